Background: an optimization exercise with open tools, aiming at small area, a short achievable clock period and few clock cycles. Do not read the settings as production practice.
At most, simulation tests tie the RTL to the original design; equivalence was not proved.
The runs stand in the order in which they began. Some may have run side by side, so a run need not build on the results above it, and the first need not be the original design.
Not every run is shown, and edits may drop behaviour that the tests do not exercise.
No functional check of the RTL was part of runs 2, 3 and 5.
Power is estimated from default activity; no workload was simulated.

[design.v]
module shamac80 (
    input  wire        clk,
    input  wire        rst,         
    input  wire        cmd_valid,
    input  wire [31:0] cmd,
    input  wire [23:0] rnd,
    output wire        cmd_ready,
    output reg         resp_valid,
    output reg  [7:0]  res,
    output reg  [7:0]  rdata
);
    localparam [7:0] E_CRC     = 8'h03;
    localparam [7:0] E_VERIFY  = 8'h0A;
    localparam [7:0] E_ILLEGAL = 8'hE0;
    localparam [7:0] E_ADDR    = 8'hE1;
    localparam [7:0] E_ACCESS  = 8'hE2;
    localparam [7:0] E_STATE   = 8'hE3;
    localparam [7:0] E_FAMILY  = 8'hE4;
    localparam [7:0] OP_NOP    = 8'h00;
    localparam [7:0] OP_LD     = 8'h01;
    localparam [7:0] OP_ST     = 8'h02;
    localparam [7:0] OP_CLRERR = 8'h03;
    localparam [7:0] OP_SRST   = 8'h04;
    localparam [7:0] OP_COMP   = 8'h10;
    localparam [7:0] OP_FOLD   = 8'h11;
    localparam [7:0] OP_NSEC   = 8'h12;
    localparam [7:0] OP_C8SEED = 8'h20;
    localparam [7:0] OP_C8B    = 8'h21;
    localparam [7:0] OP_C8CHK  = 8'h22;
    localparam [7:0] OP_C8ID   = 8'h23;
    localparam [7:0] OP_C16SEED= 8'h28;
    localparam [7:0] OP_C16B   = 8'h29;
    localparam [7:0] OP_C16CHK = 8'h2A;
    localparam [7:0] OP_ISSUE  = 8'h30;
    localparam [7:0] OP_VERIFY = 8'h31;
    localparam [7:0] OP_ACLR   = 8'h32;
    localparam [1:0] ST_IDLE   = 2'd0;
    localparam [1:0] ST_ROUND  = 2'd1;
    localparam [1:0] ST_FIN    = 2'd2;
    localparam [1:0] ST_ABUILD = 2'd3;
    localparam [2:0] J_COMP   = 3'd0;
    localparam [2:0] J_FOLD   = 3'd1;
    localparam [2:0] J_NSEC   = 3'd2;
    localparam [2:0] J_BIND   = 3'd3;
    localparam [2:0] J_VERIFY = 3'd4;
    reg [511:0] m_q;
    reg [255:0] page_q;
    reg [119:0] tail_q;
    reg [255:0] sec_q;        
    reg [159:0] h_q;          
    reg [7:0]   crc8_q;
    reg [15:0]  crc16_q;
    reg [1:0]   authst_q;
    reg [23:0]  chal_q;
    reg [159:0] resp_q;
    reg [255:0] acct_q;
    reg [255:0] bdata_q;
    reg [55:0]  bcode_q;
    reg [63:0]  devaddr_q;
    reg [31:0]  ctr_q;
    reg [7:0]   pageno_q;
    reg         ef_q;
    reg         rfr_q;
    reg [7:0]   err_q;
    reg [1:0]   state_q;
    reg [2:0]   job_q;
    reg [1:0]   dslot_q;      
    reg [6:0]   t_q;          
    reg [511:0] w_q;          
    reg [31:0]  a_q, b_q, c_q, d_q, e_q;
    assign cmd_ready = (state_q == ST_IDLE);
    wire accept = cmd_valid && cmd_ready;
    function [31:0] rotl;
        input [31:0] x;
        input [4:0]  n;
        begin
            rotl = (x << n) | (x >> (6'd32 - {1'b0, n}));
        end
    endfunction
    function [7:0] crc8_byte;
        input [7:0] c_in;
        input [7:0] b_in;
        integer k;
        reg [7:0] c;
        reg [7:0] bb;
        reg mix;
        begin
            c = c_in;
            bb = b_in;
            for (k = 0; k < 8; k = k + 1) begin
                mix = c[0] ^ bb[0];
                c = c >> 1;
                if (mix) c = c ^ 8'h8C;
                bb = bb >> 1;
            end
            crc8_byte = c;
        end
    endfunction
    function [15:0] crc16_byte;
        input [15:0] c_in;
        input [7:0]  b_in;
        integer k;
        reg [15:0] c;
        reg [7:0]  bb;
        reg mix;
        begin
            c = c_in;
            bb = b_in;
            for (k = 0; k < 8; k = k + 1) begin
                mix = c[0] ^ bb[0];
                c = c >> 1;
                if (mix) c = c ^ 16'hA001;
                bb = bb >> 1;
            end
            crc16_byte = c;
        end
    endfunction
    function [511:0] build_block;
        input [63:0]  sec;
        input [255:0] page;
        input [119:0] tail;
        input [1:0]   mx;
        begin
            build_block = 512'd0;
            build_block[31:0]    = sec[31:0];                    
            build_block[287:32]  = page;                         
            build_block[319:288] = tail[31:0];                   
            build_block[327:320] = {mx, tail[37:32]};            
            build_block[407:328] = tail[119:40];                 
            build_block[439:408] = sec[63:32];                   
            build_block[447:440] = 8'h80;                        
            build_block[503:496] = 8'h01;                        
            build_block[511:504] = 8'hB8;                        
        end
    endfunction
    wire [159:0] mac_v = {h_q[31:0], h_q[63:32], h_q[95:64], h_q[127:96], h_q[159:128]};
    wire [159:0] hb_v;
    genvar gk;
    generate
        for (gk = 0; gk < 5; gk = gk + 1) begin : g_hb
            assign hb_v[32*gk +: 32] = {h_q[32*gk +: 8], h_q[32*gk+8 +: 8],
                                        h_q[32*gk+16 +: 8], h_q[32*gk+24 +: 8]};
        end
    endgenerate
    wire [7:0] fam_v = (devaddr_q[7:0] == 8'h18) ? 8'd1 :
                       (devaddr_q[6:0] == 7'h33) ? 8'd2 : 8'd0;
    wire [119:0] bind_tail = {bcode_q[55:32], devaddr_q[55:0], pageno_q, bcode_q[31:0]};
    wire [31:0]  auth_ctr  = (fam_v == 8'd1) ? ctr_q : 32'hFFFF_FFFF;
    wire [119:0] auth_tail = {chal_q, devaddr_q[55:0], pageno_q, auth_ctr};
    wire [1:0]   auth_mx   = (fam_v == 8'd1) ? 2'd0 : 2'd1;
    wire [7:0]  op   = cmd[31:24];
    wire [15:0] addr = cmd[23:8];
    wire [7:0]  dbyte = cmd[7:0];
    reg legal;
    always @(*) begin
        case (op)
            OP_NOP, OP_CLRERR, OP_SRST, OP_COMP, OP_C8CHK, OP_C8ID,
            OP_C16CHK, OP_ISSUE, OP_ACLR:  legal = (cmd[23:0] == 24'd0);
            OP_LD:                         legal = (cmd[7:0] == 8'd0);
            OP_ST:                         legal = 1'b1;
            OP_FOLD:                       legal = (cmd[23:8] == 16'd0) && (cmd[5:2] == 4'd0);
            OP_NSEC:                       legal = (cmd[23:8] == 16'd0) && (cmd[5:4] == 2'd0);
            OP_C8SEED, OP_C8B, OP_C16B:    legal = (cmd[23:8] == 16'd0);
            OP_C16SEED:                    legal = (cmd[23:16] == 8'd0);
            OP_VERIFY:                     legal = (cmd[23:1] == 23'd0);
            default:                       legal = 1'b0;
        endcase
    end
    reg [7:0] rd_byte;
    reg       mapped;
    reg       writable;
    always @(*) begin
        rd_byte  = 8'h00;
        mapped   = 1'b1;
        writable = 1'b1;
        if (addr <= 16'h003F) begin
            rd_byte = m_q[8*addr[5:0] +: 8];
        end else if (addr <= 16'h005F) begin
            rd_byte = page_q[8*(addr - 16'h0040) +: 8];
        end else if (addr <= 16'h006E) begin
            rd_byte = tail_q[8*(addr - 16'h0060) +: 8];
        end else if (addr == 16'h006F) begin
            mapped = 1'b0;
        end else if (addr <= 16'h008F) begin
            rd_byte = sec_q[8*(addr - 16'h0070) +: 8];
        end else if (addr <= 16'h00A3) begin
            rd_byte  = hb_v[8*(addr - 16'h0090) +: 8];
            writable = 1'b0;
        end else if (addr <= 16'h00B7) begin
            rd_byte  = mac_v[8*(addr - 16'h00A4) +: 8];
            writable = 1'b0;
        end else if (addr <= 16'h00BF) begin
            mapped = 1'b0;
        end else if (addr <= 16'h00DF) begin
            rd_byte = acct_q[8*(addr - 16'h00C0) +: 8];
        end else if (addr <= 16'h00FF) begin
            rd_byte = bdata_q[8*(addr - 16'h00E0) +: 8];
        end else if (addr <= 16'h0106) begin
            rd_byte = bcode_q[8*(addr - 16'h0100) +: 8];
        end else if (addr == 16'h0107) begin
            mapped = 1'b0;
        end else if (addr <= 16'h010F) begin
            rd_byte = devaddr_q[8*(addr - 16'h0108) +: 8];
        end else if (addr <= 16'h0113) begin
            rd_byte = ctr_q[8*(addr - 16'h0110) +: 8];
        end else if (addr == 16'h0114) begin
            rd_byte = pageno_q;
        end else if (addr <= 16'h0117) begin
            rd_byte  = chal_q[8*(addr - 16'h0115) +: 8];
            writable = 1'b0;
        end else if (addr <= 16'h012B) begin
            rd_byte = resp_q[8*(addr - 16'h0118) +: 8];
        end else if (addr <= 16'h012F) begin
            mapped = 1'b0;
        end else begin
            writable = 1'b0;
            case (addr)
                16'h0130: rd_byte = {6'd0, rfr_q, ef_q};
                16'h0131: rd_byte = err_q;
                16'h0132: rd_byte = {6'd0, authst_q};
                16'h0133: rd_byte = fam_v;
                16'h0134: rd_byte = crc8_q;
                16'h0136: rd_byte = crc16_q[7:0];
                16'h0137: rd_byte = crc16_q[15:8];
                default:  mapped = 1'b0;
            endcase
        end
    end
    wire [7:0]  crc8_next  = crc8_byte(crc8_q, cmd[7:0]);
    wire [15:0] crc16_next = crc16_byte(crc16_q, cmd[7:0]);
    reg [7:0] crc8_id;
    integer ii;
    always @(*) begin
        crc8_id = 8'h00;
        for (ii = 0; ii < 8; ii = ii + 1)
            crc8_id = crc8_byte(crc8_id, devaddr_q[8*ii +: 8]);
    end
    reg [511:0] blk;
    always @(*) begin
        if (state_q == ST_ABUILD)
            blk = build_block(sec_q[8*16 +: 64], acct_q, auth_tail, auth_mx);
        else if (op == OP_VERIFY)
            blk = build_block(sec_q[8*8 +: 64], bdata_q, bind_tail, 2'd0);
        else
            blk = build_block(sec_q[64*cmd[1:0] +: 64], page_q, tail_q, cmd[7:6]);
    end
    reg [511:0] start_src;
    reg [511:0] w_init;
    integer wi;
    always @(*) begin
        start_src = (state_q == ST_IDLE && op == OP_COMP) ? m_q : blk;
        for (wi = 0; wi < 16; wi = wi + 1)
            w_init[32*wi +: 32] = {start_src[32*wi +: 8], start_src[32*wi+8 +: 8],
                                   start_src[32*wi+16 +: 8], start_src[32*wi+24 +: 8]};
    end
    reg [31:0] f_v, k_v;
    always @(*) begin
        if (t_q < 7'd20) begin
            f_v = (b_q & c_q) | (~b_q & d_q);
            k_v = 32'h5A827999;
        end else if (t_q < 7'd40) begin
            f_v = b_q ^ c_q ^ d_q;
            k_v = 32'h6ED9EBA1;
        end else if (t_q < 7'd60) begin
            f_v = (b_q & c_q) | (b_q & d_q) | (c_q & d_q);
            k_v = 32'h8F1BBCDC;
        end else begin
            f_v = b_q ^ c_q ^ d_q;
            k_v = 32'hCA62C1D6;
        end
    end
    wire [31:0] t_sum = rotl(a_q, 5'd5) + f_v + e_q + k_v + w_q[31:0];
    wire [31:0] w_new = rotl(w_q[32*13 +: 32] ^ w_q[32*8 +: 32] ^ w_q[32*2 +: 32] ^ w_q[31:0], 5'd1);
    wire mac_match = (mac_v == resp_q);
    wire do_srst = accept && legal && (op == OP_SRST);
    always @(posedge clk) begin
        if (rst || do_srst) begin
            m_q       <= 512'd0;
            page_q    <= 256'd0;
            tail_q    <= 120'd0;
            sec_q     <= 256'd0;
            h_q       <= 160'd0;
            crc8_q    <= 8'd0;
            crc16_q   <= 16'd0;
            authst_q  <= 2'd0;
            chal_q    <= 24'd0;
            resp_q    <= 160'd0;
            acct_q    <= 256'd0;
            bdata_q   <= 256'd0;
            bcode_q   <= 56'd0;
            devaddr_q <= 64'd0;
            ctr_q     <= 32'd0;
            pageno_q  <= 8'd0;
            ef_q      <= 1'b0;
            rfr_q     <= 1'b0;
            err_q     <= 8'd0;
        end else begin
            case (state_q)
                ST_IDLE: if (accept) begin
                    if (!legal) begin
                        err_q <= E_ILLEGAL;
                        ef_q  <= 1'b1;
                    end else begin
                        case (op)
                            OP_LD: if (!mapped) begin
                                err_q <= E_ADDR;
                                ef_q  <= 1'b1;
                            end
                            OP_ST: begin
                                if (!mapped) begin
                                    err_q <= E_ADDR;
                                    ef_q  <= 1'b1;
                                end else if (!writable) begin
                                    err_q <= E_ACCESS;
                                    ef_q  <= 1'b1;
                                end else if (addr <= 16'h003F)
                                    m_q[8*addr[5:0] +: 8] <= dbyte;
                                else if (addr <= 16'h005F)
                                    page_q[8*(addr - 16'h0040) +: 8] <= dbyte;
                                else if (addr <= 16'h006E)
                                    tail_q[8*(addr - 16'h0060) +: 8] <= dbyte;
                                else if (addr <= 16'h008F)
                                    sec_q[8*(addr - 16'h0070) +: 8] <= dbyte;
                                else if (addr <= 16'h00DF)
                                    acct_q[8*(addr - 16'h00C0) +: 8] <= dbyte;
                                else if (addr <= 16'h00FF)
                                    bdata_q[8*(addr - 16'h00E0) +: 8] <= dbyte;
                                else if (addr <= 16'h0106)
                                    bcode_q[8*(addr - 16'h0100) +: 8] <= dbyte;
                                else if (addr <= 16'h010F)
                                    devaddr_q[8*(addr - 16'h0108) +: 8] <= dbyte;
                                else if (addr <= 16'h0113)
                                    ctr_q[8*(addr - 16'h0110) +: 8] <= dbyte;
                                else if (addr == 16'h0114)
                                    pageno_q <= dbyte;
                                else
                                    resp_q[8*(addr - 16'h0118) +: 8] <= dbyte;
                            end
                            OP_CLRERR: begin
                                err_q <= 8'd0;
                                ef_q  <= 1'b0;
                            end
                            OP_FOLD, OP_NSEC: m_q <= blk;
                            OP_C8SEED: crc8_q  <= cmd[7:0];
                            OP_C8B:    crc8_q  <= crc8_next;
                            OP_C8CHK: if (crc8_q != 8'h00) begin
                                err_q <= E_CRC;
                                ef_q  <= 1'b1;
                            end
                            OP_C8ID: begin
                                crc8_q <= crc8_id;
                                if (crc8_id != 8'h00) begin
                                    err_q <= E_CRC;
                                    ef_q  <= 1'b1;
                                end
                            end
                            OP_C16SEED: crc16_q <= cmd[15:0];
                            OP_C16B:    crc16_q <= crc16_next;
                            OP_C16CHK: if (crc16_q != 16'hB001) begin
                                err_q <= E_CRC;
                                ef_q  <= 1'b1;
                            end
                            OP_ISSUE: begin
                                chal_q   <= {rnd[7:0], rnd[15:8], rnd[23:16]};
                                authst_q <= 2'd1;
                            end
                            OP_VERIFY: begin
                                if (authst_q != 2'd1) begin
                                    err_q <= E_STATE;
                                    ef_q  <= 1'b1;
                                end else if (fam_v == 8'd0) begin
                                    err_q <= E_FAMILY;
                                    ef_q  <= 1'b1;
                                end else if (cmd[0]) begin
                                    m_q <= blk;
                                end
                            end
                            OP_ACLR: begin
                                authst_q <= 2'd0;
                                rfr_q    <= 1'b0;
                                chal_q   <= 24'd0;
                            end
                            default: ;
                        endcase
                    end
                end
                ST_ROUND: if (t_q == 7'd79) begin
                    h_q <= {d_q, c_q, rotl(b_q, 5'd30), a_q, t_sum};
                end
                ST_FIN: begin
                    case (job_q)
                        J_NSEC: sec_q[64*dslot_q +: 64] <= mac_v[63:0];
                        J_BIND: sec_q[8*16 +: 64] <= mac_v[63:0];
                        J_VERIFY: begin
                            if (mac_match) begin
                                authst_q <= 2'd2;
                            end else begin
                                authst_q <= 2'd3;
                                if (fam_v == 8'd2) rfr_q <= 1'b1;
                                err_q <= E_VERIFY;
                                ef_q  <= 1'b1;
                            end
                        end
                        default: ;
                    endcase
                end
                ST_ABUILD: m_q <= blk;
                default: ;
            endcase
        end
    end
    always @(posedge clk) begin
        if (rst) begin
            state_q    <= ST_IDLE;
            job_q      <= J_COMP;
            dslot_q    <= 2'd0;
            resp_valid <= 1'b0;
            res        <= 8'd0;
            rdata      <= 8'd0;
        end else begin
            resp_valid <= 1'b0;
            case (state_q)
                ST_IDLE: if (accept) begin
                    res   <= 8'd0;
                    rdata <= 8'd0;
                    if (!legal) begin
                        res <= E_ILLEGAL;
                        resp_valid <= 1'b1;
                    end else begin
                        resp_valid <= 1'b1;
                        case (op)
                            OP_LD: if (!mapped) res <= E_ADDR; else rdata <= rd_byte;
                            OP_ST: if (!mapped) res <= E_ADDR;
                                   else if (!writable) res <= E_ACCESS;
                            OP_C8CHK: if (crc8_q != 8'h00) res <= E_CRC;
                            OP_C8ID:  if (crc8_id != 8'h00) res <= E_CRC;
                            OP_C16CHK: if (crc16_q != 16'hB001) res <= E_CRC;
                            OP_COMP, OP_FOLD, OP_NSEC: begin
                                resp_valid <= 1'b0;
                                state_q    <= ST_ROUND;
                                job_q      <= (op == OP_COMP) ? J_COMP :
                                              (op == OP_FOLD) ? J_FOLD : J_NSEC;
                                dslot_q    <= cmd[3:2];
                            end
                            OP_VERIFY: begin
                                if (authst_q != 2'd1) begin
                                    res <= E_STATE;
                                end else if (fam_v == 8'd0) begin
                                    res <= E_FAMILY;
                                end else begin
                                    resp_valid <= 1'b0;
                                    if (cmd[0]) begin
                                        state_q <= ST_ROUND;
                                        job_q   <= J_BIND;
                                    end else begin
                                        state_q <= ST_ABUILD;
                                    end
                                end
                            end
                            default: ;
                        endcase
                    end
                end
                ST_ROUND: if (t_q == 7'd79) state_q <= ST_FIN;
                ST_FIN: begin
                    if (job_q == J_BIND) begin
                        state_q <= ST_ABUILD;
                    end else begin
                        state_q    <= ST_IDLE;
                        resp_valid <= 1'b1;
                        res        <= 8'd0;
                        rdata      <= 8'd0;
                        if (job_q == J_VERIFY && !mac_match) res <= E_VERIFY;
                    end
                end
                ST_ABUILD: begin
                    state_q <= ST_ROUND;
                    job_q   <= J_VERIFY;
                end
                default: state_q <= ST_IDLE;
            endcase
        end
    end
    wire start = (state_q == ST_IDLE && accept && legal &&
                  (op == OP_COMP || op == OP_FOLD || op == OP_NSEC ||
                   (op == OP_VERIFY && cmd[0] && authst_q == 2'd1 && fam_v != 8'd0))) ||
                 (state_q == ST_ABUILD);
    always @(posedge clk) begin
        if (start) begin
            w_q <= w_init;
            a_q <= 32'h67452301;
            b_q <= 32'hEFCDAB89;
            c_q <= 32'h98BADCFE;
            d_q <= 32'h10325476;
            e_q <= 32'hC3D2E1F0;
            t_q <= 7'd0;
        end else if (state_q == ST_ROUND) begin
            w_q <= {w_new, w_q[511:32]};
            e_q <= d_q;
            d_q <= c_q;
            c_q <= rotl(b_q, 5'd30);
            b_q <= a_q;
            a_q <= t_sum;
            t_q <= t_q + 7'd1;
        end
    end
endmodule
[run.sh]
#!/bin/bash
# synth_recipe.tcl (not shown) runs the flow's synth.tcl, then flattens the netlist and writes it again
# the make line also repeats each setting of config.mk as NAME=value (left out here)
make -C /OpenROAD-flow-scripts/flow DESIGN_CONFIG=/design/flow/config.mk WORK_HOME=/design/flow/orfs CLKGATE_MAP_FILE= SYNTH_SCRIPT=/design/flow/synth_recipe.tcl finish
[config.mk]
export PLATFORM = sky130hd
export DESIGN_NAME = shamac80
export DESIGN_NICKNAME = shamac80
export VERILOG_FILES = /design/flow/design.v
export SDC_FILE = /design/flow/constraint.sdc
export NUM_CORES = 8
export LEC_CHECK = 0
export CAP_MARGIN = 20
export CORE_MARGIN = 2
export CORE_UTILIZATION = 28
export PLACE_DENSITY = 0.42
export SLEW_MARGIN = 20
[constraint.sdc]
create_clock -name core_clock -period 12.0 [get_ports {clk}]
set_input_delay 2.4000 -clock core_clock [delete_from_list [all_inputs] [get_ports {clk}]]
set_output_delay 2.4000 -clock core_clock [all_outputs]
set_load 0.01 [all_outputs]
==> impl_metrics.csv, run 1 <==
group,metric,value,unit
setup_path,crit_path_end_kind,"register",
timing,timing.fmax,0.107,GHz
clock_network,cts_made_buffers,372,
setup_path,path_buf_inv,3,
detailed_routing,dr.pass1.iters,10,
cells_and_area,area.sequential,63000,µm²
setup_path,cp_cell_sequence,"clkdlybuf4s50_1 -> clkinv_1 -> ha_1 -> nor3b_1 -> nand2_1 -> o32a_1 -> nor2_1 -> o2111ai_1 -> nor2_1 -> nor2_1 -> nor3_1 -> o41ai_1 -> buf_4 -> nand2_1 -> a21o_1 -> or3_1 -> or3_1 -> nor2_1 -> nand2_1 -> a21oi_1",
clock_network,tritoncts,"done",
detailed_routing,wl_per_cell,41.8,µm
placed_design,hpwl,846,mm
setup_path,crit_type,"input port to register",
setup_path,startpoint_type,"input port",
synth,syn_area_per_cell,8.34,µm²
setup_path,crit_path_frequent_cell,"nor2_1",
cells_and_area,drive_above_1_share,11.3,%
power_and_ir_drop,power_leakage,66.4,nW
min_path,hold_class,"register to register",
floorplan,fp.dieW,778,µm
setup_path,path_delay_family,"simple AND/OR/NAND/NOR gates",
power_and_ir_drop,comb_power_share,37.0,%
detailed_routing,drt.antenna.violating_nets,0,
timing,worst-slew-pin-transition,1360,ps
clock_network,cts_root_buffer,"clkbuf_16",
power_and_ir_drop,max-vdd-ir-drop,0.000767,V
detailed_routing,num_vias,175000,
floorplan,ios,77,
setup_path,required,12890,ps
synth,syn_nets,20400,
synth,synth_seq_area_share,37.6,%
synth,syn_area,168000,µm²
clock_network,clockBufferDepth,4,
timing,setup_viol,0,
global_route,track_usage,36.7,%
floorplan,die_y,778,µm
synth,synth_seq_cells,2893,
cells_and_area,area_delta_synth_final,14.7,%
timing,rsz0062_at_grt,"no",
global_route,first_global_vias,156000,
power_and_ir_drop,clkPwrFrac,32.2,%
clock_network,cts-resized-gates,0,
global_route,grt_pass1_wl,1520,mm
power_and_ir_drop,power_frac_seq,30.9,%
clock_network,clock_latency,1110,ps
timing,hold_violations,0,
setup_path,cp.arrival,10230,ps
timing,finalCritPeriodShare,77.8,%
cells_and_area,final_util,32.2,%
placed_design,gp_congestion,1.06,
clock_network,clkSlewWorstSetupHoldPaths,60,ps
clock_network,holdBufCountCts,0,
detailed_routing,via_per_inst,6.30,
clock_network,htreeDepth,5,
timing,skew,115,ps
clock_network,cts_post_setup_buffers_inserted,0,
timing,tns,0,ps
timing,slew_headroom,8.88,%
floorplan,start_util,28.1,%
cells_and_area,multi_input_area,98000,µm²
setup_path,crit_path_max_incr_delay,870,ps
global_route,grt_max_degree,166,
setup_path,crit_fanout,29,
synth,synth_cell_types,88,
floorplan,coreArea,598000,µm²
power_and_ir_drop,p_per_area,199,nW/µm²
clock_network,cts_sinks,2893,
floorplan,die-area,605000,µm²
job,drv_cap,0,
power_and_ir_drop,power.switching,0.0156,W
cells_and_area,fillCellCount,63300,
detailed_routing,dr.first_iter.drc_count,28900,
outcome,status,"timing/DRC/antenna clean",
global_route,antenna_found_initial,165,
detailed_routing,remaining_drc_errors,0,
detailed_routing,routed_wirelength,1160,mm
cells_and_area,final_net_count,19700,
synth,synth_flop_cell,"dfxtp_1",
placed_design,portBuffers,75,
synth,synthArstFlopShare,0,%
floorplan,rows,284,
synth,synthCells,20100,
timing,finalCriticalPeriod,9340,ps
power_and_ir_drop,swShare,40.8,%
timing,slew_violations,0,
synth,yosys_warnings,1,
setup_path,critical_path.slowest_cell,"or3_1",
global_route,grt_overflow,0,
synth,synth_edf_count,512,
power_and_ir_drop,p_int,0.0226,W
[sequential cells by signal (all words and copies together), names as in the netlist, 56 cells and up]
signal and cells:
page_q 256, acct_q 256, bdata_q 256, bcode_q 56, w_q 512, sec_q 256, tail_q 120, devaddr_q 64
m_q 512, resp_q 160, h_q 160
[synth_stat cells, drive strengths merged (35+ instances only)]
library cell	instances	share of area, %
o22ai	215	0.80
mux2	73	0.49
ha	86	0.64
mux4	506	6.8
nand2b	35	0.13
mux2i	1372	8.2
fa	120	1.4
nor2	2924	6.5
o21ai	1127	3.4
nand3	307	0.92
a22oi	242	1.1
nor4	61	0.24
xor2	193	1.0
a311oi	173	0.90
buf	236	0.57
edfxtp	512	9.2
a21oi	1723	5.1
nand2	3170	7.1
o221ai	77	0.40
a211oi	346	1.5
nand4	99	0.37
and2	40	0.15
clkbuf	1627	3.6
nor2b	60	0.22
inv	204	0.46
and3	45	0.17
or3	41	0.15
o211ai	134	0.60
dfxtp	2381	28
a31oi	281	1.0
a221oi	385	2.0
o311ai	37	0.19
xnor2	363	2.0
nor3	429	1.3
a222oi	68	0.41
[placed cells by master (no fill, tap or decap), drive strengths merged, types with 242 or more instances in the layout]
| cell type | instances |
|---|---|
| a211oi | 346 |
| a31oi | 281 |
| buf | 740 |
| o21ai | 1127 |
| a22oi | 242 |
| nor3 | 429 |
| dfxtp | 2381 |
| a221oi | 385 |
| edfxtp | 512 |
| mux4 | 506 |
| xnor2 | 363 |
| nor2 | 2924 |
| nand3 | 307 |
| a21oi | 1723 |
| clkbuf | 536 |
| nand2 | 3170 |
| mux2i | 1372 |
[routing by layer]
layer  GRT usage (%)  routed length [µm]  vias up
li1                -                   -    71200
met1            46.7              450000    88500
met2            51.5              469000    12700
met3            12.8              144000     2944
met4            26.4              101000       88
met5           0.149                 747        -
[final cells by class]
| cell class | instances | area share [%] |
|---|---|---|
| Multi-Input combinational cell | 15200 | 50.9 |
| Sequential cell | 2893 | 32.8 |
| Clock buffer | 535 | 5.61 |
| Tap cell | 8008 | 5.21 |
| Timing Repair Buffer | 801 | 3.73 |
| Clock inverter | 157 | 1.18 |
| Inverter | 207 | 0.418 |
| Antenna cell | 104 | 0.135 |
[cell families (layout without fill, tap and decap cells)]
kind of cell    Yosys count  after routing  synth area share, %
buf+inv                2070           1700                 4.67
flops                  2893           2893                 37.6
mux                    1951           1951                 15.5
fa+ha+maj               206            206                 2.07
simple gates           7284           7284                 17.6
xor+xnor                581            581                 3.38
other cells               1            105              0.00224
compound gates         5130           5130                 19.2
[through the flow]
step	area (µm²)	instances	hold slack, ps	total power (W)	setup slack [ps]
floorplan	168000	20100	431	0.0203	1390
detailed placement	179000	27100	448	0.0258	2080
global route	192000	27800	479	0.0398	2670
CTS	192000	27700	454	0.0380	3160
finish	192000	27900	458	0.0382	2660
global placement	179000	27000	438	0.0258	2200
[power by group through the flow]
stage	Clock, W	Combinational, W	Sequential (W)
final	0.0123	0.0141	0.0118
after global routing	0.0127	0.0153	0.0118
after CTS	0.0124	0.0139	0.0118
after detailed placement	0	0.0138	0.0120
after global placement	0	0.0139	0.0120
after floorplan	0	0.00890	0.0114
[worst paths after layout]
kind | from | to | slack (ps) | cells after the start
worst max-delay path | cmd[17] | bdata_q[231] | 2660 | 20
worst min-delay path | h_q[117] | h_q[117] | 460 | 2
worst max register to register | t_q[2] | a_q[31] | 3660 | 31
worst min register to register | h_q[117] | h_q[117] | 460 | 2
[worst register-to-register path, delay by kind of cell, from the launching register on]
kind	cells	cell delay, ps
adder cells (fa/ha/maj)	4	1770
flip-flops	1	380
AO/OA/AOI/OAI	17	3810
buffers and inverters	4	1240
AND/OR/NAND/NOR	6	1000
Testbench counts, summed over its fixed seeds: cycles 14,863.
==> run 2: changes to the inputs <==
==> design.v (replaced) <==
module shamac80 (
    input  wire        clk,
    input  wire        rst,         
    input  wire        cmd_valid,
    input  wire [31:0] cmd,
    input  wire [23:0] rnd,
    output wire        cmd_ready,
    output reg         resp_valid,
    output reg  [7:0]  res,
    output reg  [7:0]  rdata
);
    localparam [7:0] E_CRC     = 8'h03;
    localparam [7:0] E_VERIFY  = 8'h0A;
    localparam [7:0] E_ILLEGAL = 8'hE0;
    localparam [7:0] E_ADDR    = 8'hE1;
    localparam [7:0] E_ACCESS  = 8'hE2;
    localparam [7:0] E_STATE   = 8'hE3;
    localparam [7:0] E_FAMILY  = 8'hE4;
    localparam [2:0] C_NONE = 3'd0, C_CRC = 3'd1, C_VERIFY = 3'd2, C_ILLEGAL = 3'd3,
                     C_ADDR = 3'd4, C_ACCESS = 3'd5, C_STATE = 3'd6, C_FAMILY = 3'd7;
    function [7:0] err_byte;
        input [2:0] c;
        begin
            case (c)
                C_NONE:    err_byte = 8'h00;
                C_CRC:     err_byte = E_CRC;
                C_VERIFY:  err_byte = E_VERIFY;
                C_ILLEGAL: err_byte = E_ILLEGAL;
                C_ADDR:    err_byte = E_ADDR;
                C_ACCESS:  err_byte = E_ACCESS;
                C_STATE:   err_byte = E_STATE;
                default:   err_byte = E_FAMILY;
            endcase
        end
    endfunction
    localparam [7:0] OP_NOP    = 8'h00;
    localparam [7:0] OP_LD     = 8'h01;
    localparam [7:0] OP_ST     = 8'h02;
    localparam [7:0] OP_CLRERR = 8'h03;
    localparam [7:0] OP_SRST   = 8'h04;
    localparam [7:0] OP_COMP   = 8'h10;
    localparam [7:0] OP_FOLD   = 8'h11;
    localparam [7:0] OP_NSEC   = 8'h12;
    localparam [7:0] OP_C8SEED = 8'h20;
    localparam [7:0] OP_C8B    = 8'h21;
    localparam [7:0] OP_C8CHK  = 8'h22;
    localparam [7:0] OP_C8ID   = 8'h23;
    localparam [7:0] OP_C16SEED= 8'h28;
    localparam [7:0] OP_C16B   = 8'h29;
    localparam [7:0] OP_C16CHK = 8'h2A;
    localparam [7:0] OP_ISSUE  = 8'h30;
    localparam [7:0] OP_VERIFY = 8'h31;
    localparam [7:0] OP_ACLR   = 8'h32;
    localparam [1:0] J_PLAIN  = 2'd0;    
    localparam [1:0] J_NSEC   = 2'd1;
    localparam [1:0] J_BIND   = 2'd2;
    localparam [1:0] J_VERIFY = 2'd3;
    reg [511:0] m_q;
    reg [255:0] page_q;
    reg [119:0] tail_q;
    reg [255:0] sec_q;        
    reg [7:0]   crc8_q;
    reg [15:0]  crc16_q;
    reg [1:0]   authst_q;
    reg [23:0]  chal_q;       
    reg [159:0] resp_q;
    reg [255:0] acct_q;
    reg [255:0] bdata_q;
    reg [55:0]  bcode_q;
    reg [63:0]  devaddr_q;
    reg [31:0]  ctr_q;
    reg [7:0]   pageno_q;
    reg         ef_q;
    reg         rfr_q;
    reg [2:0]   err_q;
    reg [31:0]  a_q, b_q, c_q, d_q, e_q;
    reg         ready_q;      
    reg         clr_q;        
    reg         busy_q;       
    reg         abuild_q;     
    reg         fin_q;        
    reg [1:0]   job_q;
    reg [1:0]   dslot_q;
    reg [5:0]   rc_q;         
    reg [511:0] w_q;          
    assign cmd_ready = ready_q;
    wire accept = cmd_valid & ready_q;
    function [31:0] rotl;
        input [31:0] x;
        input integer n;
        begin
            rotl = (x << n) | (x >> (32 - n));
        end
    endfunction
    function [7:0] crc8_byte;
        input [7:0] c_in;
        input [7:0] b_in;
        integer k;
        reg [7:0] c;
        reg [7:0] bb;
        reg mix;
        begin
            c = c_in;
            bb = b_in;
            for (k = 0; k < 8; k = k + 1) begin
                mix = c[0] ^ bb[0];
                c = c >> 1;
                if (mix) c = c ^ 8'h8C;
                bb = bb >> 1;
            end
            crc8_byte = c;
        end
    endfunction
    function [15:0] crc16_byte;
        input [15:0] c_in;
        input [7:0]  b_in;
        integer k;
        reg [15:0] c;
        reg [7:0]  bb;
        reg mix;
        begin
            c = c_in;
            bb = b_in;
            for (k = 0; k < 8; k = k + 1) begin
                mix = c[0] ^ bb[0];
                c = c >> 1;
                if (mix) c = c ^ 16'hA001;
                bb = bb >> 1;
            end
            crc16_byte = c;
        end
    endfunction
    function [511:0] build_block;
        input [63:0]  sec;
        input [255:0] page;
        input [119:0] tail;
        input [1:0]   mx;
        begin
            build_block = 512'd0;
            build_block[31:0]    = sec[31:0];
            build_block[287:32]  = page;
            build_block[319:288] = tail[31:0];
            build_block[327:320] = {mx, tail[37:32]};
            build_block[407:328] = tail[119:40];
            build_block[439:408] = sec[63:32];
            build_block[447:440] = 8'h80;
            build_block[503:496] = 8'h01;
            build_block[511:504] = 8'hB8;
        end
    endfunction
    wire [159:0] h_v   = {e_q, d_q, c_q, b_q, a_q};                
    wire [159:0] mac_v = {a_q, b_q, c_q, d_q, e_q};                
    wire [159:0] hb_v;
    genvar gk;
    generate
        for (gk = 0; gk < 5; gk = gk + 1) begin : g_hb
            assign hb_v[32*gk +: 32] = {h_v[32*gk +: 8], h_v[32*gk+8 +: 8],
                                        h_v[32*gk+16 +: 8], h_v[32*gk+24 +: 8]};
        end
    endgenerate
    wire fam1 = (devaddr_q[7:0] == 8'h18);
    wire fam2 = (devaddr_q[6:0] == 7'h33);
    wire [7:0] fam_v = fam1 ? 8'd1 : fam2 ? 8'd2 : 8'd0;
    wire fam_ok = fam1 | fam2;
    wire [119:0] bind_tail = {bcode_q[55:32], devaddr_q[55:0], pageno_q, bcode_q[31:0]};
    wire [119:0] auth_tail = {chal_q, devaddr_q[55:0], pageno_q, fam1 ? ctr_q : 32'hFFFF_FFFF};
    wire [1:0]   auth_mx   = fam1 ? 2'd0 : 2'd1;
    wire [7:0]  op    = cmd[31:24];
    wire [15:0] addr  = cmd[23:8];
    wire [7:0]  dbyte = cmd[7:0];
    reg legal;
    always @(*) begin
        case (op)
            OP_NOP, OP_CLRERR, OP_SRST, OP_COMP, OP_C8CHK, OP_C8ID,
            OP_C16CHK, OP_ISSUE, OP_ACLR:  legal = (cmd[23:0] == 24'd0);
            OP_LD:                         legal = (cmd[7:0] == 8'd0);
            OP_ST:                         legal = 1'b1;
            OP_FOLD:                       legal = (cmd[23:8] == 16'd0) && (cmd[5:2] == 4'd0);
            OP_NSEC:                       legal = (cmd[23:8] == 16'd0) && (cmd[5:4] == 2'd0);
            OP_C8SEED, OP_C8B, OP_C16B:    legal = (cmd[23:8] == 16'd0);
            OP_C16SEED:                    legal = (cmd[23:16] == 8'd0);
            OP_VERIFY:                     legal = (cmd[23:1] == 23'd0);
            default:                       legal = 1'b0;
        endcase
    end
    wire go      = accept & legal;
    wire go_ld   = go & (op == OP_LD);
    wire go_st   = go & (op == OP_ST);
    wire [8:0] la = addr[8:0];
    wire hi0 = (addr[15:9] == 7'd0);
    wire [4095:0] rarr;
    function is_mapped;
        input integer ai;
        begin
            is_mapped = (ai <= 'h06E) || (ai >= 'h070 && ai <= 'h0B7) ||
                        (ai >= 'h0C0 && ai <= 'h106) || (ai >= 'h108 && ai <= 'h12B) ||
                        (ai >= 'h130 && ai <= 'h134) || (ai >= 'h136 && ai <= 'h137);
        end
    endfunction
    function is_writable;
        input integer ai;
        begin
            is_writable = (ai <= 'h06E) || (ai >= 'h070 && ai <= 'h08F) ||
                          (ai >= 'h0C0 && ai <= 'h106) || (ai >= 'h108 && ai <= 'h114) ||
                          (ai >= 'h118 && ai <= 'h12B);
        end
    endfunction
    wire [511:0] map_c, wr_c;
    genvar ga;
    generate
        for (ga = 0; ga < 512; ga = ga + 1) begin : g_rd
            assign map_c[ga] = is_mapped(ga);
            assign wr_c[ga]  = is_writable(ga);
            if (ga <= 'h03F)                    assign rarr[8*ga +: 8] = m_q[8*ga +: 8];
            else if (ga <= 'h05F)               assign rarr[8*ga +: 8] = page_q[8*(ga-'h040) +: 8];
            else if (ga <= 'h06E)               assign rarr[8*ga +: 8] = tail_q[8*(ga-'h060) +: 8];
            else if (ga >= 'h070 && ga <= 'h08F) assign rarr[8*ga +: 8] = sec_q[8*(ga-'h070) +: 8];
            else if (ga >= 'h090 && ga <= 'h0A3) assign rarr[8*ga +: 8] = hb_v[8*(ga-'h090) +: 8];
            else if (ga >= 'h0A4 && ga <= 'h0B7) assign rarr[8*ga +: 8] = mac_v[8*(ga-'h0A4) +: 8];
            else if (ga >= 'h0C0 && ga <= 'h0DF) assign rarr[8*ga +: 8] = acct_q[8*(ga-'h0C0) +: 8];
            else if (ga >= 'h0E0 && ga <= 'h0FF) assign rarr[8*ga +: 8] = bdata_q[8*(ga-'h0E0) +: 8];
            else if (ga >= 'h100 && ga <= 'h106) assign rarr[8*ga +: 8] = bcode_q[8*(ga-'h100) +: 8];
            else if (ga >= 'h108 && ga <= 'h10F) assign rarr[8*ga +: 8] = devaddr_q[8*(ga-'h108) +: 8];
            else if (ga >= 'h110 && ga <= 'h113) assign rarr[8*ga +: 8] = ctr_q[8*(ga-'h110) +: 8];
            else if (ga == 'h114)               assign rarr[8*ga +: 8] = pageno_q;
            else if (ga >= 'h115 && ga <= 'h117) assign rarr[8*ga +: 8] = chal_q[8*(ga-'h115) +: 8];
            else if (ga >= 'h118 && ga <= 'h12B) assign rarr[8*ga +: 8] = resp_q[8*(ga-'h118) +: 8];
            else if (ga == 'h130)               assign rarr[8*ga +: 8] = {6'd0, rfr_q, ef_q};
            else if (ga == 'h131)               assign rarr[8*ga +: 8] = err_byte(err_q);
            else if (ga == 'h132)               assign rarr[8*ga +: 8] = {6'd0, authst_q};
            else if (ga == 'h133)               assign rarr[8*ga +: 8] = fam_v;
            else if (ga == 'h134)               assign rarr[8*ga +: 8] = crc8_q;
            else if (ga == 'h136)               assign rarr[8*ga +: 8] = crc16_q[7:0];
            else if (ga == 'h137)               assign rarr[8*ga +: 8] = crc16_q[15:8];
            else                                assign rarr[8*ga +: 8] = 8'h00;
        end
    endgenerate
    wire [7:0] rd_byte  = rarr[8*la +: 8];
    wire       mapped   = hi0 & map_c[la];
    wire       writable = wr_c[la];
    wire st_ok = go_st & mapped & writable;
    wire [7:0] wbus = clr_q ? 8'h00 : dbyte;
    wire [511:0] st_en;
    generate
        for (ga = 0; ga < 512; ga = ga + 1) begin : g_we
            assign st_en[ga] = clr_q | (st_ok & (la == ga));
        end
    endgenerate
    wire [7:0]  crc8_next  = crc8_byte(crc8_q, dbyte);
    wire [15:0] crc16_next = crc16_byte(crc16_q, dbyte);
    reg [7:0] crc8_id;
    integer ii;
    always @(*) begin
        crc8_id = 8'h00;
        for (ii = 0; ii < 8; ii = ii + 1)
            crc8_id = crc8_byte(crc8_id, devaddr_q[8*ii +: 8]);
    end
    wire verify_ok = (authst_q == 2'd1) & fam_ok;
    wire go_comp   = go & (op == OP_COMP);
    wire go_fold   = go & (op == OP_FOLD || op == OP_NSEC);
    wire go_verify = go & (op == OP_VERIFY) & verify_ok;
    wire start     = go_comp | go_fold | go_verify | abuild_q;
    wire ld_blk    = go_fold | go_verify | abuild_q;
    wire sel_bind = go_verify & cmd[0];
    wire sel_auth = abuild_q | (go_verify & ~cmd[0]);
    wire [1:0] sslot = sel_bind ? 2'd1 : sel_auth ? 2'd2 : cmd[1:0];
    wire [63:0]  b_sec  = sec_q[64*sslot +: 64];
    wire [255:0] b_page = sel_bind ? bdata_q : sel_auth ? acct_q : page_q;
    wire [119:0] b_tail = sel_bind ? bind_tail : sel_auth ? auth_tail : tail_q;
    wire [1:0]   b_mx   = sel_bind ? 2'd0 : sel_auth ? auth_mx : cmd[7:6];
    wire [511:0] blk    = build_block(b_sec, b_page, b_tail, b_mx);
    wire [511:0] src = go_comp ? m_q : blk;
    reg  [511:0] w_init;
    integer wi;
    always @(*) begin
        for (wi = 0; wi < 16; wi = wi + 1)
            w_init[32*wi +: 32] = {src[32*wi +: 8], src[32*wi+8 +: 8],
                                   src[32*wi+16 +: 8], src[32*wi+24 +: 8]};
    end
    reg [31:0] k_v;
    reg [1:0]  ft;
    always @(*) begin
        if (rc_q < 6'd10)      begin ft = 2'd0; k_v = 32'h5A827999; end
        else if (rc_q < 6'd20) begin ft = 2'd1; k_v = 32'h6ED9EBA1; end
        else if (rc_q < 6'd30) begin ft = 2'd2; k_v = 32'h8F1BBCDC; end
        else                   begin ft = 2'd1; k_v = 32'hCA62C1D6; end
    end
    function [31:0] fsel;
        input [1:0]  t;
        input [31:0] x, y, z;
        begin
            case (t)
                2'd0:    fsel = (x & y) | (~x & z);
                2'd2:    fsel = (x & y) | (x & z) | (y & z);
                default: fsel = x ^ y ^ z;
            endcase
        end
    endfunction
    wire [31:0] w0 = w_q[31:0];
    wire [31:0] w1 = w_q[63:32];
    wire [31:0] t1 = rotl(a_q, 5) + fsel(ft, b_q, c_q, d_q) + e_q + k_v + w0;
    wire [31:0] t2 = rotl(t1, 5) + fsel(ft, a_q, rotl(b_q, 30), c_q) + d_q + k_v + w1;
    wire [31:0] n16 = rotl(w_q[32*13 +: 32] ^ w_q[32*8 +: 32] ^ w_q[32*2 +: 32] ^ w_q[32*0 +: 32], 1);
    wire [31:0] n17 = rotl(w_q[32*14 +: 32] ^ w_q[32*9 +: 32] ^ w_q[32*3 +: 32] ^ w_q[32*1 +: 32], 1);
    wire last = busy_q & (rc_q == 6'd39);
    wire [63:0] mac8_next = {rotl(b_q, 30), c_q};
    wire mac_match = (mac_v == resp_q);
    wire sec_wr = last & (job_q == J_NSEC || job_q == J_BIND);
    wire [1:0] sec_wslot = (job_q == J_BIND) ? 2'd2 : dslot_q;
    wire [63:0] sbus = sec_wr ? mac8_next : {8{wbus}};
    genvar gb;
    generate
        for (gb = 0; gb < 64; gb = gb + 1) begin : g_m
            always @(posedge clk)
                if (st_en[gb] | ld_blk)
                    m_q[8*gb +: 8] <= ld_blk ? blk[8*gb +: 8] : wbus;
        end
        for (gb = 0; gb < 32; gb = gb + 1) begin : g_s
            always @(posedge clk)
                if (st_en['h070 + gb] | (sec_wr & (sec_wslot == gb / 8)))
                    sec_q[8*gb +: 8] <= sbus[8*(gb % 8) +: 8];
            always @(posedge clk) if (st_en['h040 + gb]) page_q[8*gb +: 8]  <= wbus;
            always @(posedge clk) if (st_en['h0C0 + gb]) acct_q[8*gb +: 8]  <= wbus;
            always @(posedge clk) if (st_en['h0E0 + gb]) bdata_q[8*gb +: 8] <= wbus;
        end
        for (gb = 0; gb < 15; gb = gb + 1) begin : g_t
            always @(posedge clk) if (st_en['h060 + gb]) tail_q[8*gb +: 8] <= wbus;
        end
        for (gb = 0; gb < 7; gb = gb + 1) begin : g_bc
            always @(posedge clk) if (st_en['h100 + gb]) bcode_q[8*gb +: 8] <= wbus;
        end
        for (gb = 0; gb < 8; gb = gb + 1) begin : g_dv
            always @(posedge clk) if (st_en['h108 + gb]) devaddr_q[8*gb +: 8] <= wbus;
        end
        for (gb = 0; gb < 4; gb = gb + 1) begin : g_ct
            always @(posedge clk) if (st_en['h110 + gb]) ctr_q[8*gb +: 8] <= wbus;
        end
        for (gb = 0; gb < 20; gb = gb + 1) begin : g_rs
            always @(posedge clk) if (st_en['h118 + gb]) resp_q[8*gb +: 8] <= wbus;
        end
    endgenerate
    always @(posedge clk) if (st_en['h114]) pageno_q <= wbus;
    always @(posedge clk) begin
        if (clr_q) begin
            a_q <= 32'd0; b_q <= 32'd0; c_q <= 32'd0; d_q <= 32'd0; e_q <= 32'd0;
        end else if (start) begin
            a_q <= 32'h67452301;
            b_q <= 32'hEFCDAB89;
            c_q <= 32'h98BADCFE;
            d_q <= 32'h10325476;
            e_q <= 32'hC3D2E1F0;
        end else if (busy_q) begin
            a_q <= t2;
            b_q <= t1;
            c_q <= rotl(a_q, 30);
            d_q <= rotl(b_q, 30);
            e_q <= c_q;
        end
    end
    always @(posedge clk) begin
        if (start) w_q <= w_init;
        else       w_q <= {n17, n16, w_q[511:64]};
        if (start) rc_q <= 6'd0;
        else       rc_q <= rc_q + 6'd1;
    end
    wire op_c8id = (op == OP_C8ID);
    always @(posedge clk) begin
        if (clr_q) begin
            crc8_q   <= 8'd0;
            crc16_q  <= 16'd0;
            authst_q <= 2'd0;
            chal_q   <= 24'd0;
            ef_q     <= 1'b0;
            rfr_q    <= 1'b0;
            err_q    <= C_NONE;
        end else begin
            if (accept & !legal) begin
                err_q <= C_ILLEGAL; ef_q <= 1'b1;
            end
            if (go) begin
                case (op)
                    OP_LD: if (!mapped) begin err_q <= C_ADDR; ef_q <= 1'b1; end
                    OP_ST: if (!mapped) begin err_q <= C_ADDR; ef_q <= 1'b1; end
                           else if (!writable) begin err_q <= C_ACCESS; ef_q <= 1'b1; end
                    OP_CLRERR: begin err_q <= C_NONE; ef_q <= 1'b0; end
                    OP_C8SEED: crc8_q <= dbyte;
                    OP_C8B:    crc8_q <= crc8_next;
                    OP_C8CHK:  if (crc8_q != 8'h00) begin err_q <= C_CRC; ef_q <= 1'b1; end
                    OP_C8ID: begin
                        crc8_q <= crc8_id;
                        if (crc8_id != 8'h00) begin err_q <= C_CRC; ef_q <= 1'b1; end
                    end
                    OP_C16SEED: crc16_q <= cmd[15:0];
                    OP_C16B:    crc16_q <= crc16_next;
                    OP_C16CHK:  if (crc16_q != 16'hB001) begin err_q <= C_CRC; ef_q <= 1'b1; end
                    OP_ISSUE: begin
                        chal_q   <= {rnd[7:0], rnd[15:8], rnd[23:16]};
                        authst_q <= 2'd1;
                    end
                    OP_VERIFY: begin
                        if (authst_q != 2'd1) begin err_q <= C_STATE; ef_q <= 1'b1; end
                        else if (!fam_ok) begin err_q <= C_FAMILY; ef_q <= 1'b1; end
                    end
                    OP_ACLR: begin
                        authst_q <= 2'd0;
                        rfr_q    <= 1'b0;
                        chal_q   <= 24'd0;
                    end
                    default: ;
                endcase
            end
            if (fin_q) begin
                if (mac_match) authst_q <= 2'd2;
                else begin
                    authst_q <= 2'd3;
                    if (fam2 & ~fam1) rfr_q <= 1'b1;
                    err_q <= C_VERIFY; ef_q <= 1'b1;
                end
            end
        end
    end
    always @(posedge clk) begin
        if (rst) begin
            ready_q    <= 1'b0;
            clr_q      <= 1'b1;
            busy_q     <= 1'b0;
            abuild_q   <= 1'b0;
            fin_q      <= 1'b0;
            resp_valid <= 1'b0;
            res        <= 8'd0;
            rdata      <= 8'd0;
        end else begin
            resp_valid <= 1'b0;
            clr_q      <= 1'b0;
            abuild_q   <= 1'b0;
            fin_q      <= 1'b0;
            if (clr_q) ready_q <= 1'b1;
            if (accept) begin
                resp_valid <= 1'b1;
                res   <= 8'd0;
                rdata <= 8'd0;
                if (!legal) res <= E_ILLEGAL;
                else case (op)
                    OP_LD: if (!mapped) res <= E_ADDR; else rdata <= rd_byte;
                    OP_ST: if (!mapped) res <= E_ADDR; else if (!writable) res <= E_ACCESS;
                    OP_SRST: begin ready_q <= 1'b0; clr_q <= 1'b1; end
                    OP_C8CHK:  if (crc8_q != 8'h00) res <= E_CRC;
                    OP_C8ID:   if (crc8_id != 8'h00) res <= E_CRC;
                    OP_C16CHK: if (crc16_q != 16'hB001) res <= E_CRC;
                    OP_COMP, OP_FOLD, OP_NSEC: begin
                        resp_valid <= 1'b0;
                        ready_q    <= 1'b0;
                        busy_q     <= 1'b1;
                        job_q      <= (op == OP_NSEC) ? J_NSEC : J_PLAIN;
                        dslot_q    <= cmd[3:2];
                    end
                    OP_VERIFY: begin
                        if (authst_q != 2'd1) res <= E_STATE;
                        else if (!fam_ok) res <= E_FAMILY;
                        else begin
                            resp_valid <= 1'b0;
                            ready_q    <= 1'b0;
                            busy_q     <= 1'b1;
                            job_q      <= cmd[0] ? J_BIND : J_VERIFY;
                        end
                    end
                    default: ;
                endcase
            end
            if (abuild_q) begin
                busy_q <= 1'b1;
                job_q  <= J_VERIFY;
            end
            if (last) begin
                busy_q <= 1'b0;
                case (job_q)
                    J_BIND:   abuild_q <= 1'b1;
                    J_VERIFY: fin_q <= 1'b1;
                    default: begin
                        resp_valid <= 1'b1;
                        res        <= 8'd0;
                        rdata      <= 8'd0;
                        ready_q    <= 1'b1;
                    end
                endcase
            end
            if (fin_q) begin
                resp_valid <= 1'b1;
                res        <= mac_match ? 8'd0 : E_VERIFY;
                rdata      <= 8'd0;
                ready_q    <= 1'b1;
            end
        end
    end
endmodule
==> run 2 against run 1 <==
  * Still clean on timing, DRC and antenna
  * Flip-flop and latch count fell by 158
  * Sequential power rose by 14%
  * Synthesized area fell by 19%
  * Cell area fell by 18%
  * Setup slack got worse by 2000 ps
  * Maximum frequency fell by 18%
  * Clock power fell by 14%
  * Non-clock buffer count fell by 157
  * Via count fell by 41%
  * First-iteration DRC count fell by 43%
  * Register-to-register slack got worse by 3000 ps
  * Synthesized cell count fell by 45%
  * Highest routed layer unchanged
==> impl_metrics.csv, run 2 <==
group,metric,value,unit
placed_design,gp_congestion,0.997,
synth,synth_cell_types,83,
setup_path,crit_fanout,5,
detailed_routing,dr.first_iter.drc_count,16400,
cells_and_area,layout.cells.most_common,"edfxtp_1",
synth,synth.top_cells.by_count,"edfxtp_1, o21ai_0, nand2_1",
global_route,track_usage,28.7,%
timing,setup_viol,0,
min_path,whs_path_depth,2,
synth,syn_nets,11500,
global_route,antenna_found_initial,97,
job,drv_cap,0,
floorplan,ios,77,
cells_and_area,final_net_count,11500,
detailed_routing,num_vias,103000,
timing,holdWs,415,ps
synth,synthArstFlopShare,0,%
outcome,status,"timing/DRC/antenna clean",
timing,slew_headroom,10.8,%
floorplan,die_y,702,µm
floorplan,fp.dieW,702,µm
clock_network,cts_root_buffer,"clkbuf_16",
placed_design,portBuffers,76,
synth,synthTopCellsByArea,"edfxtp_1, mux4_2, dfxtp_1",
synth,syn_area,136000,µm²
synth,synth_flop_cell,"edfxtp_1",
min_path,whs_endpoint,"w_q[452]",
clock_network,clkSlewWorstSetupHoldPaths,60,ps
setup_path,cp.arrival,12270,ps
floorplan,die-area,492000,µm²
setup_path,crit_path_end_kind,"register",
setup_path,path_buf_inv,5,
timing,worst-slew-pin-transition,1320,ps
power_and_ir_drop,max-vdd-ir-drop,0.00166,V
setup_path,critical_path.slowest_cell,"fa_1",
synth,yosys_warnings,1,
global_route,first_global_vias,98000,
synth,synth_area_leader_cell,"edfxtp_1",
placed_design,dp_slack,-18.4,ps
floorplan,start_util,28.1,%
placed_design,hpwl,549,mm
synth,synthCells,11100,
detailed_routing,routed_wirelength,727,mm
detailed_routing,remaining_drc_errors,0,
synth,post-synth-top-count-cell,"edfxtp_1",
floorplan,coreArea,486000,µm²
detailed_routing,dr.pass1.iters,6,
synth,synth_edf_count,1980,
setup_path,r2r_start,"rc_q[4]",
timing,finalCritPeriodShare,94.9,%
power_and_ir_drop,p_per_area,352,nW/µm²
timing,setup_slack,612,ps
timing,hold_violations,0,
clock_network,htreeDepth,5,
cells_and_area,area_delta_synth_final,16.0,%
clock_network,cts_post_setup_buffers_inserted,0,
timing,skew,104,ps
clock_network,tritoncts,"done",
setup_path,reg2reg_to,"a_q[31]",
synth,syn_area_per_cell,12.3,µm²
setup_path,crit_path_frequent_cell,"fa_1",
setup_path,path_delay_family,"compound AO/OA/AOI/OAI gates",
detailed_routing,wl_per_cell,40.6,µm
clock_network,cts_sinks,2735,
setup_path,ff2ff_path_depth,48,
synth,synth_top_area_share,43.6,%
power_and_ir_drop,power_leakage,55.7,nW
clock_network,clock_latency,1050,ps
timing,timing.fmax,0.0878,GHz
synth,synth_seq_area_share,54.7,%
synth,synth_seq_cells,2735,
global_route,grt_pass1_wl,946,mm
detailed_routing,drt.antenna.violating_nets,0,
setup_path,crit_path_max_incr_delay,600,ps
detailed_routing,via_per_inst,5.75,
timing,slew_violations,0,
min_path,hold_class,"register to register",
global_route,grt_max_degree,202,
cells_and_area,drive_above_1_share,17.3,%
setup_path,reg2reg_slack,610,ps
timing,finalCriticalPeriod,11390,ps
clock_network,cts_made_buffers,332,
clock_network,clockBufferDepth,4,
floorplan,rows,256,
setup_path,startpoint_type,"register",
cells_and_area,final_util,32.6,%
min_path,hp-start,"m_q[476]",
timing,rsz0062_at_grt,"no",
setup_path,crit_type,"register to register",
timing,tns,0,ps
cells_and_area,largestRegisters,"m_q (512), w_q (512)",
global_route,grt_overflow,0,
cells_and_area,most-common-layout-cells,"edfxtp_1, o21ai_0, nand2_1",
setup_path,required,12880,ps
-- run 2: cell count changes after synthesis, sizes merged, moves of 226 or more --
cell    before   now
nor2      2924   713
nand2     3170  1014
clkbuf    1627   792
a21oi     1723   648
a211oi     346    27
o22a        19   279
mux2i     1372   301
a31oi      281    45
a22oi      242    16
edfxtp     512  1980
nor3       429    65
dfxtp     2381   755
a221oi     385    12
o21ai     1127  1548
-- run 2: per-stage QoR --
step | area, µm² | cells | total power, W
after global placement | 147000 | 17200 | 0.0447
after floorplan | 136000 | 11100 | 0.0338
after CTS | 158000 | 17800 | 0.0551
after global routing | 158000 | 17800 | 0.0581
after detailed placement | 147000 | 17200 | 0.0444
final | 158000 | 17900 | 0.0556
-- run 2: worst max path at each step --
stage / depth (start not counted) / slack [ps] / startpoint / end
finish: 48 / 610 / rc_q[4] / a_q[31]
global route: 51 / 20 / rc_q[4] / a_q[30]
CTS: 48 / 80 / rc_q[4] / a_q[29]
detailed placement: 48 / -20 / rc_q[4] / a_q[29]
global placement: 48 / -40 / rc_q[4] / a_q[29]
floorplan: 44 / 1600 / rc_q[3] / a_q[30]
-- run 2: kinds of logic (layout without fill, tap and decap cells) --
family                   after synthesis  count (layout)  synth area share, %
AO/OA/AOI/OAI                       3032            3032                 12.9
flip-flops                          2735            2735                 54.7
AND/OR/NAND/NOR                     2117            2117                 6.45
buffers and inverters               1263            1556                 3.49
multiplexers                        1007            1007                 13.8
XOR/XNOR                             625             625                 4.37
adder cells (fa/ha/maj)              321             321                 4.27
other                                  0              51                    0
-- run 2: timing repair --
item                                   4_1_cts  5_1_grt
hold buffers                                 0        0
endpoints found under the hold margin        0        0
gates resized for setup                      1       12
pin swaps                                    0        0
setup endpoints to repair                    1       15
-- run 2: cell type report --
class,instances,area (µm²)
Timing Repair Buffer,644,5250
Antenna cell,51,128
Multi-Input combinational cell,7102,57700
Clock inverter,165,2020
Fill cell,48500,327000
Inverter,308,1190
Tap cell,6450,8070
Clock buffer,439,9190
Sequential cell,2735,74600
-- run 2: worst register-to-register path, delay by kind of cell, from the launching register on --
family / cells / cell delay (ps)
adder cells (fa/ha/maj): 8 / 3460
XOR/XNOR: 2 / 250
flip-flops: 1 / 350
AO/OA/AOI/OAI: 26 / 5410
AND/OR/NAND/NOR: 7 / 1250
buffers and inverters: 5 / 610
-- run 2: per-layer routing --
layer	vias to the layer above	part of all wire [%]	wire length, µm	track usage (%)
met2	6107	44	323000	44.2
met3	1284	9.4	68600	6.54
met4	46	6.2	44800	14.7
met1	54000	40	290000	37.7
li1	41500	-	-	-
met5	-	0.041	301	0
-- run 2: power breakdown --
group | internal, W | switching (W)
clock | 0.00619 | 0.00443
combinational | 0.0124 | 0.0191
sequential | 0.0117 | 0.00178
==> run 3: changes to the inputs <==
--- a/design.v
+++ b/design.v
@@ -79,6 +79,7 @@
     reg         busy_q;       
     reg         abuild_q;     
     reg         fin_q;        
+    reg         prep_q;       
     reg [1:0]   job_q;
     reg [1:0]   dslot_q;
     reg [5:0]   rc_q;         
@@ -259,7 +260,6 @@
     wire go_comp   = go & (op == OP_COMP);
     wire go_fold   = go & (op == OP_FOLD || op == OP_NSEC);
     wire go_verify = go & (op == OP_VERIFY) & verify_ok;
-    wire start     = go_comp | go_fold | go_verify | abuild_q;
     wire ld_blk    = go_fold | go_verify | abuild_q;
     wire sel_bind = go_verify & cmd[0];
     wire sel_auth = abuild_q | (go_verify & ~cmd[0]);
@@ -269,22 +269,26 @@
     wire [119:0] b_tail = sel_bind ? bind_tail : sel_auth ? auth_tail : tail_q;
     wire [1:0]   b_mx   = sel_bind ? 2'd0 : sel_auth ? auth_mx : cmd[7:6];
     wire [511:0] blk    = build_block(b_sec, b_page, b_tail, b_mx);
-    wire [511:0] src = go_comp ? m_q : blk;
-    reg  [511:0] w_init;
+    reg  [511:0] m_be;
     integer wi;
     always @(*) begin
         for (wi = 0; wi < 16; wi = wi + 1)
-            w_init[32*wi +: 32] = {src[32*wi +: 8], src[32*wi+8 +: 8],
-                                   src[32*wi+16 +: 8], src[32*wi+24 +: 8]};
-    end
-    reg [31:0] k_v;
-    reg [1:0]  ft;
-    always @(*) begin
-        if (rc_q < 6'd10)      begin ft = 2'd0; k_v = 32'h5A827999; end
-        else if (rc_q < 6'd20) begin ft = 2'd1; k_v = 32'h6ED9EBA1; end
-        else if (rc_q < 6'd30) begin ft = 2'd2; k_v = 32'h8F1BBCDC; end
-        else                   begin ft = 2'd1; k_v = 32'hCA62C1D6; end
+            m_be[32*wi +: 32] = {m_q[32*wi +: 8], m_q[32*wi+8 +: 8],
+                                 m_q[32*wi+16 +: 8], m_q[32*wi+24 +: 8]};
     end
+    reg [31:0] p_q, q_q;
+    reg [1:0]  kst_q;         
+    function [31:0] kval;
+        input [1:0] st;
+        begin
+            case (st)
+                2'd0:    kval = 32'h5A827999;
+                2'd1:    kval = 32'h6ED9EBA1;
+                2'd2:    kval = 32'h8F1BBCDC;
+                default: kval = 32'hCA62C1D6;
+            endcase
+        end
+    endfunction
     function [31:0] fsel;
         input [1:0]  t;
         input [31:0] x, y, z;
@@ -296,15 +300,57 @@
             endcase
         end
     endfunction
-    wire [31:0] w0 = w_q[31:0];
-    wire [31:0] w1 = w_q[63:32];
-    wire [31:0] t1 = rotl(a_q, 5) + fsel(ft, b_q, c_q, d_q) + e_q + k_v + w0;
-    wire [31:0] t2 = rotl(t1, 5) + fsel(ft, a_q, rotl(b_q, 30), c_q) + d_q + k_v + w1;
+    function [31:0] add32;
+        input [31:0] x, y;
+        reg [31:0] g, p, gn, pn;
+        integer i, d;
+        begin
+            g = x & y;
+            p = x ^ y;
+            for (d = 1; d < 32; d = d * 2) begin
+                gn = g; pn = p;
+                for (i = d; i < 32; i = i + 1) begin
+                    gn[i] = g[i] | (p[i] & g[i-d]);
+                    pn[i] = p[i] & p[i-d];
+                end
+                g = gn; p = pn;
+            end
+            add32 = (x ^ y) ^ {g[30:0], 1'b0};
+        end
+    endfunction
+    function [31:0] add3;
+        input [31:0] x, y, z;
+        reg [31:0] sv, cv;
+        begin
+            sv = x ^ y ^ z;
+            cv = (x & y) | (x & z) | (y & z);
+            add3 = add32(sv, {cv[30:0], 1'b0});
+        end
+    endfunction
+    wire [31:0] t1  = add3(rotl(a_q, 5), fsel(kst_q, b_q, c_q, d_q), p_q);
+    wire [31:0] f2q = add32(fsel(kst_q, a_q, rotl(b_q, 30), c_q), q_q);
+    wire [31:0] t2  = add32(rotl(t1, 5), f2q);
     wire [31:0] n16 = rotl(w_q[32*13 +: 32] ^ w_q[32*8 +: 32] ^ w_q[32*2 +: 32] ^ w_q[32*0 +: 32], 1);
     wire [31:0] n17 = rotl(w_q[32*14 +: 32] ^ w_q[32*9 +: 32] ^ w_q[32*3 +: 32] ^ w_q[32*1 +: 32], 1);
+    wire kst_step = (rc_q == 6'd9) | (rc_q == 6'd19) | (rc_q == 6'd29);
+    wire [1:0] kst_next = prep_q ? 2'd0 : kst_q + {1'b0, kst_step};
+    wire [31:0] k_next  = kval(kst_next);
+    wire [31:0] pe  = prep_q ? 32'hC3D2E1F0 : c_q;
+    wire [31:0] pd  = prep_q ? 32'h10325476 : rotl(b_q, 30);
+    wire [31:0] pw0 = prep_q ? m_be[31:0]  : w_q[95:64];
+    wire [31:0] pw1 = prep_q ? m_be[63:32] : w_q[127:96];
     wire last = busy_q & (rc_q == 6'd39);
     wire [63:0] mac8_next = {rotl(b_q, 30), c_q};
     wire mac_match = (mac_v == resp_q);
+    always @(posedge clk) begin
+        p_q   <= pe + k_next + pw0;
+        q_q   <= pd + k_next + pw1;
+        kst_q <= kst_next;
+        if (prep_q) w_q <= m_be;
+        else        w_q <= {n17, n16, w_q[511:64]};
+        if (prep_q) rc_q <= 6'd0;
+        else        rc_q <= rc_q + 6'd1;
+    end
     wire sec_wr = last & (job_q == J_NSEC || job_q == J_BIND);
     wire [1:0] sec_wslot = (job_q == J_BIND) ? 2'd2 : dslot_q;
     wire [63:0] sbus = sec_wr ? mac8_next : {8{wbus}};
@@ -343,7 +389,7 @@
     always @(posedge clk) begin
         if (clr_q) begin
             a_q <= 32'd0; b_q <= 32'd0; c_q <= 32'd0; d_q <= 32'd0; e_q <= 32'd0;
-        end else if (start) begin
+        end else if (prep_q) begin
             a_q <= 32'h67452301;
             b_q <= 32'hEFCDAB89;
             c_q <= 32'h98BADCFE;
@@ -357,12 +403,6 @@
             e_q <= c_q;
         end
     end
-    always @(posedge clk) begin
-        if (start) w_q <= w_init;
-        else       w_q <= {n17, n16, w_q[511:64]};
-        if (start) rc_q <= 6'd0;
-        else       rc_q <= rc_q + 6'd1;
-    end
     wire op_c8id = (op == OP_C8ID);
     always @(posedge clk) begin
         if (clr_q) begin
@@ -426,6 +466,7 @@
             busy_q     <= 1'b0;
             abuild_q   <= 1'b0;
             fin_q      <= 1'b0;
+            prep_q     <= 1'b0;
             resp_valid <= 1'b0;
             res        <= 8'd0;
             rdata      <= 8'd0;
@@ -434,6 +475,7 @@
             clr_q      <= 1'b0;
             abuild_q   <= 1'b0;
             fin_q      <= 1'b0;
+            prep_q     <= 1'b0;
             if (clr_q) ready_q <= 1'b1;
             if (accept) begin
                 resp_valid <= 1'b1;
@@ -450,7 +492,7 @@
                     OP_COMP, OP_FOLD, OP_NSEC: begin
                         resp_valid <= 1'b0;
                         ready_q    <= 1'b0;
-                        busy_q     <= 1'b1;
+                        prep_q     <= 1'b1;
                         job_q      <= (op == OP_NSEC) ? J_NSEC : J_PLAIN;
                         dslot_q    <= cmd[3:2];
                     end
@@ -460,7 +502,7 @@
                         else begin
                             resp_valid <= 1'b0;
                             ready_q    <= 1'b0;
-                            busy_q     <= 1'b1;
+                            prep_q     <= 1'b1;
                             job_q      <= cmd[0] ? J_BIND : J_VERIFY;
                         end
                     end
@@ -468,9 +510,10 @@
                 endcase
             end
             if (abuild_q) begin
-                busy_q <= 1'b1;
+                prep_q <= 1'b1;
                 job_q  <= J_VERIFY;
             end
+            if (prep_q) busy_q <= 1'b1;
             if (last) begin
                 busy_q <= 1'b0;
                 case (job_q)
--- a/config.mk
+++ b/config.mk
@@ -9,4 +9,5 @@
 export CORE_MARGIN = 2
 export CORE_UTILIZATION = 28
 export PLACE_DENSITY = 0.42
+export SETUP_SLACK_MARGIN = 5
 export SLEW_MARGIN = 20
==> run 3 against run 2 <==
  * Highest routed layer unchanged
  * Still clean on timing, DRC and antenna
  * Cell area is 0.83% higher
  * Sequential share of layout area grew 0.49 points
  * Setup slack better by 3400 ps
  * Critical endpoint unchanged
  * Cell count down 5.3%
  * Register-to-register slack improved by 3400 ps
  * Routed wire length fell by 4.9%
  * Sequential power about the same
==> impl_metrics.csv, run 3 <==
group,metric,value,unit
placed_design,gp_congestion,0.984,
cells_and_area,final_net_count,10600,
timing,setup_viol,0,
cells_and_area,layout.cells.most_common,"edfxtp_1",
setup_path,ff2ff_path_depth,39,
cells_and_area,most-common-layout-cells,"edfxtp_1, dfxtp_1, mux4_2",
detailed_routing,drt.antenna.violating_nets,0,
detailed_routing,wl_per_cell,40.8,µm
synth,synth_area_leader_cell,"edfxtp_1",
floorplan,fp.dieW,703,µm
cells_and_area,final_cell_count_no_fill,16900,
timing,slew_violations,0,
clock_network,holdBufCountCts,0,
min_path,hp-start,"rc_q[0]",
setup_path,required,12850,ps
clock_network,clockBufferDepth,4,
setup_path,crit_type,"register to register",
detailed_routing,dr.pass1.iters,7,
setup_path,r2r_start,"b_q[2]",
placed_design,dp_slack,3180,ps
timing,finalCriticalPeriod,7970,ps
placed_design,hpwl,511,mm
power_and_ir_drop,comb_power_share,41.2,%
placed_design,place_area,147000,µm²
timing,timing.fmax,0.125,GHz
synth,synth_edf_count,1980,
setup_path,cp.arrival,8820,ps
cells_and_area,finalInstanceArea,159000,µm²
power_and_ir_drop,swShare,39.9,%
setup_path,crit_fanout,4,
global_route,grt_pass1_wl,895,mm
power_and_ir_drop,p_int,0.0241,W
clock_network,htreeDepth,5,
setup_path,critical_path.slowest_cell,"fa_1",
synth,synth_top_area_share,43.4,%
synth,synthCells,9990,
synth,synth_flop_cell,"edfxtp_1",
setup_path,crit_path_end_kind,"register",
synth,syn_area,137000,µm²
clock_network,clock_latency,1020,ps
cells_and_area,fillCellCount,47600,
clock_network,tritoncts,"done",
synth,synth_cell_types,83,
clock_network,cts_root_buffer,"clkbuf_16",
timing,worst-slew-pin-transition,1280,ps
power_and_ir_drop,p_per_area,252,nW/µm²
timing,slew_headroom,14.3,%
timing,tns,0,ps
min_path,whs_endpoint,"rc_q[0]",
floorplan,rows,256,
setup_path,crit_path_max_incr_delay,460,ps
min_path,hold_class,"register to register",
timing,setup_slack,4030,ps
synth,yosys_warnings,1,
detailed_routing,num_vias,95800,
floorplan,die-area,494000,µm²
synth,synthTopCellsByArea,"edfxtp_1, mux4_2, dfxtp_1",
global_route,grt_overflow,0,
setup_path,startpoint_type,"register",
global_route,track_usage,27.1,%
cells_and_area,final_util,32.8,%
synth,syn_nets,10400,
floorplan,ios,77,
min_path,whs_path_depth,1,
synth,synth_seq_area_share,55.5,%
timing,rsz0062_at_grt,"yes",
outcome,status,"timing/DRC/antenna clean",
power_and_ir_drop,power_frac_seq,33.9,%
detailed_routing,via_per_inst,5.66,
floorplan,coreArea,487000,µm²
global_route,first_global_vias,92100,
clock_network,clkSlewWorstSetupHoldPaths,60,ps
power_and_ir_drop,max-vdd-ir-drop,0.00202,V
job,drv_cap,0,
detailed_routing,dr.first_iter.drc_count,14000,
timing,finalCritPeriodShare,66.4,%
synth,post-synth-top-count-cell,"edfxtp_1",
detailed_routing,remaining_drc_errors,0,
power_and_ir_drop,power.switching,0.0160,W
detailed_routing,routed_wirelength,691,mm
setup_path,reg2reg_to,"a_q[31]",
synth,synth_seq_cells,2802,
setup_path,crit_path_frequent_cell,"a21oi_2",
synth,synth.top_cells.by_count,"edfxtp_1, dfxtp_1, mux4_2",
timing,skew,105,ps
timing,hold_violations,0,
clock_network,cts_made_buffers,327,
floorplan,die_y,703,µm
floorplan,start_util,28.1,%
cells_and_area,drive_above_1_share,24.6,%
clock_network,cts_sinks,2802,
setup_path,reg2reg_slack,4030,ps
global_route,grt_max_degree,166,
synth,syn_area_per_cell,13.7,µm²
global_route,antenna_found_initial,108,
placed_design,dpl.cell_count,16200,
placed_design,portBuffers,76,
power_and_ir_drop,clkPwrFrac,24.9,%
cells_and_area,area_delta_synth_final,16.5,%
synth,synthArstFlopShare,0,%
cells_and_area,largestRegisters,"m_q (512), w_q (512)",
power_and_ir_drop,power_leakage,55.0,nW
[run 3: cell types whose count changed after synthesis, moves of 59 or more]
cell / delta
nor2_1: -261
a21oi_1: +85
nand2_1: -570
dfxtp_1: +67
a21o_1: +59
o21ai_0: -836
o22a_1: -276
ha_1: +97
mux2i_1: +266
clkbuf_1: -196
mux2_2: +426
fa_1: -86
xor2_1: +89
o22ai_1: -78
[run 3: worst max-delay path, delay by kind of cell (launching register included)]
kind | cells | cell delay, ps
AOI/OAI and AO/OA | 27 | 5000
xor gates and xnor gates | 2 | 500
adders and majority gates | 4 | 1360
buffers and inverters | 3 | 370
DFF | 1 | 360
and+or+nand+nor | 3 | 260
[run 3: power groups by stage]
| stage | logic [W] | registers [W] | clock network [W] |
|---|---|---|---|
| 3_3_place_gp | 0.0151 | 0.0137 | 0 |
| 6_report | 0.0165 | 0.0136 | 0.0100 |
| 5_1_grt | 0.0172 | 0.0136 | 0.0104 |
| 4_1_cts | 0.0159 | 0.0135 | 0.0101 |
| 3_5_place_dp | 0.0152 | 0.0137 | 0 |
| 2_1_floorplan | 0.0109 | 0.0128 | 0 |
[run 3: per-stage QoR]
stage / hold WS [ps] / power (W)
global route: 434 / 0.0413
detailed placement: 441 / 0.0289
CTS: 437 / 0.0395
global placement: 432 / 0.0288
floorplan: 418 / 0.0237
finish: 430 / 0.0401
[run 3: area by class of cell]
cell class / instances / area [µm²] / area share [%]
diodes: 51 / 128 / 0.0801
well taps: 6450 / 8070 / 5.06
multi-input cells: 6101 / 58500 / 36.7
clock inverters: 167 / 1530 / 0.959
repair buffers: 600 / 5090 / 3.20
clock buffers: 432 / 8850 / 5.55
flip-flops and latches: 2802 / 76000 / 47.7
inverters: 335 / 1320 / 0.826
[run 3: what timing repair did]
| item | in CTS | in global routing |
|---|---|---|
| pin swaps | 65 | 79 |
| setup buffers | 43 | 36 |
| endpoints found under the setup margin | 482 | 415 |
| cloned | 4 | 1 |
| endpoints found under the hold margin | 0 | 0 |
| gates resized for setup | 125 | 90 |
[run 3: worst max path at each step]
stage	end	slack, ps	cells after the start	startpoint
final	a_q[31]	4030	39	b_q[2]
after global routing	a_q[31]	3630	41	b_q[1]
after CTS	a_q[30]	3990	40	b_q[2]
after detailed placement	a_q[31]	3180	36	c_q[2]
after global placement	a_q[31]	3100	38	kst_q[1]
after floorplan	a_q[31]	4750	40	kst_q[1]
[run 3: kinds of logic (layout without fill, tap and decap cells)]
family          count (synthesis)  in the layout  share of synthesized area [%]
flops                        2802           2802                           55.5
compound gates               2006           2006                           8.43
other cells                     0             51                              0
simple gates                 1334           1338                           4.34
fa+ha+maj                     332            332                           3.88
xor+xnor                      669            669                           4.75
mux                          1756           1756                           20.1
buf+inv                      1091           1534                           3.01
[run 3: layer usage]
metal / GRT usage, % / up-vias / wire, µm
li1: - / 38200 / -
met1: 36.1 / 50900 / 281000
met2: 42.1 / 5588 / 310000
met3: 5.55 / 1132 / 61500
met4: 13.0 / 24 / 38700
met5: 0 / - / 164
==> run 4: changes to the inputs <==
--- a/design.v
+++ b/design.v
@@ -51,11 +51,12 @@
     localparam [7:0] OP_ISSUE  = 8'h30;
     localparam [7:0] OP_VERIFY = 8'h31;
     localparam [7:0] OP_ACLR   = 8'h32;
-    localparam [1:0] J_PLAIN  = 2'd0;    
-    localparam [1:0] J_NSEC   = 2'd1;
-    localparam [1:0] J_BIND   = 2'd2;
-    localparam [1:0] J_VERIFY = 2'd3;
-    reg [511:0] m_q;
+    localparam [2:0] J_COMP   = 3'd0;
+    localparam [2:0] J_FOLD   = 3'd1;
+    localparam [2:0] J_NSEC   = 3'd2;
+    localparam [2:0] J_BIND   = 3'd3;
+    localparam [2:0] J_VERIFY = 3'd4;
+    reg [511:0] m_q;          
     reg [255:0] page_q;
     reg [119:0] tail_q;
     reg [255:0] sec_q;        
@@ -77,13 +78,19 @@
     reg         ready_q;      
     reg         clr_q;        
     reg         busy_q;       
-    reg         abuild_q;     
+    reg         pst_v;        
+    reg  [8:0]  pst_a;
+    reg  [7:0]  pst_d;
     reg         fin_q;        
     reg         prep_q;       
-    reg [1:0]   job_q;
+    reg [2:0]   job_q;
     reg [1:0]   dslot_q;
     reg [5:0]   rc_q;         
-    reg [511:0] w_q;          
+    reg         rest_q;       
+    reg [7:0]   rr_q;         
+    reg [2:0]   ph_q;         
+    reg         bq_bind, bq_auth;   
+    reg [1:0]   bq_slot, bq_mx;
     assign cmd_ready = ready_q;
     wire accept = cmd_valid & ready_q;
     function [31:0] rotl;
@@ -131,22 +138,30 @@
             crc16_byte = c;
         end
     endfunction
-    function [511:0] build_block;
+    function [511:0] build_block_le;
         input [63:0]  sec;
         input [255:0] page;
         input [119:0] tail;
         input [1:0]   mx;
         begin
-            build_block = 512'd0;
-            build_block[31:0]    = sec[31:0];
-            build_block[287:32]  = page;
-            build_block[319:288] = tail[31:0];
-            build_block[327:320] = {mx, tail[37:32]};
-            build_block[407:328] = tail[119:40];
-            build_block[439:408] = sec[63:32];
-            build_block[447:440] = 8'h80;
-            build_block[503:496] = 8'h01;
-            build_block[511:504] = 8'hB8;
+            build_block_le = 512'd0;
+            build_block_le[31:0]    = sec[31:0];
+            build_block_le[287:32]  = page;
+            build_block_le[319:288] = tail[31:0];
+            build_block_le[327:320] = {mx, tail[37:32]};
+            build_block_le[407:328] = tail[119:40];
+            build_block_le[439:408] = sec[63:32];
+            build_block_le[447:440] = 8'h80;
+            build_block_le[503:496] = 8'h01;
+            build_block_le[511:504] = 8'hB8;
+        end
+    endfunction
+    function [511:0] to_be;
+        input [511:0] x;
+        integer i;
+        begin
+            for (i = 0; i < 16; i = i + 1)
+                to_be[32*i +: 32] = {x[32*i +: 8], x[32*i+8 +: 8], x[32*i+16 +: 8], x[32*i+24 +: 8]};
         end
     endfunction
     wire [159:0] h_v   = {e_q, d_q, c_q, b_q, a_q};                
@@ -159,10 +174,19 @@
                                         h_v[32*gk+16 +: 8], h_v[32*gk+24 +: 8]};
         end
     endgenerate
+    reg [63:0] dev_eff;
+    integer di;
+    always @(*) begin
+        dev_eff = devaddr_q;
+        for (di = 0; di < 8; di = di + 1)
+            if (pst_v && pst_a == 9'h108 + di) dev_eff[8*di +: 8] = pst_d;
+    end
     wire fam1 = (devaddr_q[7:0] == 8'h18);
     wire fam2 = (devaddr_q[6:0] == 7'h33);
-    wire [7:0] fam_v = fam1 ? 8'd1 : fam2 ? 8'd2 : 8'd0;
-    wire fam_ok = fam1 | fam2;
+    wire efam1 = (dev_eff[7:0] == 8'h18);
+    wire efam2 = (dev_eff[6:0] == 7'h33);
+    wire [7:0] fam_v = efam1 ? 8'd1 : efam2 ? 8'd2 : 8'd0;
+    wire fam_ok = efam1 | efam2;
     wire [119:0] bind_tail = {bcode_q[55:32], devaddr_q[55:0], pageno_q, bcode_q[31:0]};
     wire [119:0] auth_tail = {chal_q, devaddr_q[55:0], pageno_q, fam1 ? ctr_q : 32'hFFFF_FFFF};
     wire [1:0]   auth_mx   = fam1 ? 2'd0 : 2'd1;
@@ -189,7 +213,6 @@
     wire go_st   = go & (op == OP_ST);
     wire [8:0] la = addr[8:0];
     wire hi0 = (addr[15:9] == 7'd0);
-    wire [4095:0] rarr;
     function is_mapped;
         input integer ai;
         begin
@@ -212,72 +235,138 @@
         for (ga = 0; ga < 512; ga = ga + 1) begin : g_rd
             assign map_c[ga] = is_mapped(ga);
             assign wr_c[ga]  = is_writable(ga);
-            if (ga <= 'h03F)                    assign rarr[8*ga +: 8] = m_q[8*ga +: 8];
-            else if (ga <= 'h05F)               assign rarr[8*ga +: 8] = page_q[8*(ga-'h040) +: 8];
-            else if (ga <= 'h06E)               assign rarr[8*ga +: 8] = tail_q[8*(ga-'h060) +: 8];
-            else if (ga >= 'h070 && ga <= 'h08F) assign rarr[8*ga +: 8] = sec_q[8*(ga-'h070) +: 8];
-            else if (ga >= 'h090 && ga <= 'h0A3) assign rarr[8*ga +: 8] = hb_v[8*(ga-'h090) +: 8];
-            else if (ga >= 'h0A4 && ga <= 'h0B7) assign rarr[8*ga +: 8] = mac_v[8*(ga-'h0A4) +: 8];
-            else if (ga >= 'h0C0 && ga <= 'h0DF) assign rarr[8*ga +: 8] = acct_q[8*(ga-'h0C0) +: 8];
-            else if (ga >= 'h0E0 && ga <= 'h0FF) assign rarr[8*ga +: 8] = bdata_q[8*(ga-'h0E0) +: 8];
-            else if (ga >= 'h100 && ga <= 'h106) assign rarr[8*ga +: 8] = bcode_q[8*(ga-'h100) +: 8];
-            else if (ga >= 'h108 && ga <= 'h10F) assign rarr[8*ga +: 8] = devaddr_q[8*(ga-'h108) +: 8];
-            else if (ga >= 'h110 && ga <= 'h113) assign rarr[8*ga +: 8] = ctr_q[8*(ga-'h110) +: 8];
-            else if (ga == 'h114)               assign rarr[8*ga +: 8] = pageno_q;
-            else if (ga >= 'h115 && ga <= 'h117) assign rarr[8*ga +: 8] = chal_q[8*(ga-'h115) +: 8];
-            else if (ga >= 'h118 && ga <= 'h12B) assign rarr[8*ga +: 8] = resp_q[8*(ga-'h118) +: 8];
-            else if (ga == 'h130)               assign rarr[8*ga +: 8] = {6'd0, rfr_q, ef_q};
-            else if (ga == 'h131)               assign rarr[8*ga +: 8] = err_byte(err_q);
-            else if (ga == 'h132)               assign rarr[8*ga +: 8] = {6'd0, authst_q};
-            else if (ga == 'h133)               assign rarr[8*ga +: 8] = fam_v;
-            else if (ga == 'h134)               assign rarr[8*ga +: 8] = crc8_q;
-            else if (ga == 'h136)               assign rarr[8*ga +: 8] = crc16_q[7:0];
-            else if (ga == 'h137)               assign rarr[8*ga +: 8] = crc16_q[15:8];
-            else                                assign rarr[8*ga +: 8] = 8'h00;
         end
     endgenerate
-    wire [7:0] rd_byte  = rarr[8*la +: 8];
     wire       mapped   = hi0 & map_c[la];
     wire       writable = wr_c[la];
     wire st_ok = go_st & mapped & writable;
-    wire [7:0] wbus = clr_q ? 8'h00 : dbyte;
+    wire [7:0] wbus = clr_q ? 8'h00 : pst_d;
     wire [511:0] st_en;
     generate
         for (ga = 0; ga < 512; ga = ga + 1) begin : g_we
-            assign st_en[ga] = clr_q | (st_ok & (la == ga));
+            assign st_en[ga] = clr_q | (pst_v & (pst_a == ga));
+        end
+    endgenerate
+    function [15:0] crc8_mask;           
+        input integer j;
+        integer i;
+        reg [15:0] u;
+        reg [7:0] r;
+        begin
+            for (i = 0; i < 16; i = i + 1) begin
+                u = 16'd1 << i;
+                r = crc8_byte(u[7:0], u[15:8]);
+                crc8_mask[i] = r[j];
+            end
+        end
+    endfunction
+    function [23:0] crc16_mask;          
+        input integer j;
+        integer i;
+        reg [23:0] u;
+        reg [15:0] r;
+        begin
+            for (i = 0; i < 24; i = i + 1) begin
+                u = 24'd1 << i;
+                r = crc16_byte(u[15:0], u[23:16]);
+                crc16_mask[i] = r[j];
+            end
+        end
+    endfunction
+    function [63:0] crcid_mask;          
+        input integer j;
+        integer i, k;
+        reg [63:0] u;
+        reg [7:0] r;
+        begin
+            for (i = 0; i < 64; i = i + 1) begin
+                u = 64'd1 << i;
+                r = 8'd0;
+                for (k = 0; k < 8; k = k + 1)
+                    r = crc8_byte(r, u[8*k +: 8]);
+                crcid_mask[i] = r[j];
+            end
+        end
+    endfunction
+    wire [7:0]  crc8_next;
+    wire [15:0] crc16_next;
+    wire [7:0]  crc8_id;
+    genvar gc;
+    generate
+        for (gc = 0; gc < 8; gc = gc + 1) begin : g_c8
+            localparam [15:0] MB = crc8_mask(gc);
+            localparam [63:0] MI = crcid_mask(gc);
+            assign crc8_next[gc] = ^({dbyte, crc8_q} & MB);
+            assign crc8_id[gc]   = ^(dev_eff & MI);
+        end
+        for (gc = 0; gc < 16; gc = gc + 1) begin : g_c16
+            localparam [23:0] MC = crc16_mask(gc);
+            assign crc16_next[gc] = ^({dbyte, crc16_q} & MC);
         end
     endgenerate
-    wire [7:0]  crc8_next  = crc8_byte(crc8_q, dbyte);
-    wire [15:0] crc16_next = crc16_byte(crc16_q, dbyte);
-    reg [7:0] crc8_id;
-    integer ii;
-    always @(*) begin
-        crc8_id = 8'h00;
-        for (ii = 0; ii < 8; ii = ii + 1)
-            crc8_id = crc8_byte(crc8_id, devaddr_q[8*ii +: 8]);
-    end
     wire verify_ok = (authst_q == 2'd1) & fam_ok;
     wire go_comp   = go & (op == OP_COMP);
     wire go_fold   = go & (op == OP_FOLD || op == OP_NSEC);
     wire go_verify = go & (op == OP_VERIFY) & verify_ok;
-    wire ld_blk    = go_fold | go_verify | abuild_q;
-    wire sel_bind = go_verify & cmd[0];
-    wire sel_auth = abuild_q | (go_verify & ~cmd[0]);
-    wire [1:0] sslot = sel_bind ? 2'd1 : sel_auth ? 2'd2 : cmd[1:0];
+    wire acc_blk   = go_fold | go_verify;
+    wire job_blk   = (job_q == J_FOLD || job_q == J_NSEC || job_q == J_VERIFY || job_q == J_BIND);
+    wire last = busy_q & (rc_q == 6'd39);
+    wire rebuild = last & (job_q == J_FOLD || job_q == J_NSEC || job_q == J_VERIFY);
+    wire ld_blk  = (prep_q & job_blk) | rebuild;
+    wire use_q    = busy_q | prep_q;
+    wire op_vfy   = (op == OP_VERIFY);
+    wire op_fold  = (op == OP_FOLD) | (op == OP_NSEC);
+    wire sel_bind = use_q ? bq_bind : (la[8:5] == 4'h7);
+    wire sel_auth = use_q ? bq_auth : (la[8:5] == 4'h6);
+    wire [1:0] fslot = use_q ? bq_slot : {~la[4], la[3]};
+    wire [1:0] fmx   = bq_mx;
+    wire [1:0] sslot = sel_bind ? 2'd1 : sel_auth ? 2'd2 : fslot;
     wire [63:0]  b_sec  = sec_q[64*sslot +: 64];
     wire [255:0] b_page = sel_bind ? bdata_q : sel_auth ? acct_q : page_q;
     wire [119:0] b_tail = sel_bind ? bind_tail : sel_auth ? auth_tail : tail_q;
-    wire [1:0]   b_mx   = sel_bind ? 2'd0 : sel_auth ? auth_mx : cmd[7:6];
-    wire [511:0] blk    = build_block(b_sec, b_page, b_tail, b_mx);
-    reg  [511:0] m_be;
-    integer wi;
+    wire [1:0]   b_mx   = sel_bind ? 2'd0 : sel_auth ? auth_mx : fmx;
+    wire [511:0] blk    = to_be(build_block_le(b_sec, b_page, b_tail, b_mx));
+    wire [7:0] r_m   = m_q[8*{la[5:2], ~la[1:0]} +: 8];
+    wire [7:0] r_pg  = b_page[8*la[4:0] +: 8];
+    wire [7:0] r_sec = b_sec[8*la[2:0] +: 8];
+    wire [7:0] r_tl  = tail_q[8*la[3:0] +: 8];
+    wire [5:0] ho_hb  = la[5:0] - 6'h10;
+    wire [5:0] ho_mac = la[5:0] - 6'h24;
+    wire [4:0] hidx = (la[5:0] < 6'h24) ? (ho_hb[4:0] ^ 5'd3)
+                                        : {3'd4 - ho_mac[4:2], ho_mac[1:0]};
+    wire [7:0] r_h = h_v[8*hidx +: 8];
+    wire [511:0] hi_arr;
+    generate
+        for (ga = 0; ga < 64; ga = ga + 1) begin : g_hi
+            if (ga <= 'h06)                    assign hi_arr[8*ga +: 8] = bcode_q[8*ga +: 8];
+            else if (ga >= 'h08 && ga <= 'h0F) assign hi_arr[8*ga +: 8] = devaddr_q[8*(ga-'h08) +: 8];
+            else if (ga >= 'h10 && ga <= 'h13) assign hi_arr[8*ga +: 8] = ctr_q[8*(ga-'h10) +: 8];
+            else if (ga == 'h14)               assign hi_arr[8*ga +: 8] = pageno_q;
+            else if (ga >= 'h15 && ga <= 'h17) assign hi_arr[8*ga +: 8] = chal_q[8*(ga-'h15) +: 8];
+            else if (ga >= 'h18 && ga <= 'h2B) assign hi_arr[8*ga +: 8] = resp_q[8*(ga-'h18) +: 8];
+            else if (ga == 'h30)               assign hi_arr[8*ga +: 8] = {6'd0, rfr_q, ef_q};
+            else if (ga == 'h31)               assign hi_arr[8*ga +: 8] = err_byte(err_q);
+            else if (ga == 'h32)               assign hi_arr[8*ga +: 8] = {6'd0, authst_q};
+            else if (ga == 'h33)               assign hi_arr[8*ga +: 8] = fam_v;
+            else if (ga == 'h34)               assign hi_arr[8*ga +: 8] = crc8_q;
+            else if (ga == 'h36)               assign hi_arr[8*ga +: 8] = crc16_q[7:0];
+            else if (ga == 'h37)               assign hi_arr[8*ga +: 8] = crc16_q[15:8];
+            else                               assign hi_arr[8*ga +: 8] = 8'h00;
+        end
+    endgenerate
+    wire [7:0] r_hi = hi_arr[8*la[5:0] +: 8];
+    reg [7:0] rd_byte;
     always @(*) begin
-        for (wi = 0; wi < 16; wi = wi + 1)
-            m_be[32*wi +: 32] = {m_q[32*wi +: 8], m_q[32*wi+8 +: 8],
-                                 m_q[32*wi+16 +: 8], m_q[32*wi+24 +: 8]};
+        if (la[8])                                  rd_byte = r_hi;
+        else if (la[7:6] == 2'd0)                   rd_byte = r_m;
+        else if (la[7:5] == 3'd2 || la[7:6] == 2'd3) rd_byte = r_pg;
+        else if (la[7:4] == 4'h6)                   rd_byte = r_tl;
+        else if (la[7:4] == 4'h7 || la[7:4] == 4'h8) rd_byte = r_sec;
+        else                                        rd_byte = r_h;
     end
     reg [31:0] p_q, q_q;
     reg [1:0]  kst_q;         
+    reg        fch_q, fpar_q, fmaj_q;   
     function [31:0] kval;
         input [1:0] st;
         begin
@@ -289,6 +378,15 @@
             endcase
         end
     endfunction
+    function [31:0] fsel3;
+        input        ch, par, maj;
+        input [31:0] x, y, z;
+        begin
+            fsel3 = ({32{ch}}  & ((x & y) | (~x & z))) |
+                    ({32{par}} & (x ^ y ^ z)) |
+                    ({32{maj}} & ((x & y) | (x & z) | (y & z)));
+        end
+    endfunction
     function [31:0] fsel;
         input [1:0]  t;
         input [31:0] x, y, z;
@@ -327,39 +425,66 @@
             add3 = add32(sv, {cv[30:0], 1'b0});
         end
     endfunction
-    wire [31:0] t1  = add3(rotl(a_q, 5), fsel(kst_q, b_q, c_q, d_q), p_q);
-    wire [31:0] f2q = add32(fsel(kst_q, a_q, rotl(b_q, 30), c_q), q_q);
+    wire [31:0] t1  = add3(rotl(a_q, 5), fsel3(fch_q, fpar_q, fmaj_q, b_q, c_q, d_q), p_q);
+    wire [31:0] f2q = add32(fsel3(fch_q, fpar_q, fmaj_q, a_q, rotl(b_q, 30), c_q), q_q);
     wire [31:0] t2  = add32(rotl(t1, 5), f2q);
-    wire [31:0] n16 = rotl(w_q[32*13 +: 32] ^ w_q[32*8 +: 32] ^ w_q[32*2 +: 32] ^ w_q[32*0 +: 32], 1);
-    wire [31:0] n17 = rotl(w_q[32*14 +: 32] ^ w_q[32*9 +: 32] ^ w_q[32*3 +: 32] ^ w_q[32*1 +: 32], 1);
+    wire [31:0] w0  = m_q[32*0 +: 32],  w1  = m_q[32*1 +: 32];
+    wire [31:0] w2  = m_q[32*2 +: 32],  w3  = m_q[32*3 +: 32];
+    wire [31:0] w8  = m_q[32*8 +: 32],  w9  = m_q[32*9 +: 32];
+    wire [31:0] w13 = m_q[32*13 +: 32], w14 = m_q[32*14 +: 32];
+    wire [31:0] x0  = w13 ^ w8 ^ w2;
+    wire [31:0] x1  = w14 ^ w9 ^ w3;
+    wire fwd  = busy_q & (rc_q < 6'd32);
+    wire back = rest_q & (ph_q == 3'd0) & (rr_q != 8'd0) & (rr_q <= 8'd224);
+    wire [31:0] n0 = fwd ? rotl(x0 ^ w0, 1) : back ? (x0 ^ rotl(w0, 31)) : w0;
+    wire [31:0] n1 = fwd ? rotl(x1 ^ w1, 1) : back ? (x1 ^ rotl(w1, 31)) : w1;
+    wire shift = busy_q | rest_q;
     wire kst_step = (rc_q == 6'd9) | (rc_q == 6'd19) | (rc_q == 6'd29);
     wire [1:0] kst_next = prep_q ? 2'd0 : kst_q + {1'b0, kst_step};
     wire [31:0] k_next  = kval(kst_next);
     wire [31:0] pe  = prep_q ? 32'hC3D2E1F0 : c_q;
     wire [31:0] pd  = prep_q ? 32'h10325476 : rotl(b_q, 30);
-    wire [31:0] pw0 = prep_q ? m_be[31:0]  : w_q[95:64];
-    wire [31:0] pw1 = prep_q ? m_be[63:32] : w_q[127:96];
-    wire last = busy_q & (rc_q == 6'd39);
+    wire [31:0] pw0 = prep_q ? (job_blk ? blk[31:0]  : w0) : w2;
+    wire [31:0] pw1 = prep_q ? (job_blk ? blk[63:32] : w1) : w3;
     wire [63:0] mac8_next = {rotl(b_q, 30), c_q};
     wire mac_match = (mac_v == resp_q);
     always @(posedge clk) begin
-        p_q   <= pe + k_next + pw0;
-        q_q   <= pd + k_next + pw1;
+        p_q   <= add3(pe, k_next, pw0);
+        q_q   <= add3(pd, k_next, pw1);
         kst_q <= kst_next;
-        if (prep_q) w_q <= m_be;
-        else        w_q <= {n17, n16, w_q[511:64]};
+        fch_q  <= (kst_next == 2'd0);
+        fpar_q <= kst_next[0];
+        fmaj_q <= (kst_next == 2'd2);
         if (prep_q) rc_q <= 6'd0;
         else        rc_q <= rc_q + 6'd1;
+        if (!rest_q) begin
+            rr_q <= 8'd0;
+            ph_q <= 3'd0;
+        end else begin
+            rr_q <= rr_q + 8'd1;
+            ph_q <= (ph_q == 3'd6) ? 3'd0 : ph_q + 3'd1;
+        end
+        if (acc_blk) begin
+            bq_bind <= (op == OP_VERIFY) &  cmd[0];
+            bq_auth <= (op == OP_VERIFY) & ~cmd[0];
+            bq_slot <= cmd[1:0];
+            bq_mx   <= cmd[7:6];
+        end else if (last & (job_q == J_BIND)) begin
+            bq_bind <= 1'b0;
+            bq_auth <= 1'b1;
+        end
     end
     wire sec_wr = last & (job_q == J_NSEC || job_q == J_BIND);
     wire [1:0] sec_wslot = (job_q == J_BIND) ? 2'd2 : dslot_q;
     wire [63:0] sbus = sec_wr ? mac8_next : {8{wbus}};
+    wire [511:0] m_shift = {n1, n0, m_q[511:64]};
     genvar gb;
     generate
         for (gb = 0; gb < 64; gb = gb + 1) begin : g_m
+            localparam integer MP = 32*(gb/4) + 24 - 8*(gb%4);
             always @(posedge clk)
-                if (st_en[gb] | ld_blk)
-                    m_q[8*gb +: 8] <= ld_blk ? blk[8*gb +: 8] : wbus;
+                if (st_en[gb] | ld_blk | shift)
+                    m_q[MP +: 8] <= ld_blk ? blk[MP +: 8] : shift ? m_shift[MP +: 8] : wbus;
         end
         for (gb = 0; gb < 32; gb = gb + 1) begin : g_s
             always @(posedge clk)
@@ -460,20 +585,24 @@
         end
     end
     always @(posedge clk) begin
+        pst_v <= ~rst & st_ok;
+        pst_a <= la;
+        pst_d <= dbyte;
+    end
+    always @(posedge clk) begin
         if (rst) begin
             ready_q    <= 1'b0;
             clr_q      <= 1'b1;
             busy_q     <= 1'b0;
-            abuild_q   <= 1'b0;
             fin_q      <= 1'b0;
             prep_q     <= 1'b0;
+            rest_q     <= 1'b0;
             resp_valid <= 1'b0;
             res        <= 8'd0;
             rdata      <= 8'd0;
         end else begin
             resp_valid <= 1'b0;
             clr_q      <= 1'b0;
-            abuild_q   <= 1'b0;
             fin_q      <= 1'b0;
             prep_q     <= 1'b0;
             if (clr_q) ready_q <= 1'b1;
@@ -483,7 +612,8 @@
                 rdata <= 8'd0;
                 if (!legal) res <= E_ILLEGAL;
                 else case (op)
-                    OP_LD: if (!mapped) res <= E_ADDR; else rdata <= rd_byte;
+                    OP_LD: if (!mapped) res <= E_ADDR;
+                           else rdata <= (pst_v && pst_a == la) ? pst_d : rd_byte;
                     OP_ST: if (!mapped) res <= E_ADDR; else if (!writable) res <= E_ACCESS;
                     OP_SRST: begin ready_q <= 1'b0; clr_q <= 1'b1; end
                     OP_C8CHK:  if (crc8_q != 8'h00) res <= E_CRC;
@@ -493,7 +623,7 @@
                         resp_valid <= 1'b0;
                         ready_q    <= 1'b0;
                         prep_q     <= 1'b1;
-                        job_q      <= (op == OP_NSEC) ? J_NSEC : J_PLAIN;
+                        job_q      <= (op == OP_NSEC) ? J_NSEC : (op == OP_FOLD) ? J_FOLD : J_COMP;
                         dslot_q    <= cmd[3:2];
                     end
                     OP_VERIFY: begin
@@ -509,16 +639,16 @@
                     default: ;
                 endcase
             end
-            if (abuild_q) begin
-                prep_q <= 1'b1;
-                job_q  <= J_VERIFY;
-            end
             if (prep_q) busy_q <= 1'b1;
             if (last) begin
                 busy_q <= 1'b0;
                 case (job_q)
-                    J_BIND:   abuild_q <= 1'b1;
+                    J_BIND: begin
+                        prep_q <= 1'b1;
+                        job_q  <= J_VERIFY;
+                    end
                     J_VERIFY: fin_q <= 1'b1;
+                    J_COMP:   rest_q <= 1'b1;
                     default: begin
                         resp_valid <= 1'b1;
                         res        <= 8'd0;
@@ -527,6 +657,13 @@
                     end
                 endcase
             end
+            if (rest_q & (rr_q == 8'd231)) begin
+                rest_q     <= 1'b0;
+                resp_valid <= 1'b1;
+                res        <= 8'd0;
+                rdata      <= 8'd0;
+                ready_q    <= 1'b1;
+            end
             if (fin_q) begin
                 resp_valid <= 1'b1;
                 res        <= mac_match ? 8'd0 : E_VERIFY;
==> run 4 against run 3 <==
  * Cell count grew 1.9%
  * Combinational power shrank 57%
  * Synthesized cell count grew 9.4%
  * Largest power group is now sequential cells
  * Synthesized area shrank 8.1%
  * Count of clock-buffer cells in the layout shrank 57
==> impl_metrics.csv, run 4 <==
group,metric,value,unit
floorplan,ios,77,
timing,slew_headroom,12.1,%
synth,yosys.area_share.simple,8.53,%
clock_network,clockBufferDepth,4,
cells_and_area,regMostFlops,"m_q",
synth,post-synth-top-count-cell,"edfxtp_1",
floorplan,fp.dieW,674,µm
synth,synthTopCellsByArea,"edfxtp_1, mux4_2, a21oi_1",
floorplan,die-area,455000,µm²
detailed_routing,num_vias,101000,
timing,finalCriticalPeriod,7480,ps
timing,timing.fmax,0.134,GHz
synth,synth_cell_types,92,
clock_network,cts_root_buffer,"clkbuf_16",
synth,synth.top_cells.by_count,"edfxtp_1, a21oi_1, nand2_1",
synth,synth_seq_cells,2328,
setup_path,cp.arrival,8280,ps
clock_network,clkSlewWorstSetupHoldPaths,60,ps
setup_path,crit_path_max_incr_delay,500,ps
synth,synth_area_leader_cell,"edfxtp_1",
timing,setup_viol,0,
clock_network,tritoncts,"done",
setup_path,required,12810,ps
synth,synth_comb_area_leader,"compound AO/OA/AOI/OAI gates",
global_route,grt_overflow,0,
setup_path,crit_fanout,10,
setup_path,critical_path.slowest_cell,"a2111o_1",
floorplan,coreArea,448000,µm²
synth,synthCells,10900,
power_and_ir_drop,comb_power_share,27.2,%
clock_network,cts_made_buffers,289,
timing,slew_violations,0,
clock_network,cts_sinks,2328,
cells_and_area,largest_reg_flops,512,
placed_design,hpwl,490,mm
synth,synth-xor-area-share,5.47,%
global_route,antenna_found_initial,83,
detailed_routing,drt.antenna.violating_nets,0,
synth,syn_area,126000,µm²
clock_network,clock_latency,970,ps
global_route,track_usage,28.4,%
timing,setup_slack,4520,ps
detailed_routing,wl_per_cell,38.7,µm
detailed_routing,remaining_drc_errors,0,
floorplan,start_util,28.1,%
clock_network,holdBufCountCts,0,
setup_path,reg2reg_slack,4520,ps
cells_and_area,area_delta_synth_final,17.0,%
synth,synth.area.mux_share,10.5,%
floorplan,die_y,674,µm
synth,yosys_warnings,1,
cells_and_area,final_net_count,11400,
power_and_ir_drop,max-vdd-ir-drop,0.000127,V
timing,worst-slew-pin-transition,1300,ps
detailed_routing,routed_wirelength,668,mm
synth,synth_edf_count,1987,
min_path,hold_class,"register to register",
timing,rsz0062_at_grt,"yes",
cells_and_area,final_cell_count_no_fill,17300,
power_and_ir_drop,clkPwrFrac,34.3,%
detailed_routing,via_per_inst,5.86,
synth,synth_seq_area_share,52.9,%
outcome,status,"timing/DRC/antenna clean",
power_and_ir_drop,power.switching,0.00874,W
power_and_ir_drop,power_leakage,52.9,nW
detailed_routing,dr.pass1.iters,8,
global_route,grt_pass1_wl,878,mm
cells_and_area,drive_above_1_share,16.3,%
synth,syn_nets,11300,
power_and_ir_drop,p_per_area,178,nW/µm²
timing,hold_violations,0,
cells_and_area,finalInstanceArea,147000,µm²
global_route,first_global_vias,94900,
placed_design,gp_congestion,1.00,
synth,synthArstFlopShare,0,%
placed_design,dp_slack,2300,ps
power_and_ir_drop,swShare,33.3,%
timing,skew,87.9,ps
cells_and_area,final_util,32.8,%
timing,tns,0,ps
synth,synth_fa_ha_area_share,4.41,%
timing,finalCritPeriodShare,62.3,%
synth,synth_top_area_share,47.4,%
placed_design,place_area,135000,µm²
cells_and_area,layout.cells.most_common,"edfxtp_1",
placed_design,dpl.cell_count,16500,
job,drv_cap,0,
synth,synth_flop_cell,"edfxtp_1",
power_and_ir_drop,p_int,0.0175,W
synth,syn_area_per_cell,11.5,µm²
detailed_routing,dr.first_iter.drc_count,15100,
cells_and_area,most-common-layout-cells,"edfxtp_1, a21oi_1, nand2_1",
setup_path,crit_type,"register to register",
placed_design,portBuffers,76,
global_route,grt_max_degree,210,
setup_path,crit_path_end_kind,"register",
clock_network,htreeDepth,5,
floorplan,rows,246,
synth,synth_compound_area_share,14.6,%
power_and_ir_drop,power_frac_seq,38.5,%
setup_path,startpoint_type,"register",
==> run 4: changes by cell type in the layout (fill, tap and decap cells not counted), moves of 281 or more <==
cell / previous run / this run
a211oi_1: 29 / 371
a21oi_1: 702 / 1327
dfxtp_1: 795 / 311
mux2_2: 436 / 81
mux2i_1: 563 / 282
mux4_2: 752 / 422
nand2_1: 432 / 1289
==> run 4: cell families (layout without fill, tap and decap cells) <==
kind of cell | count (synthesis) | after routing
compound gates | 3032 | 3035
xor+xnor | 753 | 753
simple gates | 2480 | 2481
buf+inv | 1194 | 1529
mux | 787 | 787
other cells | 0 | 45
flops | 2328 | 2328
fa+ha+maj | 351 | 351
==> run 4: stage by stage <==
| stage | hold slack, ps | total power, W |
|---|---|---|
| floorplan | 414 | 0.0140 |
| global route | 487 | 0.0271 |
| detailed placement | 444 | 0.0166 |
| finish | 453 | 0.0262 |
| global placement | 434 | 0.0166 |
| CTS | 461 | 0.0259 |
==> run 4: timing repair <==
| action | in CTS | in global routing |
|---|---|---|
| setup buffers | 88 | 59 |
| pin swaps | 90 | 89 |
| setup endpoints to repair | 88 | 57 |
| gates cloned | 6 | 3 |
| resized for setup | 211 | 125 |
==> run 4: final timing paths <==
kind              cells after the start    start       to
setup / recovery                     34   b_q[0]  a_q[28]
hold / removal                        1  rc_q[0]  rc_q[0]
setup reg to reg                     34   b_q[0]  a_q[28]
hold reg to reg                       1  rc_q[0]  rc_q[0]
==> run 4: metal layers <==
metal	up-vias	track usage, %	share of wire [%]
li1	41000	-	-
met1	52300	37.5	40
met2	6401	43.1	44
met3	1429	5.98	9.5
met4	36	16.3	6.8
met5	-	0	0.037
==> run 4: layout make-up <==
type | count | area (µm²)
fillers | 45200 | 301000
flip-flops and latches | 2328 | 66500
multi-input cells | 7407 | 56300
clock buffers | 375 | 7890
well taps | 5952 | 7450
repair buffers | 670 | 5980
clock inverters | 141 | 1590
inverters | 343 | 1330
diodes | 45 | 113
==> run 4: worst max-delay path: cells and delay by family, from the launching register on <==
| family | cells | cell delay [ps] |
|---|---|---|
| AO/OA/AOI/OAI | 18 | 3480 |
| XOR/XNOR | 2 | 300 |
| adder cells (fa/ha/maj) | 6 | 1830 |
| buffers and inverters | 6 | 860 |
| flip-flops | 1 | 300 |
| AND/OR/NAND/NOR | 2 | 520 |
==> run 4: power by group through the flow <==
stage	clock network (W)	logic, W	registers (W)
after floorplan	0	0.00413	0.00990
after global placement	0	0.00636	0.0102
after detailed placement	0	0.00636	0.0102
after CTS	0.00911	0.00677	0.0101
after global routing	0.00939	0.00758	0.0101
final	0.00899	0.00714	0.0101
Testbench counts for the RTL of run 4, summed over its fixed seeds: cycles 10,519.
==> run 5: changes to the inputs <==
--- a/design.v
+++ b/design.v
@@ -316,9 +316,9 @@
     wire use_q    = busy_q | prep_q;
     wire op_vfy   = (op == OP_VERIFY);
     wire op_fold  = (op == OP_FOLD) | (op == OP_NSEC);
-    wire sel_bind = use_q ? bq_bind : (la[8:5] == 4'h7);
-    wire sel_auth = use_q ? bq_auth : (la[8:5] == 4'h6);
-    wire [1:0] fslot = use_q ? bq_slot : {~la[4], la[3]};
+    wire sel_bind = bq_bind;
+    wire sel_auth = bq_auth;
+    wire [1:0] fslot = bq_slot;
     wire [1:0] fmx   = bq_mx;
     wire [1:0] sslot = sel_bind ? 2'd1 : sel_auth ? 2'd2 : fslot;
     wire [63:0]  b_sec  = sec_q[64*sslot +: 64];
@@ -327,8 +327,10 @@
     wire [1:0]   b_mx   = sel_bind ? 2'd0 : sel_auth ? auth_mx : fmx;
     wire [511:0] blk    = to_be(build_block_le(b_sec, b_page, b_tail, b_mx));
     wire [7:0] r_m   = m_q[8*{la[5:2], ~la[1:0]} +: 8];
-    wire [7:0] r_pg  = b_page[8*la[4:0] +: 8];
-    wire [7:0] r_sec = b_sec[8*la[2:0] +: 8];
+    wire [7:0] r_pg  = (la[7:6] == 2'd1) ? page_q[8*la[4:0] +: 8] :
+                       la[5] ? bdata_q[8*la[4:0] +: 8] : acct_q[8*la[4:0] +: 8];
+    wire [4:0] sidx  = la[4:0] ^ 5'b10000;             
+    wire [7:0] r_sec = sec_q[8*sidx +: 8];
     wire [7:0] r_tl  = tail_q[8*la[3:0] +: 8];
     wire [5:0] ho_hb  = la[5:0] - 6'h10;
     wire [5:0] ho_mac = la[5:0] - 6'h24;
@@ -364,9 +366,12 @@
         else if (la[7:4] == 4'h7 || la[7:4] == 4'h8) rd_byte = r_sec;
         else                                        rd_byte = r_h;
     end
-    reg [31:0] p_q, q_q;
+    reg [31:0] y_q, q_q;
     reg [1:0]  kst_q;         
     reg        fch_q, fpar_q, fmaj_q;   
+    reg [1:0]  kn_q;          
+    reg        nch_q, npar_q, nmaj_q;   
+    reg [31:0] p_q;           
     function [31:0] kval;
         input [1:0] st;
         begin
@@ -407,9 +412,11 @@
             p = x ^ y;
             for (d = 1; d < 32; d = d * 2) begin
                 gn = g; pn = p;
-                for (i = d; i < 32; i = i + 1) begin
-                    gn[i] = g[i] | (p[i] & g[i-d]);
-                    pn[i] = p[i] & p[i-d];
+                for (i = 0; i < 32; i = i + 1) begin
+                    if ((i / d) % 2 == 1) begin
+                        gn[i] = g[i] | (p[i] & g[(i/d)*d - 1]);
+                        pn[i] = p[i] & p[(i/d)*d - 1];
+                    end
                 end
                 g = gn; p = pn;
             end
@@ -425,7 +432,7 @@
             add3 = add32(sv, {cv[30:0], 1'b0});
         end
     endfunction
-    wire [31:0] t1  = add3(rotl(a_q, 5), fsel3(fch_q, fpar_q, fmaj_q, b_q, c_q, d_q), p_q);
+    wire [31:0] t1  = add32(rotl(a_q, 5), y_q);
     wire [31:0] f2q = add32(fsel3(fch_q, fpar_q, fmaj_q, a_q, rotl(b_q, 30), c_q), q_q);
     wire [31:0] t2  = add32(rotl(t1, 5), f2q);
     wire [31:0] w0  = m_q[32*0 +: 32],  w1  = m_q[32*1 +: 32];
@@ -439,19 +446,38 @@
     wire [31:0] n0 = fwd ? rotl(x0 ^ w0, 1) : back ? (x0 ^ rotl(w0, 31)) : w0;
     wire [31:0] n1 = fwd ? rotl(x1 ^ w1, 1) : back ? (x1 ^ rotl(w1, 31)) : w1;
     wire shift = busy_q | rest_q;
-    wire kst_step = (rc_q == 6'd9) | (rc_q == 6'd19) | (rc_q == 6'd29);
-    wire [1:0] kst_next = prep_q ? 2'd0 : kst_q + {1'b0, kst_step};
-    wire [31:0] k_next  = kval(kst_next);
-    wire [31:0] pe  = prep_q ? 32'hC3D2E1F0 : c_q;
-    wire [31:0] pd  = prep_q ? 32'h10325476 : rotl(b_q, 30);
-    wire [31:0] pw0 = prep_q ? (job_blk ? blk[31:0]  : w0) : w2;
-    wire [31:0] pw1 = prep_q ? (job_blk ? blk[63:32] : w1) : w3;
+    function [1:0] pstage;               
+        input [6:0] r;
+        begin
+            pstage = (r < 7'd10) ? 2'd0 : (r < 7'd20) ? 2'd1 : (r < 7'd30) ? 2'd2 : 2'd3;
+        end
+    endfunction
+    wire [1:0] kn_next = prep_q ? 2'd0 : pstage({1'b0, rc_q} + 7'd2);
+    wire [1:0] kst_next = prep_q ? 2'd0 : kn_q;
+    wire [1:0]  qslot = bq_bind ? 2'd1 : bq_auth ? 2'd2 : bq_slot;
+    wire [31:0] qsec  = sec_q[64*qslot +: 32];
+    wire [63:0] qpage = bq_bind ? bdata_q[63:0] : bq_auth ? acct_q[63:0] : page_q[63:0];
+    wire [31:0] bw0 = {qsec[7:0], qsec[15:8], qsec[23:16], qsec[31:24]};
+    wire [31:0] bw1 = {qpage[7:0], qpage[15:8], qpage[23:16], qpage[31:24]};
+    wire [31:0] bw2 = {qpage[39:32], qpage[47:40], qpage[55:48], qpage[63:56]};
+    wire [31:0] fn  = fsel3(nch_q, npar_q, nmaj_q, t1, rotl(a_q, 30), rotl(b_q, 30));
+    wire [31:0] ya  = prep_q ? 32'hB7103887 : fn;
+    wire [31:0] yb  = prep_q ? (job_blk ? bw0 : w0) : p_q;
+    wire [31:0] qd  = prep_q ? 32'h10325476 : rotl(b_q, 30);
+    wire [31:0] qw  = prep_q ? (job_blk ? bw1 : w1) : w3;
+    wire [31:0] pe  = prep_q ? 32'h98BADCFE : rotl(a_q, 30);
+    wire [31:0] pw  = prep_q ? (job_blk ? bw2 : m_q[32*2 +: 32]) : m_q[32*4 +: 32];
     wire [63:0] mac8_next = {rotl(b_q, 30), c_q};
     wire mac_match = (mac_v == resp_q);
     always @(posedge clk) begin
-        p_q   <= add3(pe, k_next, pw0);
-        q_q   <= add3(pd, k_next, pw1);
+        y_q   <= add32(ya, yb);
+        q_q   <= add3(qd, kval(kst_next), qw);
+        p_q   <= add3(pe, kval(kn_next), pw);
         kst_q <= kst_next;
+        kn_q  <= kn_next;
+        nch_q  <= (kn_next == 2'd0);
+        npar_q <= kn_next[0];
+        nmaj_q <= (kn_next == 2'd2);
         fch_q  <= (kst_next == 2'd0);
         fpar_q <= kst_next[0];
         fmaj_q <= (kst_next == 2'd2);
==> flow/run.sh (new file) <==
#!/bin/bash
set -euo pipefail
MARGIN=7
bash standard.sh SETUP_SLACK_MARGIN=$MARGIN synth > synth.log 2>&1
bash standard.sh SETUP_SLACK_MARGIN=$MARGIN > layout.log 2>&1
==> standard.sh (new file) <==
#!/bin/bash
# synth_recipe.tcl (not shown) runs the flow's synth.tcl, then flattens the netlist and writes it again
# the make line also repeats each setting of config.mk as NAME=value (left out here)
make -C /OpenROAD-flow-scripts/flow DESIGN_CONFIG=/design/flow/config.mk WORK_HOME=/design/flow/orfs CLKGATE_MAP_FILE= SYNTH_SCRIPT=/design/flow/synth_recipe.tcl "${@:-finish}"
--- a/config.mk
+++ b/config.mk
@@ -7,7 +7,8 @@
 export LEC_CHECK = 0
 export CAP_MARGIN = 20
 export CORE_MARGIN = 2
-export CORE_UTILIZATION = 28
-export PLACE_DENSITY = 0.42
-export SETUP_SLACK_MARGIN = 5
+export CORE_UTILIZATION = 50
+export CTS_BUF_LIST = sky130_fd_sc_hd__clkbuf_8
+export CTS_CLUSTER_SIZE = 30
+export PLACE_DENSITY = 0.65
 export SLEW_MARGIN = 20
removed: run.sh
==> run 5 against run 4 <==
  * Cell area grew 3.2%
  * Largest cell class unchanged
  * Synthesized area rose by 5.4%
  * Combinational power down 21%
  * Hold slack lost 6.6 ps
  * Non-clock buffer count grew 66
  * Cell count down 11%
  * Still clean
  * Maximum frequency increased by 12%
  * Core utilization is 25 points higher
  * Count of clock-buffer cells in the layout up 52
  * Die area decreased by 41%
  * Setup slack gained 820 ps
==> impl_metrics.csv, run 5 <==
group,metric,value,unit
cells_and_area,largest_reg_flops,512,
clock_network,cts_root_buffer,"clkbuf_8",
detailed_routing,drt.antenna.violating_nets,0,
floorplan,coreArea,264000,µm²
synth,syn_area_per_cell,11.8,µm²
outcome,status,"timing/DRC/antenna clean",
clock_network,clock_latency,1210,ps
synth,synthCells,11200,
timing,finalCriticalPeriod,6650,ps
placed_design,portBuffers,76,
setup_path,cp.arrival,7690,ps
cells_and_area,drive_above_1_share,19.7,%
synth,post-synth-top-count-cell,"edfxtp_1",
cells_and_area,regMostFlops,"m_q",
power_and_ir_drop,max-vdd-ir-drop,0.000146,V
cells_and_area,final_net_count,11900,
floorplan,rows,189,
global_route,grt_pass1_wl,894,mm
synth,synth_flop_cell,"edfxtp_1",
power_and_ir_drop,p_per_area,154,nW/µm²
synth,synth.top_cells.by_count,"edfxtp_1, a21oi_1, nor2_1",
floorplan,ios,77,
clock_network,clkSlewWorstSetupHoldPaths,70,ps
job,drv_cap,0,
synth,syn_nets,11600,
timing,tns,0,ps
clock_network,holdBufCountCts,0,
floorplan,start_util,50.1,%
detailed_routing,dr.first_iter.drc_count,19600,
clock_network,htreeDepth,5,
synth,synth_seq_area_share,50.7,%
placed_design,gp_congestion,1.09,
cells_and_area,most-common-layout-cells,"edfxtp_1, a21oi_1, nor2_1",
placed_design,hpwl,478,mm
cells_and_area,layout.cells.most_common,"edfxtp_1",
detailed_routing,remaining_drc_errors,0,
timing,skew,110,ps
detailed_routing,routed_wirelength,681,mm
detailed_routing,via_per_inst,7.22,
cells_and_area,final_cell_count_no_fill,15400,
setup_path,reg2reg_slack,5350,ps
floorplan,die-area,269000,µm²
setup_path,required,13040,ps
synth,synth_edf_count,1987,
global_route,first_global_vias,102000,
setup_path,startpoint_type,"register",
timing,setup_viol,0,
timing,slew_headroom,5.72,%
timing,worst-slew-pin-transition,1410,ps
setup_path,crit_path_max_incr_delay,650,ps
synth,synth_seq_cells,2363,
detailed_routing,dr.pass1.iters,10,
synth,synthArstFlopShare,0,%
timing,rsz0062_at_grt,"yes",
power_and_ir_drop,p_total,0.0233,W
timing,finalCritPeriodShare,55.4,%
setup_path,crit_fanout,4,
global_route,grt_overflow,0,
floorplan,fp.dieW,519,µm
synth,synth_top_area_share,45.0,%
timing,slew_violations,0,
clock_network,cts_made_buffers,406,
setup_path,crit_path_frequent_cell,"buf_4",
synth,yosys_warnings,1,
placed_design,dpl.cell_count,14300,
setup_path,critical_path.slowest_cell,"a222oi_1",
detailed_routing,num_vias,111000,
timing,hold_violations,0,
global_route,grt_max_degree,173,
clock_network,clockBufferDepth,4,
detailed_routing,wl_per_cell,44.2,µm
setup_path,crit_type,"register to register",
setup_path,crit_path_end_kind,"register",
floorplan,die_y,519,µm
cells_and_area,area_delta_synth_final,14.6,%
synth,synth_area_leader_cell,"edfxtp_1",
clock_network,cts_sinks,2363,
power_and_ir_drop,power_leakage,54.8,nW
global_route,track_usage,49.0,%
clock_network,tritoncts,"done",
synth,syn_area,133000,µm²
global_route,antenna_found_initial,107,
synth,synthTopCellsByArea,"edfxtp_1, mux4_2, dfxtp_1",
timing,timing.fmax,0.150,GHz
min_path,hold_class,"register to register",
synth,synth_cell_types,90,
==> run 5: changes by cell type after synthesis, moves of 38 or more <==
cell,delta
a222oi_1,-42
nor2_1,+451
mux2i_1,+261
a211oi_1,+155
mux4_2,+171
o211ai_1,+75
nand2_1,-568
nor3b_1,+38
a21oi_1,-213
nor3_1,-81
==> run 5: stage by stage <==
| step | setup slack (ps) | instance area (µm²) | hold slack, ps | util (%) |
|---|---|---|---|---|
| 3_5_place_dp | 4200 | 138000 | 438 | 52.3 |
| 4_1_cts | 5400 | 150000 | 452 | 56.6 |
| 2_1_floorplan | 6030 | 133000 | 402 | - |
| 3_3_place_gp | 4210 | 138000 | 416 | 52.3 |
| 6_report | 5350 | 152000 | 446 | 57.4 |
| 5_1_grt | 5270 | 152000 | 471 | 57.4 |
==> run 5: worst paths after layout <==
path	from	end	cells after the start
worst min register to register	rc_q[0]	rc_q[0]	1
worst max register to register	a_q[0]	a_q[29]	26
worst max-delay path	a_q[0]	a_q[29]	26
worst min-delay path	rc_q[0]	rc_q[0]	1
==> run 5: cell families (layout without fill, tap and decap cells) <==
logic type	after synthesis	after routing	synth area share, %
adders and majority gates	371	371	4.33
buffers and inverters	1207	1787	3.48
xor gates and xnor gates	791	792	5.40
other	0	75	0
muxes	1191	1191	14.6
and+or+nand+nor	2309	2311	7.58
AOI/OAI and AO/OA	2974	2974	13.9
DFF	2363	2363	50.7
==> run 5: cell type report <==
class	instances	area [µm²]
Fill cell	22100	113000
Antenna cell	75	188
Timing Repair Buffer	736	7680
Timing Repair inverter	2	25.0
Sequential cell	2363	67300
Tap cell	3533	4420
Clock buffer	427	5880
Inverter	315	1260
Clock inverter	307	1810
Multi-Input combinational cell	7639	63300
==> run 5: critical path, delay by kind of cell, from the launching register on <==
| family | cells | cell delay, ps |
|---|---|---|
| fa+ha+maj | 4 | 1250 |
| mux | 1 | 350 |
| buf+inv | 4 | 730 |
| flops | 1 | 410 |
| compound gates | 10 | 2750 |
| xor+xnor | 2 | 290 |
| simple gates | 5 | 670 |
==> run 5: power by group <==
part	internal [W]	switching, W
Combinational	0.00233	0.00334
Clock	0.00365	0.00368
Sequential	0.00964	0.000675
Total	0.0156	0.00770
==> run 5: repair_timing <==
item / CTS / global route
pin swaps: 126 / 149
gates resized for setup: 387 / 214
endpoints found under the setup margin: 382 / 320
gates cloned: 30 / 11
setup buffers: 134 / 91
==> run 5: routing by layer <==
| metal | up-vias | share of wire [%] | track usage (%) |
|---|---|---|---|
| met5 | - | 0.069 | 0 |
| met4 | 74 | 9.9 | 38.9 |
| met3 | 2538 | 14 | 18.6 |
| met2 | 10300 | 41 | 68.4 |
| met1 | 55300 | 34 | 60.7 |
| li1 | 43000 | - | - |
==> run 6: changes to the inputs <==
--- a/design.v
+++ b/design.v
@@ -326,46 +326,48 @@
     wire [119:0] b_tail = sel_bind ? bind_tail : sel_auth ? auth_tail : tail_q;
     wire [1:0]   b_mx   = sel_bind ? 2'd0 : sel_auth ? auth_mx : fmx;
     wire [511:0] blk    = to_be(build_block_le(b_sec, b_page, b_tail, b_mx));
-    wire [7:0] r_m   = m_q[8*{la[5:2], ~la[1:0]} +: 8];
-    wire [7:0] r_pg  = (la[7:6] == 2'd1) ? page_q[8*la[4:0] +: 8] :
-                       la[5] ? bdata_q[8*la[4:0] +: 8] : acct_q[8*la[4:0] +: 8];
-    wire [4:0] sidx  = la[4:0] ^ 5'b10000;             
-    wire [7:0] r_sec = sec_q[8*sidx +: 8];
-    wire [7:0] r_tl  = tail_q[8*la[3:0] +: 8];
-    wire [5:0] ho_hb  = la[5:0] - 6'h10;
-    wire [5:0] ho_mac = la[5:0] - 6'h24;
-    wire [4:0] hidx = (la[5:0] < 6'h24) ? (ho_hb[4:0] ^ 5'd3)
-                                        : {3'd4 - ho_mac[4:2], ho_mac[1:0]};
-    wire [7:0] r_h = h_v[8*hidx +: 8];
-    wire [511:0] hi_arr;
+    function [7:0] hbyte;                
+        input integer k, b;
+        begin
+            hbyte = h_v[32*k + 8*b +: 8];
+        end
+    endfunction
+    wire [511:0] pg0, pg1, pg2, pg3, pg4;
     generate
-        for (ga = 0; ga < 64; ga = ga + 1) begin : g_hi
-            if (ga <= 'h06)                    assign hi_arr[8*ga +: 8] = bcode_q[8*ga +: 8];
-            else if (ga >= 'h08 && ga <= 'h0F) assign hi_arr[8*ga +: 8] = devaddr_q[8*(ga-'h08) +: 8];
-            else if (ga >= 'h10 && ga <= 'h13) assign hi_arr[8*ga +: 8] = ctr_q[8*(ga-'h10) +: 8];
-            else if (ga == 'h14)               assign hi_arr[8*ga +: 8] = pageno_q;
-            else if (ga >= 'h15 && ga <= 'h17) assign hi_arr[8*ga +: 8] = chal_q[8*(ga-'h15) +: 8];
-            else if (ga >= 'h18 && ga <= 'h2B) assign hi_arr[8*ga +: 8] = resp_q[8*(ga-'h18) +: 8];
-            else if (ga == 'h30)               assign hi_arr[8*ga +: 8] = {6'd0, rfr_q, ef_q};
-            else if (ga == 'h31)               assign hi_arr[8*ga +: 8] = err_byte(err_q);
-            else if (ga == 'h32)               assign hi_arr[8*ga +: 8] = {6'd0, authst_q};
-            else if (ga == 'h33)               assign hi_arr[8*ga +: 8] = fam_v;
-            else if (ga == 'h34)               assign hi_arr[8*ga +: 8] = crc8_q;
-            else if (ga == 'h36)               assign hi_arr[8*ga +: 8] = crc16_q[7:0];
-            else if (ga == 'h37)               assign hi_arr[8*ga +: 8] = crc16_q[15:8];
-            else                               assign hi_arr[8*ga +: 8] = 8'h00;
+        for (ga = 0; ga < 64; ga = ga + 1) begin : g_pg
+            assign pg0[8*ga +: 8] = m_q[8*{ga[5:2], ~ga[1:0]} +: 8];
+            if (ga < 'h20)                     assign pg1[8*ga +: 8] = page_q[8*ga +: 8];
+            else if (ga < 'h2F)                assign pg1[8*ga +: 8] = tail_q[8*(ga-'h20) +: 8];
+            else if (ga >= 'h30)               assign pg1[8*ga +: 8] = sec_q[8*(ga-'h30) +: 8];
+            else                               assign pg1[8*ga +: 8] = 8'h00;
+            if (ga < 'h10)                     assign pg2[8*ga +: 8] = sec_q[8*(ga+'h10) +: 8];
+            else if (ga < 'h24)                assign pg2[8*ga +: 8] = hbyte((ga-'h10)/4, 3-(ga-'h10)%4);
+            else if (ga < 'h38)                assign pg2[8*ga +: 8] = hbyte(4-(ga-'h24)/4, (ga-'h24)%4);
+            else                               assign pg2[8*ga +: 8] = 8'h00;
+            if (ga < 'h20)                     assign pg3[8*ga +: 8] = acct_q[8*ga +: 8];
+            else                               assign pg3[8*ga +: 8] = bdata_q[8*(ga-'h20) +: 8];
+            if (ga <= 'h06)                    assign pg4[8*ga +: 8] = bcode_q[8*ga +: 8];
+            else if (ga >= 'h08 && ga <= 'h0F) assign pg4[8*ga +: 8] = devaddr_q[8*(ga-'h08) +: 8];
+            else if (ga >= 'h10 && ga <= 'h13) assign pg4[8*ga +: 8] = ctr_q[8*(ga-'h10) +: 8];
+            else if (ga == 'h14)               assign pg4[8*ga +: 8] = pageno_q;
+            else if (ga >= 'h15 && ga <= 'h17) assign pg4[8*ga +: 8] = chal_q[8*(ga-'h15) +: 8];
+            else if (ga >= 'h18 && ga <= 'h2B) assign pg4[8*ga +: 8] = resp_q[8*(ga-'h18) +: 8];
+            else if (ga == 'h30)               assign pg4[8*ga +: 8] = {6'd0, rfr_q, ef_q};
+            else if (ga == 'h31)               assign pg4[8*ga +: 8] = err_byte(err_q);
+            else if (ga == 'h32)               assign pg4[8*ga +: 8] = {6'd0, authst_q};
+            else if (ga == 'h33)               assign pg4[8*ga +: 8] = fam_v;
+            else if (ga == 'h34)               assign pg4[8*ga +: 8] = crc8_q;
+            else if (ga == 'h36)               assign pg4[8*ga +: 8] = crc16_q[7:0];
+            else if (ga == 'h37)               assign pg4[8*ga +: 8] = crc16_q[15:8];
+            else                               assign pg4[8*ga +: 8] = 8'h00;
         end
     endgenerate
-    wire [7:0] r_hi = hi_arr[8*la[5:0] +: 8];
-    reg [7:0] rd_byte;
-    always @(*) begin
-        if (la[8])                                  rd_byte = r_hi;
-        else if (la[7:6] == 2'd0)                   rd_byte = r_m;
-        else if (la[7:5] == 3'd2 || la[7:6] == 2'd3) rd_byte = r_pg;
-        else if (la[7:4] == 4'h6)                   rd_byte = r_tl;
-        else if (la[7:4] == 4'h7 || la[7:4] == 4'h8) rd_byte = r_sec;
-        else                                        rd_byte = r_h;
-    end
+    wire [5:0] lo = la[5:0];
+    wire [7:0] rd_byte = ({8{la[8:6] == 3'd0}} & pg0[8*lo +: 8]) |
+                         ({8{la[8:6] == 3'd1}} & pg1[8*lo +: 8]) |
+                         ({8{la[8:6] == 3'd2}} & pg2[8*lo +: 8]) |
+                         ({8{la[8:6] == 3'd3}} & pg3[8*lo +: 8]) |
+                         ({8{la[8:6] == 3'd4}} & pg4[8*lo +: 8]);
     reg [31:0] y_q, q_q;
     reg [1:0]  kst_q;         
     reg        fch_q, fpar_q, fmaj_q;   
==> flow/run.sh (replaced) <==
#!/bin/bash
set -euo pipefail
KNOBS="SETUP_SLACK_MARGIN=6"
bash standard.sh $KNOBS synth > synth.log 2>&1
bash standard.sh $KNOBS > layout.log 2>&1
--- a/config.mk
+++ b/config.mk
@@ -9,6 +9,7 @@
 export CORE_MARGIN = 2
 export CORE_UTILIZATION = 50
 export CTS_BUF_LIST = sky130_fd_sc_hd__clkbuf_8
-export CTS_CLUSTER_SIZE = 30
+export CTS_CLUSTER_DIAMETER = 60
+export CTS_CLUSTER_SIZE = 12
 export PLACE_DENSITY = 0.65
 export SLEW_MARGIN = 20
==> run 6 against run 5 <==
  * The layout now fails its checks (antenna rules)
  * Critical path depth down 1
  * Core utilization down 2.6 points
  * Cell area down 4.4%
  * Synthesized area up 0.17%
  * First-iteration DRC count up 6.5%
  * Global-route usage down 1.3 points
  * Hold slack better by 12 ps
  * Power down 8.9%
  * Maximum frequency up 5.2%
==> impl_metrics.csv, run 6 <==
group,metric,value,unit
clock_network,cts_made_buffers,266,
outcome,failed_checks,"antenna rules",
placed_design,place_area,138000,µm²
clock_network,clock_latency,1190,ps
synth,synth_cell_types,89,
synth,synth_comb_area_leader,"multiplexers",
global_route,grt_overflow,0,
timing,finalCritPeriodShare,52.7,%
timing,setup_viol,0,
setup_path,startpoint_type,"register",
synth,yosys_warnings,1,
synth,synthTopCellsByArea,"edfxtp_1, mux4_2, dfxtp_1",
synth,synth_seq_area_share,50.6,%
setup_path,reg2reg_to,"y_q[31]",
timing,rsz0062_at_grt,"yes",
clock_network,clockBufferDepth,4,
detailed_routing,routed_wirelength,661,mm
detailed_routing,num_vias,108000,
cells_and_area,drive_above_1_share,16.8,%
global_route,first_global_vias,98000,
min_path,whs_path_depth,1,
detailed_routing,via_per_inst,7.38,
synth,synth_top_area_share,44.9,%
timing,timing.fmax,0.158,GHz
clock_network,holdBufCountCts,0,
detailed_routing,wl_per_cell,45.2,µm
timing,tns,0,ps
synth,synth.top_cells.by_count,"edfxtp_1, a21oi_1, nor2_1",
setup_path,crit_path_end_kind,"register",
timing,worst-slew-pin-transition,1410,ps
floorplan,coreArea,265000,µm²
detailed_routing,dr.pass1.iters,9,
outcome,status,"finished with violations",
setup_path,reg2reg_slack,5680,ps
power_and_ir_drop,power_leakage,50.7,nW
synth,synth_fa_ha_area_share,4.34,%
synth,synth_compound_area_share,12.6,%
synth,synth_seq_cells,2363,
placed_design,portBuffers,76,
timing,finalCriticalPeriod,6320,ps
floorplan,ios,77,
clock_network,cts_root_buffer,"clkbuf_8",
cells_and_area,regMostFlops,"m_q",
setup_path,crit_type,"register to register",
clock_network,tritoncts,"done",
cells_and_area,area_delta_synth_final,9.32,%
power_and_ir_drop,max-vdd-ir-drop,0.000115,V
cells_and_area,most-common-layout-cells,"edfxtp_1, a21oi_1, nor2_1",
placed_design,hpwl,475,mm
power_and_ir_drop,p_per_area,146,nW/µm²
synth,syn_nets,11400,
synth,synth_flop_cell,"edfxtp_1",
setup_path,r2r_start,"a_q[30]",
synth,synthCells,10900,
cells_and_area,finalInstanceArea,145000,µm²
cells_and_area,largest_reg_flops,512,
global_route,track_usage,47.6,%
power_and_ir_drop,p_total,0.0212,W
synth,synth-xor-area-share,5.29,%
cells_and_area,final_net_count,11300,
placed_design,gp_congestion,1.11,
floorplan,start_util,50.2,%
setup_path,ff2ff_path_depth,25,
floorplan,fp.dieW,519,µm
timing,hold_violations,0,
floorplan,rows,189,
clock_network,htreeDepth,5,
cells_and_area,layout.cells.most_common,"edfxtp_1",
setup_path,required,13010,ps
setup_path,crit_fanout,9,
global_route,grt_pass1_wl,871,mm
timing,skew,99.5,ps
floorplan,die_y,519,µm
global_route,grt_max_degree,228,
clock_network,clkSlewWorstSetupHoldPaths,80,ps
synth,yosys.area_share.simple,6.89,%
cells_and_area,final_util,54.9,%
setup_path,cp.arrival,7330,ps
detailed_routing,remaining_drc_errors,0,
detailed_routing,drt.antenna.violating_nets,1,
synth,synth_area_leader_cell,"edfxtp_1",
min_path,hp-start,"rc_q[0]",
timing,slew_headroom,5.29,%
detailed_routing,dr.first_iter.drc_count,20900,
synth,synth_edf_count,1987,
floorplan,die-area,270000,µm²
synth,syn_area_per_cell,12.1,µm²
job,drv_cap,0,
clock_network,cts_sinks,2363,
synth,post-synth-top-count-cell,"edfxtp_1",
global_route,antenna_found_initial,88,
synth,synthArstFlopShare,0,%
synth,syn_area,133000,µm²
min_path,whs_endpoint,"rc_q[0]",
min_path,hold_class,"register to register",
synth,synth.area.mux_share,16.7,%
timing,slew_violations,0,
run 6: cell families (layout without fill, tap and decap cells):
| group | after synthesis | count (layout) |
|---|---|---|
| AO/OA/AOI/OAI | 2781 | 2782 |
| XOR/XNOR | 765 | 765 |
| adder cells (fa/ha/maj) | 373 | 373 |
| buffers and inverters | 1224 | 1284 |
| flip-flops | 2363 | 2363 |
| multiplexers | 1295 | 1295 |
| other | 0 | 100 |
| AND/OR/NAND/NOR | 2134 | 2134 |
run 6: worst max-delay path, cell delays in order (launching register included):
cell and delay [ps]:
dfxtp_1 320, buf_4 270, ha_1 360, o21ai_2 120, a21boi_2 90, o311a_4 380
buf_4 160, or2_2 300, fa_2 600, inv_1 70, fa_1 420, nand2b_1 170
a31oi_2 210, ha_1 300, a21o_1 190, a21oi_1 170, nor2b_1 70, nor4_1 250
o21a_1 170, nor2_1 80, a21oi_2 220, o21ai_2 140, o2111ai_2 260, a22oi_1 130
a41o_1 220, or4b_1 500
run 6: per-layer routing:
layer | routed length (µm) | GRT usage, % | vias up
li1 | - | - | 41400
met1 | 224000 | 59.0 | 53900
met2 | 266000 | 64.5 | 10200
met3 | 104000 | 20.4 | 2506
met4 | 66000 | 38.5 | 76
met5 | 767 | 0.755 | -
run 6: what timing repair did:
item / 4_1_cts / 5_1_grt
gates resized for setup: 96 / 121
hold endpoints to repair: 0 / 0
setup buffers: 20 / 14
pin swaps: 46 / 48
gates cloned: 4 / 11
setup endpoints to repair: 66 / 65
run 6: worst max path at each step:
| stage | startpoint | end | slack, ps | cells after the start |
|---|---|---|---|---|
| final | a_q[30] | y_q[31] | 5680 | 25 |
| after global routing | b_q[2] | a_q[30] | 5460 | 29 |
| after CTS | a_q[27] | a_q[30] | 5620 | 29 |
| after detailed placement | cmd[9] | rdata[7] | 4450 | 12 |
| after global placement | cmd[9] | rdata[7] | 4410 | 12 |
| after floorplan | a_q[28] | a_q[31] | 6000 | 26 |
run 6: cell type report:
class / count / area (µm²)
fill: 22300 / 119000
sequential: 2363 / 67200
multi-input combinational: 7349 / 62000
timing repair buffer: 539 / 5020
tap: 3533 / 4420
clock buffer: 280 / 3850
inverter: 323 / 1250
clock inverter: 142 / 1120
antenna: 100 / 250
run 6: metrics by stage:
| step | worst slack [ps] | hold slack [ps] | std cells |
|---|---|---|---|
| after floorplan | 6000 | 414 | 10900 |
| after global placement | 4410 | 440 | 14100 |
| after detailed placement | 4450 | 444 | 14100 |
| after CTS | 5620 | 461 | 14500 |
| after global routing | 5460 | 496 | 14500 |
| final | 5680 | 458 | 14600 |
run 6: power breakdown:
group          leakage [nW]  internal [W]  total [W]  switching (W)
Sequential             22.5       0.00963     0.0103       0.000662
Clock                  2.70       0.00246    0.00577        0.00331
Combinational          25.5       0.00203    0.00517        0.00314
Total                  50.7        0.0141     0.0212        0.00712
Testbench counts for the RTL of run 6, summed over its fixed seeds: cycles 10,519.
==> run 7: changes to the inputs <==
==> flow/run.sh (replaced) <==
#!/bin/bash
set -euo pipefail
KNOBS="ADDER_MAP_FILE= SETUP_SLACK_MARGIN=6"
bash standard.sh $KNOBS synth > synth.log 2>&1
bash standard.sh $KNOBS > layout.log 2>&1
==> run 7 against run 6 <==
  * The run now finishes clean
  * Power rose by 7.4%
  * Cell area rose by 3.4%
  * Cell count rose by 5.7%
  * Non-clock buffer count rose by 30
  * Maximum frequency rose by 5.0%
  * Sequential share of layout area fell by 1.5 points
  * Critical path type unchanged
  * Highest routed layer unchanged
==> impl_metrics.csv, run 7 <==
group,metric,value,unit
cells_and_area,final_net_count,11700,
timing,setup_viol,0,
global_route,antenna_found_initial,115,
timing,timing.fmax,0.166,GHz
global_route,grt_overflow,0,
clock_network,tritoncts,"done",
synth,synthTopCellsByArea,"edfxtp_1, mux4_2, dfxtp_1",
timing,skew,128,ps
global_route,track_usage,48.7,%
setup_path,cp.arrival,6960,ps
timing,hold_violations,0,
synth,synth_area_leader_cell,"edfxtp_1",
timing,worst-slew-pin-transition,1330,ps
detailed_routing,via_per_inst,7.51,
timing,slew_violations,0,
timing,tns,0,ps
clock_network,htreeDepth,5,
synth,syn_nets,11900,
clock_network,clockBufferDepth,4,
setup_path,crit_path_end_kind,"register",
cells_and_area,fillCellCount,23200,
placed_design,portBuffers,76,
detailed_routing,drt.antenna.violating_nets,0,
cells_and_area,drive_above_1_share,17.0,%
timing,holdWs,465,ps
global_route,grt_pass1_wl,921,mm
synth,synth_seq_cells,2363,
cells_and_area,area_delta_synth_final,9.38,%
synth,synth_flop_cell,"edfxtp_1",
synth,synth_top_area_share,43.5,%
timing,rsz0062_at_grt,"yes",
power_and_ir_drop,p_per_area,152,nW/µm²
floorplan,coreArea,273000,µm²
setup_path,startpoint_type,"register",
timing,slew_headroom,11.1,%
synth,synth_seq_area_share,49.0,%
detailed_routing,num_vias,116000,
cells_and_area,most-common-layout-cells,"edfxtp_1, a21oi_1, nor2_1",
synth,synthCells,11800,
clock_network,cts_sinks,2363,
setup_path,crit_type,"register to register",
floorplan,rows,192,
synth,synth.top_cells.by_count,"edfxtp_1, a21oi_1, nor2_1",
setup_path,crit_fanout,17,
job,drv_cap,0,
cells_and_area,regMostFlops,"m_q",
synth,yosys_warnings,1,
floorplan,die_y,528,µm
min_path,hold_class,"register to register",
power_and_ir_drop,max-vdd-ir-drop,0.000132,V
cells_and_area,layout.cells.most_common,"edfxtp_1",
clock_network,cts_root_buffer,"clkbuf_8",
global_route,grt_max_degree,159,
clock_network,clkSlewWorstSetupHoldPaths,90,ps
outcome,status,"timing/DRC/antenna clean",
detailed_routing,wl_per_cell,45.3,µm
detailed_routing,dr.pass1.iters,9,
detailed_routing,routed_wirelength,700,mm
floorplan,start_util,50.2,%
synth,post-synth-top-count-cell,"edfxtp_1",
global_route,first_global_vias,105000,
detailed_routing,remaining_drc_errors,0,
timing,finalCriticalPeriod,6020,ps
placed_design,hpwl,507,mm
synth,syn_area_per_cell,11.6,µm²
floorplan,fp.dieW,528,µm
timing,finalCritPeriodShare,50.2,%
cells_and_area,largest_reg_flops,512,
clock_network,clock_latency,1150,ps
synth,synth_cell_types,116,
synth,syn_area,137000,µm²
placed_design,gp_congestion,1.09,
synth,synth_edf_count,1987,
setup_path,required,12940,ps
power_and_ir_drop,power_leakage,49.9,nW
synth,synthArstFlopShare,0,%
floorplan,ios,77,
clock_network,cts_made_buffers,270,
floorplan,die-area,279000,µm²
detailed_routing,dr.first_iter.drc_count,22300,
run 7: final timing paths:
kind	slack, ps	start	cells past startpoint	to
max	5980	a_q[19]	21	a_q[31]
max reg2reg	5980	a_q[19]	21	a_q[31]
min	460	res[0]	2	res[0]
min reg2reg	460	res[0]	2	res[0]
run 7: critical path, stage by stage, from the launching register on:
cell	delay, ps
dfxtp_1	300
buf_4	280
a22oi_1	230
o31ai_1	140
and2_1	200
a2111oi_0	780
nor2_1	190
nor3_1	420
xnor2_2	240
a2bb2oi_1	150
a22oi_2	500
o221ai_4	220
a31oi_4	340
o31ai_4	150
a21boi_4	290
o31ai_4	140
nand4_4	110
nand4b_1	170
a31o_4	290
a2111oi_4	440
a2111oi_4	100
nand3b_1	190
run 7: per-layer routing:
layer,up-vias,track usage [%],part of all wire (%)
met5,-,0.935,0.12
met4,74,36.9,9.6
met3,2482,20.2,16
met2,10700,67.1,40
met1,57900,60.6,34
li1,44800,-,-
run 7: timing repair:
| action | 4_1_cts | 5_1_grt |
|---|---|---|
| cloned | 7 | 12 |
| endpoints found under the hold margin | 0 | 0 |
| endpoints found under the setup margin | 79 | 68 |
| setup buffers | 26 | 48 |
| hold buffers | 0 | 0 |
| resized for setup | 139 | 198 |
| pin swaps | 19 | 49 |
run 7: kinds of logic after synthesis:
family / count (synthesis) / synth area share, %
simple gates: 2511 / 8.18
flops: 2363 / 49.0
xor+xnor: 1123 / 7.27
mux: 1348 / 16.5
fa+ha+maj: 113 / 0.832
compound gates: 3215 / 14.9
buf+inv: 1167 / 3.31
run 7: cell type report:
class / count / area, µm² / share of cell area [%]
clock inverter: 160 / 1390 / 0.929
antenna: 58 / 145 / 0.0967
inverter: 124 / 499 / 0.333
clock buffer: 280 / 3850 / 2.57
tap: 3589 / 4490 / 2.99
sequential: 2363 / 67200 / 44.8
timing repair buffer: 569 / 5420 / 3.61
multi-input combinational: 8314 / 67000 / 44.7
run 7: stage by stage:
stage                     setup WS, ps  cell area (µm²)  util (%)  power [W]  std cells
after detailed placement          4650           142000      51.9     0.0163      14900
after global placement            4700           142000      51.9     0.0162      14900
final                             5980           150000      54.9     0.0228      15500
after CTS                         5790           148000      54.2     0.0222      15300
after global routing              5870           150000      54.9     0.0232      15400
after floorplan                   5930           137000         -     0.0141      11800
run 7: power breakdown:
part	total, W	switching [W]	leakage (nW)	internal [W]
clock network	0.00595	0.00337	2.90	0.00258
logic	0.00635	0.00391	24.5	0.00244
registers	0.0105	0.000840	22.5	0.00966
total	0.0228	0.00812	49.9	0.0147
==> run 8: changes to the inputs <==
==> flow/run.sh (replaced) <==
#!/bin/bash
set -euo pipefail
MARGIN=6
rm -rf synth_scripts
cp -r "$FLOW_HOME/scripts" synth_scripts
cp flow/abc_speed.script synth_scripts/abc_speed.script
bash standard.sh SCRIPTS_DIR="$PWD/synth_scripts" ADDER_MAP_FILE= SETUP_SLACK_MARGIN=$MARGIN synth > synth.log 2>&1
bash standard.sh SETUP_SLACK_MARGIN=$MARGIN > layout.log 2>&1
==> flow/abc_speed.script (new file) <==
strash
dch
map -D 2500
topo
buffer -c
upsize -c
dnsize -c
==> run 8 against run 7 <==
  * Still clean
  * Synthesized area decreased by 4.3%
  * Core utilization decreased by 0.37 points
  * Via count increased by 13%
  * Global-route usage increased by 4.8 points
  * Die area decreased by 4.3%
  * Power decreased by 8.9%
  * Critical endpoint is now rdata[6]
  * Highest routed layer unchanged
==> impl_metrics.csv, run 8 <==
group,metric,value,unit
timing,slew_headroom,5.65,%
synth,synth_seq_area_share,51.2,%
detailed_routing,drt.antenna.violating_nets,0,
detailed_routing,via_per_inst,7.20,
placed_design,dpl.cell_count,17700,
clock_network,holdBufCountCts,0,
placed_design,gp_congestion,1.19,
cells_and_area,final_net_count,14600,
floorplan,die_y,517,µm
job,drv_cap,0,
synth,syn_area_per_cell,8.95,µm²
min_path,hp-start,"rc_q[0]",
clock_network,clkSlewWorstSetupHoldPaths,80,ps
timing,hold_violations,0,
global_route,first_global_vias,115000,
cells_and_area,area_delta_synth_final,8.69,%
global_route,track_usage,53.5,%
synth,synth_seq_cells,2363,
detailed_routing,remaining_drc_errors,0,
power_and_ir_drop,power_leakage,53.6,nW
power_and_ir_drop,max-vdd-ir-drop,0.000156,V
setup_path,required,13080,ps
synth,syn_nets,14700,
cells_and_area,regMostFlops,"m_q",
synth,synth_flop_cell,"edfxtp_1",
timing,skew,111,ps
cells_and_area,most-common-layout-cells,"nand2_1, edfxtp_1, o21ai_0",
timing,setup_viol,0,
synth,synth-xor-area-share,4.89,%
synth,synth.area.mux_share,0,%
floorplan,rows,188,
synth,yosys_warnings,1,
synth,post-synth-top-count-cell,"nand2_1",
floorplan,die-area,267000,µm²
cells_and_area,layout.cells.most_common,"nand2_1",
clock_network,tritoncts,"done",
cells_and_area,largest_reg_flops,512,
synth,synth_compound_area_share,23.7,%
placed_design,dp_slack,3970,ps
synth,synthTopCellsByArea,"edfxtp_1, nand2_1, a22oi_1",
synth,synth_top_area_share,45.4,%
timing,finalCritPeriodShare,52.7,%
timing,timing.fmax,0.158,GHz
placed_design,hpwl,535,mm
setup_path,crit_start,"cmd[8]",
global_route,grt_pass1_wl,975,mm
clock_network,cts_sinks,2363,
global_route,grt_overflow,0,
detailed_routing,wl_per_cell,40.3,µm
global_route,antenna_found_initial,60,
synth,synth_comb_area_leader,"compound AO/OA/AOI/OAI gates",
floorplan,ios,77,
clock_network,clock_latency,1180,ps
min_path,hold_class,"register to register",
timing,tns,0,ps
setup_path,crit_path_end_kind,"register",
clock_network,cts_made_buffers,265,
synth,syn_area,131000,µm²
cells_and_area,drive_above_1_share,8.19,%
floorplan,fp.dieW,517,µm
power_and_ir_drop,p_per_area,145,nW/µm²
timing,finalCriticalPeriod,6320,ps
timing,slew_violations,0,
clock_network,cts_root_buffer,"clkbuf_8",
cells_and_area,final_util,54.5,%
detailed_routing,dr.first_iter.drc_count,29600,
timing,setup_slack,5680,ps
timing,worst-slew-pin-transition,1400,ps
floorplan,coreArea,262000,µm²
min_path,whs_path_depth,1,
synth,synth_fa_ha_area_share,0.0305,%
clock_network,htreeDepth,5,
setup_path,crit_fanout,117,
detailed_routing,routed_wirelength,736,mm
synth,synth_area_leader_cell,"edfxtp_1",
detailed_routing,dr.pass1.iters,21,
setup_path,ff2ff_path_depth,17,
setup_path,startpoint_type,"input port",
setup_path,crit_type,"input port to register",
cells_and_area,final_cell_count_no_fill,18200,
timing,rsz0062_at_grt,"no",
synth,synthCells,14700,
synth,yosys.area_share.simple,13.8,%
synth,synth.top_cells.by_count,"nand2_1, edfxtp_1, o21ai_0",
clock_network,clockBufferDepth,4,
detailed_routing,num_vias,131000,
synth,synthArstFlopShare,0,%
outcome,status,"timing/DRC/antenna clean",
placed_design,portBuffers,76,
synth,synth_cell_types,98,
global_route,grt_max_degree,188,
synth,synth_edf_count,1987,
setup_path,r2r_start,"bq_auth",
floorplan,start_util,50.2,%
setup_path,cp.arrival,7400,ps
## run 8: final timing paths
kind              endpoint  slack [ps]
setup / recovery  rdata[6]        5680
hold / removal     rc_q[0]         430
hold reg to reg    rc_q[0]         430
setup reg to reg   q_q[25]        5800
## run 8: worst max-delay path, cell delays in order
cell             delay (ps)
clkdlybuf4s50_1         610
clkinv_2                260
nor2_4                  100
clkbuf_16               270
inv_8                   390
buf_12                  410
o22ai_1                 120
o21ai_0                 620
nand4_1                 620
nand3_1                 270
nand3_1                 380
nand4_1                 230
a221oi_1                 90
a21oi_1                 160
a22oi_1                  80
nor2_1                  100
## run 8: final cells by class
class	count	area, µm²
diodes	59	148
multi-input cells	10100	56500
inverters	1225	4670
well taps	3515	4400
clock buffers	276	3800
flip-flops and latches	2363	67200
fillers	24200	119000
repair buffers	564	4940
clock inverters	135	1120
## run 8: layer usage
metal / track usage [%] / part of all wire, % / vias up
li1: - / - / 52600
met1: 62.0 / 32 / 62000
met2: 72.3 / 39 / 13100
met3: 25.8 / 17 / 3557
met4: 48.5 / 12 / 34
met5: 1.50 / 0.071 / -
## run 8: repair_timing
item                       CTS  global route
gates cloned                 1             1
setup buffers                7            10
resized for setup           41            58
setup endpoints to repair   48            74
pin swaps                    3             5
## run 8: logic make-up (layout without fill, tap and decap cells)
group / Yosys count / in the layout
flip-flops: 2363 / 2363
XOR/XNOR: 701 / 701
AO/OA/AOI/OAI: 5008 / 5008
buffers and inverters: 2205 / 2200
other: 0 / 59
adder cells (fa/ha/maj): 4 / 4
AND/OR/NAND/NOR: 4387 / 4388
## run 8: through the flow
| stage | hold slack [ps] | total power [W] | cell area (µm²) |
|---|---|---|---|
| finish | 434 | 0.0208 | 143000 |
| CTS | 441 | 0.0203 | 142000 |
| floorplan | 398 | 0.0129 | 131000 |
| global route | 468 | 0.0211 | 143000 |
| detailed placement | 423 | 0.0148 | 137000 |
| global placement | 413 | 0.0147 | 137000 |
## run 8: power by group
group | internal [W] | switching (W)
Clock | 0.00245 | 0.00335
Combinational | 0.00137 | 0.00344
Sequential | 0.00960 | 0.000543
==> run 9: changes to the inputs <==
--- a/flow/run.sh
+++ b/flow/run.sh
@@ -1,6 +1,6 @@
 #!/bin/bash
 set -euo pipefail
-MARGIN=6
+MARGIN=7
 rm -rf synth_scripts
 cp -r "$FLOW_HOME/scripts" synth_scripts
 cp flow/abc_speed.script synth_scripts/abc_speed.script
==> config.mk (replaced) <==
export PLATFORM = sky130hd
export DESIGN_NAME = shamac80
export DESIGN_NICKNAME = shamac80
export VERILOG_FILES = /design/flow/design.v
export SDC_FILE = /design/flow/constraint.sdc
export NUM_CORES = 8
export LEC_CHECK = 0
export CAP_MARGIN = 30
export CORE_MARGIN = 2
export CORE_UTILIZATION = 40
export CTS_BUF_LIST = sky130_fd_sc_hd__clkbuf_8
export CTS_CLUSTER_DIAMETER = 60
export CTS_CLUSTER_SIZE = 12
export PLACE_DENSITY = 0.55
export SLEW_MARGIN = 30
==> run 9 against run 8 <==
  * Synthesized area unchanged
  * Register-to-register slack improved by 1000 ps
  * Core utilization down 8.8 points
  * Cell area up 4.8%
  * Largest cell class unchanged
  * Routed wire length rose by 13%
  * First-iteration DRC count fell by 15%
  * Count of clock-buffer cells in the layout is 34 higher
  * Largest power group unchanged
==> impl_metrics.csv, run 9 <==
group,metric,value,unit
outcome,status,"timing/DRC/antenna clean",
timing,hold_violations,0,
timing,setup_viol,0,
power_and_ir_drop,comb_power_share,23.8,%
cells_and_area,area_delta_synth_final,14.0,%
clock_network,holdBufCountCts,0,
setup_path,crit_path_frequent_cell,"nand2_1",
floorplan,start_util,40.1,%
placed_design,hpwl,595,mm
placed_design,gp_congestion,1.09,
global_route,grt_max_degree,167,
clock_network,cts_made_buffers,290,
power_and_ir_drop,power.switching,0.00787,W
floorplan,fp.dieW,577,µm
timing,slew_violations,0,
synth,yosys_warnings,1,
synth,synth_seq_cells,2363,
synth,syn_nets,14700,
synth,synth_edf_count,1987,
floorplan,coreArea,327000,µm²
timing,slew_headroom,9.65,%
floorplan,ios,77,
job,drv_cap,0,
floorplan,die-area,333000,µm²
synth,synth.top_cells.by_count,"nand2_1, edfxtp_1, o21ai_0",
detailed_routing,routed_wirelength,828,mm
clock_network,clock_latency,1180,ps
detailed_routing,wl_per_cell,42.9,µm
timing,finalCriticalPeriod,5160,ps
setup_path,cp_cell_sequence,"buf_6 -> inv_4 -> nor2_1 -> nor3_1 -> o21ai_4 -> a31oi_2 -> o31ai_4 -> nand3_2 -> nand2_2 -> nand3_4 -> o211ai_4 -> nand2_1 -> nand3_1 -> nand2_1 -> clkinv_1 -> nand4_1 -> buf_4 -> nor2_4 -> nand3_1 -> a31o_2 -> nand2_1 -> a21oi_1",
setup_path,path_buf_inv,4,
synth,synthCells,14700,
min_path,hold_class,"register to register",
clock_network,htreeDepth,5,
power_and_ir_drop,power_frac_seq,46.2,%
synth,syn_area_per_cell,8.95,µm²
floorplan,rows,210,
setup_path,reg2reg_slack,6840,ps
power_and_ir_drop,power_leakage,56.1,nW
cells_and_area,regMostFlops,"m_q",
clock_network,cts_root_buffer,"clkbuf_8",
global_route,track_usage,47.5,%
synth,synthTopCellsByArea,"edfxtp_1, nand2_1, a22oi_1",
cells_and_area,fillCellCount,32100,
detailed_routing,dr.pass1.iters,9,
cells_and_area,most-common-layout-cells,"nand2_1, edfxtp_1, o21ai_0",
setup_path,crit_path_max_incr_delay,490,ps
detailed_routing,num_vias,132000,
setup_path,critical_path.slowest_cell,"o21ai_4",
timing,tns,0,ps
setup_path,crit_type,"register to register",
synth,synth_cell_types,98,
detailed_routing,drt.antenna.violating_nets,0,
timing,finalCritPeriodShare,43.0,%
placed_design,portBuffers,76,
power_and_ir_drop,swShare,35.7,%
setup_path,required,13010,ps
synth,synth_flop_cell,"edfxtp_1",
floorplan,die_y,577,µm
global_route,grt_overflow,0,
global_route,grt_pass1_wl,1070,mm
power_and_ir_drop,p_per_area,147,nW/µm²
clock_network,clkSlewWorstSetupHoldPaths,80,ps
synth,syn_area,131000,µm²
power_and_ir_drop,clkPwrFrac,30.0,%
clock_network,tritoncts,"done",
clock_network,clockBufferDepth,4,
setup_path,path_delay_family,"simple AND/OR/NAND/NOR gates",
setup_path,crit_path_end_kind,"register",
synth,synth_seq_area_share,51.2,%
cells_and_area,drive_above_1_share,11.7,%
cells_and_area,largest_reg_flops,512,
cells_and_area,final_util,45.8,%
synth,synth_area_leader_cell,"edfxtp_1",
setup_path,cp.arrival,6170,ps
clock_network,cts_sinks,2363,
setup_path,startpoint_type,"register",
cells_and_area,final_net_count,14800,
setup_path,crit_fanout,9,
power_and_ir_drop,p_int,0.0142,W
timing,skew,94.7,ps
timing,rsz0062_at_grt,"no",
detailed_routing,remaining_drc_errors,0,
detailed_routing,dr.first_iter.drc_count,25100,
timing,timing.fmax,0.194,GHz
synth,post-synth-top-count-cell,"nand2_1",
synth,synth_top_area_share,45.4,%
timing,worst-slew-pin-transition,1340,ps
detailed_routing,via_per_inst,6.82,
global_route,first_global_vias,116000,
cells_and_area,layout.cells.most_common,"nand2_1",
synth,synthArstFlopShare,0,%
power_and_ir_drop,max-vdd-ir-drop,0.000104,V
power_and_ir_drop,p_total,0.0221,W
global_route,antenna_found_initial,83,
[run 9: cell counts after synthesis]
Identical to the previous run, type by type.
[run 9: per-layer routing]
layer | track usage, % | wire length (µm) | up-vias
met5 | 0.172 | 395 | -
met4 | 40.0 | 87600 | 40
met3 | 15.6 | 112000 | 2910
met2 | 67.6 | 337000 | 11600
met1 | 58.2 | 291000 | 64000
li1 | - | - | 53100
[run 9: power groups by stage]
stage / sequential [W] / combinational, W / clock [W]
detailed placement: 0.0103 / 0.00463 / 0
finish: 0.0102 / 0.00526 / 0.00662
global placement: 0.0103 / 0.00461 / 0
floorplan: 0.0100 / 0.00286 / 0
global route: 0.0102 / 0.00548 / 0.00685
CTS: 0.0101 / 0.00485 / 0.00658
[run 9: final cells by class]
type | count | area [µm²] | share of cell area (%)
inverters | 1225 | 4950 | 3.31
well taps | 4346 | 5440 | 3.63
flip-flops and latches | 2363 | 67200 | 44.9
repair buffers | 716 | 7560 | 5.05
clock inverters | 166 | 1710 | 1.15
diodes | 60 | 150 | 0.100
clock buffers | 310 | 4270 | 2.85
repair inverters | 6 | 55.1 | 0.0368
multi-input cells | 10100 | 58300 | 38.9
[run 9: through the flow]
step	cells	hold slack [ps]	setup slack, ps	area (µm²)
after floorplan	14700	398	6670	131000
after global placement	18600	408	3750	138000
after detailed placement	18600	422	4130	138000
after CTS	19100	436	6930	147000
after global routing	19300	460	6820	150000
final	19300	432	6840	150000
[run 9: path summary, 6_finish.rpt]
check | startpoint | endpoint | cells after the start
max | a_q[0] | a_q[29] | 22
min | res[4] | res[4] | 2
max reg2reg | a_q[0] | a_q[29] | 22
min reg2reg | res[4] | res[4] | 2
[run 9: worst reg2reg max path: cells and delay by family (launching register included)]
kind | cells | cell delay [ps]
AO/OA/AOI/OAI | 6 | 1860
buffers and inverters | 4 | 760
flip-flops | 1 | 320
AND/OR/NAND/NOR | 12 | 2110
[run 9: kinds of logic after synthesis]
kind of cell | Yosys count | share of synthesized area [%]
flops | 2363 | 51.2
fa+ha+maj | 4 | 0.0305
xor+xnor | 701 | 4.89
simple gates | 4387 | 13.8
compound gates | 5008 | 23.7
buf+inv | 2205 | 6.46
[run 9: what timing repair did]
item / in CTS / in global routing
endpoints found under the setup margin: 797 / 207
resized for setup: 367 / 316
pin swaps: 34 / 60
gates cloned: 28 / 18
setup buffers: 45 / 90
==> run 10: changes to the inputs <==
--- a/flow/run.sh
+++ b/flow/run.sh
@@ -1,6 +1,6 @@
 #!/bin/bash
 set -euo pipefail
-MARGIN=7
+MARGIN=7.5
 rm -rf synth_scripts
 cp -r "$FLOW_HOME/scripts" synth_scripts
 cp flow/abc_speed.script synth_scripts/abc_speed.script
==> run 10 against run 9 <==
  * Power is 0.90% higher
  * Die area is the same
  * Register-to-register slack better by 410 ps
  * Highest routed layer unchanged
  * Cell count increased by 1.2%
  * Largest cell class unchanged
  * Non-clock buffer count grew 244
  * Critical path type unchanged
  * Clock power shrank 5.4%
  * Synthesized cell count unchanged
  * Synthesized area unchanged
  * Routed wire length grew 1.5%
  * Maximum frequency increased by 8.6%
  * Sequential power is essentially flat
==> impl_metrics.csv, run 10 <==
group,metric,value,unit
outcome,status,"timing/DRC/antenna clean",
synth,synthCells,14700,
clock_network,clock_latency,1220,ps
timing,hold_violations,0,
floorplan,rows,210,
clock_network,htreeDepth,5,
synth,syn_area,131000,µm²
cells_and_area,regMostFlops,"m_q",
global_route,grt_max_degree,169,
floorplan,coreArea,327000,µm²
detailed_routing,dr.first_iter.drc_count,27800,
synth,synth_top_area_share,45.4,%
detailed_routing,wl_per_cell,43.0,µm
synth,syn_area_per_cell,8.95,µm²
clock_network,cts_made_buffers,285,
cells_and_area,finalInstanceArea,155000,µm²
placed_design,place_area,138000,µm²
cells_and_area,largest_reg_flops,512,
global_route,grt_pass1_wl,1080,mm
timing,rsz0062_at_grt,"yes",
synth,synth_edf_count,1987,
clock_network,tritoncts,"done",
setup_path,ff2ff_path_depth,22,
placed_design,gp_congestion,1.08,
clock_network,clockBufferDepth,4,
floorplan,fp.dieW,577,µm
setup_path,cp_cell_sequence,"buf_4 -> buf_12 -> buf_16 -> o21ai_4 -> buf_12 -> buf_6 -> o21ai_0 -> a21oi_1 -> a21oi_2 -> inv_1 -> o21ai_0 -> o22ai_1 -> a21o_1 -> nand3_1 -> nor2_1 -> nand4_1 -> buf_6 -> nand3_4 -> buf_12 -> nand2_4 -> o2111ai_1 -> nand2_1",
synth,synthArstFlopShare,0,%
min_path,whs_path_depth,1,
synth,synth_cell_types,98,
detailed_routing,dr_wl_met3,124,mm
job,drv_cap,0,
setup_path,startpoint_type,"register",
detailed_routing,dr_wl_met2,334,mm
setup_path,crit_start,"bq_auth",
setup_path,crit_fanout,36,
detailed_routing,num_vias,136000,
setup_path,crit_type,"register to register",
floorplan,start_util,40.1,%
min_path,hp-start,"rc_q[0]",
placed_design,portBuffers,76,
global_route,antenna_found_initial,70,
timing,worst-slew-pin-transition,1270,ps
timing,skew,101,ps
cells_and_area,most-common-layout-cells,"nand2_1, edfxtp_1, o21ai_0",
detailed_routing,remaining_drc_errors,0,
detailed_routing,via_per_inst,6.94,
synth,synth_seq_area_share,51.2,%
floorplan,die_y,577,µm
floorplan,die-area,333000,µm²
timing,slew_violations,0,
global_route,grt_overflow,0,
setup_path,crit_path_max_incr_delay,530,ps
setup_path,crit_path_end_kind,"register",
timing,setup_slack,7250,ps
cells_and_area,area.sequential,67300,µm²
cells_and_area,multi_input_area,60300,µm²
detailed_routing,dr.pass1.iters,12,
synth,synth.top_cells.by_count,"nand2_1, edfxtp_1, o21ai_0",
setup_path,required,13040,ps
cells_and_area,drive_above_1_share,15.5,%
timing,setup_viol,0,
global_route,track_usage,48.1,%
global_route,first_global_vias,120000,
power_and_ir_drop,p_per_area,143,nW/µm²
synth,syn_nets,14700,
detailed_routing,drt.antenna.violating_nets,0,
placed_design,hpwl,573,mm
timing,slew_headroom,14.5,%
timing,finalCritPeriodShare,39.6,%
timing,timing.fmax,0.210,GHz
timing,finalCriticalPeriod,4750,ps
clock_network,clkSlewWorstSetupHoldPaths,80,ps
min_path,hold_class,"register to register",
floorplan,ios,77,
synth,synthTopCellsByArea,"edfxtp_1, nand2_1, a22oi_1",
synth,yosys_warnings,1,
setup_path,critical_path.slowest_cell,"o22ai_1",
synth,synth_seq_cells,2363,
clock_network,cts_root_buffer,"clkbuf_8",
cells_and_area,area_delta_synth_final,18.3,%
synth,synth_flop_cell,"edfxtp_1",
cells_and_area,layout.cells.most_common,"nand2_1",
cells_and_area,fillCellCount,31500,
setup_path,r2r_start,"bq_auth",
synth,post-synth-top-count-cell,"nand2_1",
placed_design,dpl.cell_count,18600,
power_and_ir_drop,max-vdd-ir-drop,0.0000999,V
cells_and_area,final_util,47.5,%
setup_path,cp.arrival,5790,ps
setup_path,crit_path_frequent_cell,"buf_12",
cells_and_area,final_cell_count_no_fill,19500,
detailed_routing,routed_wirelength,840,mm
placed_design,dp_slack,4160,ps
power_and_ir_drop,power_leakage,58.3,nW
clock_network,cts_sinks,2363,
cells_and_area,final_net_count,15000,
timing,tns,0,ps
detailed_routing,highest_layer,"met5",
detailed_routing,drt-met1-wl,284,mm
synth,synth_area_leader_cell,"edfxtp_1",
-- run 10: cell counts after synthesis --
Identical to the previous run, type by type.
-- run 10: repair_timing --
item | in CTS | in global routing
gates cloned | 77 | 30
endpoints found under the hold margin | 0 | 0
hold buffers | 0 | 0
resized for setup | 706 | 623
setup buffers | 168 | 147
endpoints found under the setup margin | 1106 | 208
pin swaps | 103 | 159
-- run 10: kinds of logic (layout without fill, tap and decap cells) --
family / count (synthesis) / in the layout / synth area share (%)
DFF: 2363 / 2363 / 51.2
buffers and inverters: 2205 / 2643 / 6.46
adders and majority gates: 4 / 4 / 0.0305
other: 0 / 65 / 0
and+or+nand+nor: 4387 / 4396 / 13.8
xor gates and xnor gates: 701 / 701 / 4.89
AOI/OAI and AO/OA: 5008 / 5009 / 23.7
-- run 10: path summary, 6_finish.rpt --
| path | to | slack (ps) |
|---|---|---|
| max | y_q[21] | 7250 |
| max reg2reg | y_q[21] | 7250 |
| min reg2reg | rc_q[0] | 430 |
| min | rc_q[0] | 430 |
-- run 10: worst max-delay path, delay by kind of cell (launching register included) --
family / cells / cell delay (ps)
AO/OA/AOI/OAI: 8 / 1690
buffers and inverters: 8 / 1680
flip-flops: 1 / 400
AND/OR/NAND/NOR: 6 / 780
-- run 10: power by group --
group / leakage, nW / switching (W) / internal (W)
clock network: 2.89 / 0.00358 / 0.00268
registers: 22.5 / 0.000596 / 0.00960
logic: 32.9 / 0.00396 / 0.00184
-- run 10: per-stage QoR --
step,hold slack [ps],power [W]
CTS,438,0.0215
global placement,414,0.0149
finish,433,0.0223
global route,456,0.0227
floorplan,398,0.0129
detailed placement,420,0.0149
-- run 10: layout make-up --
cell class                 instances  area share [%]
antenna                           65           0.105
clock buffer                     296            2.62
clock inverter                   159           0.914
inverter                        1225            3.28
multi-input combinational      10100            38.8
sequential                      2363            43.3
tap                             4346            3.50
timing repair buffer             960            7.44
timing repair inverter             3          0.0145
-- run 10: layer usage --
| metal | vias to the layer above | global-route usage, % |
|---|---|---|
| li1 | 53600 | - |
| met5 | - | 0.115 |
| met3 | 3519 | 17.6 |
| met2 | 12800 | 66.8 |
| met1 | 65600 | 57.3 |
| met4 | 18 | 44.7 |
==> run 11: changes to the inputs <==
==> flow/run.sh (replaced) <==
#!/bin/bash
set -euo pipefail
KNOBS="ADDER_MAP_FILE= SETUP_SLACK_MARGIN=7"
bash standard.sh $KNOBS synth > synth.log 2>&1
bash standard.sh $KNOBS > layout.log 2>&1
removed: flow/abc_speed.script
==> run 11 against run 10 <==
  * Via count shrank 14%
  * Sequential share of layout area shrank 0.74 points
  * Largest cell class is now multi-input gates
  * Cell count shrank 14%
  * Largest power group unchanged
  * Die area grew 4.5%
  * Cell area grew 1.7%
  * Clock skew shrank 2.8 ps
  * Clock power grew 3.5%
  * Non-clock buffer count shrank 123
  * Maximum frequency shrank 19%
  * Critical endpoint is now a_q[31]
  * First-iteration DRC count shrank 28%
==> impl_metrics.csv, run 11 <==
group,metric,value,unit
synth,synth_fa_ha_area_share,0.832,%
detailed_routing,remaining_drc_errors,0,
power_and_ir_drop,p_per_area,152,nW/µm²
timing,worst-slew-pin-transition,1220,ps
synth,synth_top_area_share,43.5,%
detailed_routing,dr.first_iter.drc_count,20100,
timing,finalCriticalPeriod,5830,ps
job,drv_cap,0,
clock_network,clockBufferDepth,4,
synth,synth.top_cells.by_count,"edfxtp_1, a21oi_1, nor2_1",
timing,timing.fmax,0.171,GHz
clock_network,cts_made_buffers,294,
clock_network,tritoncts,"done",
setup_path,crit_fanout,21,
global_route,antenna_found_initial,109,
setup_path,required,13100,ps
clock_network,cts_root_buffer,"clkbuf_8",
detailed_routing,routed_wirelength,750,mm
timing,rsz0062_at_grt,"yes",
cells_and_area,fillCellCount,31100,
synth,syn_area,137000,µm²
synth,synth_comb_area_leader,"multiplexers",
cells_and_area,final_cell_count_no_fill,16800,
clock_network,htreeDepth,5,
floorplan,ios,77,
timing,setup_viol,0,
timing,slew_headroom,19.0,%
cells_and_area,final_net_count,12000,
global_route,grt_overflow,0,
global_route,grt_pass1_wl,978,mm
timing,slew_violations,0,
floorplan,start_util,40.1,%
clock_network,cts_sinks,2363,
setup_path,critical_path.slowest_cell,"or4_4",
synth,syn_nets,11900,
detailed_routing,via_per_inst,6.98,
synth,synthCells,11800,
timing,hold_violations,0,
synth,yosys.area_share.simple,8.18,%
setup_path,crit_path_max_incr_delay,520,ps
synth,synth_flop_cell,"edfxtp_1",
synth,synth.area.mux_share,16.5,%
placed_design,hpwl,532,mm
synth,synth_seq_area_share,49.0,%
synth,post-synth-top-count-cell,"edfxtp_1",
placed_design,place_area,144000,µm²
floorplan,die-area,348000,µm²
synth,syn_area_per_cell,11.6,µm²
synth,synth_edf_count,1987,
detailed_routing,dr.pass1.iters,8,
synth,yosys_warnings,1,
detailed_routing,drt.antenna.violating_nets,0,
outcome,status,"timing/DRC/antenna clean",
clock_network,clock_latency,1240,ps
floorplan,coreArea,342000,µm²
synth,synthArstFlopShare,0,%
synth,synth_compound_area_share,14.9,%
clock_network,holdBufCountCts,0,
synth,synth_area_leader_cell,"edfxtp_1",
setup_path,crit_type,"register to register",
global_route,grt_max_degree,197,
setup_path,cp_cell_sequence,"buf_12 -> nor4bb_4 -> o41ai_2 -> and3_2 -> or4_4 -> and4_4 -> a2111o_1 -> a2111oi_4 -> buf_4 -> o311ai_4 -> a41oi_2 -> maj3_2 -> a31oi_4 -> o31ai_4 -> buf_6 -> a21boi_4 -> o31ai_4 -> nand4_4 -> a31oi_4 -> a31o_4 -> mux2_4 -> a2111oi_4 -> nand3b_1",
floorplan,die_y,590,µm
timing,tns,0,ps
detailed_routing,num_vias,117000,
min_path,hold_class,"register to register",
synth,synth_cell_types,116,
floorplan,rows,215,
timing,skew,98.4,ps
power_and_ir_drop,p_total,0.0240,W
floorplan,fp.dieW,590,µm
synth,synth_seq_cells,2363,
placed_design,dpl.cell_count,15800,
global_route,first_global_vias,107000,
setup_path,startpoint_type,"register",
detailed_routing,wl_per_cell,44.7,µm
cells_and_area,layout.cells.most_common,"edfxtp_1",
placed_design,portBuffers,76,
cells_and_area,drive_above_1_share,22.0,%
cells_and_area,largest_reg_flops,512,
cells_and_area,regMostFlops,"m_q",
cells_and_area,most-common-layout-cells,"edfxtp_1, a21oi_1, nor2_1",
cells_and_area,area_delta_synth_final,15.2,%
setup_path,crit_path_end_kind,"register",
cells_and_area,finalInstanceArea,158000,µm²
timing,finalCritPeriodShare,48.6,%
setup_path,cp.arrival,6930,ps
placed_design,gp_congestion,1.06,
clock_network,clkSlewWorstSetupHoldPaths,80,ps
power_and_ir_drop,power_leakage,52.9,nW
synth,synth-xor-area-share,7.27,%
power_and_ir_drop,max-vdd-ir-drop,0.000120,V
global_route,track_usage,41.7,%
synth,synthTopCellsByArea,"edfxtp_1, mux4_2, dfxtp_1",
## run 11: cell types whose count changed in the layout (fill, tap and decap cells not counted), sizes merged, moves of 164 or more
cell    before  now
a211oi      27  426
a21o        18  182
a22oi     1112   48
inv       1249  210
mux2i        0  589
mux4         0  731
nand2     2542  762
nand3      425   89
o21ai     1600  542
o22ai      411   30
xnor2      261  712
## run 11: metal layers
metal,vias to the layer above,global-route usage [%],wire [µm]
met3,2339,13.7,99600
met1,59100,52.5,270000
li1,45500,-,-
met2,9921,59.2,310000
met5,-,0,332
met4,46,31.7,70500
## run 11: report_power, final
| part | internal, W | total [W] | leakage, nW | switching, W |
|---|---|---|---|---|
| sequential | 0.00966 | 0.0106 | 22.5 | 0.000905 |
| combinational | 0.00289 | 0.00700 | 27.3 | 0.00410 |
| clock | 0.00290 | 0.00648 | 3.15 | 0.00357 |
## run 11: timing repair
action / 4_1_cts / 5_1_grt
gates cloned: 47 / 10
endpoints found under the setup margin: 208 / 107
setup buffers: 177 / 115
endpoints found under the hold margin: 0 / 0
pin swaps: 125 / 154
resized for setup: 520 / 287
## run 11: area by class of cell
type                    count  area (µm²)  share of cell area (%)
diodes                     76         190                   0.120
clock buffers             311        4280                    2.71
clock inverters           183        1650                    1.04
inverters                 124         529                   0.335
multi-input cells        8313       69300                    43.9
flip-flops and latches   2363       67300                    42.6
well taps                4557        5700                    3.61
repair buffers            837        9110                    5.77
## run 11: path summary, 6_finish.rpt
path	start	to	slack (ps)	cells past startpoint
worst max-delay path	a_q[4]	a_q[31]	6170	23
worst min-delay path	rc_q[0]	rc_q[0]	460	1
worst max register to register	a_q[4]	a_q[31]	6170	23
worst min register to register	rc_q[0]	rc_q[0]	460	1
## run 11: logic make-up after synthesis
family | Yosys count
AO/OA/AOI/OAI | 3215
XOR/XNOR | 1123
adder cells (fa/ha/maj) | 113
buffers and inverters | 1167
flip-flops | 2363
multiplexers | 1348
AND/OR/NAND/NOR | 2511
## run 11: metrics by stage
stage / setup WS, ps / hold WS (ps) / utilization, %
global placement: 3880 / 432 / 42.0
detailed placement: 4460 / 445 / 42.1
CTS: 6140 / 463 / 45.4
global route: 5950 / 486 / 46.1
floorplan: 6590 / 418 / -
finish: 6170 / 458 / 46.2
## run 11: worst max-delay path: cells and delay by family (launching register included)
| kind | cells | cell delay, ps |
|---|---|---|
| adders and majority gates | 1 | 270 |
| AOI/OAI and AO/OA | 12 | 2560 |
| muxes | 1 | 330 |
| buffers and inverters | 3 | 580 |
| DFF | 1 | 360 |
| and+or+nand+nor | 6 | 1660 |
==> run 12: changes to the inputs <==
==> flow/run.sh (replaced) <==
#!/bin/bash
set -euo pipefail
MARGIN=7
rm -rf synth_scripts
cp -r "$FLOW_HOME/scripts" synth_scripts
cp flow/abc_speed.script synth_scripts/abc_speed.script
bash standard.sh SCRIPTS_DIR="$PWD/synth_scripts" ADDER_MAP_FILE= SETUP_SLACK_MARGIN=$MARGIN synth > synth.log 2>&1
bash standard.sh SETUP_SLACK_MARGIN=$MARGIN > layout.log 2>&1
==> flow/abc_speed.script (new file) <==
&get -n
&st
&dch
&nf -D 2000
&st
&syn2
&if -g -K 6
&synch2
&nf -D 2000
&put
buffer -c
topo
stime -c
upsize -c
dnsize -c
==> run 12 against run 11 <==
  * Still clean
  * First-iteration DRC count grew 7.4%
  * Count of clock-buffer cells in the layout shrank 26
  * Sequential share of layout area grew 0.57 points
  * Setup slack gained 470 ps
  * Largest power group unchanged
==> impl_metrics.csv, run 12 <==
group,metric,value,unit
setup_path,ff2ff_path_depth,19,
global_route,grt_max_degree,210,
timing,skew,127,ps
cells_and_area,fillCellCount,31000,
setup_path,startpoint_type,"register",
cells_and_area,final_cell_count_no_fill,16500,
timing,worst-slew-pin-transition,1230,ps
synth,synth_compound_area_share,14.4,%
placed_design,hpwl,525,mm
cells_and_area,largest_reg_flops,512,
setup_path,r2r_start,"fch_q",
detailed_routing,remaining_drc_errors,0,
detailed_routing,wl_per_cell,44.6,µm
synth,synth_cell_types,112,
setup_path,required,13010,ps
clock_network,clock_latency,1170,ps
detailed_routing,routed_wirelength,737,mm
global_route,top_usage_layer,"met2",
global_route,grt_overflow,0,
synth,synthTopCellsByArea,"edfxtp_1, mux4_2, dfxtp_1",
global_route,grt_pass1_wl,958,mm
power_and_ir_drop,power_leakage,52.2,nW
power_and_ir_drop,max-vdd-ir-drop,0.000108,V
synth,synthArstFlopShare,0,%
timing,hold_violations,0,
setup_path,reg2reg_slack,6630,ps
timing,slew_headroom,18.2,%
timing,slew_violations,0,
timing,finalCriticalPeriod,5370,ps
placed_design,dpl.cell_count,15700,
min_path,hold_class,"register to register",
clock_network,cts_made_buffers,277,
global_route,use_met3,14.4,%
floorplan,start_util,40.1,%
power_and_ir_drop,p_per_area,142,nW/µm²
timing,finalCritPeriodShare,44.7,%
synth,synth_edf_count,1987,
synth,synth_seq_area_share,49.4,%
synth,syn_area_per_cell,11.6,µm²
global_route,gr-usage-met1,50.4,%
placed_design,gp_congestion,1.09,
synth,synth_comb_area_leader,"multiplexers",
global_route,first_global_vias,105000,
cells_and_area,final_net_count,11800,
placed_design,portBuffers,76,
floorplan,ios,77,
synth,yosys_warnings,1,
clock_network,cts_root_buffer,"clkbuf_8",
setup_path,crit_fanout,14,
setup_path,crit_path_end_kind,"register",
cells_and_area,regMostFlops,"m_q",
setup_path,reg2reg_to,"a_q[29]",
synth,synth_flop_cell,"edfxtp_1",
cells_and_area,area_delta_synth_final,14.6,%
synth,synthCells,11700,
floorplan,rows,214,
clock_network,tritoncts,"done",
synth,yosys.area_share.simple,8.43,%
synth,synth-xor-area-share,7.38,%
floorplan,fp.dieW,587,µm
synth,synth_seq_cells,2363,
synth,syn_area,136000,µm²
synth,synth_fa_ha_area_share,0.814,%
floorplan,die_y,587,µm
synth,syn_nets,11800,
detailed_routing,dr.first_iter.drc_count,21600,
detailed_routing,via_per_inst,7.03,
timing,timing.fmax,0.186,GHz
job,drv_cap,0,
clock_network,htreeDepth,5,
clock_network,holdBufCountCts,0,
synth,synth_area_leader_cell,"edfxtp_1",
clock_network,clockBufferDepth,4,
timing,setup_viol,0,
detailed_routing,num_vias,116000,
global_route,grt_use_met2,57.7,%
detailed_routing,dr.pass1.iters,9,
clock_network,cts_sinks,2363,
setup_path,crit_type,"register to register",
floorplan,coreArea,339000,µm²
setup_path,cp.arrival,6370,ps
timing,rsz0062_at_grt,"yes",
timing,tns,0,ps
clock_network,clkSlewWorstSetupHoldPaths,90,ps
global_route,antenna_found_initial,97,
synth,synth.area.mux_share,16.3,%
cells_and_area,layout.cells.most_common,"edfxtp_1",
synth,synth.top_cells.by_count,"edfxtp_1, a21oi_1, nor2_1",
outcome,status,"timing/DRC/antenna clean",
synth,post-synth-top-count-cell,"edfxtp_1",
min_path,whs_path_depth,2,
cells_and_area,drive_above_1_share,21.6,%
min_path,whs_endpoint,"rdata[1]",
min_path,hp-start,"rdata[1]",
floorplan,die-area,345000,µm²
global_route,track_usage,41.0,%
synth,synth_top_area_share,43.9,%
detailed_routing,drt.antenna.violating_nets,0,
cells_and_area,most-common-layout-cells,"edfxtp_1, a21oi_1, nor2_1",
-- run 12: cell types whose count changed after synthesis, moves of 21 or more --
cell      delta
nor2_1     -168
nand2_1    +107
xor2_1      +80
xnor2_1     -75
a21oi_1     -65
o22ai_1     +40
nor2b_1     +38
o21ai_0     +34
nand3_1     +31
a22oi_1     -30
a211oi_1    -27
clkbuf_1    -24
mux2i_1     -21
-- run 12: layout make-up --
| type | instances | area [µm²] | share of cell area (%) |
|---|---|---|---|
| antenna | 54 | 135 | 0.0867 |
| clock buffer | 285 | 3920 | 2.52 |
| clock inverter | 146 | 1270 | 0.816 |
| inverter | 124 | 534 | 0.343 |
| multi-input combinational | 8192 | 68200 | 43.7 |
| sequential | 2363 | 67300 | 43.1 |
| tap | 4536 | 5680 | 3.64 |
| timing repair buffer | 823 | 8930 | 5.73 |
| timing repair inverter | 2 | 20.0 | 0.0128 |
-- run 12: logic make-up after synthesis --
| family | Yosys count |
|---|---|
| AOI/OAI and AO/OA | 3110 |
| muxes | 1315 |
| and+or+nand+nor | 2524 |
| buffers and inverters | 1157 |
| xor gates and xnor gates | 1130 |
| DFF | 2363 |
| adders and majority gates | 109 |
-- run 12: critical path, cell delays in order, from the launching register on --
cell       delay, ps
dfxtp_4          430
buf_12           130
or2_4            150
buf_4            130
buf_4            170
o32ai_1          100
or3b_1           540
maj3_2           410
maj3_2           390
a21oi_4          470
or3_1            270
o21ai_2           90
or3_1            390
a211oi_2         270
o21ai_2          140
a2111oi_4        400
a211oi_4         100
maj3_2           330
mux2i_1          120
a311oi_1         190
-- run 12: timing repair --
action	4_1_cts	5_1_grt
endpoints found under the setup margin	405	108
resized for setup	559	279
gates cloned	42	17
pin swaps	116	75
setup buffers	164	120
-- run 12: where the power goes --
group | total (W) | switching (W) | internal [W]
registers | 0.0103 | 0.000725 | 0.00961
clock network | 0.00596 | 0.00342 | 0.00254
logic | 0.00591 | 0.00356 | 0.00236
total | 0.0222 | 0.00770 | 0.0145
-- run 12: worst max path at each step --
stage                     startpoint        to  slack [ps]  cells after the start
final                          fch_q   a_q[29]        6630                     19
after global routing           fch_q   a_q[29]        6540                     23
after CTS                      fch_q   a_q[29]        6750                     25
after detailed placement      cmd[9]  rdata[3]        4520                     11
after global placement        cmd[9]  rdata[3]        4490                     11
after floorplan               cmd[8]  rdata[6]        6920                     11
-- run 12: through the flow --
stage / setup WS (ps) / hold WS [ps] / total power, W / instance area (µm²) / utilization [%]
floorplan: 6920 / 418 / 0.0134 / 137000 / -
global placement: 4490 / 428 / 0.0153 / 142000 / 41.9
detailed placement: 4520 / 451 / 0.0154 / 142000 / 42.0
CTS: 6750 / 464 / 0.0216 / 153000 / 45.1
global route: 6540 / 477 / 0.0226 / 156000 / 45.9
finish: 6630 / 465 / 0.0222 / 156000 / 46.0
-- run 12: routing by layer --
layer / up-vias / share of wire (%)
met1: 58600 / 35
met5: - / 0.045
met4: 48 / 11
met2: 10200 / 41
li1: 44800 / -
met3: 2590 / 14
==> run 13: changes to the inputs <==
--- a/flow/run.sh
+++ b/flow/run.sh
@@ -1,6 +1,6 @@
 #!/bin/bash
 set -euo pipefail
-MARGIN=7
+MARGIN=7.5
 rm -rf synth_scripts
 cp -r "$FLOW_HOME/scripts" synth_scripts
 cp flow/abc_speed.script synth_scripts/abc_speed.script
==> run 13 against run 12 <==
  * Routed wire length up 9.7%
  * Largest cell class unchanged
  * Via count rose by 1.6%
  * Still clean
  * Power rose by 6.4%
  * Hold slack worse by 13 ps
  * Global-route usage rose by 4.2 points
  * Synthesized area unchanged
  * Synthesized cell count did not move
==> impl_metrics.csv, run 13 <==
group,metric,value,unit
outcome,status,"timing/DRC/antenna clean",
power_and_ir_drop,clkPwrFrac,27.6,%
synth,synth_compound_area_share,14.4,%
global_route,first_global_vias,108000,
synth,synth_area_leader_cell,"edfxtp_1",
detailed_routing,dr_wl_met2,338,mm
global_route,grt_pass1_wl,1040,mm
cells_and_area,drive_above_1_share,26.1,%
timing,slew_headroom,13.9,%
detailed_routing,wl_per_cell,47.8,µm
clock_network,holdBufCountCts,0,
placed_design,dpl.cell_count,15800,
global_route,track_usage,45.2,%
timing,holdWs,451,ps
power_and_ir_drop,power_frac_seq,43.9,%
global_route,antenna_found_initial,116,
synth,synth.top_cells.by_count,"edfxtp_1, a21oi_1, nor2_1",
clock_network,clkSlewWorstSetupHoldPaths,90,ps
detailed_routing,highest_layer,"met5",
detailed_routing,drt-met1-wl,284,mm
clock_network,tritoncts,"done",
timing,timing.fmax,0.190,GHz
power_and_ir_drop,max-vdd-ir-drop,0.000109,V
setup_path,crit_type,"register to register",
setup_path,cp_cell_sequence,"or2_4 -> buf_12 -> buf_16 -> o32ai_4 -> a311oi_4 -> buf_4 -> nor3_1 -> nor4_2 -> buf_4 -> o21ai_4 -> buf_6 -> a311oi_4 -> nand3_2 -> a2111oi_4 -> o22ai_2 -> o311a_4 -> o21ai_4 -> buf_12 -> a21o_1 -> a211oi_4 -> maj3_2 -> mux2i_2 -> a311oi_1",
placed_design,gp_congestion,1.05,
synth,synthCells,11700,
synth,synth.area.mux_share,16.3,%
power_and_ir_drop,power.switching,0.00826,W
synth,syn_area,136000,µm²
synth,post-synth-top-count-cell,"edfxtp_1",
synth,syn_area_per_cell,11.6,µm²
detailed_routing,num_vias,118000,
timing,rsz0062_at_grt,"yes",
synth,synth_top_area_share,43.9,%
setup_path,reg2reg_slack,6750,ps
power_and_ir_drop,swShare,35.0,%
timing,worst-slew-pin-transition,1290,ps
detailed_routing,drt.antenna.violating_nets,0,
min_path,whs_path_depth,2,
setup_path,crit_path_max_incr_delay,500,ps
synth,synth_seq_area_share,49.4,%
synth,synth-xor-area-share,7.38,%
floorplan,die-area,345000,µm²
clock_network,cts_root_buffer,"clkbuf_8",
cells_and_area,fillCellCount,30700,
timing,setup_slack,6750,ps
power_and_ir_drop,p_per_area,146,nW/µm²
synth,yosys.area_share.simple,8.43,%
placed_design,dp_slack,4710,ps
floorplan,die_y,587,µm
setup_path,crit_path_end_kind,"register",
setup_path,crit_fanout,7,
clock_network,cts_sinks,2363,
setup_path,required,13040,ps
cells_and_area,largest_reg_flops,512,
cells_and_area,most-common-layout-cells,"edfxtp_1, a21oi_1, nand2_1",
clock_network,htreeDepth,5,
setup_path,reg2reg_to,"a_q[29]",
setup_path,startpoint_type,"register",
detailed_routing,dr.pass1.iters,7,
timing,hold_violations,0,
floorplan,rows,214,
synth,synth_fa_ha_area_share,0.814,%
timing,finalCriticalPeriod,5250,ps
min_path,hold_class,"register to register",
synth,synthArstFlopShare,0,%
synth,synth_seq_cells,2363,
floorplan,start_util,40.1,%
timing,tns,0,ps
power_and_ir_drop,p_int,0.0154,W
clock_network,clock_latency,1190,ps
synth,synth_edf_count,1987,
timing,slew_violations,0,
min_path,whs_endpoint,"res[2]",
cells_and_area,final_cell_count_no_fill,16900,
synth,synth_flop_cell,"edfxtp_1",
job,drv_cap,0,
placed_design,portBuffers,76,
clock_network,cts_made_buffers,297,
cells_and_area,regMostFlops,"m_q",
cells_and_area,area_delta_synth_final,19.3,%
synth,synth_cell_types,112,
global_route,grt_max_degree,152,
floorplan,fp.dieW,587,µm
detailed_routing,via_per_inst,6.97,
detailed_routing,dr_wl_met3,98.3,mm
detailed_routing,dr.first_iter.drc_count,20400,
cells_and_area,final_net_count,12200,
detailed_routing,routed_wirelength,809,mm
clock_network,clockBufferDepth,4,
timing,skew,87.5,ps
setup_path,ff2ff_path_depth,23,
synth,synthTopCellsByArea,"edfxtp_1, mux4_2, dfxtp_1",
detailed_routing,remaining_drc_errors,0,
cells_and_area,layout.cells.most_common,"edfxtp_1",
floorplan,coreArea,339000,µm²
timing,setup_viol,0,
synth,syn_nets,11800,
power_and_ir_drop,power_leakage,55.2,nW
floorplan,ios,77,
timing,finalCritPeriodShare,43.8,%
setup_path,cp.arrival,6290,ps
global_route,grt_overflow,0,
synth,yosys_warnings,1,
placed_design,hpwl,573,mm
setup_path,r2r_start,"fch_q",
synth,synth_comb_area_leader,"multiplexers",
power_and_ir_drop,comb_power_share,28.5,%
setup_path,critical_path.slowest_cell,"dfxtp_4",
min_path,hp-start,"res[2]",
run 13: power by group through the flow:
stage / Combinational [W] / Clock [W] / Sequential [W]
2_1_floorplan: 0.00339 / 0 / 0.0101
3_3_place_gp: 0.00508 / 0 / 0.0104
3_5_place_dp: 0.00513 / 0 / 0.0105
4_1_cts: 0.00603 / 0.00652 / 0.0103
5_1_grt: 0.00690 / 0.00681 / 0.0104
6_report: 0.00673 / 0.00653 / 0.0104
run 13: worst max-delay path, delay by kind of cell (launching register included):
family,cells,cell delay [ps]
simple gates,4,720
buf+inv,6,940
flops,1,500
compound gates,11,2460
fa+ha+maj,1,330
mux,1,170
run 13: final cells by class:
type,count,area [µm²],area share [%]
antenna,81,203,0.125
clock buffer,309,4250,2.62
clock inverter,178,1700,1.05
inverter,124,531,0.327
multi-input combinational,8193,70000,43.1
sequential,2363,67300,41.5
tap,4536,5680,3.50
timing repair buffer,1135,12700,7.80
timing repair inverter,2,17.5,0.0108
run 13: cell families after synthesis:
kind of cell	count (synthesis)
compound gates	3110
xor+xnor	1130
fa+ha+maj	109
buf+inv	1157
flops	2363
mux	1315
simple gates	2524
run 13: worst max path at each step:
stage	depth (start not counted)	endpoint	start	slack [ps]
floorplan	11	rdata[6]	cmd[8]	6920
global placement	11	rdata[6]	cmd[11]	4650
detailed placement	11	rdata[6]	cmd[9]	4710
CTS	18	a_q[29]	fpar_q	6880
global route	23	a_q[29]	fch_q	6670
finish	23	a_q[29]	fch_q	6750
run 13: what timing repair did:
item / in CTS / in global routing
pin swaps: 228 / 203
resized for setup: 931 / 327
setup endpoints to repair: 983 / 195
gates cloned: 66 / 19
setup buffers: 333 / 178
run 13: metal layers:
layer | vias up | GRT usage, %
met1 | 60300 | 54.5
li1 | 45500 | -
met4 | 40 | 39.2
met3 | 2453 | 14.1
met2 | 9653 | 65.4
met5 | - | 0.0138
run 13: metrics by stage:
step	area, µm²	util (%)	total power [W]
after detailed placement	144000	42.3	0.0156
after CTS	158000	46.7	0.0228
after global routing	162000	47.8	0.0241
after floorplan	138000	-	0.0135
after global placement	143000	42.2	0.0155
final	162000	47.8	0.0236

port drivers added, routing unchanged:
How much do the figures lean on ideal ports? The routed layouts below were timed once more, with nothing changed but the port constraints.
Step 1 assumes that a clkbuf_16 drives the clock port and a buf_2 every other input.
Step 2 also shifts input and output timing later by t, the mid clock arrival at the registers, as if the neighbouring blocks saw the same clock.
Slacks: no drivers / after step 1 / after step 2; pairs: no drivers / after step 1.
| run | t, ns | setup slack, ns | latest minus earliest clock arrival (ns) | worst register clock-pin slew, ns | worst data-port slew with drivers (ns) |
|---|---|---|---|---|---|
| run 1 | 1.187 | 2.661 / 2.777 / 1.590 | 0.117 / 0.118 | 0.08 / 0.08 | 0.18 |
| run 2 | 1.121 | 0.612 / 0.612 / 0.612 | 0.111 / 0.110 | 0.07 / 0.07 | 0.05 |
| run 3 | 1.094 | 4.028 / 4.028 / 3.902 | 0.114 / 0.114 | 0.07 / 0.07 | 0.27 |
| run 4 | 1.043 | 4.524 / 4.524 / 3.973 | 0.088 / 0.088 | 0.07 / 0.07 | 0.05 |
| run 5 | 1.272 | 5.349 / 5.349 / 5.349 | 0.110 / 0.110 | 0.08 / 0.08 | 0.21 |
| run 6 | 1.227 | 5.677 / 5.677 / 4.822 | 0.111 / 0.110 | 0.10 / 0.10 | 0.17 |
| run 7 | 1.188 | 5.977 / 5.977 / 5.002 | 0.130 / 0.130 | 0.10 / 0.10 | 0.07 |
| run 8 | 1.224 | 5.676 / 5.710 / 4.486 | 0.115 / 0.115 | 0.10 / 0.10 | 0.10 |
| run 9 | 1.256 | 6.842 / 6.842 / 5.699 | 0.109 / 0.109 | 0.10 / 0.10 | 0.09 |
| run 10 | 1.260 | 7.249 / 7.249 / 6.063 | 0.104 / 0.105 | 0.10 / 0.10 | 0.14 |
| run 11 | 1.317 | 6.169 / 6.169 / 5.090 | 0.105 / 0.105 | 0.10 / 0.10 | 0.48 |
| run 12 | 1.212 | 6.635 / 6.635 / 5.620 | 0.133 / 0.133 | 0.11 / 0.11 | 0.33 |
| run 13 | 1.246 | 6.750 / 6.750 / 5.587 | 0.089 / 0.089 | 0.10 / 0.10 | 0.30 |
For run 8, which loses most, drivers alone change the setup slack by +0.034 ns; drivers and shift together by -1.190 ns.
